This is an optimization exercise on Yosys and OpenROAD, whose aim is small area, not a production implementation. At most, simulation tests tie the RTL to the original design; equivalence was not proved. The runs stand in the order in which they began. Some may have run side by side, so a run need not build on the results above it, and the first need not be the original design. Not every run is shown, and edits may drop behaviour that the tests do not exercise. For runs 1 to 4 and 8, only the layout was checked, not whether the RTL still works. No activity file was given, so power comes from the tool's default toggle rates.

File: design.v
module lkg (
    input  wire        clk,
    input  wire        rst,           
    input  wire        cmd_valid,
    output wire        cmd_ready,
    input  wire [47:0] cmd_data,
    output wire        rsp_valid,
    input  wire        rsp_ready,
    output wire [1:0]  rsp_status,
    output wire [31:0] rsp_data
);
    localparam [16:0] TAPS_A_REF = 17'h04001;
    localparam [24:0] TAPS_B_REF = 25'h0001019;
    localparam [3:0] K_ZERO = 4'd0,  K_ILL  = 4'd1,  K_UNI  = 4'd2,  K_RDC = 4'd3,
                     K_RDA  = 4'd4,  K_RTA  = 4'd5,  K_RDB  = 4'd6,  K_RTB = 4'd7,
                     K_RDST = 4'd8,  K_INIT = 4'd9,  K_EA   = 4'd10, K_EB  = 4'd11,
                     K_NX   = 4'd12;
    reg         pend;           
    reg         sh;             
    reg  [3:0]  k;              
    reg  [3:0]  cnt;            
    reg  [16:0] ra;
    reg  [24:0] rb;
    reg         cy;
    reg  [16:0] ta;
    reg  [24:0] tb;
    reg         av, bv, cv;
    function [7:0] rev8(input [7:0] v);
        rev8 = {v[0], v[1], v[2], v[3], v[4], v[5], v[6], v[7]};
    endfunction
    wire [7:0]  op = cmd_data[47:40];
    wire [39:0] o  = cmd_data[39:0];
    wire z25 = ~|o[39:25];
    wire z24 = z25 & ~o[24];
    wire z17 = z24 & ~|o[23:17];
    wire z16 = z17 & ~o[16];
    wire z1  = z16 & ~|o[15:1];
    wire z0  = z1  & ~o[0];
    wire [16:0] seed_a_init = {rev8(o[39:32]), 1'b1, rev8(o[31:24])};
    wire [16:0] seed_a_cmd  = {rev8(o[15:8]),  1'b1, rev8(o[7:0])};
    wire [23:0] seed_b_bits = {rev8(o[23:16]), rev8(o[15:8]), rev8(o[7:0])};
    wire [24:0] seed_b      = {seed_b_bits[23:21], 1'b1, seed_b_bits[20:0]};
    reg  [3:0] nk;              
    reg        wr;              
    always @* begin
        nk = K_ILL;
        wr = 1'b0;
        case (op)
            8'h01: begin nk = K_INIT; wr = 1'b1; end
            8'h02: if (z0) nk = (av & bv & cv) ? K_NX : K_UNI;
            8'h03: if (z1) begin nk = K_ZERO; wr = 1'b1; end
            8'h04: if (z0) nk = cv ? K_RDC : K_UNI;
            8'h10: if (z16) begin nk = K_ZERO; wr = 1'b1; end
            8'h11: if (z17) begin nk = K_ZERO; wr = 1'b1; end
            8'h12: if (z0) nk = av ? K_RDA : K_UNI;
            8'h13: if (z0) nk = av ? K_EA : K_UNI;
            8'h14: if (z17) begin nk = K_ZERO; wr = 1'b1; end
            8'h15: if (z0) nk = K_RTA;
            8'h20: if (z24) begin nk = K_ZERO; wr = 1'b1; end
            8'h21: if (z25) begin nk = K_ZERO; wr = 1'b1; end
            8'h22: if (z0) nk = bv ? K_RDB : K_UNI;
            8'h23: if (z0) nk = bv ? K_EB : K_UNI;
            8'h24: if (z25) begin nk = K_ZERO; wr = 1'b1; end
            8'h25: if (z0) nk = K_RTB;
            8'h3F: if (z0) nk = K_RDST;
            default: ;
        endcase
    end
    wire        fb_a = ^(ra & ta);
    wire        fb_b = ^(rb & tb);
    wire [7:0]  xa = rev8(ra[7:0]);
    wire [7:0]  yb = rev8(rb[7:0]);
    wire [8:0]  sxy = {1'b0, xa} + {1'b0, yb};
    wire [7:0]  sum = xa + yb + {7'd0, cy};
    wire        shkind = (k == K_INIT) | (k == K_EA) | (k == K_EB) | (k == K_NX);
    wire        step_a = sh & ((k == K_EA) | (k == K_NX) | ((k == K_INIT) & cnt[3]));
    wire        step_b = sh & (k != K_EA);
    wire        sh_end = (cnt[2:0] == 3'd7) & ((k != K_INIT) | cnt[3]);
    wire        acc  = cmd_valid & ~pend & ~sh;
    wire        take = pend & rsp_ready;
    assign cmd_ready  = ~pend & ~sh & ~rst;
    assign rsp_valid  = pend & ~rst;
    assign rsp_status = (k == K_ILL) ? 2'd1 : (k == K_UNI) ? 2'd2 : 2'd0;
    reg [31:0] rd;
    always @* begin
        case (k)
            K_RDC:  rd = {31'd0, cy};
            K_RDA:  rd = {15'd0, ra};
            K_RTA:  rd = {15'd0, ta};
            K_RDB:  rd = {7'd0, rb};
            K_RTB:  rd = {7'd0, tb};
            K_RDST: rd = {29'd0, cv, bv, av};
            K_EA:   rd = {24'd0, xa};
            K_EB:   rd = {24'd0, yb};
            K_NX:   rd = {24'd0, sum};
            default: rd = 32'd0;
        endcase
    end
    assign rsp_data = rd;
    always @(posedge clk) begin
        if (rst) begin
            pend <= 1'b0;
            sh   <= 1'b0;
            ta   <= TAPS_A_REF;
            tb   <= TAPS_B_REF;
            av   <= 1'b0;
            bv   <= 1'b0;
            cv   <= 1'b0;
        end else begin
            if (acc) begin
                pend <= 1'b1;
                k    <= nk;
                if (wr) begin
                    case (op)
                        8'h01: begin
                            ra <= seed_a_init; rb <= seed_b; cy <= 1'b0;
                            av <= 1'b1; bv <= 1'b1; cv <= 1'b1;
                        end
                        8'h03: begin cy <= o[0]; cv <= 1'b1; end
                        8'h10: begin ra <= seed_a_cmd; av <= 1'b1; end
                        8'h11: begin ra <= o[16:0]; av <= 1'b1; end
                        8'h14: ta <= o[16:0];
                        8'h20: begin rb <= seed_b; bv <= 1'b1; end
                        8'h21: begin rb <= o[24:0]; bv <= 1'b1; end
                        8'h24: tb <= o[24:0];
                        default: ;
                    endcase
                end
            end
            if (take) begin
                pend <= 1'b0;
                if (shkind) begin
                    sh  <= 1'b1;
                    cnt <= 4'd0;
                end
                if (k == K_NX)
                    cy <= sxy[8];
            end
            if (sh) begin
                cnt <= cnt + 4'd1;
                if (sh_end)
                    sh <= 1'b0;
                if (step_a)
                    ra <= {fb_a, ra[16:1]};
                if (step_b)
                    rb <= {fb_b, rb[24:1]};
            end
        end
    end
endmodule
File: run.sh
#!/bin/bash
# synth_recipe.tcl (not shown) runs the flow's synth.tcl, then flattens the netlist and writes it again
# the make line also repeats each setting of config.mk as NAME=value (left out here)
make -C /OpenROAD-flow-scripts/flow DESIGN_CONFIG=/design/flow/config.mk WORK_HOME=/design/flow/orfs CLKGATE_MAP_FILE= SYNTH_SCRIPT=/design/flow/synth_recipe.tcl finish
File: config.mk
export PLATFORM = sky130hd
export DESIGN_NAME = lkg
export DESIGN_NICKNAME = lkg
export VERILOG_FILES = /design/flow/design.v
export SDC_FILE = /design/flow/constraint.sdc
export NUM_CORES = 4
export LEC_CHECK = 0
export CAP_MARGIN = 20
export CORE_MARGIN = 2
export CORE_UTILIZATION = 40
export SLEW_MARGIN = 20
File: constraint.sdc
create_clock -name core_clock -period 10.0 [get_ports {clk}]
set_input_delay 2.0000 -clock core_clock [delete_from_list [all_inputs] [get_ports {clk}]]
set_output_delay 2.0000 -clock core_clock [all_outputs]
set_load 0.01 [all_outputs]
==> implementation parameters, run 1 <==
Parameter                              Value

Floorplanning
  Y dimension of the die    between 100 and 150 microns
  Core area    about 17000 sq um
  Number of rows created at floorplan    48
  Ports    88
  Die area    about 18000 sq um
  Effective utilization at floorplan    0.406
  Die Width    136 microns

CTS
  Number of buffers on the longest clock path    2
  H-tree depth    3
  Clock latency at the later pin of the worst-skew pair    approximately 360 ps
  # hold bufs at CTS    0
  Post_cts resized    0
  Number of buffers inserted during clock tree synthesis    9
  CTS tree    done
  Post-CTS Setup Bufs    0
  Root buf cell    clkbuf_16
  Clk sinks    just under 100
  Clock transition at the registers of the reported paths    around 70 ps

Synth
  Mean area per synthesized cell    roughly 8.5 sq um
  Seq cells post-synth    between 90 and 100
  Most common flop cell mapped by yosys    edfxtp_1
  Count of cell types in the netlist    69
  Share of cell area taken by muxes after synthesis    0.0151
  Post-synthesis share of cell area spent on xor and xnor gates    0.0630
  Post-synthesis async set-or-reset flop share    0
  Combinational family with the most area after synthesis    compound AO/OA/AOI/OAI gates
  Post-synth top area share    0.220
  Number of instances in the synthesized netlist    813
  Yosys Warn Count    1
  Netlist area before placement    6950 sq um
  Post-synthesis adder-cell area fraction    0.0238
  Proportion of synthesized chip area in sequential cells    0.356
  Cell types occupying the most area after synthesis    edfxtp_1 22%, dfxtp_1 14%, nand2_1 9.3%
  EDFF count, synth    51
  Share of the synthesized area in compound gates (AO/OA/AOI/OAI)    0.256
  Post-synthesis share of cell area spent on and, or, nand and nor gates    0.231
  Leading area contributor after synthesis    edfxtp_1

Critical path
  Type of element capturing the critical path    flip-flop
  Worst reg-to-reg path cell count    5
  Critical path required time    about 10000 ps
  Worst path buffer plus inverter count    2
  Register-to-register setup slack    7120 ps
  Critical path's most frequent cell    nand2_1
  Worst reg2reg endpoint    ra[13]$_DFFE_PN_
  CP max stage cell    nor4_1
  Nature of the critical path startpoint    input port
  Reg-to-Reg Start    k[0]$_DFFE_PP_
  Worst setup path class    in -> reg
  Crit path cell chain    clkdlybuf4s50_1, nor4_1, nand2_1, o32ai_1, o21ai_4, buf_4, or3_1, nand2_1, nand3_1
  Crit path max fanout    47
  Critical path launch point    cmd_data[17]
  Signal arrival time at the worst endpoint    between 5000 and 6000 ps
  Family with the most delay on the worst path    simple AND/OR/NAND/NOR gates
  CP endpoint    tb[4]$_SDFFE_PP1P_
  Biggest cell delay along the critical path    between 800 and 900 ps
  Stages on the worst setup path    9

Final layout
  Final net count    between 900 and 1000
  Number of filler instances in the final layout    between 1500 and 2000
  Antenna fix cells    0
  Fraction of final layout cells sized beyond drive strength 1    0.0841
  Layout overhead on the synthesized area    16.4%

Power and ir drop
  Psw    ~270 uW
  Sequential cell fraction of total power    0.477
  Combinational cell fraction of total power    0.145
  Net switching share of the total power    0.277
  Internal cell power    around 710 uW
  Clock power share    0.378
  Largest vdd supply drop    approximately 0.092 mV
  Total power consumption of the routed design    between 900 and 1000 uW
  Leak Pwr    about 0.0026 uW
  Pwr/cell area    121 nW/um^2

Outcome
  Outcome  no timing/DRC/antenna violations

Hold path
  Min-Delay Startpoint    tb[10]$_SDFFE_PP0P_
  Depth of the worst hold-timing path    2
  Hold/Removal Path Class    reg -> reg

Timing
  Tightest slew margin relative to the limit    0.291
  Final setup violation count    0
  Worst Tran Pin Value    around 1100 ps
  Hold_ws    ~480 ps
  Tmin final    5470 ps
  Clock Skews    slightly below 8 ps
  Maximum operating frequency    around 180 MHz
  Number of failing hold endpoints at the final stage    0
  Share of the cycle needed by the critical path after routing    0.547
  Number of max-slew violations in the final report    0
  Unrepaired setup endpoints after global routing    no
  Total negative slack for setup checks    0 ps

Route
  Met2 routed WL    roughly 11000 microns
  Count of antenna-violating nets left after detailed routing    0
  Average wire length per cell after detail routing    roughly 22 microns
  Sum of routed wire segments on met1    10500 microns
  Max Used Layer    met4
  Sum of routed wire length over all layers    about 24000 microns
  Count of TritonRoute iterations in the first routing pass    7
  Total via count after detailed routing    between 6000 and 7000
  Number of DRC violations after detailed-routing iteration 0    between 800 and 900
  Remaining routing DRC violations    0
  Wire length on met3    slightly below 2000 microns
  Vias per std cell    ~6.4

Flow run
  Maxcap violations    0

Global routing
  Vias in the first global route    between 6000 and 7000
  Aggregate global-route resource usage    0.257
  First-pass GRT wire length    36300 microns
  Maximum number of pins on one net before global-route repair    50
  Total global routing overflow    0
  Number of antenna violations at the first check in global routing    0

Placement
  Estimated wirelength of the detail-placed design    approximately 17000 microns
  PortBufs    80
  Placer's final routability congestion estimate    about 0.94
[per-layer routing]
metal,track usage,vias to the layer above
li1,-,3108
met1,0.369,3360
met2,0.401,359
met3,0.0408,46
met4,0.0700,0
met5,0,-
[power by group through the flow]
stage	clock, uW	sequential (uW)	combinational [uW]
after detailed placement	0	475	139
after CTS	372	466	140
after global placement	0	475	138
after floorplan	0	461	85.5
final	370	467	142
after global routing	388	468	152
[state kept, by name (all words and copies together) (netlist names)]
name  count
av        1
bv        1
sh        1
cv        1
rb       25
tb       25
ta       17
k         4
ra       17
pend      1
cy        1
cnt       4
[per-stage QoR]
stage	utilization	cells	instance area (sq um)	setup slack, ps
6_report	0.473	1081	8090	4530
5_1_grt	0.473	1081	8090	4340
4_1_cts	0.472	1081	8080	4540
3_5_place_dp	0.454	1065	7770	4210
3_3_place_gp	0.453	1064	7750	4150
2_1_floorplan	-	819	6970	5550
[logic make-up after synthesis]
group                    count (synthesis)
other                                    1
XOR/XNOR                                50
buffers and inverters                   75
AO/OA/AOI/OAI                          224
AND/OR/NAND/NOR                        343
multiplexers                            10
adder cells (fa/ha/maj)                 12
flip-flops                              98
[cells in the mapped netlist (8+ instances only)]
cell and n:
buf_4 8, a22oi_1 32, a21oi_1 32, a22o_1 8, nor3_1 11, xor2_1 11
clkbuf_1 37, xnor2_1 39, a21o_1 9, inv_1 8, o21ai_0 9, nand2_1 173
nand3_1 31, buf_6 8, a21oi_2 24, edfxtp_1 51, buf_2 10, a221o_1 26
nor4_1 9, nor2_1 55, a222oi_1 24, ha_1 10, dfxtp_1 47, o211ai_1 15
[layout make-up]
cell class,count,area [sq um],share of cell area
Sequential cell,98,2470,0.306
Clock buffer,11,275,0.0340
Clock inverter,5,38.8,0.00479
Timing Repair Buffer,88,863,0.107
Tap cell,225,282,0.0348
Inverter,8,31.3,0.00387
Multi-Input combinational cell,646,4130,0.510
[tightest hold or removal path, stage by stage, from the launching register on]
cell and delay [ps]:
dfxtp_1 320, nand2_1 70, a21oi_2 40
[cells in the final DEF, fill, tap and decap left out, drive strengths merged, types with 4 or more instances in the layout]
| cell | n |
|---|---|
| nor4 | 10 |
| a31oi | 6 |
| conb | 7 |
| clkdlybuf4s50 | 79 |
| xnor2 | 39 |
| or3 | 6 |
| nand3 | 31 |
| o21ai | 11 |
| nor2 | 58 |
| nand2b | 6 |
| o221ai | 5 |
| edfxtp | 51 |
| nor2b | 6 |
| nor3b | 5 |
| a21o | 9 |
| buf | 9 |
| xor2 | 11 |
| mux2i | 6 |
| nand4 | 6 |
| a22oi | 32 |
| a22o | 8 |
| o22ai | 4 |
| a21oi | 56 |
| nand2 | 179 |
| and2 | 4 |
| o211ai | 15 |
| nor3 | 13 |
| mux2 | 4 |
| ha | 10 |
| a221o | 26 |
| inv | 10 |
| clkbuf | 11 |
| nor4b | 5 |
| dfxtp | 47 |
| a211o | 4 |
| or4 | 4 |
| a222oi | 24 |
| a32oi | 5 |
[worst min path at each step]
stage	endpoint	slack (ps)
3_5_place_dp	ta[12]$_SDFFE_PP0P_	470
6_report	tb[10]$_SDFFE_PP0P_	480
2_1_floorplan	tb[5]$_SDFFE_PP0P_	440
4_1_cts	ta[12]$_SDFFE_PP0P_	480
3_3_place_gp	ta[8]$_SDFFE_PP0P_	460
5_1_grt	tb[23]$_SDFFE_PP0P_	490
==> inputs of run 2 (changes only) <==
--- a/config.mk
+++ b/config.mk
@@ -8,4 +8,7 @@
 export CAP_MARGIN = 20
 export CORE_MARGIN = 2
 export CORE_UTILIZATION = 40
+export CTS_BUF_LIST = sky130_fd_sc_hd__clkbuf_8
+export CTS_CLUSTER_DIAMETER = 100
+export CTS_CLUSTER_SIZE = 20
 export SLEW_MARGIN = 20
==> run 2 against run 1 <==
  * Wire length grew 0.16%
  * Final area shrank 1.1%
  * Total power shrank 7.5%
  * Utilization shrank 0.53 points
  * Clock power shrank about 20%
  * Register-to-register slack is essentially flat
  * Non-clock buffer count is the same
  * Combinational power is essentially flat
  * Largest power group unchanged
==> implementation parameters, run 2 <==
Parameter                              Value

Synth
  Post-synthesis async set-or-reset flop share    0 (unchanged)
  Proportion of synthesized chip area in sequential cells    0.356 (unchanged)
  Cell types occupying the most area after synthesis    edfxtp_1 22%, dfxtp_1 14%, nand2_1 9.3% (unchanged)
  Netlist area before placement    6950 sq um (unchanged)
  Most common flop cell mapped by yosys    edfxtp_1 (unchanged)
  Number of instances in the synthesized netlist    813 (unchanged)
  Yosys Warn Count    1 (unchanged)
  Leading area contributor after synthesis    edfxtp_1 (unchanged)
  Count of cell types in the netlist    69 (unchanged)
  Post-synth top area share    0.220 (unchanged)
  Most frequent cell after synthesis    nand2_1 (unchanged)
  Mean area per synthesized cell    8.55 sq um (unchanged)
  Seq cells post-synth    98 (unchanged)
  Synth top cells by count    173 x nand2_1, 55 x nor2_1, 51 x edfxtp_1 (unchanged)
  EDFF count, synth    51 (unchanged)

Power and ir drop
  Combinational cell fraction of total power    0.157 (was 0.145)
  Pwr/cell area    113 nW/um^2 (was 121 nW/um^2)
  Clock power share    0.327 (was 0.378)
  Internal cell power    649 uW (was 707 uW)
  Total power consumption of the routed design    906 uW (was 979 uW)
  Leak Pwr    0.00257 uW (was 0.00261 uW)
  Psw    257 uW (was 272 uW)
  Sequential cell fraction of total power    0.516 (was 0.477)
  Largest vdd supply drop    0.0643 mV (was 0.0921 mV)
  Net switching share of the total power    0.284 (was 0.277)

Final layout
  Antenna fix cells    0 (unchanged)
  Layout overhead on the synthesized area    15.1% (was 16.4%)
  Fraction of final layout cells sized beyond drive strength 1    0.0841 (unchanged)
  Final non-filler cell total    1081 (unchanged)
  Number of filler instances in the final layout    1644 (was 1632)
  Largest registers ranked by flip-flop count    rb x25, tb x25 (unchanged)
  Highest-count cells in the layout ignoring fill and taps    173 x nand2_1, 79 x clkdlybuf4s50_1, 53 x nor2_1, 51 x edfxtp_1, 47 x dfxtp_1 (unchanged)
  Most common cell after layout, fill and taps aside    nand2_1 (unchanged)
  Final net count    915 (unchanged)

Timing
  Number of max-slew violations in the final report    0 (unchanged)
  Tmin final    5500 ps (was 5470 ps)
  Final setup violation count    0 (unchanged)
  Maximum operating frequency    182 MHz (was 183 MHz)
  Clock Skews    14.5 ps (was 7.78 ps)
  Number of failing hold endpoints at the final stage    0 (unchanged)
  Worst Tran Pin Value    1090 ps (was 1060 ps)
  Unrepaired setup endpoints after global routing    no (unchanged)
  Tightest slew margin relative to the limit    0.274 (was 0.291)
  Total negative slack for setup checks    0 ps (unchanged)
  Share of the cycle needed by the critical path after routing    0.550 (was 0.547)

Floorplanning
  Y dimension of the die    136 microns (unchanged)
  Number of rows created at floorplan    48 (unchanged)
  Ports    88 (unchanged)
  Effective utilization at floorplan    0.406 (unchanged)
  Core area    17100 sq um (unchanged)
  Die Width    136 microns (unchanged)
  Die area    18400 sq um (unchanged)

Route
  Number of DRC violations after detailed-routing iteration 0    959 (was 881)
  Sum of routed wire segments on met1    10300 microns (was 10500 microns)
  Max Used Layer    met4 (unchanged)
  Sum of routed wire length over all layers    23800 microns (about the same)
  Wire length on met3    2200 microns (was 1930 microns)
  Total via count after detailed routing    6853 (was 6873)
  Count of antenna-violating nets left after detailed routing    0 (unchanged)
  Remaining routing DRC violations    0 (unchanged)
  Vias per std cell    6.34 (was 6.36)
  Met2 routed WL    10900 microns (was 10800 microns)
  Count of TritonRoute iterations in the first routing pass    8 (was 7)
  Average wire length per cell after detail routing    22.1 microns (was 22.0 microns)

CTS
  CTS tree    done (unchanged)
  Root buf cell    clkbuf_8 (was clkbuf_16)
  Clock transition at the registers of the reported paths    100 ps (was 70 ps)
  H-tree depth    3 (unchanged)
  Number of buffers inserted during clock tree synthesis    9 (unchanged)
  Post-CTS Setup Bufs    0 (unchanged)
  # hold bufs at CTS    0 (unchanged)
  Clock latency at the later pin of the worst-skew pair    390 ps (was 360 ps)
  Post_cts resized    0 (unchanged)
  Number of buffers on the longest clock path    2 (unchanged)
  Clk sinks    98 (unchanged)

Critical path
  Signal arrival time at the worst endpoint    3500 ps (was 5660 ps)
  Worst setup path class    reg -> out (was in -> reg)
  Nature of the critical path startpoint    flip-flop (was input port)
  Worst reg2reg endpoint    rb[23]$_DFFE_PN_ (was ra[13]$_DFFE_PN_)
  Biggest cell delay along the critical path    600 ps (was 870 ps)
  CP max stage cell    edfxtp_1 (was nor4_1)
  Crit path cell chain    fa_1, fa_1, a21o_1, a21oi_1, o21bai_1, a21oi_1, xor2_1, o221ai_1, clkdlybuf4s50_1 (was clkdlybuf4s50_1, nor4_1, nand2_1, o32ai_1, o21ai_4, buf_4, or3_1, nand2_1, nand3_1)
  Register-to-register setup slack    7110 ps (was 7120 ps)
  Crit path max fanout    7 (was 47)
  Worst reg-to-reg path cell count    8 (was 5)
  Critical path required time    8000 ps (was 10200 ps)
  Type of element capturing the critical path    output pin (was flip-flop)
  Reg-to-Reg Start    sh$_SDFF_PP0_ (was k[0]$_DFFE_PP_)

Placement
  Cells after DPL    1065 (unchanged)
  Placer's final routability congestion estimate    0.943 (unchanged)
  Estimated wirelength of the detail-placed design    16900 microns (unchanged)
  PortBufs    80 (unchanged)

Global routing
  First-pass GRT wire length    36400 microns (was 36300 microns)
  Total global routing overflow    0 (unchanged)
  Aggregate global-route resource usage    0.257 (about the same)
  Vias in the first global route    6329 (was 6321)
  Maximum number of pins on one net before global-route repair    50 (unchanged)
  Number of antenna violations at the first check in global routing    0 (unchanged)

Hold path
  Hold/Removal Path Class    reg -> reg (unchanged)
  Min-Delay Startpoint    tb[10]$_SDFFE_PP0P_ (unchanged)
  Hold Path End    tb[10]$_SDFFE_PP0P_ (unchanged)
  Depth of the worst hold-timing path    2 (unchanged)

Outcome
  Outcome  no timing/DRC/antenna violations (unchanged)

Flow run
  Maxcap violations    0 (unchanged)
==> run 2: cell counts after synthesis <==
Identical to the previous run, type by type.
==> run 2: power groups by stage <==
stage	sequential, uW	clock (uW)	combinational, uW
2_1_floorplan	461	0	85.5
3_3_place_gp	475	0	138
3_5_place_dp	475	0	139
4_1_cts	466	299	140
5_1_grt	469	315	152
6_report	467	296	142
==> run 2: cells by family after synthesis <==
family                   count (synthesis)  share of synthesized area
AND/OR/NAND/NOR                        343                      0.231
AO/OA/AOI/OAI                          224                      0.256
multiplexers                            10                     0.0151
buffers and inverters                   75                     0.0553
adder cells (fa/ha/maj)                 12                     0.0238
flip-flops                              98                      0.356
XOR/XNOR                                50                     0.0630
other                                    1                   0.000540
==> run 2: through the flow <==
| step | utilization | area [sq um] | setup slack, ps | hold slack [ps] |
|---|---|---|---|---|
| floorplan | - | 6970 | 5550 | 442 |
| global placement | 0.453 | 7750 | 4150 | 456 |
| detailed placement | 0.454 | 7770 | 4210 | 467 |
| CTS | 0.467 | 7990 | 4500 | 482 |
| global route | 0.467 | 8000 | 4360 | 497 |
| finish | 0.467 | 8000 | 4500 | 484 |
==> run 2: critical path: cells and delay by family, from the launching register on <==
family | cells | cell delay, ps
adders and majority gates | 2 | 960
AOI/OAI and AO/OA | 5 | 900
DFF | 1 | 600
xor gates and xnor gates | 1 | 80
buffers and inverters | 1 | 580
==> run 2: worst max path at each step <==
stage	endpoint	startpoint	slack, ps
floorplan	cmd_ready	rst	5550
global placement	tb[10]$_SDFFE_PP0P_	cmd_data[17]	4150
detailed placement	tb[4]$_SDFFE_PP1P_	cmd_data[17]	4210
CTS	rsp_data[6]	ra[7]$_DFFE_PN_	4500
global route	rsp_data[6]	ra[7]$_DFFE_PN_	4360
finish	rsp_data[6]	ra[7]$_DFFE_PN_	4500
==> run 2: cell type report <==
class,instances,area [sq um],area share
tap,225,282,0.0352
inverter,8,31.3,0.00391
clock buffer,9,124,0.0155
timing repair buffer,88,863,0.108
sequential,98,2470,0.309
clock inverter,7,98.8,0.0124
multi-input combinational,646,4130,0.516
==> run 2: routing by layer <==
layer	GRT usage	up-vias
met3	0.0277	41
met5	0	-
met2	0.404	403
met4	0.0712	0
met1	0.373	3307
li1	-	3102
==> inputs of run 3 (changes only) <==
--- a/design.v
+++ b/design.v
@@ -11,14 +11,14 @@
 );
     localparam [16:0] TAPS_A_REF = 17'h04001;
     localparam [24:0] TAPS_B_REF = 25'h0001019;
-    localparam [3:0] K_ZERO = 4'd0,  K_ILL  = 4'd1,  K_UNI  = 4'd2,  K_RDC = 4'd3,
-                     K_RDA  = 4'd4,  K_RTA  = 4'd5,  K_RDB  = 4'd6,  K_RTB = 4'd7,
-                     K_RDST = 4'd8,  K_INIT = 4'd9,  K_EA   = 4'd10, K_EB  = 4'd11,
-                     K_NX   = 4'd12;
+    localparam [3:0] K_ZERO = 4'b0000, K_ILL  = 4'b0001, K_UNI  = 4'b0010, K_RDC  = 4'b0011,
+                     K_RDA  = 4'b0100, K_RTA  = 4'b0101, K_RDB  = 4'b0110, K_RTB  = 4'b0111,
+                     K_RDST = 4'b1100, K_EA   = 4'b1001, K_EB   = 4'b1010, K_NX   = 4'b1011,
+                     K_INIT = 4'b1110;
     reg         pend;           
     reg         sh;             
     reg  [3:0]  k;              
-    reg  [3:0]  cnt;            
+    reg  [2:0]  cnt;            
     reg  [16:0] ra;
     reg  [24:0] rb;
     reg         cy;
@@ -72,10 +72,10 @@
     wire [7:0]  yb = rev8(rb[7:0]);
     wire [8:0]  sxy = {1'b0, xa} + {1'b0, yb};
     wire [7:0]  sum = xa + yb + {7'd0, cy};
-    wire        shkind = (k == K_INIT) | (k == K_EA) | (k == K_EB) | (k == K_NX);
-    wire        step_a = sh & ((k == K_EA) | (k == K_NX) | ((k == K_INIT) & cnt[3]));
-    wire        step_b = sh & (k != K_EA);
-    wire        sh_end = (cnt[2:0] == 3'd7) & ((k != K_INIT) | cnt[3]);
+    wire        shkind = k[3] & (k[1] | k[0]);
+    wire        step_a = sh & k[0];
+    wire        step_b = sh & k[1];
+    wire        sh_end = (cnt == 3'd7);
     wire        acc  = cmd_valid & ~pend & ~sh;
     wire        take = pend & rsp_ready;
     assign cmd_ready  = ~pend & ~sh & ~rst;
@@ -101,6 +101,7 @@
         if (rst) begin
             pend <= 1'b0;
             sh   <= 1'b0;
+            cnt  <= 3'd0;
             ta   <= TAPS_A_REF;
             tb   <= TAPS_B_REF;
             av   <= 1'b0;
@@ -129,17 +130,19 @@
             end
             if (take) begin
                 pend <= 1'b0;
-                if (shkind) begin
+                if (shkind)
                     sh  <= 1'b1;
-                    cnt <= 4'd0;
-                end
                 if (k == K_NX)
                     cy <= sxy[8];
             end
             if (sh) begin
-                cnt <= cnt + 4'd1;
-                if (sh_end)
-                    sh <= 1'b0;
+                cnt <= cnt + 3'd1;
+                if (sh_end) begin
+                    if (k[2])
+                        k <= K_NX;
+                    else
+                        sh <= 1'b0;
+                end
                 if (step_a)
                     ra <= {fb_a, ra[16:1]};
                 if (step_b)
==> flow/run.sh (new file) <==
#!/bin/bash
# Layout flow: the standard flow, with two changes.
#  1. After the standard synthesis, the combinational logic is re-mapped by
#     ABC with an area-oriented script (flow/reopt.ys, flow/area.abc). The
#     registers are kept as the standard synthesis made them (same cells,
#     same instance names); only the logic between them is re-mapped.
#  2. Ports are buffered with sky130_fd_sc_hd__buf_1 instead of the default
#     buffer cell.
# Each tool's output goes to a log file of its own in this folder.
set -uo pipefail
R=orfs/results/sky130hd/lkg/base
LIB=$FLOW_HOME/platforms/sky130hd/lib/sky130_fd_sc_hd__tt_025C_1v80.lib

bash standard.sh synth > log_synth_std.txt 2>&1 || { tail -50 log_synth_std.txt; exit 1; }
cp $R/1_2_yosys.v std_synth.v
cp $R/1_2_yosys.v reopt_in.v
sed "s#@LIB@#$LIB#g" flow/reopt.ys > reopt_run.ys
if yosys -q -l log_reopt.txt -s reopt_run.ys > /dev/null 2>&1 && [[ -s reopt_out.v ]]; then
  cp reopt_out.v $R/1_2_yosys.v
  touch $R/1_2_yosys.v
  rm -f $R/1_synth.odb
  bash standard.sh synth > log_synth_odb.txt 2>&1 || { tail -50 log_synth_odb.txt; exit 1; }
else
  echo "re-mapping failed, keeping the standard netlist" | tee -a log_reopt.txt
fi
export BUFFER_PORTS_ARGS="-buffer_cell sky130_fd_sc_hd__buf_1"
bash standard.sh finish > log_finish.txt 2>&1 || { tail -50 log_finish.txt; exit 1; }
==> flow/area.abc (new file) <==
strash
&get -n
&st
&deepsyn -T 20
&dch -f
&nf -a -R 1000
&put
==> flow/reopt.ys (new file) <==
# Re-map the standard synthesis's logic for area, keeping its registers.
read_liberty -ignore_miss_func @LIB@
read_verilog reopt_in.v
hierarchy -top lkg
blackbox sky130_fd_sc_hd__dfbbn_1 sky130_fd_sc_hd__dfbbn_2 sky130_fd_sc_hd__dfbbp_1 sky130_fd_sc_hd__dfrbp_1 sky130_fd_sc_hd__dfrbp_2 sky130_fd_sc_hd__dfrtn_1 sky130_fd_sc_hd__dfrtp_1 sky130_fd_sc_hd__dfrtp_2 sky130_fd_sc_hd__dfrtp_4 sky130_fd_sc_hd__dfsbp_1 sky130_fd_sc_hd__dfsbp_2 sky130_fd_sc_hd__dfstp_1 sky130_fd_sc_hd__dfstp_2 sky130_fd_sc_hd__dfstp_4 sky130_fd_sc_hd__dfxbp_1 sky130_fd_sc_hd__dfxbp_2 sky130_fd_sc_hd__dfxtp_1 sky130_fd_sc_hd__dfxtp_2 sky130_fd_sc_hd__dfxtp_4 sky130_fd_sc_hd__dlclkp_1 sky130_fd_sc_hd__dlclkp_2 sky130_fd_sc_hd__dlclkp_4 sky130_fd_sc_hd__dlrbn_1 sky130_fd_sc_hd__dlrbn_2 sky130_fd_sc_hd__dlrbp_1 sky130_fd_sc_hd__dlrbp_2 sky130_fd_sc_hd__dlrtn_1 sky130_fd_sc_hd__dlrtn_2 sky130_fd_sc_hd__dlrtn_4 sky130_fd_sc_hd__dlrtp_1 sky130_fd_sc_hd__dlrtp_2 sky130_fd_sc_hd__dlrtp_4 sky130_fd_sc_hd__dlxbn_1 sky130_fd_sc_hd__dlxbn_2 sky130_fd_sc_hd__dlxbp_1 sky130_fd_sc_hd__dlxtn_1 sky130_fd_sc_hd__dlxtn_2 sky130_fd_sc_hd__dlxtn_4 sky130_fd_sc_hd__dlxtp_1 sky130_fd_sc_hd__edfxbp_1 sky130_fd_sc_hd__edfxtp_1 sky130_fd_sc_hd__lpflow_inputisolatch_1 sky130_fd_sc_hd__sdfbbn_1 sky130_fd_sc_hd__sdfbbn_2 sky130_fd_sc_hd__sdfbbp_1 sky130_fd_sc_hd__sdfrbp_1 sky130_fd_sc_hd__sdfrbp_2 sky130_fd_sc_hd__sdfrtn_1 sky130_fd_sc_hd__sdfrtp_1 sky130_fd_sc_hd__sdfrtp_2 sky130_fd_sc_hd__sdfrtp_4 sky130_fd_sc_hd__sdfsbp_1 sky130_fd_sc_hd__sdfsbp_2 sky130_fd_sc_hd__sdfstp_1 sky130_fd_sc_hd__sdfstp_2 sky130_fd_sc_hd__sdfstp_4 sky130_fd_sc_hd__sdfxbp_1 sky130_fd_sc_hd__sdfxbp_2 sky130_fd_sc_hd__sdfxtp_1 sky130_fd_sc_hd__sdfxtp_2 sky130_fd_sc_hd__sdfxtp_4 sky130_fd_sc_hd__sdlclkp_1 sky130_fd_sc_hd__sdlclkp_2 sky130_fd_sc_hd__sdlclkp_4 sky130_fd_sc_hd__sedfxbp_1 sky130_fd_sc_hd__sedfxbp_2 sky130_fd_sc_hd__sedfxtp_1 sky130_fd_sc_hd__sedfxtp_2 sky130_fd_sc_hd__sedfxtp_4
flatten
opt_clean
abc -liberty @LIB@ -dont_use sky130_fd_sc_hd__lpflow_bleeder_1 -dont_use sky130_fd_sc_hd__lpflow_clkbufkapwr_1 -dont_use sky130_fd_sc_hd__lpflow_clkbufkapwr_16 -dont_use sky130_fd_sc_hd__lpflow_clkbufkapwr_2 -dont_use sky130_fd_sc_hd__lpflow_clkbufkapwr_4 -dont_use sky130_fd_sc_hd__lpflow_clkbufkapwr_8 -dont_use sky130_fd_sc_hd__lpflow_clkinvkapwr_1 -dont_use sky130_fd_sc_hd__lpflow_clkinvkapwr_16 -dont_use sky130_fd_sc_hd__lpflow_clkinvkapwr_2 -dont_use sky130_fd_sc_hd__lpflow_clkinvkapwr_4 -dont_use sky130_fd_sc_hd__lpflow_clkinvkapwr_8 -dont_use sky130_fd_sc_hd__lpflow_decapkapwr_12 -dont_use sky130_fd_sc_hd__lpflow_decapkapwr_3 -dont_use sky130_fd_sc_hd__lpflow_decapkapwr_4 -dont_use sky130_fd_sc_hd__lpflow_decapkapwr_6 -dont_use sky130_fd_sc_hd__lpflow_decapkapwr_8 -dont_use sky130_fd_sc_hd__lpflow_inputiso0n_1 -dont_use sky130_fd_sc_hd__lpflow_inputiso0p_1 -dont_use sky130_fd_sc_hd__lpflow_inputiso1n_1 -dont_use sky130_fd_sc_hd__lpflow_inputiso1p_1 -dont_use sky130_fd_sc_hd__lpflow_inputisolatch_1 -dont_use sky130_fd_sc_hd__lpflow_isobufsrc_1 -dont_use sky130_fd_sc_hd__lpflow_isobufsrc_16 -dont_use sky130_fd_sc_hd__lpflow_isobufsrc_2 -dont_use sky130_fd_sc_hd__lpflow_isobufsrc_4 -dont_use sky130_fd_sc_hd__lpflow_isobufsrc_8 -dont_use sky130_fd_sc_hd__lpflow_isobufsrckapwr_16 -dont_use sky130_fd_sc_hd__lpflow_lsbuf_lh_hl_isowell_tap_1 -dont_use sky130_fd_sc_hd__lpflow_lsbuf_lh_hl_isowell_tap_2 -dont_use sky130_fd_sc_hd__lpflow_lsbuf_lh_hl_isowell_tap_4 -dont_use sky130_fd_sc_hd__lpflow_lsbuf_lh_isowell_4 -dont_use sky130_fd_sc_hd__lpflow_lsbuf_lh_isowell_tap_1 -dont_use sky130_fd_sc_hd__lpflow_lsbuf_lh_isowell_tap_2 -dont_use sky130_fd_sc_hd__lpflow_lsbuf_lh_isowell_tap_4 -dont_use sky130_fd_sc_hd__probe_p_8 -dont_use sky130_fd_sc_hd__probec_p_8 -script flow/area.abc
opt -purge
setundef -zero
splitnets
opt_clean -purge
hilomap -singleton -hicell sky130_fd_sc_hd__conb_1 HI -locell sky130_fd_sc_hd__conb_1 LO
insbuf -buf sky130_fd_sc_hd__buf_4 A X
opt_clean -purge
stat -liberty @LIB@
write_verilog -noattr -nohex -nodec reopt_out.v
==> standard.sh (new file) <==
#!/bin/bash
# synth_recipe.tcl (not shown) runs the flow's synth.tcl, then flattens the netlist and writes it again
# the make line also repeats each setting of config.mk as NAME=value (left out here)
make -C /OpenROAD-flow-scripts/flow DESIGN_CONFIG=/design/flow/config.mk WORK_HOME=/design/flow/orfs CLKGATE_MAP_FILE= SYNTH_SCRIPT=/design/flow/synth_recipe.tcl "${@:-finish}"
--- a/config.mk
+++ b/config.mk
@@ -7,7 +7,7 @@
 export LEC_CHECK = 0
 export CAP_MARGIN = 20
 export CORE_MARGIN = 2
-export CORE_UTILIZATION = 40
+export CORE_UTILIZATION = 55
 export CTS_BUF_LIST = sky130_fd_sc_hd__clkbuf_8
 export CTS_CLUSTER_DIAMETER = 100
 export CTS_CLUSTER_SIZE = 20
removed: run.sh
==> run 3 against run 2 <==
  * Setup slack worse by 490 ps
  * Combinational power is 16% lower
  * Worst hold slack better by 5.5 ps
  * Via count is 11% lower
  * First-iteration DRC count is 14% lower
==> implementation parameters, run 3 <==
Parameter                              Value

CTS
  H-tree depth    3 (unchanged)
  Number of buffers inserted during clock tree synthesis    9 (unchanged)
  Root buf cell    clkbuf_8 (unchanged)
  Number of buffers on the longest clock path    2 (unchanged)
  # hold bufs at CTS    0 (unchanged)
  Post-CTS Setup Bufs    0 (unchanged)
  Clk sinks    97 (was 98)
  Clock latency at the later pin of the worst-skew pair    380 ps (was 390 ps)
  CTS tree    done (unchanged)
  Clock transition at the registers of the reported paths    100 ps (about the same)
  Post_cts resized    0 (unchanged)

Final layout
  Fraction of final layout cells sized beyond drive strength 1    0.0286 (was 0.0841)
  Most common cell after layout, fill and taps aside    nand2_1 (unchanged)
  Highest-count cells in the layout ignoring fill and taps    124 x nand2_1, 95 x nor2_1, 80 x buf_1, 50 x dfxtp_1, 47 x edfxtp_1 (was 173 x nand2_1, 79 x clkdlybuf4s50_1, 53 x nor2_1, 51 x edfxtp_1, 47 x dfxtp_1)
  Layout overhead on the synthesized area    12.0% (was 15.1%)
  Final net count    817 (was 915)
  Largest registers ranked by flip-flop count    rb x25, tb x25 (unchanged)
  Final core area utilization    0.633 (was 0.467)
  Antenna fix cells    0 (unchanged)

Synth
  Number of instances in the synthesized netlist    668 (was 813)
  Yosys Warn Count    1 (unchanged)
  Mean area per synthesized cell    8.70 sq um (was 8.55 sq um)
  Netlist area before placement    5810 sq um (was 6950 sq um)

Global routing
  Grt met1 use    0.489 (was 0.373)
  Number of antenna violations at the first check in global routing    0 (unchanged)
  M3 GR Usage    0.0614 (was 0.0277)
  Total global routing overflow    0 (unchanged)
  Vias in the first global route    5622 (was 6329)
  Maximum number of pins on one net before global-route repair    51 (was 50)
  Most heavily used metal layer in global routing    met2 (unchanged)
  Met2 Resource Use GR    0.554 (was 0.404)
  First-pass GRT wire length    30700 microns (was 36400 microns)
  Aggregate global-route resource usage    0.347 (was 0.257)

Critical path
  Critical path required time    10120 ps (was 8000 ps)
  Signal arrival time at the worst endpoint    6110 ps (was 3500 ps)
  Crit path max fanout    20 (was 7)
  Worst setup path class    in -> reg (was reg -> out)
  Type of element capturing the critical path    flip-flop (was output pin)
  Nature of the critical path startpoint    input port (was flip-flop)

Floorplanning
  Y dimension of the die    107 microns (was 136 microns)
  Effective utilization at floorplan    0.566 (was 0.406)
  Die Width    107 microns (was 136 microns)
  Number of rows created at floorplan    37 (was 48)
  Ports    88 (unchanged)
  Die area    11400 sq um (was 18400 sq um)
  Core area    10300 sq um (was 17100 sq um)

Timing
  Clock Skews    12.2 ps (was 14.5 ps)
  Share of the cycle needed by the critical path after routing    0.599 (was 0.550)
  Total negative slack for setup checks    0 ps (unchanged)
  Hold_ws    489 ps (was 484 ps)
  Min setup slack post-route    4010 ps (was 4500 ps)
  Tmin final    5990 ps (was 5500 ps)
  Tightest slew margin relative to the limit    0.236 (was 0.274)
  Worst Tran Pin Value    1140 ps (was 1090 ps)
  Final setup violation count    0 (unchanged)
  Unrepaired setup endpoints after global routing    no (unchanged)
  Maximum operating frequency    167 MHz (was 182 MHz)
  Number of max-slew violations in the final report    0 (unchanged)
  Number of failing hold endpoints at the final stage    0 (unchanged)

Power and ir drop
  Pwr/cell area    130 nW/um^2 (was 113 nW/um^2)
  Largest vdd supply drop    0.0697 mV (was 0.0643 mV)
  Total power consumption of the routed design    844 uW (was 906 uW)
  Leak Pwr    0.00221 uW (was 0.00257 uW)

Flow run
  Maxcap violations    0 (unchanged)

Placement
  Worst Setup Slack post-DPL    3880 ps (was 4210 ps)
  Placer's final routability congestion estimate    0.950 (was 0.943)
  PortBufs    80 (unchanged)
  Estimated wirelength of the detail-placed design    14000 microns (was 16900 microns)

Route
  Count of TritonRoute iterations in the first routing pass    8 (unchanged)
  Vias per std cell    6.76 (was 6.34)
  Average wire length per cell after detail routing    22.1 microns (about the same)
  Sum of routed wire length over all layers    20000 microns (was 23800 microns)
  Total via count after detailed routing    6121 (was 6853)
  Remaining routing DRC violations    0 (unchanged)
  Count of antenna-violating nets left after detailed routing    0 (unchanged)
  Number of DRC violations after detailed-routing iteration 0    823 (was 959)

Hold path
  Hold/Removal Path Class    reg -> reg (unchanged)

Outcome
  Outcome  no timing/DRC/antenna violations (unchanged)
## run 3: path summary, 6_finish.rpt
path | startpoint | end | slack, ps | cells past startpoint
setup / recovery | cmd_data[40] | rb[3]$_DFFE_PN_ | 4010 | 11
hold / removal | ta[14]$_SDFFE_PP1P_ | ta[14]$_SDFFE_PP1P_ | 490 | 2
setup reg to reg | sh$_SDFF_PP0_ | rb[3]$_DFFE_PN_ | 6490 | 8
hold reg to reg | ta[14]$_SDFFE_PP1P_ | ta[14]$_SDFFE_PP1P_ | 490 | 2
## run 3: layout make-up
cell class | count | area [sq um]
Clock buffer | 9 | 124
Tap cell | 136 | 170
Fill cell | 960 | 3770
Timing Repair Buffer | 87 | 353
Sequential cell | 97 | 2410
Inverter | 8 | 30.0
Clock inverter | 7 | 68.8
Multi-Input combinational cell | 562 | 3350
## run 3: stage by stage
step / std cells / area [sq um]
after CTS: 906 / 6500
after detailed placement: 890 / 6310
after global placement: 890 / 6310
after floorplan: 674 / 5840
after global routing: 906 / 6510
final: 906 / 6510
## run 3: where the power goes
| group | switching (uW) | internal, uW | leakage, uW | total (uW) |
|---|---|---|---|---|
| clock | 149 | 116 | 0.0000943 | 265 |
| sequential | 25.8 | 434 | 0.000863 | 459 |
| combinational | 75.5 | 43.9 | 0.00125 | 119 |
## run 3: per-layer routing
| layer | vias up | part of all wire |
|---|---|---|
| li1 | 2760 | - |
| met3 | 52 | 0.11 |
| met1 | 2879 | 0.41 |
| met2 | 430 | 0.45 |
| met5 | - | 0 |
| met4 | 0 | 0.024 |
## run 3: worst max-delay path, stage by stage
cell	delay [ps]
buf_1	370
clkinv_1	630
nor2_1	350
and2_0	290
nand2_1	110
a21o_1	200
a21oi_1	230
and3_1	770
nand2_1	710
nor2_1	270
o21ai_0	150
==> inputs of run 4 (changes only) <==
--- a/flow/run.sh
+++ b/flow/run.sh
@@ -6,6 +6,7 @@
 #     same instance names); only the logic between them is re-mapped.
 #  2. Ports are buffered with sky130_fd_sc_hd__buf_1 instead of the default
 #     buffer cell.
+#  3. The clock tree uses clkbuf_8 in larger sink clusters and no dummy loads.
 # Each tool's output goes to a log file of its own in this folder.
 set -uo pipefail
 R=orfs/results/sky130hd/lkg/base
@@ -24,4 +25,6 @@
   echo "re-mapping failed, keeping the standard netlist" | tee -a log_reopt.txt
 fi
 export BUFFER_PORTS_ARGS="-buffer_cell sky130_fd_sc_hd__buf_1"
+# Clock tree: clkbuf_8 buffers in larger clusters, no dummy loads.
+export CTS_ARGS="-sink_clustering_enable -repair_clock_nets -buf_list sky130_fd_sc_hd__clkbuf_8 -sink_clustering_size ${CTS_SIZE:-25} -sink_clustering_max_diameter ${CTS_DIAM:-80} -dont_use_dummy_load"
 bash standard.sh finish > log_finish.txt 2>&1 || { tail -50 log_finish.txt; exit 1; }
==> config.mk (replaced) <==
export PLATFORM = sky130hd
export DESIGN_NAME = lkg
export DESIGN_NICKNAME = lkg
export VERILOG_FILES = /design/flow/design.v
export SDC_FILE = /design/flow/constraint.sdc
export NUM_CORES = 4
export LEC_CHECK = 0
export CAP_MARGIN = 20
export CORE_MARGIN = 2
export CORE_UTILIZATION = 60
export SLEW_MARGIN = 20
==> run 4 against run 3 <==
  * Setup slack better by 160 ps
  * Non-clock buffer count up 1
  * Critical endpoint is now rb[15]$_DFFE_PN_
  * Via count rose by 1.5%
  * Highest routed layer unchanged
  * Synthesized cell count is the same
  * Wire length decreased by 3.2%
==> implementation parameters, run 4 <==
Parameter                              Value

Timing
  Tmin final    5820 ps (was 5990 ps)
  Worst Tran Pin Value    1100 ps (was 1140 ps)
  Unrepaired setup endpoints after global routing    no (unchanged)
  Number of max-slew violations in the final report    0 (unchanged)
  Final setup violation count    0 (unchanged)
  Number of failing hold endpoints at the final stage    0 (unchanged)
  Maximum operating frequency    172 MHz (was 167 MHz)
  Total negative slack for setup checks    0 ps (unchanged)
  Clock Skews    31.4 ps (was 12.2 ps)
  Share of the cycle needed by the critical path after routing    0.582 (was 0.599)
  Tightest slew margin relative to the limit    0.265 (was 0.236)

Floorplanning
  Y dimension of the die    102 microns (was 107 microns)
  Ports    88 (unchanged)
  Effective utilization at floorplan    0.623 (was 0.566)
  Number of rows created at floorplan    35 (was 37)
  Die Width    102 microns (was 107 microns)
  Core area    9330 sq um (was 10300 sq um)
  Die area    10500 sq um (was 11400 sq um)

Global routing
  Aggregate global-route resource usage    0.371 (was 0.347)
  Total global routing overflow    0 (unchanged)
  Met2 Resource Use GR    0.586 (was 0.554)
  First-pass GRT wire length    29800 microns (was 30700 microns)
  Maximum number of pins on one net before global-route repair    45 (was 51)
  M3 GR Usage    0.0657 (was 0.0614)
  Grt met1 use    0.504 (was 0.489)
  Number of antenna violations at the first check in global routing    0 (unchanged)
  Vias in the first global route    5742 (was 5622)
  Most heavily used metal layer in global routing    met2 (unchanged)

Hold path
  Hold/Removal Path Class    reg -> reg (unchanged)

Final layout
  Layout overhead on the synthesized area    10.8% (was 12.0%)
  Highest-count cells in the layout ignoring fill and taps    124 x nand2_1, 95 x nor2_1, 80 x buf_1, 50 x dfxtp_1, 47 x edfxtp_1 (unchanged)
  Combined flip-flop and latch cell area    2410 sq um (unchanged)
  Final non-filler cell total    893 (was 906)
  Antenna fix cells    0 (unchanged)
  Fraction of final layout cells sized beyond drive strength 1    0.0236 (was 0.0286)
  Area of combinational cells with multiple inputs    3350 sq um (unchanged)
  Number of filler instances in the final layout    786 (was 960)
  Most common cell after layout, fill and taps aside    nand2_1 (unchanged)
  Final net count    818 (was 817)
  Largest registers ranked by flip-flop count    rb x25, tb x25 (unchanged)

Power and ir drop
  Internal cell power    559 uW (was 593 uW)
  Clock power share    0.262 (was 0.314)
  Combinational cell fraction of total power    0.152 (was 0.141)
  Psw    226 uW (was 250 uW)
  Sequential cell fraction of total power    0.586 (was 0.544)
  Largest vdd supply drop    0.0655 mV (was 0.0697 mV)
  Net switching share of the total power    0.288 (was 0.297)
  Leak Pwr    0.00218 uW (was 0.00221 uW)
  Pwr/cell area    122 nW/um^2 (was 130 nW/um^2)

Critical path
  Family with the most delay on the worst path    simple AND/OR/NAND/NOR gates (unchanged)
  Worst setup path class    in -> reg (unchanged)
  Signal arrival time at the worst endpoint    5940 ps (was 6110 ps)
  CP max stage cell    and3_1 (unchanged)
  Type of element capturing the critical path    flip-flop (unchanged)
  Worst path buffer plus inverter count    2 (unchanged)
  Biggest cell delay along the critical path    740 ps (was 770 ps)
  Nature of the critical path startpoint    input port (unchanged)
  Crit path cell chain    buf_1, clkinv_1, nor2_1, and2_0, nand2_1, a21o_1, a21oi_1, and3_1, nand2_1, nor2_1, o21ai_0 (unchanged)
  Register-to-register setup slack    6610 ps (was 6490 ps)
  Crit path max fanout    20 (unchanged)
  Critical path required time    10120 ps (about the same)

CTS
  Post-CTS Setup Bufs    0 (unchanged)
  H-tree depth    3 (unchanged)
  Clock transition at the registers of the reported paths    90 ps (was 100 ps)
  Post_cts resized    0 (unchanged)
  Number of buffers on the longest clock path    2 (unchanged)
  Root buf cell    clkbuf_8 (unchanged)
  Clock latency at the later pin of the worst-skew pair    380 ps (about the same)
  Clk sinks    97 (unchanged)
  # hold bufs at CTS    0 (unchanged)
  CTS tree    done (unchanged)
  Number of buffers inserted during clock tree synthesis    9 (unchanged)

Placement
  Placer's final routability congestion estimate    0.957 (was 0.950)
  PortBufs    80 (unchanged)
  Cells after DPL    883 (was 890)
  Estimated wirelength of the detail-placed design    13700 microns (was 14000 microns)

Route
  Count of antenna-violating nets left after detailed routing    0 (unchanged)
  Remaining routing DRC violations    0 (unchanged)
  Count of TritonRoute iterations in the first routing pass    6 (was 8)
  Total via count after detailed routing    6211 (was 6121)
  Sum of routed wire length over all layers    19300 microns (was 20000 microns)
  Number of DRC violations after detailed-routing iteration 0    781 (was 823)
  Vias per std cell    6.96 (was 6.76)
  Average wire length per cell after detail routing    21.7 microns (was 22.1 microns)

Synth
  Netlist area before placement    5810 sq um (unchanged)
  Yosys Warn Count    1 (unchanged)
  Mean area per synthesized cell    8.70 sq um (unchanged)
  Number of instances in the synthesized netlist    668 (unchanged)

Flow run
  Maxcap violations    0 (unchanged)

Outcome
  Outcome  no timing/DRC/antenna violations (unchanged)
[run 4: layout make-up]
cell class,count,share of cell area
Timing Repair Buffer,88,0.0565
Tap cell,129,0.0250
Sequential cell,97,0.374
Inverter,8,0.00466
Multi-Input combinational cell,562,0.520
Clock buffer,9,0.0192
[run 4: final timing paths]
| path | start | endpoint | cells past startpoint |
|---|---|---|---|
| min reg2reg | ta[14]$_SDFFE_PP1P_ | ta[14]$_SDFFE_PP1P_ | 2 |
| max reg2reg | sh$_SDFF_PP0_ | rb[15]$_DFFE_PN_ | 8 |
| min | ta[14]$_SDFFE_PP1P_ | ta[14]$_SDFFE_PP1P_ | 2 |
| max | cmd_data[40] | rb[15]$_DFFE_PN_ | 11 |
[run 4: stage by stage]
step                      setup WS, ps  area, sq um  hold WS, ps  total power, uW  utilization
after floorplan                   4680         5840          432              531            -
after global placement            4210         6290          449              579        0.675
after detailed placement          3990         6310          456              583        0.676
after CTS                         4340         6430          470              779        0.689
after global routing              3870         6440          509              810        0.691
final                             4180         6440          472              785        0.691
[run 4: worst reg2reg max path, cell delays in order, from the launching register on]
cell and delay, ps:
dfxtp_1 420, nor2_1 190, nand2_1 220, a21o_1 240, a21oi_1 200, and3_1 740
nand2_1 720, nor2_1 300, o21ai_0 130
[run 4: layer usage]
layer	up-vias	part of all wire
li1	2760	-
met1	2876	0.38
met2	495	0.45
met3	80	0.13
met4	0	0.039
met5	-	0
[run 4: power groups by stage]
stage	logic [uW]	clock network, uW	registers (uW)
2_1_floorplan	74.0	0	457
3_3_place_gp	112	0	467
3_5_place_dp	116	0	467
4_1_cts	116	205	458
5_1_grt	130	218	462
6_report	119	205	460
==> inputs of run 5 (changes only) <==
--- a/design.v
+++ b/design.v
@@ -41,31 +41,39 @@
     wire [23:0] seed_b_bits = {rev8(o[23:16]), rev8(o[15:8]), rev8(o[7:0])};
     wire [24:0] seed_b      = {seed_b_bits[23:21], 1'b1, seed_b_bits[20:0]};
     reg  [3:0] nk;              
-    reg        wr;              
     always @* begin
         nk = K_ILL;
-        wr = 1'b0;
         case (op)
-            8'h01: begin nk = K_INIT; wr = 1'b1; end
+            8'h01: nk = K_INIT;
             8'h02: if (z0) nk = (av & bv & cv) ? K_NX : K_UNI;
-            8'h03: if (z1) begin nk = K_ZERO; wr = 1'b1; end
+            8'h03: if (z1) nk = K_ZERO;
             8'h04: if (z0) nk = cv ? K_RDC : K_UNI;
-            8'h10: if (z16) begin nk = K_ZERO; wr = 1'b1; end
-            8'h11: if (z17) begin nk = K_ZERO; wr = 1'b1; end
+            8'h10: if (z16) nk = K_ZERO;
+            8'h11: if (z17) nk = K_ZERO;
             8'h12: if (z0) nk = av ? K_RDA : K_UNI;
             8'h13: if (z0) nk = av ? K_EA : K_UNI;
-            8'h14: if (z17) begin nk = K_ZERO; wr = 1'b1; end
+            8'h14: if (z17) nk = K_ZERO;
             8'h15: if (z0) nk = K_RTA;
-            8'h20: if (z24) begin nk = K_ZERO; wr = 1'b1; end
-            8'h21: if (z25) begin nk = K_ZERO; wr = 1'b1; end
+            8'h20: if (z24) nk = K_ZERO;
+            8'h21: if (z25) nk = K_ZERO;
             8'h22: if (z0) nk = bv ? K_RDB : K_UNI;
             8'h23: if (z0) nk = bv ? K_EB : K_UNI;
-            8'h24: if (z25) begin nk = K_ZERO; wr = 1'b1; end
+            8'h24: if (z25) nk = K_ZERO;
             8'h25: if (z0) nk = K_RTB;
             8'h3F: if (z0) nk = K_RDST;
             default: ;
         endcase
     end
+    wire acc  = cmd_valid & ~pend & ~sh & ~rst;
+    wire take = pend & rsp_ready & ~rst;
+    wire w_init  = acc & (op == 8'h01);
+    wire w_setc  = acc & (op == 8'h03) & z1;
+    wire w_seeda = acc & (op == 8'h10) & z16;
+    wire w_lda   = acc & (op == 8'h11) & z17;
+    wire w_tapa  = acc & (op == 8'h14) & z17;
+    wire w_seedb = acc & (op == 8'h20) & z24;
+    wire w_ldb   = acc & (op == 8'h21) & z25;
+    wire w_tapb  = acc & (op == 8'h24) & z25;
     wire        fb_a = ^(ra & ta);
     wire        fb_b = ^(rb & tb);
     wire [7:0]  xa = rev8(ra[7:0]);
@@ -76,8 +84,6 @@
     wire        step_a = sh & k[0];
     wire        step_b = sh & k[1];
     wire        sh_end = (cnt == 3'd7);
-    wire        acc  = cmd_valid & ~pend & ~sh;
-    wire        take = pend & rsp_ready;
     assign cmd_ready  = ~pend & ~sh & ~rst;
     assign rsp_valid  = pend & ~rst;
     assign rsp_status = (k == K_ILL) ? 2'd1 : (k == K_UNI) ? 2'd2 : 2'd0;
@@ -108,46 +114,49 @@
             bv   <= 1'b0;
             cv   <= 1'b0;
         end else begin
-            if (acc) begin
+            if (acc)
                 pend <= 1'b1;
-                k    <= nk;
-                if (wr) begin
-                    case (op)
-                        8'h01: begin
-                            ra <= seed_a_init; rb <= seed_b; cy <= 1'b0;
-                            av <= 1'b1; bv <= 1'b1; cv <= 1'b1;
-                        end
-                        8'h03: begin cy <= o[0]; cv <= 1'b1; end
-                        8'h10: begin ra <= seed_a_cmd; av <= 1'b1; end
-                        8'h11: begin ra <= o[16:0]; av <= 1'b1; end
-                        8'h14: ta <= o[16:0];
-                        8'h20: begin rb <= seed_b; bv <= 1'b1; end
-                        8'h21: begin rb <= o[24:0]; bv <= 1'b1; end
-                        8'h24: tb <= o[24:0];
-                        default: ;
-                    endcase
-                end
-            end
             if (take) begin
                 pend <= 1'b0;
                 if (shkind)
-                    sh  <= 1'b1;
-                if (k == K_NX)
-                    cy <= sxy[8];
+                    sh <= 1'b1;
             end
             if (sh) begin
                 cnt <= cnt + 3'd1;
-                if (sh_end) begin
-                    if (k[2])
-                        k <= K_NX;
-                    else
-                        sh <= 1'b0;
-                end
-                if (step_a)
-                    ra <= {fb_a, ra[16:1]};
-                if (step_b)
-                    rb <= {fb_b, rb[24:1]};
+                if (sh_end & ~k[2])
+                    sh <= 1'b0;
             end
+            if (w_tapa) ta <= o[16:0];
+            if (w_tapb) tb <= o[24:0];
+            if (w_init | w_seeda | w_lda) av <= 1'b1;
+            if (w_init | w_seedb | w_ldb) bv <= 1'b1;
+            if (w_init | w_setc) cv <= 1'b1;
         end
     end
+    always @(posedge clk) begin
+        if (acc)
+            k <= nk;
+        else if (sh & sh_end & k[2])
+            k <= K_NX;
+        if (step_a)
+            ra <= {fb_a, ra[16:1]};
+        else if (w_init)
+            ra <= seed_a_init;
+        else if (w_seeda)
+            ra <= seed_a_cmd;
+        else if (w_lda)
+            ra <= o[16:0];
+        if (step_b)
+            rb <= {fb_b, rb[24:1]};
+        else if (w_init | w_seedb)
+            rb <= seed_b;
+        else if (w_ldb)
+            rb <= o[24:0];
+        if (take & (k == K_NX))
+            cy <= sxy[8];
+        else if (w_init)
+            cy <= 1'b0;
+        else if (w_setc)
+            cy <= o[0];
+    end
 endmodule
--- a/config.mk
+++ b/config.mk
@@ -7,5 +7,5 @@
 export LEC_CHECK = 0
 export CAP_MARGIN = 20
 export CORE_MARGIN = 2
-export CORE_UTILIZATION = 60
+export CORE_UTILIZATION = 55
 export SLEW_MARGIN = 20
==> run 5 against run 4 <==
  * Flip-flop and latch count did not move
  * Global-route usage fell by 1.2 points
  * Sequential share of layout area rose by 1.2 points
  * Largest cell class unchanged
  * Highest routed layer unchanged
==> implementation parameters, run 5 <==
Parameter                              Value

Outcome
  Outcome  no timing/DRC/antenna violations (unchanged)

Floorplanning
  Effective utilization at floorplan    0.569 (was 0.623)
  Die Width    105 microns (was 102 microns)
  Die area    11000 sq um (was 10500 sq um)
  Y dimension of the die    105 microns (was 102 microns)
  Number of rows created at floorplan    36 (was 35)
  Ports    88 (unchanged)
  Core area    9820 sq um (was 9330 sq um)

Global routing
  Maximum number of pins on one net before global-route repair    32 (was 45)
  First-pass GRT wire length    30700 microns (was 29800 microns)
  Vias in the first global route    5410 (was 5742)
  Aggregate global-route resource usage    0.359 (was 0.371)
  Number of antenna violations at the first check in global routing    0 (unchanged)
  Total global routing overflow    0 (unchanged)

CTS
  Root buf cell    clkbuf_8 (unchanged)
  H-tree depth    3 (unchanged)
  CTS tree    done (unchanged)
  Clock transition at the registers of the reported paths    80 ps (was 90 ps)
  Number of buffers inserted during clock tree synthesis    9 (unchanged)
  # hold bufs at CTS    0 (unchanged)
  Clock latency at the later pin of the worst-skew pair    370 ps (was 380 ps)
  Post-CTS Setup Bufs    0 (unchanged)
  Post_cts resized    0 (unchanged)
  Number of buffers on the longest clock path    2 (unchanged)
  Clk sinks    97 (unchanged)

Hold path
  Hold/Removal Path Class    reg -> reg (unchanged)

Critical path
  Worst setup path class    reg -> out (was in -> reg)
  Critical path required time    8000 ps (was 10120 ps)
  Critical path's most frequent cell    nand2_1
  Crit path cell chain    nand2_1, nor2_1, nand2_1, xor2_1, and3_1, nand2_1, buf_1 (was buf_1, clkinv_1, nor2_1, and2_0, nand2_1, a21o_1, a21oi_1, and3_1, nand2_1, nor2_1, o21ai_0)
  Family with the most delay on the worst path    simple AND/OR/NAND/NOR gates (unchanged)
  Worst path buffer plus inverter count    1 (was 2)
  Biggest cell delay along the critical path    1000 ps (was 740 ps)
  Nature of the critical path startpoint    flip-flop (was input port)
  Crit path max fanout    27 (was 20)
  CP max stage cell    edfxtp_1 (was and3_1)
  Type of element capturing the critical path    output pin (was flip-flop)
  Signal arrival time at the worst endpoint    3470 ps (was 5940 ps)

Placement
  PortBufs    80 (unchanged)
  Cells after DPL    843 (was 883)
  Placer's final routability congestion estimate    0.973 (was 0.957)
  Estimated wirelength of the detail-placed design    14200 microns (was 13700 microns)

Power and ir drop
  Leak Pwr    0.00211 uW (was 0.00218 uW)
  Largest vdd supply drop    0.0807 mV (was 0.0655 mV)
  Pwr/cell area    117 nW/um^2 (was 122 nW/um^2)
  Total power consumption of the routed design    727 uW (was 785 uW)

Route
  Remaining routing DRC violations    0 (unchanged)
  Sum of routed wire length over all layers    19700 microns (was 19300 microns)
  Average wire length per cell after detail routing    23.1 microns (was 21.7 microns)
  Count of antenna-violating nets left after detailed routing    0 (unchanged)
  Count of TritonRoute iterations in the first routing pass    8 (was 6)
  Number of DRC violations after detailed-routing iteration 0    956 (was 781)
  Vias per std cell    6.87 (was 6.96)
  Total via count after detailed routing    5854 (was 6211)

Final layout
  Highest-count cells in the layout ignoring fill and taps    143 x nand2_1, 80 x buf_1, 50 x a22o_1, 50 x dfxtp_1, 47 x edfxtp_1 (was 124 x nand2_1, 95 x nor2_1, 80 x buf_1, 50 x dfxtp_1, 47 x edfxtp_1)
  Final non-filler cell total    852 (was 893)
  Final net count    773 (was 818)
  Layout overhead on the synthesized area    11.6% (was 10.8%)
  Fraction of final layout cells sized beyond drive strength 1    0.0320 (was 0.0236)
  Number of filler instances in the final layout    921 (was 786)
  Antenna fix cells    0 (unchanged)
  Largest registers ranked by flip-flop count    rb x25, tb x25 (unchanged)
  Final core area utilization    0.635 (was 0.691)
  Most common cell after layout, fill and taps aside    nand2_1 (unchanged)

Synth
  Yosys Warn Count    1 (unchanged)
  Netlist area before placement    5590 sq um (was 5810 sq um)
  Number of instances in the synthesized netlist    623 (was 668)
  Mean area per synthesized cell    8.97 sq um (was 8.70 sq um)

Timing
  Tightest slew margin relative to the limit    0.251 (was 0.265)
  Clock Skews    27.8 ps (was 31.4 ps)
  Final setup violation count    0 (unchanged)
  Unrepaired setup endpoints after global routing    no (unchanged)
  Number of failing hold endpoints at the final stage    0 (unchanged)
  Number of max-slew violations in the final report    0 (unchanged)
  Worst Tran Pin Value    1120 ps (was 1100 ps)
  Tmin final    5470 ps (was 5820 ps)
  Share of the cycle needed by the critical path after routing    0.547 (was 0.582)
  Total negative slack for setup checks    0 ps (unchanged)
  Maximum operating frequency    183 MHz (was 172 MHz)

Flow run
  Maxcap violations    0 (unchanged)
run 5: changes by cell type in the layout (fill, tap and decap cells not counted), sizes merged, moves of 6 or more:
cell,previous run,this run
a221o,12,6
a221oi,9,3
a22o,43,50
a32oi,2,21
nand2,124,143
nand2b,6,12
nor2,95,49
o21ai,35,19
o221ai,18,6
run 5: power by group:
part           internal [uW]  switching, uW  total [uW]
Clock                   81.0            123         204
Combinational           28.1           61.4        89.5
Sequential               425           9.32         434
run 5: metal layers:
metal | share of wire | vias up | GRT usage
met1 | 0.39 | 2710 | 0.496
met4 | 0.037 | 0 | 0.130
met5 | 0 | - | 0
li1 | - | 2602 | -
met2 | 0.46 | 475 | 0.564
met3 | 0.12 | 67 | 0.0686
run 5: final timing paths:
| check | from | endpoint | cells after the start | slack [ps] |
|---|---|---|---|---|
| setup / recovery | k[1]$_SDFFCE_PN1P_ | rsp_data[0] | 7 | 4530 |
| hold / removal | cnt[0]$_SDFFE_PP0P_ | cnt[0]$_SDFFE_PP0P_ | 2 | 490 |
| setup reg to reg | sh$_SDFF_PP0_ | ra[3]$_DFFE_PP_ | 8 | 6470 |
| hold reg to reg | cnt[0]$_SDFFE_PP0P_ | cnt[0]$_SDFFE_PP0P_ | 2 | 490 |
run 5: stage by stage:
step | worst slack, ps | hold slack [ps] | area [sq um]
final | 4530 | 495 | 6240
after global routing | 4370 | 522 | 6240
after CTS | 4430 | 492 | 6230
after detailed placement | 4740 | 480 | 6100
after global placement | 4900 | 475 | 6100
after floorplan | 3290 | 447 | 5610
run 5: cell type report:
class	count	area (sq um)	share of cell area
multi-input cells	519	3150	0.505
flip-flops and latches	97	2410	0.387
repair buffers	88	360	0.0578
well taps	133	166	0.0267
clock buffers	9	124	0.0199
inverters	6	22.5	0.00361
run 5: worst register-to-register path, stage by stage, from the launching register on:
cell     delay [ps]
dfxtp_1         300
buf_4           230
nor3_1          260
nand2_1         140
nor3_1          510
nand4_1         510
nand2_1         330
nor2_1          250
nand2_1         620
==> inputs of run 6 (changes only) <==
--- a/design.v
+++ b/design.v
@@ -16,7 +16,6 @@
                      K_RDST = 4'b1100, K_EA   = 4'b1001, K_EB   = 4'b1010, K_NX   = 4'b1011,
                      K_INIT = 4'b1110;
     reg         pend;           
-    reg         sh;             
     reg  [3:0]  k;              
     reg  [2:0]  cnt;            
     reg  [16:0] ra;
@@ -78,9 +77,10 @@
     wire        fb_b = ^(rb & tb);
     wire [7:0]  xa = rev8(ra[7:0]);
     wire [7:0]  yb = rev8(rb[7:0]);
-    wire [8:0]  sxy = {1'b0, xa} + {1'b0, yb};
-    wire [7:0]  sum = xa + yb + {7'd0, cy};
-    wire        shkind = k[3] & (k[1] | k[0]);
+    wire [7:0]  sum;
+    wire        c8;
+    assign {c8, sum} = {1'b0, xa} + {1'b0, yb} + {8'd0, cy};
+    wire        sh     = ~pend & k[3] & (k[1] | k[0]);
     wire        step_a = sh & k[0];
     wire        step_b = sh & k[1];
     wire        sh_end = (cnt == 3'd7);
@@ -106,7 +106,6 @@
     always @(posedge clk) begin
         if (rst) begin
             pend <= 1'b0;
-            sh   <= 1'b0;
             cnt  <= 3'd0;
             ta   <= TAPS_A_REF;
             tb   <= TAPS_B_REF;
@@ -116,16 +115,10 @@
         end else begin
             if (acc)
                 pend <= 1'b1;
-            if (take) begin
+            if (take)
                 pend <= 1'b0;
-                if (shkind)
-                    sh <= 1'b1;
-            end
-            if (sh) begin
+            if (sh)
                 cnt <= cnt + 3'd1;
-                if (sh_end & ~k[2])
-                    sh <= 1'b0;
-            end
             if (w_tapa) ta <= o[16:0];
             if (w_tapb) tb <= o[24:0];
             if (w_init | w_seeda | w_lda) av <= 1'b1;
@@ -134,10 +127,12 @@
         end
     end
     always @(posedge clk) begin
-        if (acc)
+        if (rst)
+            k[1:0] <= 2'b00;
+        else if (acc)
             k <= nk;
-        else if (sh & sh_end & k[2])
-            k <= K_NX;
+        else if (sh & sh_end)
+            k <= k[2] ? K_NX : {k[3:2], 2'b00};
         if (step_a)
             ra <= {fb_a, ra[16:1]};
         else if (w_init)
@@ -153,7 +148,7 @@
         else if (w_ldb)
             rb <= o[24:0];
         if (take & (k == K_NX))
-            cy <= sxy[8];
+            cy <= c8 & ~(cy & ~|sum);
         else if (w_init)
             cy <= 1'b0;
         else if (w_setc)
==> flow/run.sh (replaced) <==
#!/bin/bash
# Layout flow: the standard flow, with three changes.
#  1. After the standard synthesis, the combinational logic is re-mapped by
#     ABC for area (flow/reopt.ys, flow/area.abc), in four runs with different
#     seeds; the smallest netlist is kept. The registers stay as the standard
#     synthesis made them (same cells, same instance names); only the logic
#     between them is re-mapped.
#  2. Ports are buffered with sky130_fd_sc_hd__buf_1 instead of the default
#     buffer cell.
#  3. The clock tree uses clkbuf_8 buffers and no dummy loads.
# Each tool's output goes to a log file of its own in this folder.
set -uo pipefail
R=orfs/results/sky130hd/lkg/base
LIB=$FLOW_HOME/platforms/sky130hd/lib/sky130_fd_sc_hd__tt_025C_1v80.lib

bash standard.sh synth > log_synth_std.txt 2>&1 || { tail -50 log_synth_std.txt; exit 1; }
cp $R/1_2_yosys.v std_synth.v

# Registers (cell type and instance name) of a netlist
regs() { grep -E "^\s*sky130_fd_sc_hd__(s?e?df|dl)\w+ " "$1" | awk '{print $1, $2}' | sort; }
regs std_synth.v > regs_std.txt

best=""; best_area=""
pids=""
for s in 1 2 3 4; do
  mkdir -p reopt_$s
  sed "s#@LIB@#$LIB#g; s#@SEED@#$s#g; s#@IN@#../std_synth.v#g" flow/reopt.ys > reopt_$s/reopt.ys
  sed "s#@SEED@#$s#g" flow/area.abc > reopt_$s/area.abc
  (cd reopt_$s && yosys -q -l ../log_reopt_$s.txt -s reopt.ys > /dev/null 2>&1) &
  pids="$pids $!"
done
for p in $pids; do wait $p; done
for s in 1 2 3 4; do
  a=$(grep "Chip area" log_reopt_$s.txt 2>/dev/null | tail -1 | grep -oE "[0-9]+\.[0-9]+$")
  [[ -n "$a" && -s reopt_$s/reopt_out.v ]] || continue
  regs reopt_$s/reopt_out.v > reopt_$s/regs.txt
  cmp -s regs_std.txt reopt_$s/regs.txt || { echo "seed $s: registers differ, skipped" >> log_reopt_pick.txt; continue; }
  echo "seed $s: area $a" >> log_reopt_pick.txt
  if [[ -z "$best" ]] || awk "BEGIN{exit !($a < $best_area)}"; then best=$s; best_area=$a; fi
done
if [[ -n "$best" ]]; then
  echo "picked seed $best ($best_area)" >> log_reopt_pick.txt
  cp reopt_$best/reopt_out.v $R/1_2_yosys.v
  touch $R/1_2_yosys.v
  rm -f $R/1_synth.odb
  bash standard.sh synth > log_synth_odb.txt 2>&1 || { tail -50 log_synth_odb.txt; exit 1; }
else
  echo "re-mapping failed, keeping the standard netlist" >> log_reopt_pick.txt
fi

export BUFFER_PORTS_ARGS="-buffer_cell sky130_fd_sc_hd__buf_1"
export CTS_ARGS="-sink_clustering_enable -repair_clock_nets -buf_list sky130_fd_sc_hd__clkbuf_8 -dont_use_dummy_load"
bash standard.sh finish > log_finish.txt 2>&1 || { tail -50 log_finish.txt; exit 1; }
==> flow/area.abc (replaced) <==
strash
&get -n
&st
&deepsyn -T 20 -S @SEED@
&dch -f
&nf -a -R 1000
&put
==> flow/reopt.ys (replaced) <==
# Re-map the standard synthesis's logic for area, keeping its registers.
read_liberty -ignore_miss_func @LIB@
read_verilog @IN@
hierarchy -top lkg
blackbox sky130_fd_sc_hd__dfbbn_1 sky130_fd_sc_hd__dfbbn_2 sky130_fd_sc_hd__dfbbp_1 sky130_fd_sc_hd__dfrbp_1 sky130_fd_sc_hd__dfrbp_2 sky130_fd_sc_hd__dfrtn_1 sky130_fd_sc_hd__dfrtp_1 sky130_fd_sc_hd__dfrtp_2 sky130_fd_sc_hd__dfrtp_4 sky130_fd_sc_hd__dfsbp_1 sky130_fd_sc_hd__dfsbp_2 sky130_fd_sc_hd__dfstp_1 sky130_fd_sc_hd__dfstp_2 sky130_fd_sc_hd__dfstp_4 sky130_fd_sc_hd__dfxbp_1 sky130_fd_sc_hd__dfxbp_2 sky130_fd_sc_hd__dfxtp_1 sky130_fd_sc_hd__dfxtp_2 sky130_fd_sc_hd__dfxtp_4 sky130_fd_sc_hd__dlclkp_1 sky130_fd_sc_hd__dlclkp_2 sky130_fd_sc_hd__dlclkp_4 sky130_fd_sc_hd__dlrbn_1 sky130_fd_sc_hd__dlrbn_2 sky130_fd_sc_hd__dlrbp_1 sky130_fd_sc_hd__dlrbp_2 sky130_fd_sc_hd__dlrtn_1 sky130_fd_sc_hd__dlrtn_2 sky130_fd_sc_hd__dlrtn_4 sky130_fd_sc_hd__dlrtp_1 sky130_fd_sc_hd__dlrtp_2 sky130_fd_sc_hd__dlrtp_4 sky130_fd_sc_hd__dlxbn_1 sky130_fd_sc_hd__dlxbn_2 sky130_fd_sc_hd__dlxbp_1 sky130_fd_sc_hd__dlxtn_1 sky130_fd_sc_hd__dlxtn_2 sky130_fd_sc_hd__dlxtn_4 sky130_fd_sc_hd__dlxtp_1 sky130_fd_sc_hd__edfxbp_1 sky130_fd_sc_hd__edfxtp_1 sky130_fd_sc_hd__lpflow_inputisolatch_1 sky130_fd_sc_hd__sdfbbn_1 sky130_fd_sc_hd__sdfbbn_2 sky130_fd_sc_hd__sdfbbp_1 sky130_fd_sc_hd__sdfrbp_1 sky130_fd_sc_hd__sdfrbp_2 sky130_fd_sc_hd__sdfrtn_1 sky130_fd_sc_hd__sdfrtp_1 sky130_fd_sc_hd__sdfrtp_2 sky130_fd_sc_hd__sdfrtp_4 sky130_fd_sc_hd__sdfsbp_1 sky130_fd_sc_hd__sdfsbp_2 sky130_fd_sc_hd__sdfstp_1 sky130_fd_sc_hd__sdfstp_2 sky130_fd_sc_hd__sdfstp_4 sky130_fd_sc_hd__sdfxbp_1 sky130_fd_sc_hd__sdfxbp_2 sky130_fd_sc_hd__sdfxtp_1 sky130_fd_sc_hd__sdfxtp_2 sky130_fd_sc_hd__sdfxtp_4 sky130_fd_sc_hd__sdlclkp_1 sky130_fd_sc_hd__sdlclkp_2 sky130_fd_sc_hd__sdlclkp_4 sky130_fd_sc_hd__sedfxbp_1 sky130_fd_sc_hd__sedfxbp_2 sky130_fd_sc_hd__sedfxtp_1 sky130_fd_sc_hd__sedfxtp_2 sky130_fd_sc_hd__sedfxtp_4
flatten
opt_clean
abc -liberty @LIB@ -dont_use sky130_fd_sc_hd__lpflow_bleeder_1 -dont_use sky130_fd_sc_hd__lpflow_clkbufkapwr_1 -dont_use sky130_fd_sc_hd__lpflow_clkbufkapwr_16 -dont_use sky130_fd_sc_hd__lpflow_clkbufkapwr_2 -dont_use sky130_fd_sc_hd__lpflow_clkbufkapwr_4 -dont_use sky130_fd_sc_hd__lpflow_clkbufkapwr_8 -dont_use sky130_fd_sc_hd__lpflow_clkinvkapwr_1 -dont_use sky130_fd_sc_hd__lpflow_clkinvkapwr_16 -dont_use sky130_fd_sc_hd__lpflow_clkinvkapwr_2 -dont_use sky130_fd_sc_hd__lpflow_clkinvkapwr_4 -dont_use sky130_fd_sc_hd__lpflow_clkinvkapwr_8 -dont_use sky130_fd_sc_hd__lpflow_decapkapwr_12 -dont_use sky130_fd_sc_hd__lpflow_decapkapwr_3 -dont_use sky130_fd_sc_hd__lpflow_decapkapwr_4 -dont_use sky130_fd_sc_hd__lpflow_decapkapwr_6 -dont_use sky130_fd_sc_hd__lpflow_decapkapwr_8 -dont_use sky130_fd_sc_hd__lpflow_inputiso0n_1 -dont_use sky130_fd_sc_hd__lpflow_inputiso0p_1 -dont_use sky130_fd_sc_hd__lpflow_inputiso1n_1 -dont_use sky130_fd_sc_hd__lpflow_inputiso1p_1 -dont_use sky130_fd_sc_hd__lpflow_inputisolatch_1 -dont_use sky130_fd_sc_hd__lpflow_isobufsrc_1 -dont_use sky130_fd_sc_hd__lpflow_isobufsrc_16 -dont_use sky130_fd_sc_hd__lpflow_isobufsrc_2 -dont_use sky130_fd_sc_hd__lpflow_isobufsrc_4 -dont_use sky130_fd_sc_hd__lpflow_isobufsrc_8 -dont_use sky130_fd_sc_hd__lpflow_isobufsrckapwr_16 -dont_use sky130_fd_sc_hd__lpflow_lsbuf_lh_hl_isowell_tap_1 -dont_use sky130_fd_sc_hd__lpflow_lsbuf_lh_hl_isowell_tap_2 -dont_use sky130_fd_sc_hd__lpflow_lsbuf_lh_hl_isowell_tap_4 -dont_use sky130_fd_sc_hd__lpflow_lsbuf_lh_isowell_4 -dont_use sky130_fd_sc_hd__lpflow_lsbuf_lh_isowell_tap_1 -dont_use sky130_fd_sc_hd__lpflow_lsbuf_lh_isowell_tap_2 -dont_use sky130_fd_sc_hd__lpflow_lsbuf_lh_isowell_tap_4 -dont_use sky130_fd_sc_hd__probe_p_8 -dont_use sky130_fd_sc_hd__probec_p_8 -script area.abc
opt -purge
setundef -zero
splitnets
opt_clean -purge
hilomap -singleton -hicell sky130_fd_sc_hd__conb_1 HI -locell sky130_fd_sc_hd__conb_1 LO
insbuf -buf sky130_fd_sc_hd__buf_4 A X
opt_clean -purge
stat -liberty @LIB@
write_verilog -noattr -nohex -nodec reopt_out.v
==> run 6 against run 5 <==
  * Still clean on timing, DRC and antenna
  * Wire length is 7.7% lower
  * Maximum frequency is 4.7% higher
  * First-iteration DRC count is 15% lower
  * Total power is 3.6% higher
  * Final area is 3.6% lower
  * Cell count is 2.7% lower
  * Synthesized area is 4.1% lower
  * Die area is 3.9% lower
  * Combinational power is 25% higher
  * Synthesized cell count is 3.9% lower
  * Clock skew is 8.0 ps lower
==> implementation parameters, run 6 <==
Parameter                              Value

Final layout
  Final net count    750 (was 773)
  Largest registers ranked by flip-flop count    rb x25, tb x25 (unchanged)
  Final non-filler cell total    829 (was 852)
  Highest-count cells in the layout ignoring fill and taps    124 x nand2_1, 80 x buf_1, 69 x nor2_1, 51 x dfxtp_1 (was 143 x nand2_1, 80 x buf_1, 50 x a22o_1, 50 x dfxtp_1, 47 x edfxtp_1)
  Most common cell after layout, fill and taps aside    nand2_1 (unchanged)
  Layout overhead on the synthesized area    12.2% (was 11.6%)
  Antenna fix cells    0 (unchanged)
  Fraction of final layout cells sized beyond drive strength 1    0.0316 (was 0.0320)

Route
  Vias per std cell    6.69 (was 6.87)
  Total via count after detailed routing    5542 (was 5854)
  Sum of routed wire length over all layers    18200 microns (was 19700 microns)
  Count of antenna-violating nets left after detailed routing    0 (unchanged)
  Number of DRC violations after detailed-routing iteration 0    813 (was 956)
  Count of TritonRoute iterations in the first routing pass    8 (unchanged)
  Remaining routing DRC violations    0 (unchanged)
  Average wire length per cell after detail routing    21.9 microns (was 23.1 microns)

CTS
  # hold bufs at CTS    0 (unchanged)
  Post-CTS Setup Bufs    0 (unchanged)
  Post_cts resized    0 (unchanged)
  CTS tree    done (unchanged)
  H-tree depth    3 (unchanged)
  Number of buffers inserted during clock tree synthesis    9 (unchanged)
  Clock latency at the later pin of the worst-skew pair    360 ps (was 370 ps)
  Root buf cell    clkbuf_8 (unchanged)
  Clock transition at the registers of the reported paths    80 ps (about the same)
  Clk sinks    96 (was 97)
  Number of buffers on the longest clock path    2 (unchanged)

Floorplanning
  Number of rows created at floorplan    36 (unchanged)
  Y dimension of the die    103 microns (was 105 microns)
  Die Width    103 microns (was 105 microns)
  Effective utilization at floorplan    0.559 (was 0.569)
  Core area    9590 sq um (was 9820 sq um)
  Die area    10600 sq um (was 11000 sq um)
  Ports    88 (unchanged)

Global routing
  Maximum number of pins on one net before global-route repair    26 (was 32)
  Total global routing overflow    0 (unchanged)
  Aggregate global-route resource usage    0.347 (was 0.359)
  First-pass GRT wire length    27400 microns (was 30700 microns)
  Vias in the first global route    4951 (was 5410)
  Number of antenna violations at the first check in global routing    0 (unchanged)

Critical path
  Crit path cell chain    buf_1, buf_4, nor3_1, nand2_1, or3_1, or3_1, nand3b_1, a21o_1, nand2_1, o22ai_1, a21oi_1 (was nand2_1, nor2_1, nand2_1, xor2_1, and3_1, nand2_1, buf_1)
  Family with the most delay on the worst path    simple AND/OR/NAND/NOR gates (unchanged)
  Worst path buffer plus inverter count    2 (was 1)
  Worst setup path class    in -> reg (was reg -> out)
  Nature of the critical path startpoint    input port (was flip-flop)
  Type of element capturing the critical path    flip-flop (was output pin)
  Crit path max fanout    23 (was 27)
  Signal arrival time at the worst endpoint    5430 ps (was 3470 ps)
  Critical path required time    10200 ps (was 8000 ps)
  CP max stage cell    nand2_1 (was edfxtp_1)
  Biggest cell delay along the critical path    800 ps (was 1000 ps)
  Register-to-register setup slack    5980 ps (was 6470 ps)

Synth
  Yosys Warn Count    1 (unchanged)
  Number of instances in the synthesized netlist    599 (was 623)
  Netlist area before placement    5360 sq um (was 5590 sq um)
  Mean area per synthesized cell    8.95 sq um (was 8.97 sq um)

Timing
  Min setup slack post-route    4780 ps (was 4530 ps)
  Final setup violation count    0 (unchanged)
  Number of failing hold endpoints at the final stage    0 (unchanged)
  Clock Skews    19.8 ps (was 27.8 ps)
  Total negative slack for setup checks    0 ps (unchanged)
  Number of max-slew violations in the final report    0 (unchanged)
  Maximum operating frequency    191 MHz (was 183 MHz)
  Tightest slew margin relative to the limit    0.251 (about the same)
  Worst Tran Pin Value    1120 ps (about the same)
  Share of the cycle needed by the critical path after routing    0.522 (was 0.547)
  Unrepaired setup endpoints after global routing    no (unchanged)
  Tmin final    5220 ps (was 5470 ps)

Power and ir drop
  Clock power share    0.274 (was 0.280)
  Psw    212 uW (was 193 uW)
  Sequential cell fraction of total power    0.578 (was 0.597)
  Leak Pwr    0.00208 uW (was 0.00211 uW)
  Internal cell power    542 uW (was 534 uW)
  Largest vdd supply drop    0.0612 mV (was 0.0807 mV)
  Combinational cell fraction of total power    0.148 (was 0.123)
  Pwr/cell area    125 nW/um^2 (was 117 nW/um^2)
  Net switching share of the total power    0.281 (was 0.266)
  Total power consumption of the routed design    754 uW (was 727 uW)

Flow run
  Maxcap violations    0 (unchanged)

Hold path
  Hold/Removal Path Class    reg -> reg (unchanged)

Placement
  PortBufs    80 (unchanged)
  Cells after DPL    820 (was 843)
  Placer's final routability congestion estimate    0.943 (was 0.973)
  Worst Setup Slack post-DPL    4450 ps (was 4740 ps)
  Estimated wirelength of the detail-placed design    13200 microns (was 14200 microns)

Outcome
  Outcome  no timing/DRC/antenna violations (unchanged)
[run 6: routing by layer]
metal  global-route usage  part of all wire  vias to the layer above
met3               0.0637              0.12                       46
met5                    0                 0                        -
met1                0.507              0.41                     2611
li1                     -                 -                     2487
met4                0.116             0.029                        0
met2                0.522              0.44                      398
[run 6: final timing paths]
check,endpoint,from,cells after the start
worst max-delay path,rb[7]$_DFFE_PP_,rst,11
worst min-delay path,cnt[0]$_SDFFE_PP0P_,cnt[0]$_SDFFE_PP0P_,2
worst max register to register,rb[7]$_DFFE_PP_,k[3]$_DFFE_PP_,11
worst min register to register,cnt[0]$_SDFFE_PP0P_,cnt[0]$_SDFFE_PP0P_,2
[run 6: final cells by class]
cell class | instances | area [sq um]
Clock buffer | 9 | 124
Fill cell | 914 | 3580
Inverter | 12 | 45.0
Multi-Input combinational cell | 490 | 2940
Sequential cell | 96 | 2370
Tap cell | 133 | 166
Timing Repair Buffer | 89 | 368
[run 6: worst min-delay path, delay by kind of cell, from the launching register on]
kind          cells  cell delay (ps)
flops             1              320
simple gates      2              130
[run 6: metrics by stage]
step / cell area [sq um] / utilization / hold slack (ps)
after global placement: 5880 / 0.613 / 472
final: 6010 / 0.627 / 495
after detailed placement: 5880 / 0.613 / 482
after floorplan: 5380 / - / 448
after global routing: 6010 / 0.627 / 517
after CTS: 6000 / 0.626 / 500
[run 6: power groups by stage]
stage                     Sequential [uW]  Clock, uW  Combinational (uW)
after CTS                             435        205                 109
after global routing                  437        221                 122
after floorplan                       440          0                65.7
final                                 436        206                 112
after detailed placement              444          0                 109
after global placement                444          0                 106
==> inputs of run 7 (changes only) <==
--- a/config.mk
+++ b/config.mk
@@ -5,7 +5,7 @@
 export SDC_FILE = /design/flow/constraint.sdc
 export NUM_CORES = 4
 export LEC_CHECK = 0
-export CAP_MARGIN = 20
+export CAP_MARGIN = 0
 export CORE_MARGIN = 2
 export CORE_UTILIZATION = 55
-export SLEW_MARGIN = 20
+export SLEW_MARGIN = 0
==> run 7 against run 6 <==
  * Still clean on timing, DRC and antenna
  * Maximum frequency down 0.77%
  * Synthesized cell count stayed put
  * Via count decreased by 0.25%
  * Global-route usage unchanged
  * Non-clock buffer count unchanged
  * Clock-buffer cell count unchanged
  * Combinational power about the same
  * Sequential share of layout area increased by 0.058 points
  * Critical endpoint is now tb[20]$_SDFFE_PP0P_
  * Highest routed layer unchanged
==> implementation parameters, run 7 <==
Parameter                              Value

Critical path
  Signal arrival time at the worst endpoint    5530 ps (was 5430 ps)
  Worst reg2reg endpoint    tb[20]$_SDFFE_PP0P_ (was rb[7]$_DFFE_PP_)
  CP endpoint    tb[20]$_SDFFE_PP0P_ (was rb[7]$_DFFE_PP_)
  Critical path launch point    rst (unchanged)
  Worst setup path class    in -> reg (unchanged)
  Nature of the critical path startpoint    input port (unchanged)
  Reg-to-Reg Start    k[3]$_DFFE_PP_ (unchanged)
  Critical path required time    10260 ps (was 10200 ps)
  Worst reg-to-reg path cell count    11 (unchanged)
  Type of element capturing the critical path    flip-flop (unchanged)
  Crit path max fanout    22 (was 23)
  Register-to-register setup slack    6000 ps (was 5980 ps)

Floorplanning
  Number of rows created at floorplan    36 (unchanged)
  Core area    9590 sq um (unchanged)
  Y dimension of the die    103 microns (unchanged)
  Die Width    103 microns (unchanged)
  Ports    88 (unchanged)
  Die area    10600 sq um (unchanged)
  Effective utilization at floorplan    0.559 (unchanged)

Power and ir drop
  Pwr/cell area    126 nW/um^2 (was 125 nW/um^2)
  Sequential cell fraction of total power    0.578 (about the same)
  Largest vdd supply drop    0.0610 mV (was 0.0612 mV)
  Internal cell power    542 uW (about the same)
  Clock power share    0.274 (about the same)
  Psw    212 uW (about the same)
  Combinational cell fraction of total power    0.148 (about the same)
  Leak Pwr    0.00207 uW (was 0.00208 uW)
  Net switching share of the total power    0.281 (about the same)

Global routing
  First-pass GRT wire length    27400 microns (unchanged)
  Grt met1 use    0.507 (unchanged)
  Vias in the first global route    4951 (unchanged)
  Met2 Resource Use GR    0.522 (unchanged)
  Aggregate global-route resource usage    0.347 (unchanged)
  Most heavily used metal layer in global routing    met2 (unchanged)
  Maximum number of pins on one net before global-route repair    26 (unchanged)
  Total global routing overflow    0 (unchanged)
  M3 GR Usage    0.0637 (unchanged)
  Number of antenna violations at the first check in global routing    0 (unchanged)

Hold path
  Hold/Removal Path Class    reg -> reg (unchanged)

Route
  Number of DRC violations after detailed-routing iteration 0    818 (was 813)
  Vias per std cell    6.67 (was 6.69)
  Average wire length per cell after detail routing    21.8 microns (was 21.9 microns)
  Count of TritonRoute iterations in the first routing pass    10 (was 8)
  Remaining routing DRC violations    0 (unchanged)
  Sum of routed wire length over all layers    18100 microns (was 18200 microns)
  Count of antenna-violating nets left after detailed routing    0 (unchanged)
  Total via count after detailed routing    5528 (was 5542)

CTS
  # hold bufs at CTS    0 (unchanged)
  Clock transition at the registers of the reported paths    90 ps (was 80 ps)
  Clock latency at the later pin of the worst-skew pair    370 ps (was 360 ps)
  Post-CTS Setup Bufs    0 (unchanged)
  Number of buffers on the longest clock path    2 (unchanged)
  Post_cts resized    0 (unchanged)
  H-tree depth    3 (unchanged)
  Number of buffers inserted during clock tree synthesis    9 (unchanged)
  CTS tree    done (unchanged)
  Clk sinks    96 (unchanged)
  Root buf cell    clkbuf_8 (unchanged)

Timing
  Tightest slew margin relative to the limit    0.162 (was 0.251)
  Tmin final    5260 ps (was 5220 ps)
  Number of max-slew violations in the final report    0 (unchanged)
  Final setup violation count    0 (unchanged)
  Clock Skews    21.1 ps (was 19.8 ps)
  Share of the cycle needed by the critical path after routing    0.526 (was 0.522)
  Worst Tran Pin Value    1260 ps (was 1120 ps)
  Number of failing hold endpoints at the final stage    0 (unchanged)
  Total negative slack for setup checks    0 ps (unchanged)
  Unrepaired setup endpoints after global routing    no (unchanged)
  Maximum operating frequency    190 MHz (was 191 MHz)

Final layout
  Fraction of final layout cells sized beyond drive strength 1    0.0302 (was 0.0316)
  Highest-count cells in the layout ignoring fill and taps    125 x nand2_1, 80 x buf_1, 69 x nor2_1, 51 x dfxtp_1 (was 124 x nand2_1, 80 x buf_1, 69 x nor2_1, 51 x dfxtp_1)
  Most common cell after layout, fill and taps aside    nand2_1 (unchanged)
  Final net count    750 (unchanged)
  Number of filler instances in the final layout    916 (was 914)
  Layout overhead on the synthesized area    12.0% (was 12.2%)
  Antenna fix cells    0 (unchanged)
  Layout Cell Area excl Fill    6000 sq um (was 6010 sq um)
  Largest registers ranked by flip-flop count    rb x25, tb x25 (unchanged)
  Combined flip-flop and latch cell area    2370 sq um (unchanged)
  Area of combinational cells with multiple inputs    2930 sq um (was 2940 sq um)

Placement
  Area after detailed placement    5880 sq um (unchanged)
  Placer's final routability congestion estimate    0.943 (unchanged)
  PortBufs    80 (unchanged)
  Estimated wirelength of the detail-placed design    13200 microns (unchanged)

Synth
  Yosys Warn Count    1 (unchanged)
  Netlist area before placement    5360 sq um (unchanged)
  Number of instances in the synthesized netlist    599 (unchanged)
  Mean area per synthesized cell    8.95 sq um (unchanged)

Outcome
  Outcome  no timing/DRC/antenna violations (unchanged)

Flow run
  Maxcap violations    0 (unchanged)
-- run 7: changes by cell type in the layout (fill, tap and decap cells not counted) --
cell,delta
and2_0,+1
and2_1,-1
nand2_1,+1
nand2_2,-1
nor3_2,+1
nor3_4,-1
-- run 7: how the worst min path moves through the flow --
stage,startpoint,endpoint,slack (ps),cells after the start
final,cnt[0]$_SDFFE_PP0P_,cnt[0]$_SDFFE_PP0P_,500,2
after global routing,ta[6]$_SDFFE_PP0P_,ta[6]$_SDFFE_PP0P_,520,1
after CTS,cnt[0]$_SDFFE_PP0P_,cnt[0]$_SDFFE_PP0P_,500,2
after detailed placement,cnt[2]$_SDFFE_PP0P_,cnt[2]$_SDFFE_PP0P_,480,1
after global placement,cnt[1]$_SDFFE_PP0P_,cnt[1]$_SDFFE_PP0P_,470,2
after floorplan,tb[14]$_SDFFE_PP0P_,tb[14]$_SDFFE_PP0P_,450,2
-- run 7: power by group through the flow --
stage,registers [uW],logic [uW],clock network [uW]
after floorplan,440,65.7,0
after global placement,444,106,0
after detailed placement,444,109,0
after CTS,435,109,205
after global routing,437,122,221
final,436,111,207
-- run 7: stage by stage --
stage	cells	power (uW)	utilization	worst slack (ps)	hold WS, ps
after floorplan	605	505	-	4180	448
after global placement	820	551	0.613	4540	472
after detailed placement	820	553	0.613	4450	482
after CTS	829	750	0.626	4830	500
after global routing	829	779	0.626	4420	517
final	829	754	0.626	4740	495
-- run 7: worst max-delay path, stage by stage --
cell and delay (ps):
buf_1 70, buf_4 190, nor3_1 250, nand2_1 160, or3_1 350, or3_1 410
nor2_1 170, and2_0 980, nor2_1 430, buf_4 320, a22o_1 190
-- run 7: final cells by class --
| class | instances | share of cell area |
|---|---|---|
| tap | 133 | 0.0277 |
| multi-input combinational | 490 | 0.488 |
| clock buffer | 9 | 0.0206 |
| timing repair buffer | 89 | 0.0613 |
| inverter | 12 | 0.00750 |
| sequential | 96 | 0.395 |
-- run 7: routing by layer --
layer | wire length (microns) | part of all wire
met4 | 468 | 0.026
met2 | 8000 | 0.44
met3 | 2040 | 0.11
met1 | 7590 | 0.42
met5 | 0 | 0
==> inputs of run 8 (changes only) <==
--- a/design.v
+++ b/design.v
@@ -84,6 +84,12 @@
     wire        step_a = sh & k[0];
     wire        step_b = sh & k[1];
     wire        sh_end = (cnt == 3'd7);
+    wire        hold_a = ~(step_a | w_init | w_seeda | w_lda);
+    wire        hold_b = ~(step_b | w_init | w_seedb | w_ldb);
+    wire        upd_c  = take & (k == K_NX);
+    wire        k_end  = sh & sh_end;
+    wire        hold_k = ~(acc | k_end);
+    wire        hold_c = ~(upd_c | w_init | w_setc);
     assign cmd_ready  = ~pend & ~sh & ~rst;
     assign rsp_valid  = pend & ~rst;
     assign rsp_status = (k == K_ILL) ? 2'd1 : (k == K_UNI) ? 2'd2 : 2'd0;
@@ -127,31 +133,15 @@
         end
     end
     always @(posedge clk) begin
+        k <= ({4{acc}} & nk) | ({4{k_end}} & (k[2] ? K_NX : {k[3:2], 2'b00})) |
+             ({4{hold_k}} & k);
         if (rst)
             k[1:0] <= 2'b00;
-        else if (acc)
-            k <= nk;
-        else if (sh & sh_end)
-            k <= k[2] ? K_NX : {k[3:2], 2'b00};
-        if (step_a)
-            ra <= {fb_a, ra[16:1]};
-        else if (w_init)
-            ra <= seed_a_init;
-        else if (w_seeda)
-            ra <= seed_a_cmd;
-        else if (w_lda)
-            ra <= o[16:0];
-        if (step_b)
-            rb <= {fb_b, rb[24:1]};
-        else if (w_init | w_seedb)
-            rb <= seed_b;
-        else if (w_ldb)
-            rb <= o[24:0];
-        if (take & (k == K_NX))
-            cy <= c8 & ~(cy & ~|sum);
-        else if (w_init)
-            cy <= 1'b0;
-        else if (w_setc)
-            cy <= o[0];
+        ra <= ({17{hold_a}} & ra) | ({17{step_a}} & {fb_a, ra[16:1]}) |
+              ({17{w_init}} & seed_a_init) | ({17{w_seeda}} & seed_a_cmd) |
+              ({17{w_lda}} & o[16:0]);
+        rb <= ({25{hold_b}} & rb) | ({25{step_b}} & {fb_b, rb[24:1]}) |
+              ({25{w_init | w_seedb}} & seed_b) | ({25{w_ldb}} & o[24:0]);
+        cy <= (hold_c & cy) | (upd_c & c8 & ~(cy & ~|sum)) | (w_setc & o[0]);
     end
 endmodule
--- a/config.mk
+++ b/config.mk
@@ -5,7 +5,7 @@
 export SDC_FILE = /design/flow/constraint.sdc
 export NUM_CORES = 4
 export LEC_CHECK = 0
-export CAP_MARGIN = 0
+export CAP_MARGIN = 20
 export CORE_MARGIN = 2
 export CORE_UTILIZATION = 55
-export SLEW_MARGIN = 0
+export SLEW_MARGIN = 20
==> run 8 against run 7 <==
  * Synthesized cell count rose by 4.2%
  * Clock skew rose by 4.3 ps
  * Largest cell class unchanged
  * Wire length decreased by 0.16%
  * Largest power group unchanged
  * Synthesized area shrank 3.5%
  * Setup slack improved by 160 ps
  * Critical path depth shrank 2
  * Still clean on timing, DRC and antenna
  * Via count is 5.3% higher
  * Worst hold slack worse by 13 ps
  * Clock-buffer cell count is the same
  * Global-route usage is 0.43 points higher
  * Sequential share of layout area fell by 6.8 points
  * Clock power is 2% lower
==> implementation parameters, run 8 <==
Parameter                              Value

Outcome
  Outcome  no timing/DRC/antenna violations (unchanged)

CTS
  Clock transition at the registers of the reported paths    100 ps (was 90 ps)
  Post_cts resized    0 (unchanged)
  Post-CTS Setup Bufs    0 (unchanged)
  Clock latency at the later pin of the worst-skew pair    360 ps (was 370 ps)
  CTS tree    done (unchanged)
  Number of buffers inserted during clock tree synthesis    9 (unchanged)
  Root buf cell    clkbuf_8 (unchanged)
  H-tree depth    3 (unchanged)
  # hold bufs at CTS    0 (unchanged)
  Number of buffers on the longest clock path    2 (unchanged)
  Clk sinks    96 (unchanged)

Route
  Remaining routing DRC violations    0 (unchanged)
  Average wire length per cell after detail routing    21.5 microns (was 21.8 microns)
  Count of TritonRoute iterations in the first routing pass    8 (was 10)
  Vias per std cell    6.94 (was 6.67)
  Sum of routed wire length over all layers    18100 microns (about the same)
  Total via count after detailed routing    5823 (was 5528)
  Number of DRC violations after detailed-routing iteration 0    730 (was 818)
  Count of antenna-violating nets left after detailed routing    0 (unchanged)

Floorplanning
  Number of rows created at floorplan    35 (was 36)
  Ports    88 (unchanged)
  Die Width    101 microns (was 103 microns)
  Die area    10200 sq um (was 10600 sq um)
  Core area    9200 sq um (was 9590 sq um)
  Y dimension of the die    101 microns (was 103 microns)
  Effective utilization at floorplan    0.562 (was 0.559)

Synth
  Mean area per synthesized cell    8.29 sq um (was 8.95 sq um)
  Netlist area before placement    5170 sq um (was 5360 sq um)
  Number of instances in the synthesized netlist    624 (was 599)
  Yosys Warn Count    1 (unchanged)

Final layout
  Fraction of final layout cells sized beyond drive strength 1    0.0467 (was 0.0302)
  Combined flip-flop and latch cell area    1920 sq um (was 2370 sq um)
  Number of filler instances in the final layout    898 (was 916)
  Most common cell after layout, fill and taps aside    nand2_1 (unchanged)
  Area of combinational cells with multiple inputs    3240 sq um (was 2930 sq um)
  Layout overhead on the synthesized area    13.6% (was 12.0%)
  Final net count    782 (was 750)
  Highest-count cells in the layout ignoring fill and taps    167 x nand2_1, 96 x dfxtp_1, 80 x buf_1, 61 x a22o_1, 38 x a222oi_1 (was 125 x nand2_1, 80 x buf_1, 69 x nor2_1, 51 x dfxtp_1)
  Antenna fix cells    0 (unchanged)
  Largest registers ranked by flip-flop count    rb x25, tb x25 (unchanged)

Power and ir drop
  Net switching share of the total power    0.285 (was 0.281)
  Pwr/cell area    122 nW/um^2 (was 126 nW/um^2)
  Sequential cell fraction of total power    0.595 (was 0.578)
  Combinational cell fraction of total power    0.123 (was 0.148)
  Clock power share    0.281 (was 0.274)
  Leak Pwr    0.00217 uW (was 0.00207 uW)
  Internal cell power    514 uW (was 542 uW)
  Largest vdd supply drop    0.0769 mV (was 0.0610 mV)
  Psw    205 uW (was 212 uW)

Critical path
  Worst setup path class    in -> reg (unchanged)
  Type of element capturing the critical path    flip-flop (unchanged)
  Nature of the critical path startpoint    input port (unchanged)
  Critical path required time    10240 ps (was 10260 ps)
  Crit path max fanout    27 (was 22)
  Signal arrival time at the worst endpoint    5340 ps (was 5530 ps)

Timing
  Clock Skews    25.4 ps (was 21.1 ps)
  Tmin final    5100 ps (was 5260 ps)
  Tightest slew margin relative to the limit    0.274 (was 0.162)
  Number of max-slew violations in the final report    0 (unchanged)
  Number of failing hold endpoints at the final stage    0 (unchanged)
  Final setup violation count    0 (unchanged)
  Worst Tran Pin Value    1090 ps (was 1260 ps)
  Share of the cycle needed by the critical path after routing    0.510 (was 0.526)
  Maximum operating frequency    196 MHz (was 190 MHz)
  Hold_ws    483 ps (was 495 ps)
  Min setup slack post-route    4900 ps (was 4740 ps)
  Unrepaired setup endpoints after global routing    no (unchanged)
  Total negative slack for setup checks    0 ps (unchanged)

Placement
  Estimated wirelength of the detail-placed design    12600 microns (was 13200 microns)
  Placer's final routability congestion estimate    0.950 (was 0.943)
  PortBufs    80 (unchanged)
  Worst Setup Slack post-DPL    4550 ps (was 4450 ps)

Flow run
  Maxcap violations    0 (unchanged)

Global routing
  Maximum number of pins on one net before global-route repair    31 (was 26)
  Most heavily used metal layer in global routing    met2 (unchanged)
  First-pass GRT wire length    27800 microns (was 27400 microns)
  Vias in the first global route    5322 (was 4951)
  Met2 Resource Use GR    0.564 (was 0.522)
  Aggregate global-route resource usage    0.352 (was 0.347)
  Grt met1 use    0.469 (was 0.507)
  M3 GR Usage    0.0631 (was 0.0637)
  Total global routing overflow    0 (unchanged)
  Number of antenna violations at the first check in global routing    0 (unchanged)

Hold path
  Hold/Removal Path Class    reg -> reg (unchanged)
## run 8: layout make-up
type	instances	area share
multi-input combinational	519	0.552
timing repair buffer	96	0.0716
tap	111	0.0236
sequential	96	0.327
clock buffer	9	0.0211
inverter	8	0.00511
## run 8: through the flow
step / std cells / cell area [sq um] / total power, uW / util
after floorplan: 630 / 5190 / 479 / -
after global routing: 839 / 5880 / 746 / 0.639
after detailed placement: 829 / 5740 / 521 / 0.624
final: 839 / 5880 / 719 / 0.639
after global placement: 828 / 5730 / 519 / 0.623
after CTS: 838 / 5860 / 718 / 0.638
## run 8: power groups by stage
stage,clock [uW],combinational (uW),sequential [uW]
after floorplan,0,54.3,424
after global placement,0,83.6,435
after detailed placement,0,86.2,435
after CTS,204,86.6,427
after global routing,219,96.8,430
final,202,88.8,428
## run 8: layer usage
layer | up-vias | share of wire
met4 | 0 | 0.029
met1 | 2777 | 0.40
met3 | 49 | 0.11
met2 | 384 | 0.46
li1 | 2613 | -
met5 | - | 0
## run 8: path summary, 6_finish.rpt
path / start / endpoint / slack [ps] / depth (start not counted)
setup / recovery: rst / rb[11]$_DFF_P_ / 4900 / 9
setup reg to reg: k[3]$_DFF_P_ / rb[11]$_DFF_P_ / 6120 / 11
hold reg to reg: rb[20]$_DFF_P_ / rb[19]$_DFF_P_ / 480 / 2
hold / removal: rb[20]$_DFF_P_ / rb[19]$_DFF_P_ / 480 / 2
## run 8: worst max-delay path: stages
cell      delay, ps
buf_1           250
nor4_1          500
nand2_1         270
or3_1           510
o31ai_4         930
nor3_2          240
buf_4           280
a222oi_1        260
nand2_1          80
==> inputs of run 9 (changes only) <==
--- a/design.v
+++ b/design.v
@@ -39,40 +39,39 @@
     wire [16:0] seed_a_cmd  = {rev8(o[15:8]),  1'b1, rev8(o[7:0])};
     wire [23:0] seed_b_bits = {rev8(o[23:16]), rev8(o[15:8]), rev8(o[7:0])};
     wire [24:0] seed_b      = {seed_b_bits[23:21], 1'b1, seed_b_bits[20:0]};
-    reg  [3:0] nk;              
-    always @* begin
-        nk = K_ILL;
-        case (op)
-            8'h01: nk = K_INIT;
-            8'h02: if (z0) nk = (av & bv & cv) ? K_NX : K_UNI;
-            8'h03: if (z1) nk = K_ZERO;
-            8'h04: if (z0) nk = cv ? K_RDC : K_UNI;
-            8'h10: if (z16) nk = K_ZERO;
-            8'h11: if (z17) nk = K_ZERO;
-            8'h12: if (z0) nk = av ? K_RDA : K_UNI;
-            8'h13: if (z0) nk = av ? K_EA : K_UNI;
-            8'h14: if (z17) nk = K_ZERO;
-            8'h15: if (z0) nk = K_RTA;
-            8'h20: if (z24) nk = K_ZERO;
-            8'h21: if (z25) nk = K_ZERO;
-            8'h22: if (z0) nk = bv ? K_RDB : K_UNI;
-            8'h23: if (z0) nk = bv ? K_EB : K_UNI;
-            8'h24: if (z25) nk = K_ZERO;
-            8'h25: if (z0) nk = K_RTB;
-            8'h3F: if (z0) nk = K_RDST;
-            default: ;
-        endcase
-    end
+    wire d_init = (op == 8'h01), d_next = (op == 8'h02), d_setc = (op == 8'h03),
+         d_rdc  = (op == 8'h04), d_sda  = (op == 8'h10), d_lda  = (op == 8'h11),
+         d_rda  = (op == 8'h12), d_ema  = (op == 8'h13), d_wta  = (op == 8'h14),
+         d_rta  = (op == 8'h15), d_sdb  = (op == 8'h20), d_ldb  = (op == 8'h21),
+         d_rdb  = (op == 8'h22), d_emb  = (op == 8'h23), d_wtb  = (op == 8'h24),
+         d_rtb  = (op == 8'h25), d_rdst = (op == 8'h3F);
+    wire lg_nx   = d_next & z0, lg_rdc = d_rdc & z0, lg_rda = d_rda & z0,
+         lg_ema  = d_ema & z0,  lg_rdb = d_rdb & z0, lg_emb = d_emb & z0;
+    wire ok_nx   = lg_nx & av & bv & cv, ok_rdc = lg_rdc & cv,
+         ok_rda  = lg_rda & av, ok_ema = lg_ema & av,
+         ok_rdb  = lg_rdb & bv, ok_emb = lg_emb & bv;
+    wire is_uni  = (lg_nx | lg_rdc | lg_rda | lg_ema | lg_rdb | lg_emb) &
+                   ~(ok_nx | ok_rdc | ok_rda | ok_ema | ok_rdb | ok_emb);
+    wire is_zero = (d_setc & z1) | (d_sda & z16) | (d_lda & z17) | (d_wta & z17) |
+                   (d_sdb & z24) | (d_ldb & z25) | (d_wtb & z25);
+    wire is_rta  = d_rta & z0, is_rtb = d_rtb & z0, is_rdst = d_rdst & z0;
+    wire is_ill  = ~(d_init | is_zero | is_rta | is_rtb | is_rdst | ok_nx | ok_rdc |
+                     ok_rda | ok_ema | ok_rdb | ok_emb | is_uni);
+    wire [3:0] nk = ({4{d_init}} & K_INIT) | ({4{ok_nx}}  & K_NX)  | ({4{ok_rdc}} & K_RDC) |
+                    ({4{ok_rda}} & K_RDA)  | ({4{ok_ema}} & K_EA)  | ({4{is_rta}} & K_RTA) |
+                    ({4{ok_rdb}} & K_RDB)  | ({4{ok_emb}} & K_EB)  | ({4{is_rtb}} & K_RTB) |
+                    ({4{is_rdst}} & K_RDST) | ({4{is_uni}} & K_UNI) | ({4{is_ill}} & K_ILL) |
+                    ({4{is_zero}} & K_ZERO);
     wire acc  = cmd_valid & ~pend & ~sh & ~rst;
     wire take = pend & rsp_ready & ~rst;
-    wire w_init  = acc & (op == 8'h01);
-    wire w_setc  = acc & (op == 8'h03) & z1;
-    wire w_seeda = acc & (op == 8'h10) & z16;
-    wire w_lda   = acc & (op == 8'h11) & z17;
-    wire w_tapa  = acc & (op == 8'h14) & z17;
-    wire w_seedb = acc & (op == 8'h20) & z24;
-    wire w_ldb   = acc & (op == 8'h21) & z25;
-    wire w_tapb  = acc & (op == 8'h24) & z25;
+    wire w_init  = acc & d_init;
+    wire w_setc  = acc & d_setc & z1;
+    wire w_seeda = acc & d_sda & z16;
+    wire w_lda   = acc & d_lda & z17;
+    wire w_tapa  = acc & d_wta & z17;
+    wire w_seedb = acc & d_sdb & z24;
+    wire w_ldb   = acc & d_ldb & z25;
+    wire w_tapb  = acc & d_wtb & z25;
     wire        fb_a = ^(ra & ta);
     wire        fb_b = ^(rb & tb);
     wire [7:0]  xa = rev8(ra[7:0]);
@@ -93,44 +92,27 @@
     assign cmd_ready  = ~pend & ~sh & ~rst;
     assign rsp_valid  = pend & ~rst;
     assign rsp_status = (k == K_ILL) ? 2'd1 : (k == K_UNI) ? 2'd2 : 2'd0;
-    reg [31:0] rd;
-    always @* begin
-        case (k)
-            K_RDC:  rd = {31'd0, cy};
-            K_RDA:  rd = {15'd0, ra};
-            K_RTA:  rd = {15'd0, ta};
-            K_RDB:  rd = {7'd0, rb};
-            K_RTB:  rd = {7'd0, tb};
-            K_RDST: rd = {29'd0, cv, bv, av};
-            K_EA:   rd = {24'd0, xa};
-            K_EB:   rd = {24'd0, yb};
-            K_NX:   rd = {24'd0, sum};
-            default: rd = 32'd0;
-        endcase
-    end
-    assign rsp_data = rd;
+    wire s_rdc = (k == K_RDC), s_rda = (k == K_RDA), s_rta = (k == K_RTA),
+         s_rdb = (k == K_RDB), s_rtb = (k == K_RTB), s_st  = (k == K_RDST),
+         s_ea  = (k == K_EA),  s_eb  = (k == K_EB),  s_nx  = (k == K_NX);
+    assign rsp_data = ({32{s_rdc}} & {31'd0, cy}) | ({32{s_rda}} & {15'd0, ra}) |
+                      ({32{s_rta}} & {15'd0, ta}) | ({32{s_rdb}} & {7'd0, rb}) |
+                      ({32{s_rtb}} & {7'd0, tb})  | ({32{s_st}}  & {29'd0, cv, bv, av}) |
+                      ({32{s_ea}}  & {24'd0, xa}) | ({32{s_eb}}  & {24'd0, yb}) |
+                      ({32{s_nx}}  & {24'd0, sum});
     always @(posedge clk) begin
         if (rst) begin
-            pend <= 1'b0;
-            cnt  <= 3'd0;
             ta   <= TAPS_A_REF;
             tb   <= TAPS_B_REF;
-            av   <= 1'b0;
-            bv   <= 1'b0;
-            cv   <= 1'b0;
         end else begin
-            if (acc)
-                pend <= 1'b1;
-            if (take)
-                pend <= 1'b0;
-            if (sh)
-                cnt <= cnt + 3'd1;
             if (w_tapa) ta <= o[16:0];
             if (w_tapb) tb <= o[24:0];
-            if (w_init | w_seeda | w_lda) av <= 1'b1;
-            if (w_init | w_seedb | w_ldb) bv <= 1'b1;
-            if (w_init | w_setc) cv <= 1'b1;
         end
+        pend <= ~rst & (acc | (pend & ~take));
+        cnt  <= {3{~rst}} & (sh ? cnt + 3'd1 : cnt);
+        av   <= ~rst & (av | w_init | w_seeda | w_lda);
+        bv   <= ~rst & (bv | w_init | w_seedb | w_ldb);
+        cv   <= ~rst & (cv | w_init | w_setc);
     end
     always @(posedge clk) begin
         k <= ({4{acc}} & nk) | ({4{k_end}} & (k[2] ? K_NX : {k[3:2], 2'b00})) |
==> run 9 against run 8 <==
  * Sequential power is 7.7% lower
  * Utilization shrank 0.50 points
  * Maximum frequency shrank 3.5%
  * Wire length fell by 2.3%
  * Clock-buffer cell count is the same
  * Final area is 1.7% lower
  * Still clean
  * Clock power hardly changed
  * First-iteration DRC count grew 5.2%
==> implementation parameters, run 9 <==
Parameter                              Value

Timing
  Maximum operating frequency    189 MHz (was 196 MHz)
  Worst Tran Pin Value    1090 ps (about the same)
  Total negative slack for setup checks    0 ps (unchanged)
  Unrepaired setup endpoints after global routing    no (unchanged)
  Hold_ws    480 ps (was 483 ps)
  Number of failing hold endpoints at the final stage    0 (unchanged)
  Final setup violation count    0 (unchanged)
  Tightest slew margin relative to the limit    0.270 (was 0.274)
  Number of max-slew violations in the final report    0 (unchanged)
  Clock Skews    35.2 ps (was 25.4 ps)
  Share of the cycle needed by the critical path after routing    0.529 (was 0.510)
  Tmin final    5290 ps (was 5100 ps)

CTS
  # hold bufs at CTS    0 (unchanged)
  H-tree depth    3 (unchanged)
  CTS tree    done (unchanged)
  Number of buffers on the longest clock path    2 (unchanged)
  Clock latency at the later pin of the worst-skew pair    380 ps (was 360 ps)
  Post_cts resized    0 (unchanged)
  Root buf cell    clkbuf_8 (unchanged)
  Number of buffers inserted during clock tree synthesis    9 (unchanged)
  Post-CTS Setup Bufs    0 (unchanged)
  Clk sinks    96 (unchanged)
  Clock transition at the registers of the reported paths    80 ps (was 100 ps)

Route
  Sum of routed wire length over all layers    17700 microns (was 18100 microns)
  Count of TritonRoute iterations in the first routing pass    9 (was 8)
  Vias per std cell    6.86 (was 6.94)
  Total via count after detailed routing    5654 (was 5823)
  Count of antenna-violating nets left after detailed routing    0 (unchanged)
  Average wire length per cell after detail routing    21.4 microns (was 21.5 microns)
  Number of DRC violations after detailed-routing iteration 0    768 (was 730)
  Remaining routing DRC violations    0 (unchanged)

Final layout
  Final net count    767 (was 782)
  Most common cell after layout, fill and taps aside    nand2_1 (unchanged)
  Layout overhead on the synthesized area    13.1% (was 13.6%)
  Highest-count cells in the layout ignoring fill and taps    157 x nand2_1, 96 x dfxtp_1, 80 x buf_1, 61 x a222oi_1, 45 x a22o_1 (was 167 x nand2_1, 96 x dfxtp_1, 80 x buf_1, 61 x a22o_1, 38 x a222oi_1)
  Fraction of final layout cells sized beyond drive strength 1    0.0407 (was 0.0467)
  Antenna fix cells    0 (unchanged)
  Largest registers ranked by flip-flop count    rb x25, tb x25 (unchanged)

Power and ir drop
  Leak Pwr    0.00204 uW (was 0.00217 uW)
  Combinational cell fraction of total power    0.074 (was 0.123)
  Clock power share    0.315 (was 0.281)
  Psw    166 uW (was 205 uW)
  Total power consumption of the routed design    648 uW (was 719 uW)
  Sequential cell fraction of total power    0.610 (was 0.595)
  Pwr/cell area    112 nW/um^2 (was 122 nW/um^2)
  Largest vdd supply drop    0.0709 mV (was 0.0769 mV)
  Net switching share of the total power    0.256 (was 0.285)
  Internal cell power    482 uW (was 514 uW)

Floorplanning
  Die area    10100 sq um (was 10200 sq um)
  Number of rows created at floorplan    35 (unchanged)
  Y dimension of the die    100 microns (was 101 microns)
  Effective utilization at floorplan    0.561 (was 0.562)
  Die Width    100 microns (was 101 microns)
  Core area    9110 sq um (was 9200 sq um)
  Ports    88 (unchanged)

Critical path
  Type of element capturing the critical path    output pin (was flip-flop)
  Nature of the critical path startpoint    flip-flop (was input port)
  Worst setup path class    reg -> out (was in -> reg)
  Reg-to-Reg Start    k[3]$_DFF_P_ (unchanged)
  Critical path required time    8000 ps (was 10240 ps)
  Worst reg-to-reg path cell count    9 (was 11)
  Crit path max fanout    7 (was 27)
  Register-to-register setup slack    6370 ps (was 6120 ps)
  Worst reg2reg endpoint    ta[2]$_SDFFE_PP0P_ (was rb[11]$_DFF_P_)
  Signal arrival time at the worst endpoint    3290 ps (was 5340 ps)

Placement
  Placer's final routability congestion estimate    0.964 (was 0.950)
  PortBufs    80 (unchanged)
  Estimated wirelength of the detail-placed design    12400 microns (was 12600 microns)

Synth
  Netlist area before placement    5110 sq um (was 5170 sq um)
  Number of instances in the synthesized netlist    613 (was 624)
  Mean area per synthesized cell    8.33 sq um (was 8.29 sq um)
  Yosys Warn Count    1 (unchanged)

Global routing
  Aggregate global-route resource usage    0.351 (was 0.352)
  First-pass GRT wire length    27300 microns (was 27800 microns)
  Number of antenna violations at the first check in global routing    0 (unchanged)
  Maximum number of pins on one net before global-route repair    31 (unchanged)
  Vias in the first global route    5043 (was 5322)
  Total global routing overflow    0 (unchanged)

Flow run
  Maxcap violations    0 (unchanged)

Hold path
  Hold/Removal Path Class    reg -> reg (unchanged)
  Depth of the worst hold-timing path    2 (unchanged)
  Hold Path End    rb[12]$_DFF_P_ (was rb[19]$_DFF_P_)
  Min-Delay Startpoint    rb[12]$_DFF_P_ (was rb[20]$_DFF_P_)

Outcome
  Outcome  no timing/DRC/antenna violations (unchanged)
## run 9: cell count changes in the layout (fill, tap and decap cells not counted), sizes merged, moves of 6 or more
cell / change
a221oi: -13
a222oi: +23
a221o: -8
a22o: -16
nand2: -10
nand4: -6
nor2: -6
a21oi: +12
nand3: +18
## run 9: worst max path at each step
stage             startpoint             endpoint  cells past startpoint  slack [ps]
2_1_floorplan            rst       rb[24]$_DFF_P_                      7        4280
3_3_place_gp             rst            cmd_ready                      3        5060
3_5_place_dp             rst  ta[16]$_SDFFE_PP0P_                      7        5010
4_1_cts        ra[6]$_DFF_P_          rsp_data[7]                     11        4760
5_1_grt        ra[6]$_DFF_P_          rsp_data[7]                     11        4620
6_report       ra[6]$_DFF_P_          rsp_data[7]                     11        4710
## run 9: critical path, cell delays in order (launching register included)
cell	delay (ps)
dfxtp_1	500
xnor2_1	130
or3_1	410
and3_1	210
or3_1	350
a21o_1	220
a21o_1	210
a211o_1	340
a21oi_1	190
nand3b_1	130
nand3_1	70
buf_1	150
## run 9: area by class of cell
type / count / area, sq um
well taps: 111 / 139
clock buffers: 9 / 124
flip-flops and latches: 96 / 1920
repair buffers: 92 / 388
inverters: 7 / 26.3
fillers: 839 / 3330
multi-input cells: 509 / 3180
## run 9: routing by layer
| layer | GRT usage | part of all wire | routed length (microns) | vias to the layer above |
|---|---|---|---|---|
| li1 | - | - | - | 2574 |
| met1 | 0.472 | 0.40 | 7060 | 2637 |
| met2 | 0.555 | 0.45 | 7880 | 390 |
| met3 | 0.0634 | 0.12 | 2070 | 53 |
| met4 | 0.152 | 0.036 | 643 | 0 |
| met5 | 0 | 0 | 0 | - |
## run 9: through the flow
stage | cell area [sq um] | util | instances | setup slack (ps)
final | 5770 | 0.634 | 824 | 4710
after floorplan | 5130 | - | 619 | 4280
after global placement | 5640 | 0.619 | 814 | 5060
after detailed placement | 5640 | 0.619 | 814 | 5010
after global routing | 5770 | 0.634 | 824 | 4620
after CTS | 5760 | 0.632 | 823 | 4760
## run 9: power by group through the flow
stage	combinational (uW)	clock [uW]	sequential, uW
6_report	48.1	204	395
5_1_grt	51.6	219	396
4_1_cts	46.3	205	395
3_5_place_dp	46.1	0	404
3_3_place_gp	45.5	0	404
2_1_floorplan	21.5	0	401
==> inputs of run 10 (changes only) <==
--- a/design.v
+++ b/design.v
@@ -78,7 +78,10 @@
     wire [7:0]  yb = rev8(rb[7:0]);
     wire [7:0]  sum;
     wire        c8;
-    assign {c8, sum} = {1'b0, xa} + {1'b0, yb} + {8'd0, cy};
+    wire        g_x = (k == K_EA) | (k == K_NX);
+    wire        g_y = (k == K_EB) | (k == K_NX);
+    wire        g_c = (k == K_NX);
+    assign {c8, sum} = {1'b0, xa & {8{g_x}}} + {1'b0, yb & {8{g_y}}} + {8'd0, cy & g_c};
     wire        sh     = ~pend & k[3] & (k[1] | k[0]);
     wire        step_a = sh & k[0];
     wire        step_b = sh & k[1];
@@ -98,8 +101,7 @@
     assign rsp_data = ({32{s_rdc}} & {31'd0, cy}) | ({32{s_rda}} & {15'd0, ra}) |
                       ({32{s_rta}} & {15'd0, ta}) | ({32{s_rdb}} & {7'd0, rb}) |
                       ({32{s_rtb}} & {7'd0, tb})  | ({32{s_st}}  & {29'd0, cv, bv, av}) |
-                      ({32{s_ea}}  & {24'd0, xa}) | ({32{s_eb}}  & {24'd0, yb}) |
-                      ({32{s_nx}}  & {24'd0, sum});
+                      ({32{s_ea | s_eb | s_nx}} & {24'd0, sum});
     always @(posedge clk) begin
         if (rst) begin
             ta   <= TAPS_A_REF;
==> run 10 against run 9 <==
  * Via count down 1.0%
  * Total power grew 3.1%
  * Die area is 0.25% higher
  * Synthesized area rose by 0.27%
  * Combinational power up 37%
  * Critical path depth increased by 8
  * Sequential power hardly changed
  * Clock power about the same
  * Synthesized cell count down 0.33%
  * First-iteration DRC count rose by 2.5%
  * Highest routed layer unchanged
==> implementation parameters, run 10 <==
Parameter                              Value

Global routing
  Maximum number of pins on one net before global-route repair    29 (was 31)
  Number of antenna violations at the first check in global routing    0 (unchanged)
  Vias in the first global route    4988 (was 5043)
  Total global routing overflow    0 (unchanged)
  First-pass GRT wire length    26900 microns (was 27300 microns)
  Aggregate global-route resource usage    0.343 (was 0.351)

Hold path
  Min-Delay Startpoint    cnt[1]$_DFF_P_ (was rb[12]$_DFF_P_)
  Hold/Removal Path Class    reg -> reg (unchanged)

Route
  Sum of routed wire length over all layers    17300 microns (was 17700 microns)
  Number of DRC violations after detailed-routing iteration 0    787 (was 768)
  Vias per std cell    6.77 (was 6.86)
  Average wire length per cell after detail routing    21.0 microns (was 21.4 microns)
  Count of TritonRoute iterations in the first routing pass    9 (unchanged)
  Count of antenna-violating nets left after detailed routing    0 (unchanged)
  Total via count after detailed routing    5595 (was 5654)
  Remaining routing DRC violations    0 (unchanged)

Synth
  Mean area per synthesized cell    8.38 sq um (was 8.33 sq um)
  Yosys Warn Count    1 (unchanged)
  Number of instances in the synthesized netlist    611 (was 613)
  Netlist area before placement    5120 sq um (was 5110 sq um)

Power and ir drop
  Leak Pwr    0.00211 uW (was 0.00204 uW)
  Largest vdd supply drop    0.0957 mV (was 0.0709 mV)
  Pwr/cell area    115 nW/um^2 (was 112 nW/um^2)

Timing
  Tmin final    6630 ps (was 5290 ps)
  Clock Skews    30.9 ps (was 35.2 ps)
  Final setup violation count    0 (unchanged)
  Total negative slack for setup checks    0 ps (unchanged)
  Hold_ws    490 ps (was 480 ps)
  Unrepaired setup endpoints after global routing    no (unchanged)
  Share of the cycle needed by the critical path after routing    0.663 (was 0.529)
  Number of max-slew violations in the final report    0 (unchanged)
  Number of failing hold endpoints at the final stage    0 (unchanged)
  Worst Tran Pin Value    958 ps (was 1090 ps)
  Tightest slew margin relative to the limit    0.361 (was 0.270)
  Maximum operating frequency    151 MHz (was 189 MHz)

Final layout
  Layout Cell Area excl Fill    5820 sq um (was 5770 sq um)
  Largest registers ranked by flip-flop count    rb x25, tb x25 (unchanged)
  Final net count    769 (was 767)
  Most common cell after layout, fill and taps aside    nand2_1 (unchanged)
  Fraction of final layout cells sized beyond drive strength 1    0.0503 (was 0.0407)
  Highest-count cells in the layout ignoring fill and taps    158 x nand2_1, 96 x dfxtp_1, 80 x buf_1, 57 x a22o_1, 40 x a222oi_1 (was 157 x nand2_1, 96 x dfxtp_1, 80 x buf_1, 61 x a222oi_1, 45 x a22o_1)
  Layout overhead on the synthesized area    13.7% (was 13.1%)
  Final non-filler cell total    826 (was 824)
  Antenna fix cells    0 (unchanged)

CTS
  Number of buffers on the longest clock path    2 (unchanged)
  # hold bufs at CTS    0 (unchanged)
  Post_cts resized    0 (unchanged)
  Clock latency at the later pin of the worst-skew pair    370 ps (was 380 ps)
  H-tree depth    3 (unchanged)
  Root buf cell    clkbuf_8 (unchanged)
  Post-CTS Setup Bufs    0 (unchanged)
  Clock transition at the registers of the reported paths    70 ps (was 80 ps)
  Number of buffers inserted during clock tree synthesis    9 (unchanged)
  CTS tree    done (unchanged)
  Clk sinks    96 (unchanged)

Outcome
  Outcome  no timing/DRC/antenna violations (unchanged)

Placement
  Area after detailed placement    5700 sq um (was 5640 sq um)
  Placer's final routability congestion estimate    0.914 (was 0.964)
  Cells after DPL    817 (was 814)
  PortBufs    80 (unchanged)
  Estimated wirelength of the detail-placed design    12000 microns (was 12400 microns)

Floorplanning
  Y dimension of the die    100 microns (about the same)
  Die Width    100 microns (about the same)
  Core area    9150 sq um (was 9110 sq um)
  Ports    88 (unchanged)
  Effective utilization at floorplan    0.559 (was 0.561)
  Number of rows created at floorplan    35 (unchanged)
  Die area    10100 sq um (about the same)

Flow run
  Maxcap violations    0 (unchanged)

Critical path
  Worst setup path class    reg -> out (unchanged)
  Reg-to-Reg Start    k[1]$_SDFF_PP0_ (was k[3]$_DFF_P_)
  Nature of the critical path startpoint    flip-flop (unchanged)
  Critical path launch point    k[1]$_SDFF_PP0_ (was ra[6]$_DFF_P_)
  Type of element capturing the critical path    output pin (unchanged)
  Signal arrival time at the worst endpoint    4630 ps (was 3290 ps)
  Crit path max fanout    11 (was 7)
  Critical path required time    8000 ps (about the same)
[run 10: cell count changes in the layout (fill, tap and decap cells not counted), moves of 7 or more]
cell      delta
a22o_1      +12
nand3_1      -7
a222oi_1    -21
a221o_1     +12
o21ai_0      -8
[run 10: metrics by stage]
stage                      util  setup WS, ps  power (uW)
final                     0.636          3370         668
after global routing      0.636          2940         688
after CTS                 0.636          3450         667
after detailed placement  0.622          3850         470
after global placement    0.622          4050         470
after floorplan               -          4550         435
[run 10: final cells by class]
type / count / area, sq um
Clock buffer: 9 / 124
Fill cell: 861 / 3330
Multi-Input combinational cell: 511 / 3200
Tap cell: 111 / 139
Timing Repair Buffer: 96 / 420
Sequential cell: 96 / 1920
Inverter: 3 / 11.3
[run 10: routing by layer]
metal  vias to the layer above  routed length [microns]  global-route usage
met1                      2640                     7090               0.485
li1                       2563                        -                   -
met5                         -                        0                   0
met2                       355                     7960               0.539
met3                        37                     1810              0.0458
met4                         0                      460               0.123
[run 10: final timing paths]
kind | end | slack [ps] | cells after the start
max reg2reg | cy$_DFF_P_ | 5420 | 19
min | cnt[1]$_DFF_P_ | 490 | 2
min reg2reg | cnt[1]$_DFF_P_ | 490 | 2
max | rsp_data[7] | 3370 | 19
[run 10: where the power goes]
group	switching (uW)	internal, uW	total (uW)
logic	45.2	20.5	65.7
clock network	123	81.0	204
registers	9.49	389	398
[run 10: worst max-delay path: stages (launching register included)]
cell and delay (ps):
dfxtp_1 500, nand2_1 150, nor2_1 580, a22o_1 290
and2_0 190, nand2_1 80, a22o_1 230, a22oi_1 190
a31oi_1 90, a21oi_1 210, a21o_1 130, a21boi_0 350
nand2_1 90, nand2_1 110, mux2i_1 260, a22o_1 210
a21oi_1 120, xnor2_1 210, nand3b_1 130, buf_1 150
==> inputs of run 11 (changes only) <==
--- a/design.v
+++ b/design.v
@@ -78,10 +78,7 @@
     wire [7:0]  yb = rev8(rb[7:0]);
     wire [7:0]  sum;
     wire        c8;
-    wire        g_x = (k == K_EA) | (k == K_NX);
-    wire        g_y = (k == K_EB) | (k == K_NX);
-    wire        g_c = (k == K_NX);
-    assign {c8, sum} = {1'b0, xa & {8{g_x}}} + {1'b0, yb & {8{g_y}}} + {8'd0, cy & g_c};
+    assign {c8, sum} = {1'b0, xa} + {1'b0, yb} + {8'd0, cy};
     wire        sh     = ~pend & k[3] & (k[1] | k[0]);
     wire        step_a = sh & k[0];
     wire        step_b = sh & k[1];
@@ -101,7 +98,8 @@
     assign rsp_data = ({32{s_rdc}} & {31'd0, cy}) | ({32{s_rda}} & {15'd0, ra}) |
                       ({32{s_rta}} & {15'd0, ta}) | ({32{s_rdb}} & {7'd0, rb}) |
                       ({32{s_rtb}} & {7'd0, tb})  | ({32{s_st}}  & {29'd0, cv, bv, av}) |
-                      ({32{s_ea | s_eb | s_nx}} & {24'd0, sum});
+                      ({32{s_ea}}  & {24'd0, xa}) | ({32{s_eb}}  & {24'd0, yb}) |
+                      ({32{s_nx}}  & {24'd0, sum});
     always @(posedge clk) begin
         if (rst) begin
             ta   <= TAPS_A_REF;
--- a/flow/run.sh
+++ b/flow/run.sh
@@ -8,6 +8,8 @@
 #  2. Ports are buffered with sky130_fd_sc_hd__buf_1 instead of the default
 #     buffer cell.
 #  3. The clock tree uses clkbuf_8 buffers and no dummy loads.
+#  4. After synthesis, repair uses no buffer larger than buf_2 (buf_4 and
+#     up are added to the platform's don't-use list for those steps).
 # Each tool's output goes to a log file of its own in this folder.
 set -uo pipefail
 R=orfs/results/sky130hd/lkg/base
@@ -50,4 +52,5 @@
 
 export BUFFER_PORTS_ARGS="-buffer_cell sky130_fd_sc_hd__buf_1"
 export CTS_ARGS="-sink_clustering_enable -repair_clock_nets -buf_list sky130_fd_sc_hd__clkbuf_8 -dont_use_dummy_load"
+export DONT_USE_CELLS="sky130_fd_sc_hd__buf_4 sky130_fd_sc_hd__buf_6 sky130_fd_sc_hd__buf_8 sky130_fd_sc_hd__buf_12 sky130_fd_sc_hd__buf_16"
 bash standard.sh finish > log_finish.txt 2>&1 || { tail -50 log_finish.txt; exit 1; }
==> run 11 against run 10 <==
  * Clock skew increased by 4.3 ps
  * Wire length up 2.0%
  * Non-clock buffer count decreased by 4
  * Synthesized cell count grew 0.33%
  * Setup slack better by 1300 ps
  * Total power decreased by 3.0%
  * Sequential share of layout area is 0.26 points higher
  * First-iteration DRC count down 2.4%
  * Critical endpoint unchanged
  * Largest cell class unchanged
==> implementation parameters, run 11 <==
Parameter                              Value

Route
  Count of antenna-violating nets left after detailed routing    0 (unchanged)
  Remaining routing DRC violations    0 (unchanged)
  Vias per std cell    6.86 (was 6.77)
  Number of DRC violations after detailed-routing iteration 0    768 (was 787)
  Count of TritonRoute iterations in the first routing pass    9 (unchanged)
  Average wire length per cell after detail routing    21.4 microns (was 21.0 microns)
  Sum of routed wire length over all layers    17700 microns (was 17300 microns)
  Total via count after detailed routing    5654 (was 5595)

Timing
  Number of failing hold endpoints at the final stage    0 (unchanged)
  Tmin final    5290 ps (was 6630 ps)
  Share of the cycle needed by the critical path after routing    0.529 (was 0.663)
  Unrepaired setup endpoints after global routing    no (unchanged)
  Total negative slack for setup checks    0 ps (unchanged)
  Worst Tran Pin Value    1090 ps (was 958 ps)
  Number of max-slew violations in the final report    0 (unchanged)
  Clock Skews    35.2 ps (was 30.9 ps)
  Tightest slew margin relative to the limit    0.270 (was 0.361)
  Final setup violation count    0 (unchanged)
  Maximum operating frequency    189 MHz (was 151 MHz)

CTS
  CTS tree    done (unchanged)
  # hold bufs at CTS    0 (unchanged)
  Root buf cell    clkbuf_8 (unchanged)
  Number of buffers on the longest clock path    2 (unchanged)
  Clock transition at the registers of the reported paths    80 ps (was 70 ps)
  Post_cts resized    0 (unchanged)
  Number of buffers inserted during clock tree synthesis    9 (unchanged)
  Clk sinks    96 (unchanged)
  H-tree depth    3 (unchanged)
  Post-CTS Setup Bufs    0 (unchanged)
  Clock latency at the later pin of the worst-skew pair    380 ps (was 370 ps)

Power and ir drop
  Total power consumption of the routed design    648 uW (was 668 uW)
  Largest vdd supply drop    0.0709 mV (was 0.0957 mV)
  Leak Pwr    0.00204 uW (was 0.00211 uW)
  Pwr/cell area    112 nW/um^2 (was 115 nW/um^2)

Synth
  Number of instances in the synthesized netlist    613 (was 611)
  Netlist area before placement    5110 sq um (was 5120 sq um)
  Yosys Warn Count    1 (unchanged)
  Mean area per synthesized cell    8.33 sq um (was 8.38 sq um)

Flow run
  Maxcap violations    0 (unchanged)

Floorplanning
  Number of rows created at floorplan    35 (unchanged)
  Ports    88 (unchanged)
  Y dimension of the die    100 microns (about the same)
  Die area    10100 sq um (about the same)
  Die Width    100 microns (about the same)
  Effective utilization at floorplan    0.561 (was 0.559)
  Core area    9110 sq um (was 9150 sq um)

Global routing
  Total global routing overflow    0 (unchanged)
  Number of antenna violations at the first check in global routing    0 (unchanged)
  Aggregate global-route resource usage    0.351 (was 0.343)
  Vias in the first global route    5043 (was 4988)
  First-pass GRT wire length    27300 microns (was 26900 microns)
  Maximum number of pins on one net before global-route repair    31 (was 29)

Final layout
  Antenna fix cells    0 (unchanged)
  Most common cell after layout, fill and taps aside    nand2_1 (unchanged)
  Layout overhead on the synthesized area    13.1% (was 13.7%)
  Fraction of final layout cells sized beyond drive strength 1    0.0407 (was 0.0503)
  Final net count    767 (was 769)
  Highest-count cells in the layout ignoring fill and taps    157 x nand2_1, 96 x dfxtp_1, 80 x buf_1, 61 x a222oi_1, 45 x a22o_1 (was 158 x nand2_1, 96 x dfxtp_1, 80 x buf_1, 57 x a22o_1, 40 x a222oi_1)
  Final non-filler cell total    824 (was 826)
  Largest registers ranked by flip-flop count    rb x25, tb x25 (unchanged)

Critical path
  Worst setup path class    reg -> out (unchanged)
  Critical path required time    8000 ps (about the same)
  Signal arrival time at the worst endpoint    3290 ps (was 4630 ps)
  Crit path max fanout    7 (was 11)
  Nature of the critical path startpoint    flip-flop (unchanged)
  Type of element capturing the critical path    output pin (unchanged)

Placement
  Estimated wirelength of the detail-placed design    12400 microns (was 12000 microns)
  PortBufs    80 (unchanged)
  Placer's final routability congestion estimate    0.964 (was 0.914)
  Cells after DPL    814 (was 817)

Hold path
  Hold/Removal Path Class    reg -> reg (unchanged)

Outcome
  Outcome  no timing/DRC/antenna violations (unchanged)
-- run 11: changes by cell type in the layout (fill, tap and decap cells not counted), moves of 5 or more --
| cell | before | now |
|---|---|---|
| a22o_1 | 57 | 45 |
| a22oi_1 | 17 | 11 |
| nor2_1 | 20 | 26 |
| a221o_1 | 12 | 0 |
| nand3_1 | 26 | 33 |
| a222oi_1 | 40 | 61 |
| o21ai_0 | 7 | 15 |
| buf_4 | 16 | 11 |
-- run 11: path summary, 6_finish.rpt --
path,from,endpoint,slack (ps),cells past startpoint
max reg2reg,k[3]$_DFF_P_,ta[2]$_SDFFE_PP0P_,6370,9
min,rb[12]$_DFF_P_,rb[12]$_DFF_P_,480,2
min reg2reg,rb[12]$_DFF_P_,rb[12]$_DFF_P_,480,2
max,ra[6]$_DFF_P_,rsp_data[7],4710,11
-- run 11: report_power, final --
part           total (uW)  leakage [uW]  internal [uW]  switching (uW)
Clock                 204     0.0000647           81.0             123
Combinational        48.1       0.00120           13.9            34.2
Sequential            395      0.000775            387            8.42
-- run 11: area by class of cell --
| class | instances | area, sq um |
|---|---|---|
| clock buffer | 9 | 124 |
| fill | 839 | 3330 |
| inverter | 7 | 26.3 |
| multi-input combinational | 509 | 3180 |
| sequential | 96 | 1920 |
| tap | 111 | 139 |
| timing repair buffer | 92 | 388 |
-- run 11: per-layer routing --
layer | share of wire | wire length (microns) | GRT usage
met5 | 0 | 0 | 0
met4 | 0.036 | 643 | 0.152
met3 | 0.12 | 2070 | 0.0634
met2 | 0.45 | 7880 | 0.555
met1 | 0.40 | 7060 | 0.472
-- run 11: metrics by stage --
| stage | area [sq um] | hold slack [ps] | utilization | worst slack, ps |
|---|---|---|---|---|
| 2_1_floorplan | 5130 | 433 | - | 4280 |
| 3_3_place_gp | 5640 | 459 | 0.619 | 5060 |
| 3_5_place_dp | 5640 | 462 | 0.619 | 5010 |
| 4_1_cts | 5760 | 478 | 0.632 | 4760 |
| 5_1_grt | 5770 | 505 | 0.634 | 4620 |
| 6_report | 5770 | 480 | 0.634 | 4710 |
-- run 11: critical path, stage by stage (launching register included) --
cell	delay, ps
dfxtp_1	500
xnor2_1	130
or3_1	410
and3_1	210
or3_1	350
a21o_1	220
a21o_1	210
a211o_1	340
a21oi_1	190
nand3b_1	130
nand3_1	70
buf_1	150
==> inputs of run 12 (changes only) <==
--- a/design.v
+++ b/design.v
@@ -78,7 +78,10 @@
     wire [7:0]  yb = rev8(rb[7:0]);
     wire [7:0]  sum;
     wire        c8;
-    assign {c8, sum} = {1'b0, xa} + {1'b0, yb} + {8'd0, cy};
+    wire        g_x = (k == K_EA) | (k == K_NX);
+    wire        g_y = (k == K_EB) | (k == K_NX);
+    wire        g_c = (k == K_NX);
+    assign {c8, sum} = {1'b0, xa & {8{g_x}}} + {1'b0, yb & {8{g_y}}} + {8'd0, cy & g_c};
     wire        sh     = ~pend & k[3] & (k[1] | k[0]);
     wire        step_a = sh & k[0];
     wire        step_b = sh & k[1];
@@ -98,8 +101,7 @@
     assign rsp_data = ({32{s_rdc}} & {31'd0, cy}) | ({32{s_rda}} & {15'd0, ra}) |
                       ({32{s_rta}} & {15'd0, ta}) | ({32{s_rdb}} & {7'd0, rb}) |
                       ({32{s_rtb}} & {7'd0, tb})  | ({32{s_st}}  & {29'd0, cv, bv, av}) |
-                      ({32{s_ea}}  & {24'd0, xa}) | ({32{s_eb}}  & {24'd0, yb}) |
-                      ({32{s_nx}}  & {24'd0, sum});
+                      ({32{s_ea | s_eb | s_nx}} & {24'd0, sum});
     always @(posedge clk) begin
         if (rst) begin
             ta   <= TAPS_A_REF;
--- a/flow/run.sh
+++ b/flow/run.sh
@@ -1,15 +1,13 @@
 #!/bin/bash
 # Layout flow: the standard flow, with three changes.
 #  1. After the standard synthesis, the combinational logic is re-mapped by
-#     ABC for area (flow/reopt.ys, flow/area.abc), in four runs with different
+#     ABC for area (flow/reopt.ys, flow/area.abc), in eight runs with different
 #     seeds; the smallest netlist is kept. The registers stay as the standard
 #     synthesis made them (same cells, same instance names); only the logic
 #     between them is re-mapped.
 #  2. Ports are buffered with sky130_fd_sc_hd__buf_1 instead of the default
 #     buffer cell.
 #  3. The clock tree uses clkbuf_8 buffers and no dummy loads.
-#  4. After synthesis, repair uses no buffer larger than buf_2 (buf_4 and
-#     up are added to the platform's don't-use list for those steps).
 # Each tool's output goes to a log file of its own in this folder.
 set -uo pipefail
 R=orfs/results/sky130hd/lkg/base
@@ -23,16 +21,19 @@
 regs std_synth.v > regs_std.txt
 
 best=""; best_area=""
-pids=""
-for s in 1 2 3 4; do
-  mkdir -p reopt_$s
-  sed "s#@LIB@#$LIB#g; s#@SEED@#$s#g; s#@IN@#../std_synth.v#g" flow/reopt.ys > reopt_$s/reopt.ys
-  sed "s#@SEED@#$s#g" flow/area.abc > reopt_$s/area.abc
-  (cd reopt_$s && yosys -q -l ../log_reopt_$s.txt -s reopt.ys > /dev/null 2>&1) &
-  pids="$pids $!"
+# Eight seeds, four at a time (the flow has four CPUs)
+for batch in "1 2 3 4" "5 6 7 8"; do
+  pids=""
+  for s in $batch; do
+    mkdir -p reopt_$s
+    sed "s#@LIB@#$LIB#g; s#@SEED@#$s#g; s#@IN@#../std_synth.v#g" flow/reopt.ys > reopt_$s/reopt.ys
+    sed "s#@SEED@#$s#g" flow/area.abc > reopt_$s/area.abc
+    (cd reopt_$s && yosys -q -l ../log_reopt_$s.txt -s reopt.ys > /dev/null 2>&1) &
+    pids="$pids $!"
+  done
+  for p in $pids; do wait $p; done
 done
-for p in $pids; do wait $p; done
-for s in 1 2 3 4; do
+for s in 1 2 3 4 5 6 7 8; do
   a=$(grep "Chip area" log_reopt_$s.txt 2>/dev/null | tail -1 | grep -oE "[0-9]+\.[0-9]+$")
   [[ -n "$a" && -s reopt_$s/reopt_out.v ]] || continue
   regs reopt_$s/reopt_out.v > reopt_$s/regs.txt
@@ -52,5 +53,4 @@
 
 export BUFFER_PORTS_ARGS="-buffer_cell sky130_fd_sc_hd__buf_1"
 export CTS_ARGS="-sink_clustering_enable -repair_clock_nets -buf_list sky130_fd_sc_hd__clkbuf_8 -dont_use_dummy_load"
-export DONT_USE_CELLS="sky130_fd_sc_hd__buf_4 sky130_fd_sc_hd__buf_6 sky130_fd_sc_hd__buf_8 sky130_fd_sc_hd__buf_12 sky130_fd_sc_hd__buf_16"
 bash standard.sh finish > log_finish.txt 2>&1 || { tail -50 log_finish.txt; exit 1; }
==> run 12 against run 11 <==
  * Still clean
  * Synthesized cell count rose by 3.4%
  * Synthesized area rose by 0.20%
  * Cell count up 3.0%
  * Setup slack got worse by 1000 ps
  * Die area increased by 0.18%
  * Largest power group unchanged
  * Highest routed layer unchanged
==> implementation parameters, run 12 <==
Parameter                              Value

Power and ir drop
  Sequential cell fraction of total power    0.591 (was 0.610)
  Internal cell power    494 uW (was 482 uW)
  Net switching share of the total power    0.277 (was 0.256)
  Combinational cell fraction of total power    0.105 (was 0.074)
  Pwr/cell area    117 nW/um^2 (was 112 nW/um^2)
  Largest vdd supply drop    0.0951 mV (was 0.0709 mV)
  Leak Pwr    0.00213 uW (was 0.00204 uW)
  Psw    189 uW (was 166 uW)
  Clock power share    0.304 (was 0.315)

Route
  Count of TritonRoute iterations in the first routing pass    7 (was 9)
  Sum of routed wire length over all layers    18700 microns (was 17700 microns)
  Number of DRC violations after detailed-routing iteration 0    691 (was 768)
  Vias per std cell    6.79 (was 6.86)
  Count of antenna-violating nets left after detailed routing    0 (unchanged)
  Average wire length per cell after detail routing    22.1 microns (was 21.4 microns)
  Total via count after detailed routing    5761 (was 5654)
  Remaining routing DRC violations    0 (unchanged)

Timing
  Maximum operating frequency    158 MHz (was 189 MHz)
  Tmin final    6340 ps (was 5290 ps)
  Number of max-slew violations in the final report    0 (unchanged)
  Clock Skews    18.4 ps (was 35.2 ps)
  Tightest slew margin relative to the limit    0.281 (was 0.270)
  Share of the cycle needed by the critical path after routing    0.634 (was 0.529)
  Total negative slack for setup checks    0 ps (unchanged)
  Final setup violation count    0 (unchanged)
  Worst Tran Pin Value    1060 ps (was 1090 ps)
  Number of failing hold endpoints at the final stage    0 (unchanged)
  Min setup slack post-route    3660 ps (was 4710 ps)
  Unrepaired setup endpoints after global routing    no (unchanged)

Critical path
  CP max stage cell    dfxtp_1 (unchanged)
  Type of element capturing the critical path    output pin (unchanged)
  Critical path required time    8000 ps (about the same)
  Critical path's most frequent cell    nand2_1
  Worst setup path class    reg -> out (unchanged)
  Biggest cell delay along the critical path    470 ps (was 500 ps)
  Signal arrival time at the worst endpoint    4340 ps (was 3290 ps)
  Crit path max fanout    9 (was 7)
  Nature of the critical path startpoint    flip-flop (unchanged)
  Crit path cell chain    nand2_1, nor2_1, o21ai_0, a21oi_1, nand3_1, nand2_1, nand2_1, nand2_1, a21o_1, and3_1, nor2_1, nor2_1, o21a_1, a21boi_0, nand2_1, nand2_1, mux2i_1, nand2_1, a21oi_1, a21oi_1, xnor2_1, nand3_1, buf_1 (was xnor2_1, or3_1, and3_1, or3_1, a21o_1, a21o_1, a211o_1, a21oi_1, nand3b_1, nand3_1, buf_1)
  Register-to-register setup slack    5920 ps (was 6370 ps)

Global routing
  Number of antenna violations at the first check in global routing    0 (unchanged)
  Total global routing overflow    0 (unchanged)
  Maximum number of pins on one net before global-route repair    30 (was 31)
  First-pass GRT wire length    29000 microns (was 27300 microns)
  Aggregate global-route resource usage    0.376 (was 0.351)
  Vias in the first global route    5185 (was 5043)

Synth
  Yosys Warn Count    1 (unchanged)
  Number of instances in the synthesized netlist    634 (was 613)
  Mean area per synthesized cell    8.07 sq um (was 8.33 sq um)
  Netlist area before placement    5120 sq um (was 5110 sq um)

CTS
  # hold bufs at CTS    0 (unchanged)
  Clock transition at the registers of the reported paths    90 ps (was 80 ps)
  Post_cts resized    0 (unchanged)
  CTS tree    done (unchanged)
  Clock latency at the later pin of the worst-skew pair    380 ps (about the same)
  Post-CTS Setup Bufs    0 (unchanged)
  Number of buffers inserted during clock tree synthesis    9 (unchanged)
  Clk sinks    96 (unchanged)
  Number of buffers on the longest clock path    2 (unchanged)
  Root buf cell    clkbuf_8 (unchanged)
  H-tree depth    3 (unchanged)

Floorplanning
  Number of rows created at floorplan    35 (unchanged)
  Die Width    100 microns (about the same)
  Effective utilization at floorplan    0.559 (was 0.561)
  Die area    10100 sq um (about the same)
  Ports    88 (unchanged)
  Core area    9150 sq um (was 9110 sq um)
  Y dimension of the die    100 microns (about the same)

Final layout
  Final net count    792 (was 767)
  Number of filler instances in the final layout    872 (was 839)
  Antenna fix cells    0 (unchanged)
  Fraction of final layout cells sized beyond drive strength 1    0.0488 (was 0.0407)
  Largest registers ranked by flip-flop count    rb x25, tb x25 (unchanged)
  Layout overhead on the synthesized area    13.9% (was 13.1%)
  Most common cell after layout, fill and taps aside    nand2_1 (unchanged)
  Highest-count cells in the layout ignoring fill and taps    190 x nand2_1, 96 x dfxtp_1, 80 x buf_1, 48 x a222oi_1, 44 x a22o_1 (was 157 x nand2_1, 96 x dfxtp_1, 80 x buf_1, 61 x a222oi_1, 45 x a22o_1)

Placement
  PortBufs    80 (unchanged)
  Estimated wirelength of the detail-placed design    12800 microns (was 12400 microns)
  Placer's final routability congestion estimate    1.01 (was 0.964)
  Worst Setup Slack post-DPL    4130 ps (was 5010 ps)

Hold path
  Hold/Removal Path Class    reg -> reg (unchanged)

Flow run
  Maxcap violations    0 (unchanged)

Outcome
  Outcome  no timing/DRC/antenna violations (unchanged)
==> run 12: layout make-up <==
cell class | count | area (sq um) | area share
Timing Repair Buffer | 96 | 420 | 0.0722
Multi-Input combinational cell | 529 | 3190 | 0.548
Inverter | 8 | 30.0 | 0.00515
Clock buffer | 9 | 124 | 0.0213
Sequential cell | 96 | 1920 | 0.330
Tap cell | 111 | 139 | 0.0238
==> run 12: layer usage <==
| layer | track usage | wire [microns] | part of all wire | vias up |
|---|---|---|---|---|
| met3 | 0.0961 | 2580 | 0.14 | 53 |
| met4 | 0.149 | 687 | 0.037 | 0 |
| met1 | 0.536 | 7570 | 0.40 | 2650 |
| li1 | - | - | - | 2613 |
| met2 | 0.542 | 7910 | 0.42 | 445 |
| met5 | 0 | 0 | 0 | - |
==> run 12: power by group through the flow <==
| stage | clock network (uW) | logic (uW) | registers (uW) |
|---|---|---|---|
| after detailed placement | 0 | 69.1 | 412 |
| final | 208 | 71.7 | 403 |
| after CTS | 209 | 69.4 | 403 |
| after global placement | 0 | 68.2 | 412 |
| after floorplan | 0 | 34.6 | 407 |
| after global routing | 224 | 77.2 | 405 |
==> run 12: worst paths after layout <==
kind              startpoint              to  cells after the start
min reg2reg   rb[21]$_DFF_P_  rb[21]$_DFF_P_                      2
min           rb[21]$_DFF_P_  rb[21]$_DFF_P_                      2
max reg2reg  k[0]$_SDFF_PP0_      cy$_DFF_P_                     23
max          k[0]$_SDFF_PP0_     rsp_data[7]                     23
==> run 12: per-stage QoR <==
step / instance area (sq um) / total power (uW) / std cells / util / hold WS (ps)
3_3_place_gp: 5690 / 480 / 840 / 0.622 / 461
3_5_place_dp: 5690 / 481 / 840 / 0.622 / 465
6_report: 5830 / 683 / 849 / 0.637 / 479
5_1_grt: 5830 / 706 / 849 / 0.637 / 499
2_1_floorplan: 5140 / 442 / 640 / - / 443
4_1_cts: 5810 / 681 / 849 / 0.635 / 480
==> run 12: critical path, delay by kind of cell (launching register included) <==
family          cells  cell delay (ps)
buf+inv             1              140
mux                 1              270
flops               1              470
xor+xnor            1              160
compound gates      7             1220
simple gates       13             1700
==> inputs of run 13 (changes only) <==
--- a/design.v
+++ b/design.v
@@ -78,10 +78,7 @@
     wire [7:0]  yb = rev8(rb[7:0]);
     wire [7:0]  sum;
     wire        c8;
-    wire        g_x = (k == K_EA) | (k == K_NX);
-    wire        g_y = (k == K_EB) | (k == K_NX);
-    wire        g_c = (k == K_NX);
-    assign {c8, sum} = {1'b0, xa & {8{g_x}}} + {1'b0, yb & {8{g_y}}} + {8'd0, cy & g_c};
+    assign {c8, sum} = {1'b0, xa} + {1'b0, yb} + {8'd0, cy};
     wire        sh     = ~pend & k[3] & (k[1] | k[0]);
     wire        step_a = sh & k[0];
     wire        step_b = sh & k[1];
@@ -101,7 +98,8 @@
     assign rsp_data = ({32{s_rdc}} & {31'd0, cy}) | ({32{s_rda}} & {15'd0, ra}) |
                       ({32{s_rta}} & {15'd0, ta}) | ({32{s_rdb}} & {7'd0, rb}) |
                       ({32{s_rtb}} & {7'd0, tb})  | ({32{s_st}}  & {29'd0, cv, bv, av}) |
-                      ({32{s_ea | s_eb | s_nx}} & {24'd0, sum});
+                      ({32{s_ea}}  & {24'd0, xa}) | ({32{s_eb}}  & {24'd0, yb}) |
+                      ({32{s_nx}}  & {24'd0, sum});
     always @(posedge clk) begin
         if (rst) begin
             ta   <= TAPS_A_REF;
==> run 13 against run 12 <==
  * Still clean
  * First-iteration DRC count is 11% higher
  * Final area shrank 0.88%
  * Die area down 0.18%
  * Critical path type unchanged
  * Largest cell class unchanged
  * Largest power group unchanged
==> implementation parameters, run 13 <==
Parameter                              Value

Critical path
  CP max stage cell    dfxtp_1 (unchanged)
  Worst reg-to-reg path cell count    9 (was 23)
  Crit path max fanout    7 (was 9)
  Critical path required time    8000 ps (about the same)
  Worst reg2reg endpoint    ta[2]$_SDFFE_PP0P_ (was cy$_DFF_P_)
  Reg-to-Reg Start    k[3]$_DFF_P_ (was k[0]$_SDFF_PP0_)
  Register-to-register setup slack    6370 ps (was 5920 ps)
  Worst path buffer plus inverter count    1 (unchanged)
  Family with the most delay on the worst path    simple AND/OR/NAND/NOR gates (unchanged)
  Worst setup path class    reg -> out (unchanged)
  Biggest cell delay along the critical path    500 ps (was 470 ps)
  Crit path cell chain    xnor2_1, or3_1, and3_1, or3_1, a21o_1, a21o_1, a211o_1, a21oi_1, nand3b_1, nand3_1, buf_1 (was nand2_1, nor2_1, o21ai_0, a21oi_1, nand3_1, nand2_1, nand2_1, nand2_1, a21o_1, and3_1, nor2_1, nor2_1, o21a_1, a21boi_0, nand2_1, nand2_1, mux2i_1, nand2_1, a21oi_1, a21oi_1, xnor2_1, nand3_1, buf_1)
  Nature of the critical path startpoint    flip-flop (unchanged)
  Type of element capturing the critical path    output pin (unchanged)
  Signal arrival time at the worst endpoint    3290 ps (was 4340 ps)

Route
  Average wire length per cell after detail routing    21.4 microns (was 22.1 microns)
  Total via count after detailed routing    5654 (was 5761)
  Count of TritonRoute iterations in the first routing pass    9 (was 7)
  Count of antenna-violating nets left after detailed routing    0 (unchanged)
  Sum of routed wire length over all layers    17700 microns (was 18700 microns)
  Vias per std cell    6.86 (was 6.79)
  Remaining routing DRC violations    0 (unchanged)
  Number of DRC violations after detailed-routing iteration 0    768 (was 691)

Global routing
  Vias in the first global route    5043 (was 5185)
  Total global routing overflow    0 (unchanged)
  Aggregate global-route resource usage    0.351 (was 0.376)
  Number of antenna violations at the first check in global routing    0 (unchanged)
  Maximum number of pins on one net before global-route repair    31 (was 30)
  First-pass GRT wire length    27300 microns (was 29000 microns)

Synth
  Yosys Warn Count    1 (unchanged)
  Number of instances in the synthesized netlist    613 (was 634)
  Netlist area before placement    5110 sq um (was 5120 sq um)
  Mean area per synthesized cell    8.33 sq um (was 8.07 sq um)

Timing
  Hold_ws    480 ps (was 479 ps)
  Tmin final    5290 ps (was 6340 ps)
  Final setup violation count    0 (unchanged)
  Tightest slew margin relative to the limit    0.270 (was 0.281)
  Worst Tran Pin Value    1090 ps (was 1060 ps)
  Share of the cycle needed by the critical path after routing    0.529 (was 0.634)
  Unrepaired setup endpoints after global routing    no (unchanged)
  Min setup slack post-route    4710 ps (was 3660 ps)
  Maximum operating frequency    189 MHz (was 158 MHz)
  Number of failing hold endpoints at the final stage    0 (unchanged)
  Total negative slack for setup checks    0 ps (unchanged)
  Number of max-slew violations in the final report    0 (unchanged)
  Clock Skews    35.2 ps (was 18.4 ps)

Outcome
  Outcome  no timing/DRC/antenna violations (unchanged)

Hold path
  Depth of the worst hold-timing path    2 (unchanged)
  Min-Delay Startpoint    rb[12]$_DFF_P_ (was rb[21]$_DFF_P_)
  Hold/Removal Path Class    reg -> reg (unchanged)
  Hold Path End    rb[12]$_DFF_P_ (was rb[21]$_DFF_P_)

Final layout
  Layout overhead on the synthesized area    13.1% (was 13.9%)
  Antenna fix cells    0 (unchanged)
  Most common cell after layout, fill and taps aside    nand2_1 (unchanged)
  Final net count    767 (was 792)
  Largest registers ranked by flip-flop count    rb x25, tb x25 (unchanged)
  Number of filler instances in the final layout    839 (was 872)
  Fraction of final layout cells sized beyond drive strength 1    0.0407 (was 0.0488)
  Highest-count cells in the layout ignoring fill and taps    157 x nand2_1, 96 x dfxtp_1, 80 x buf_1, 61 x a222oi_1, 45 x a22o_1 (was 190 x nand2_1, 96 x dfxtp_1, 80 x buf_1, 48 x a222oi_1, 44 x a22o_1)

CTS
  Clock transition at the registers of the reported paths    80 ps (was 90 ps)
  Root buf cell    clkbuf_8 (unchanged)
  Number of buffers inserted during clock tree synthesis    9 (unchanged)
  Clk sinks    96 (unchanged)
  Post-CTS Setup Bufs    0 (unchanged)
  Post_cts resized    0 (unchanged)
  CTS tree    done (unchanged)
  Clock latency at the later pin of the worst-skew pair    380 ps (about the same)
  Number of buffers on the longest clock path    2 (unchanged)
  H-tree depth    3 (unchanged)
  # hold bufs at CTS    0 (unchanged)

Power and ir drop
  Largest vdd supply drop    0.0709 mV (was 0.0951 mV)
  Pwr/cell area    112 nW/um^2 (was 117 nW/um^2)
  Leak Pwr    0.00204 uW (was 0.00213 uW)

Placement
  Estimated wirelength of the detail-placed design    12400 microns (was 12800 microns)
  PortBufs    80 (unchanged)
  Placer's final routability congestion estimate    0.964 (was 1.01)
  Worst Setup Slack post-DPL    5010 ps (was 4130 ps)

Flow run
  Maxcap violations    0 (unchanged)

Floorplanning
  Ports    88 (unchanged)
  Y dimension of the die    100 microns (about the same)
  Number of rows created at floorplan    35 (unchanged)
  Die Width    100 microns (about the same)
  Effective utilization at floorplan    0.561 (was 0.559)
  Core area    9110 sq um (was 9150 sq um)
  Die area    10100 sq um (about the same)
==> run 13: stage by stage <==
step           total power [uW]  cells  utilization  instance area (sq um)
3_3_place_gp                449    814        0.619                   5640
6_report                    648    824        0.634                   5770
2_1_floorplan               422    619            -                   5130
3_5_place_dp                450    814        0.619                   5640
5_1_grt                     667    824        0.634                   5770
4_1_cts                     646    823        0.632                   5760
==> run 13: report_power, final <==
group | leakage (uW) | internal (uW) | switching (uW)
Clock | 0.0000647 | 81.0 | 123
Combinational | 0.00120 | 13.9 | 34.2
Sequential | 0.000775 | 387 | 8.42
Total | 0.00204 | 482 | 166
==> run 13: routing by layer <==
metal | share of wire | wire length (microns) | vias up | GRT usage
met1 | 0.40 | 7060 | 2637 | 0.472
met5 | 0 | 0 | - | 0
met4 | 0.036 | 643 | 0 | 0.152
met2 | 0.45 | 7880 | 390 | 0.555
met3 | 0.12 | 2070 | 53 | 0.0634
li1 | - | - | 2574 | -
==> run 13: cell type report <==
class | instances | area, sq um | share of cell area
clock buffer | 9 | 124 | 0.0215
sequential | 96 | 1920 | 0.333
inverter | 7 | 26.3 | 0.00455
timing repair buffer | 92 | 388 | 0.0672
tap | 111 | 139 | 0.0241
multi-input combinational | 509 | 3180 | 0.550
==> run 13: worst max path at each step <==
stage / startpoint / to / slack [ps] / depth (start not counted)
4_1_cts: ra[6]$_DFF_P_ / rsp_data[7] / 4760 / 11
3_5_place_dp: rst / ta[16]$_SDFFE_PP0P_ / 5010 / 7
5_1_grt: ra[6]$_DFF_P_ / rsp_data[7] / 4620 / 11
6_report: ra[6]$_DFF_P_ / rsp_data[7] / 4710 / 11
2_1_floorplan: rst / rb[24]$_DFF_P_ / 4280 / 7
3_3_place_gp: rst / cmd_ready / 5060 / 3
==> run 13: worst min-delay path, delay by kind of cell, from the launching register on <==
kind             cells  cell delay (ps)
AND/OR/NAND/NOR      2              100
flip-flops           1              340
==> inputs of run 14 (changes only) <==
--- a/config.mk
+++ b/config.mk
@@ -7,5 +7,5 @@
 export LEC_CHECK = 0
 export CAP_MARGIN = 20
 export CORE_MARGIN = 2
-export CORE_UTILIZATION = 55
+export CORE_UTILIZATION = 72
 export SLEW_MARGIN = 20
==> run 14 against run 13 <==
  * Clock skew fell by 12 ps
  * First-iteration DRC count rose by 41%
  * Final area fell by 0.22%
  * Largest cell class unchanged
  * Highest routed layer unchanged
==> implementation parameters, run 14 <==
Parameter                              Value

Critical path
  Critical path required time    8000 ps (about the same)
  Crit path cell chain    xnor2_1, or3_1, and3_1, or3_1, a21o_1, a21o_1, a211o_1, a21oi_1, nand3b_1, nand3_1, buf_1 (unchanged)
  Crit path max fanout    7 (unchanged)
  CP max stage cell    dfxtp_1 (unchanged)
  Worst reg-to-reg path cell count    12 (was 9)
  CP endpoint    rsp_data[7] (unchanged)
  Worst setup path class    reg -> out (unchanged)
  Register-to-register setup slack    6360 ps (was 6370 ps)
  Worst reg2reg endpoint    ra[15]$_DFF_P_ (was ta[2]$_SDFFE_PP0P_)
  Nature of the critical path startpoint    flip-flop (unchanged)
  Critical path launch point    rb[6]$_DFF_P_ (was ra[6]$_DFF_P_)
  Reg-to-Reg Start    k[3]$_DFF_P_ (unchanged)
  Signal arrival time at the worst endpoint    3300 ps (was 3290 ps)
  Type of element capturing the critical path    output pin (unchanged)
  Biggest cell delay along the critical path    490 ps (was 500 ps)

Timing
  Share of the cycle needed by the critical path after routing    0.530 (was 0.529)
  Tightest slew margin relative to the limit    0.254 (was 0.270)
  Total negative slack for setup checks    0 ps (unchanged)
  Clock Skews    23.2 ps (was 35.2 ps)
  Min setup slack post-route    4700 ps (was 4710 ps)
  Tmin final    5300 ps (was 5290 ps)
  Unrepaired setup endpoints after global routing    no (unchanged)
  Number of max-slew violations in the final report    0 (unchanged)
  Number of failing hold endpoints at the final stage    0 (unchanged)
  Maximum operating frequency    189 MHz (about the same)
  Worst Tran Pin Value    1110 ps (was 1090 ps)
  Final setup violation count    0 (unchanged)

Final layout
  Most common cell after layout, fill and taps aside    nand2_1 (unchanged)
  Highest-count cells in the layout ignoring fill and taps    157 x nand2_1, 96 x dfxtp_1, 80 x buf_1, 61 x a222oi_1, 45 x a22o_1 (unchanged)
  Layout Cell Area excl Fill    5760 sq um (was 5770 sq um)
  Antenna fix cells    0 (unchanged)
  Final net count    766 (was 767)
  Layout overhead on the synthesized area    12.8% (was 13.1%)
  Largest registers ranked by flip-flop count    rb x25, tb x25 (unchanged)
  Final core area utilization    0.843 (was 0.634)
  Final non-filler cell total    808 (was 824)
  Fraction of final layout cells sized beyond drive strength 1    0.0393 (was 0.0407)

Synth
  Yosys Warn Count    1 (unchanged)
  Mean area per synthesized cell    8.33 sq um (unchanged)
  Netlist area before placement    5110 sq um (unchanged)
  Number of instances in the synthesized netlist    613 (unchanged)

CTS
  Clock transition at the registers of the reported paths    90 ps (was 80 ps)
  Number of buffers inserted during clock tree synthesis    9 (unchanged)
  Clock latency at the later pin of the worst-skew pair    380 ps (about the same)
  H-tree depth    3 (unchanged)
  # hold bufs at CTS    0 (unchanged)
  Clk sinks    96 (unchanged)
  Root buf cell    clkbuf_8 (unchanged)
  Post_cts resized    0 (unchanged)
  Number of buffers on the longest clock path    2 (unchanged)
  CTS tree    done (unchanged)
  Post-CTS Setup Bufs    0 (unchanged)

Route
  Average wire length per cell after detail routing    22.0 microns (was 21.4 microns)
  Total via count after detailed routing    5982 (was 5654)
  Count of antenna-violating nets left after detailed routing    0 (unchanged)
  Sum of routed wire length over all layers    17700 microns (about the same)
  Number of DRC violations after detailed-routing iteration 0    1086 (was 768)
  Remaining routing DRC violations    0 (unchanged)
  Vias per std cell    7.40 (was 6.86)
  Count of TritonRoute iterations in the first routing pass    8 (was 9)

Global routing
  Maximum number of pins on one net before global-route repair    31 (unchanged)
  Aggregate global-route resource usage    0.467 (was 0.351)
  Number of antenna violations at the first check in global routing    0 (unchanged)
  Vias in the first global route    5469 (was 5043)
  Most heavily used metal layer in global routing    met2 (unchanged)
  First-pass GRT wire length    27800 microns (was 27300 microns)
  Grt met1 use    0.598 (was 0.472)
  Met2 Resource Use GR    0.730 (was 0.555)
  M3 GR Usage    0.0905 (was 0.0634)
  Total global routing overflow    0 (unchanged)

Floorplanning
  Die Width    88.2 microns (was 100 microns)
  Number of rows created at floorplan    30 (was 35)
  Y dimension of the die    88.2 microns (was 100 microns)
  Core area    6830 sq um (was 9110 sq um)
  Ports    88 (unchanged)
  Die area    7780 sq um (was 10100 sq um)
  Effective utilization at floorplan    0.747 (was 0.561)

Placement
  Worst Setup Slack post-DPL    4700 ps (was 5010 ps)
  Area after detailed placement    5620 sq um (was 5640 sq um)
  Placer's final routability congestion estimate    1.02 (was 0.964)
  PortBufs    80 (unchanged)
  Estimated wirelength of the detail-placed design    12200 microns (was 12400 microns)
  Cells after DPL    799 (was 814)

Outcome
  Outcome  no timing/DRC/antenna violations (unchanged)

Power and ir drop
  Pwr/cell area    113 nW/um^2 (was 112 nW/um^2)
  Largest vdd supply drop    0.0923 mV (was 0.0709 mV)
  Leak Pwr    0.00205 uW (was 0.00204 uW)

Hold path
  Hold/Removal Path Class    reg -> reg (unchanged)

Flow run
  Maxcap violations    0 (unchanged)
==> run 14: critical path, delay by kind of cell, from the launching register on <==
family                    cells  cell delay [ps]
and+or+nand+nor               5             1190
AOI/OAI and AO/OA             4              960
DFF                           1              490
xor gates and xnor gates      1              150
buffers and inverters         1              140
==> run 14: worst min-delay path by stage <==
stage	startpoint	endpoint	slack [ps]	depth (start not counted)
finish	ra[13]$_DFF_P_	ra[12]$_DFF_P_	480	2
global route	rb[17]$_DFF_P_	rb[17]$_DFF_P_	500	2
CTS	rb[9]$_DFF_P_	rb[9]$_DFF_P_	480	2
detailed placement	rb[18]$_DFF_P_	rb[18]$_DFF_P_	470	2
global placement	rb[20]$_DFF_P_	rb[20]$_DFF_P_	460	2
floorplan	cv$_DFF_P_	cv$_DFF_P_	430	2
==> run 14: per-layer routing <==
layer,part of all wire,vias up
met2,0.45,553
met4,0.062,0
li1,-,2582
met3,0.13,118
met5,0,-
met1,0.36,2729
==> run 14: where the power goes <==
group / internal (uW) / switching [uW] / total, uW / leakage, uW
sequential: 387 / 8.26 / 395 / 0.000775
clock: 81.0 / 127 / 208 / 0.0000647
combinational: 14.0 / 34.6 / 48.6 / 0.00121
==> run 14: layout make-up <==
| class | count | area [sq um] |
|---|---|---|
| multi-input cells | 509 | 3190 |
| flip-flops and latches | 96 | 1920 |
| fillers | 469 | 1070 |
| repair buffers | 91 | 383 |
| clock buffers | 9 | 124 |
| well taps | 96 | 120 |
| inverters | 7 | 26.3 |
==> run 14: per-stage QoR <==
stage,power [uW],hold slack [ps]
3_5_place_dp,449,466
4_1_cts,643,478
5_1_grt,663,503
6_report,652,484
2_1_floorplan,422,433
3_3_place_gp,447,457
==> inputs of run 15 (changes only) <==
--- a/config.mk
+++ b/config.mk
@@ -7,5 +7,5 @@
 export LEC_CHECK = 0
 export CAP_MARGIN = 20
 export CORE_MARGIN = 2
-export CORE_UTILIZATION = 72
+export CORE_UTILIZATION = 65
 export SLEW_MARGIN = 20
==> run 15 against run 14 <==
  * Sequential share of layout area is the same
  * Combinational power shrank 1%
  * Die area is 10% higher
  * Flip-flop and latch count unchanged
  * Register-to-register slack worse by 30 ps
  * Worst hold slack worse by 6.2 ps
  * Global-route usage fell by 6.7 points
  * Wire length shrank 3.2%
  * Via count is 2.2% lower
  * Clock skew increased by 12 ps
  * Maximum frequency grew 0.37%
  * Synthesized area unchanged
  * Largest power group unchanged
==> implementation parameters, run 15 <==
Parameter                              Value

Floorplanning
  Number of rows created at floorplan    32 (was 30)
  Y dimension of the die    92.6 microns (was 88.2 microns)
  Die area    8580 sq um (was 7780 sq um)
  Ports    88 (unchanged)
  Effective utilization at floorplan    0.664 (was 0.747)
  Core area    7690 sq um (was 6830 sq um)
  Die Width    92.6 microns (was 88.2 microns)

Placement
  Cells after DPL    805 (was 799)
  PortBufs    80 (unchanged)
  Placer's final routability congestion estimate    1.00 (was 1.02)
  Estimated wirelength of the detail-placed design    12100 microns (was 12200 microns)
  Worst Setup Slack post-DPL    4950 ps (was 4700 ps)

Timing
  Share of the cycle needed by the critical path after routing    0.528 (was 0.530)
  Tightest slew margin relative to the limit    0.266 (was 0.254)
  Maximum operating frequency    189 MHz (about the same)
  Number of failing hold endpoints at the final stage    0 (unchanged)
  Number of max-slew violations in the final report    0 (unchanged)
  Final setup violation count    0 (unchanged)
  Worst Tran Pin Value    1100 ps (was 1110 ps)
  Tmin final    5280 ps (was 5300 ps)
  Min setup slack post-route    4720 ps (was 4700 ps)
  Clock Skews    35.6 ps (was 23.2 ps)
  Total negative slack for setup checks    0 ps (unchanged)
  Unrepaired setup endpoints after global routing    no (unchanged)

CTS
  Clk sinks    96 (unchanged)
  Root buf cell    clkbuf_8 (unchanged)
  Number of buffers on the longest clock path    2 (unchanged)
  Number of buffers inserted during clock tree synthesis    9 (unchanged)
  # hold bufs at CTS    0 (unchanged)
  H-tree depth    3 (unchanged)
  Post_cts resized    0 (unchanged)
  Clock latency at the later pin of the worst-skew pair    370 ps (was 380 ps)
  Clock transition at the registers of the reported paths    100 ps (was 90 ps)
  CTS tree    done (unchanged)
  Post-CTS Setup Bufs    0 (unchanged)

Final layout
  Largest registers ranked by flip-flop count    rb x25, tb x25 (unchanged)
  Fraction of final layout cells sized beyond drive strength 1    0.0393 (unchanged)
  Final net count    766 (unchanged)
  Layout overhead on the synthesized area    12.8% (unchanged)
  Antenna fix cells    0 (unchanged)
  Most common cell after layout, fill and taps aside    nand2_1 (unchanged)
  Final non-filler cell total    814 (was 808)
  Highest-count cells in the layout ignoring fill and taps    157 x nand2_1, 96 x dfxtp_1, 80 x buf_1, 61 x a222oi_1, 45 x a22o_1 (unchanged)

Outcome
  Outcome  no timing/DRC/antenna violations (unchanged)

Power and ir drop
  Clock power share    0.315 (was 0.319)
  Sequential cell fraction of total power    0.611 (was 0.607)
  Leak Pwr    0.00204 uW (was 0.00205 uW)
  Psw    165 uW (was 169 uW)
  Net switching share of the total power    0.255 (was 0.260)
  Largest vdd supply drop    0.0749 mV (was 0.0923 mV)
  Total power consumption of the routed design    647 uW (was 652 uW)
  Combinational cell fraction of total power    0.074 (was 0.075)
  Pwr/cell area    112 nW/um^2 (was 113 nW/um^2)
  Internal cell power    482 uW (about the same)

Critical path
  Type of element capturing the critical path    output pin (unchanged)
  Worst setup path class    reg -> out (unchanged)
  Biggest cell delay along the critical path    490 ps (about the same)
  Crit path cell chain    xnor2_1, or3_1, and3_1, or3_1, a21o_1, a21o_1, a211o_1, a21oi_1, nand3b_1, nand3_1, buf_1 (unchanged)
  CP max stage cell    dfxtp_1 (unchanged)
  Critical path required time    8000 ps (about the same)
  Signal arrival time at the worst endpoint    3280 ps (was 3300 ps)
  Worst path buffer plus inverter count    1 (unchanged)
  Crit path max fanout    7 (unchanged)
  Register-to-register setup slack    6330 ps (was 6360 ps)
  Nature of the critical path startpoint    flip-flop (unchanged)
  Family with the most delay on the worst path    simple AND/OR/NAND/NOR gates (unchanged)

Route
  Count of antenna-violating nets left after detailed routing    0 (unchanged)
  Vias per std cell    7.18 (was 7.40)
  Sum of routed wire length over all layers    17200 microns (was 17700 microns)
  Remaining routing DRC violations    0 (unchanged)
  Total via count after detailed routing    5848 (was 5982)
  Average wire length per cell after detail routing    21.1 microns (was 22.0 microns)
  Count of TritonRoute iterations in the first routing pass    10 (was 8)
  Number of DRC violations after detailed-routing iteration 0    1161 (was 1086)

Global routing
  Vias in the first global route    5360 (was 5469)
  Maximum number of pins on one net before global-route repair    31 (unchanged)
  Total global routing overflow    0 (unchanged)
  Aggregate global-route resource usage    0.400 (was 0.467)
  First-pass GRT wire length    27200 microns (was 27800 microns)
  Number of antenna violations at the first check in global routing    0 (unchanged)

Hold path
  Hold/Removal Path Class    reg -> reg (unchanged)

Synth
  Netlist area before placement    5110 sq um (unchanged)
  Number of instances in the synthesized netlist    613 (unchanged)
  Mean area per synthesized cell    8.33 sq um (unchanged)
  Yosys Warn Count    1 (unchanged)

Flow run
  Maxcap violations    0 (unchanged)
==> run 15: area by class of cell <==
cell class                      count  area, sq um
Sequential cell                    96         1920
Multi-Input combinational cell    509         3180
Inverter                            7         26.3
Clock buffer                        9          124
Fill cell                         626         1930
Tap cell                          102          128
Timing Repair Buffer               91          383
==> run 15: final timing paths <==
path / from / to / cells past startpoint
worst max-delay path: ra[6]$_DFF_P_ / rsp_data[7] / 11
worst min-delay path: ra[13]$_DFF_P_ / ra[12]$_DFF_P_ / 2
worst max register to register: k[3]$_DFF_P_ / rb[12]$_DFF_P_ / 13
worst min register to register: ra[13]$_DFF_P_ / ra[12]$_DFF_P_ / 2
==> run 15: power groups by stage <==
stage	sequential (uW)	combinational, uW	clock (uW)
after floorplan	401	21.5	0
after global placement	403	44.7	0
after detailed placement	404	45.9	0
after CTS	395	46.0	200
after global routing	396	51.3	216
final	395	48.1	204
==> run 15: through the flow <==
step / hold slack, ps / area [sq um] / utilization
floorplan: 433 / 5130 / -
global placement: 459 / 5630 / 0.732
detailed placement: 463 / 5630 / 0.732
CTS: 477 / 5750 / 0.748
global route: 507 / 5760 / 0.750
finish: 478 / 5760 / 0.750
==> run 15: routing by layer <==
| metal | wire length [microns] | share of wire | track usage |
|---|---|---|---|
| met5 | 0 | 0 | 0 |
| met4 | 752 | 0.044 | 0.194 |
| met3 | 2230 | 0.13 | 0.0610 |
| met2 | 7730 | 0.45 | 0.625 |
| met1 | 6470 | 0.38 | 0.543 |
==> run 15: worst register-to-register path: stages (launching register included) <==
cell     delay, ps
dfxtp_1        480
nand2_1        160
nor2_2          40
buf_4          240
nor4_1         440
nand2_1        290
nor2_1         220
buf_4          280
a41o_1         600
buf_4          340
nor3_2          60
buf_4          240
nand2_1        110
nand2_1         60

[afterwards: timing with drivers on the ports]
In the flow no input, the clock included, has a driving cell. The finished layouts below were timed again as built, in two steps. Step 1, drivers: a clkbuf_16 drives clk and a buf_2 each remaining input, both assumed. Step 2, shift: input delay + t, output delay - t, t = (earliest + latest rising clock arrival at the registers) / 2. This alone moves slack from input paths to output paths. Slacks: ideal / step 1 / step 2; pairs: ideal / step 1.
| run | shift t [ns] | setup slack, ns | clock arrival spread, ns | slew at the worst register clock pin (ns) | cell pins on the clock port's net |
|---|---|---|---|---|---|
| run 1 | 0.398 | 4.532 / 4.507 / 4.149 | 0.008 / 0.008 | 0.07 / 0.07 | 1 |
| run 2 | 0.419 | 4.500 / 4.461 / 4.261 | 0.015 / 0.014 | 0.11 / 0.11 | 1 |
| run 3 | 0.412 | 4.014 / 4.023 / 3.611 | 0.013 / 0.012 | 0.10 / 0.10 | 1 |
| run 4 | 0.393 | 4.177 / 4.184 / 3.791 | 0.032 / 0.032 | 0.10 / 0.10 | 1 |
| run 5 | 0.395 | 4.534 / 4.498 / 4.567 | 0.029 / 0.029 | 0.10 / 0.10 | 1 |
| run 6 | 0.391 | 4.777 / 4.792 / 4.401 | 0.030 / 0.030 | 0.10 / 0.10 | 1 |
| run 7 | 0.390 | 4.736 / 4.750 / 4.361 | 0.031 / 0.031 | 0.10 / 0.10 | 1 |
| run 8 | 0.394 | 4.900 / 4.899 / 4.526 | 0.037 / 0.036 | 0.10 / 0.10 | 1 |
| run 9 | 0.394 | 4.714 / 4.676 / 4.873 | 0.035 / 0.035 | 0.10 / 0.10 | 1 |
| run 10 | 0.389 | 3.366 / 3.333 / 3.722 | 0.031 / 0.031 | 0.10 / 0.10 | 1 |
| run 11 | 0.394 | 4.714 / 4.676 / 4.873 | 0.035 / 0.035 | 0.10 / 0.10 | 1 |
| run 12 | 0.403 | 3.664 / 3.626 / 4.029 | 0.021 / 0.021 | 0.10 / 0.10 | 1 |
| run 13 | 0.394 | 4.714 / 4.676 / 4.873 | 0.035 / 0.035 | 0.10 / 0.10 | 1 |
| run 14 | 0.399 | 4.697 / 4.665 / 4.855 | 0.028 / 0.028 | 0.10 / 0.10 | 1 |
| run 15 | 0.387 | 4.716 / 4.685 / 4.816 | 0.036 / 0.036 | 0.10 / 0.10 | 1 |
After both steps setup and hold are still met in every run listed. For run 3, which loses most, drivers alone change the setup slack by +0.009 ns; drivers and shift together by -0.403 ns.
